This is an optimization exercise on Yosys and OpenROAD, whose aim is small area, a short achievable clock period and few clock cycles per item, not a production implementation. Where RTL was checked, it was by simulation tests only, not by an equivalence proof against the original. Order is by start time. A run may have started before the one above it ended, and the first run may already hold edits. Not every run is shown, and edits may drop behaviour that the tests do not exercise. The RTL of runs 2 to 5, 7 to 9, 12 and 13 was laid out without a check of its function. Power is estimated from default activity; no workload was simulated.

==> flow/design.v <==
module fpc_sink (
    input  wire        clk,
    input  wire        rst,
    input  wire        in_valid,
    output wire        in_ready,
    input  wire [31:0] in_data,       
    input  wire [2:0]  in_nbytes,     
    input  wire        in_sop,        
    input  wire        in_eop,        
    input  wire        in_fd,         
    input  wire        in_keep,       
    output reg         out_valid,
    input  wire        out_ready,
    output reg  [10:0] out_apid,
    output reg  [2:0]  out_ver,
    output reg         out_type,
    output reg         out_shf,
    output reg  [1:0]  out_sf,
    output reg  [13:0] out_cnt,
    output reg  [16:0] out_len,
    output reg  [31:0] out_rx,
    output reg         out_short,
    output reg         out_long,
    output reg         out_no_trailer,
    output reg         out_crc_fail,
    output reg         out_saved,
    output reg  [15:0] out_crc_rx,
    output reg  [15:0] out_crc_calc,
    output reg         out_fd,
    output reg         out_group_end,
    output reg  [31:0] cnt_saved,
    output reg  [31:0] cnt_crcfail
);
    localparam [10:0] APID_FILL = 11'h7FF;
    reg [31:0] buf_data;
    reg [2:0]  buf_cnt;       
    reg        buf_eop;       
    reg        buf_fd;
    reg        buf_keep;
    assign in_ready = (buf_cnt <= 3'd1) && !buf_eop;
    wire accept = in_valid && in_ready;
    reg [47:0] hdr;           
    reg [2:0]  hdr_cnt;       
    reg [31:0] rx;            
    reg [7:0]  crc_msb;
    reg [7:0]  crc_lsb;
    reg [7:0]  trl_hi;
    reg [7:0]  trl_lo;
    wire [2:0]  hdr_ver   = hdr[47:45];
    wire        hdr_type  = hdr[44];
    wire        hdr_shf   = hdr[43];
    wire [10:0] hdr_apid  = hdr[42:32];
    wire [1:0]  hdr_sf    = hdr[31:30];
    wire [13:0] hdr_cnt_f = hdr[29:16];
    wire [15:0] hdr_lenf  = hdr[15:0];
    wire [16:0] pkt_len   = {1'b0, hdr_lenf} + 17'd1;    
    wire       byte_go  = (buf_cnt != 3'd0);
    wire [7:0] cur_byte = buf_data[31:24];
    wire       in_hdr   = (hdr_cnt != 3'd6);
    wire [32:0] pos_p1 = {1'b0, rx} + 33'd1;
    wire [32:0] pos_p2 = {1'b0, rx} + 33'd2;
    wire [32:0] len33  = {16'd0, pkt_len};
    wire        is_payload = (pos_p2 < len33);    
    wire        is_trl_hi  = (pos_p2 == len33);   
    wire        is_trl_lo  = (pos_p1 == len33);   
    wire [7:0] crc_x0   = cur_byte ^ crc_msb;
    wire [7:0] crc_x    = crc_x0 ^ (crc_x0 >> 4);
    wire [7:0] crc_msb_n = crc_lsb ^ (crc_x >> 3) ^ (crc_x << 4);
    wire [7:0] crc_lsb_n = crc_x ^ (crc_x << 5);
    wire        flush_go   = !byte_go && buf_eop && (!out_valid || out_ready);
    wire        v_fill     = (hdr_apid == APID_FILL);
    wire        v_short    = ({1'b0, rx} < len33);
    wire        v_long     = ({1'b0, rx} > len33);
    wire        v_nt       = (hdr_lenf == 16'd0);
    wire [15:0] v_crc_rx   = v_nt ? 16'h0000 : {trl_hi, trl_lo};
    wire [15:0] v_crc_calc = {crc_msb, crc_lsb};
    wire        v_ok       = !v_nt && (v_crc_rx == v_crc_calc);
    wire        v_fail     = !v_short && !v_ok;
    wire        v_saved    = !v_short && (v_ok || buf_keep);
    always @(posedge clk) begin
        if (rst) begin
            buf_data    <= 32'd0;
            buf_cnt     <= 3'd0;
            buf_eop     <= 1'b0;
            buf_fd      <= 1'b0;
            buf_keep    <= 1'b0;
            hdr         <= 48'd0;
            hdr_cnt     <= 3'd0;
            rx          <= 32'd0;
            crc_msb     <= 8'hFF;
            crc_lsb     <= 8'hFF;
            trl_hi      <= 8'd0;
            trl_lo      <= 8'd0;
            out_valid   <= 1'b0;
            cnt_saved   <= 32'd0;
            cnt_crcfail <= 32'd0;
        end else begin
            if (byte_go) begin
                buf_data <= {buf_data[23:0], 8'd0};
                buf_cnt  <= buf_cnt - 3'd1;
                if (in_hdr) begin
                    hdr     <= {hdr[39:0], cur_byte};
                    hdr_cnt <= hdr_cnt + 3'd1;
                end else begin
                    if (rx != 32'hFFFF_FFFF)
                        rx <= rx + 32'd1;
                    if (is_payload) begin
                        crc_msb <= crc_msb_n;
                        crc_lsb <= crc_lsb_n;
                    end
                    if (is_trl_hi)
                        trl_hi <= cur_byte;
                    if (is_trl_lo)
                        trl_lo <= cur_byte;
                end
            end
            if (accept) begin
                buf_data <= in_data;
                buf_cnt  <= in_nbytes;
                buf_eop  <= in_eop;
                buf_fd   <= in_fd;
                buf_keep <= in_keep;
                if (in_sop) begin
                    hdr_cnt <= 3'd0;
                    rx      <= 32'd0;
                    crc_msb <= 8'hFF;
                    crc_lsb <= 8'hFF;
                    trl_hi  <= 8'd0;
                    trl_lo  <= 8'd0;
                end
            end
            if (out_valid && out_ready)
                out_valid <= 1'b0;
            if (flush_go) begin
                buf_eop <= 1'b0;
                if (!v_fill) begin
                    out_valid      <= 1'b1;
                    out_apid       <= hdr_apid;
                    out_ver        <= hdr_ver;
                    out_type       <= hdr_type;
                    out_shf        <= hdr_shf;
                    out_sf         <= hdr_sf;
                    out_cnt        <= hdr_cnt_f;
                    out_len        <= pkt_len;
                    out_rx         <= rx;
                    out_short      <= v_short;
                    out_long       <= v_long;
                    out_no_trailer <= v_nt;
                    out_crc_fail   <= v_fail;
                    out_saved      <= v_saved;
                    out_crc_rx     <= v_crc_rx;
                    out_crc_calc   <= v_crc_calc;
                    out_fd         <= buf_fd;
                    out_group_end  <= hdr_sf[1];
                    if (v_fail && cnt_crcfail != 32'hFFFF_FFFF)
                        cnt_crcfail <= cnt_crcfail + 32'd1;
                    if (v_saved && cnt_saved != 32'hFFFF_FFFF)
                        cnt_saved <= cnt_saved + 32'd1;
                end
            end
        end
    end
endmodule
==> flow/run.sh <==
#!/bin/bash
# synth_recipe.tcl (not shown) runs the flow's synth.tcl, then flattens the netlist and writes it again
# the make line also repeats each setting of config.mk as NAME=value (left out here)
make -C /OpenROAD-flow-scripts/flow DESIGN_CONFIG=/design/flow/config.mk WORK_HOME=/design/flow/orfs CLKGATE_MAP_FILE= SYNTH_SCRIPT=/design/flow/synth_recipe.tcl finish
==> flow/config.mk <==
export PLATFORM = sky130hd
export DESIGN_NAME = fpc_sink
export DESIGN_NICKNAME = fpc_sink
export VERILOG_FILES = /design/flow/design.v
export SDC_FILE = /design/flow/constraint.sdc
export NUM_CORES = 4
export LEC_CHECK = 0
export CAP_MARGIN = 20
export CORE_MARGIN = 2
export CORE_UTILIZATION = 40
export SLEW_MARGIN = 20
==> flow/constraint.sdc <==
create_clock -name core_clock -period 8.0 [get_ports {clk}]
set_input_delay 1.6000 -clock core_clock [delete_from_list [all_inputs] [get_ports {clk}]]
set_output_delay 1.6000 -clock core_clock [all_outputs]
set_load 0.01 [all_outputs]
==> results of run 1 <==
synthesized netlist by cell type (4+ instances only):
cell / instances
a211o_1: 5
a211oi_1: 4
a21o_1: 5
a21oi_1: 96
a311oi_1: 30
a31oi_1: 5
a41o_1: 5
a41oi_1: 4
and2_1: 32
and3_1: 13
and4_1: 12
buf_1: 7
buf_2: 19
buf_4: 7
clkbuf_1: 77
dfxtp_1: 218
edfxtp_1: 119
ha_1: 39
inv_1: 42
mux2_2: 13
mux2i_1: 27
nand2_1: 242
nand2b_1: 8
nand3_1: 78
nand4_1: 45
nor2_1: 157
nor2b_1: 20
nor3_1: 43
nor3b_1: 5
nor4_1: 29
nor4b_1: 4
o2111ai_1: 4
o21ai_0: 20
o31ai_1: 10
or3_1: 14
or4_1: 10
xnor2_1: 105
xor2_1: 59
cell usage in the layout (no fill, tap or decap), types with 38 or more instances in the layout:
master and count:
clkdlybuf4s50_1 227, inv_1 43, dfxtp_1 218, nor2_1 156, clkbuf_16 38, edfxtp_1 119
xnor2_1 105, xor2_1 59, nand4_1 45, ha_1 39, nor3_1 43, nand2_1 241
nand3_1 78, a21oi_1 95
per-stage QoR:
step           std cells  cell area, µm²  total power [µW]  hold WS, ps
2_1_floorplan       1692           16100              2750          403
3_3_place_gp        2347           18700              3080          414
3_5_place_dp        2347           18700              3090          418
4_1_cts             2415           19900              4770          431
5_1_grt             2415           19900              4960          429
6_report            2415           19900              4720          431
sequential cells by signal, summed over array words and instances, names as in the netlist, 11 cells and up:
| signal | flops |
|---|---|
| out_cnt | 14 |
| cnt_crcfail | 32 |
| cnt_saved | 32 |
| rx | 32 |
| out_crc_calc | 16 |
| hdr | 48 |
| buf_data | 32 |
| out_crc_rx | 16 |
| out_apid | 11 |
| out_rx | 32 |
| out_len | 17 |
cell type report:
type | instances | area share (%)
sequential | 337 | 40.0
multi-input combinational | 1201 | 38.0
timing repair buffer | 241 | 12.0
clock buffer | 52 | 5.30
tap | 525 | 3.31
inverter | 43 | 0.812
clock inverter | 16 | 0.680
power by group:
| group | internal (µW) | total, µW | switching [µW] |
|---|---|---|---|
| clock network | 961 | 1670 | 708 |
| registers | 1900 | 2030 | 132 |
| logic | 347 | 1020 | 669 |
worst paths after layout:
check / to / cells past startpoint / slack [ps]
max: cnt_crcfail[31]$_SDFFE_PP0P_ / 13 / 3270
max reg2reg: cnt_crcfail[31]$_SDFFE_PP0P_ / 13 / 3270
min: out_ver[2]$_DFFE_PP_ / 0 / 430
min reg2reg: out_ver[2]$_DFFE_PP_ / 0 / 430
worst max-delay path, stage by stage (launching register included):
cell	delay, ps
dfxtp_1	460
ha_1	240
nand3_1	330
xnor2_1	530
ha_1	240
nand3_1	80
o21ai_0	150
a31oi_1	80
o311ai_0	590
a41oi_4	180
buf_4	300
nor3_2	630
or4b_1	500
mux2_2	280
routing by layer:
layer	track usage, %	share of wire, %	vias to the layer above
met3	4.62	6.5	65
li1	-	-	6294
met5	0	0.036	-
met2	33.4	46	365
met4	6.26	2.1	2
met1	28.4	45	6074
logic make-up (layout without fill, tap and decap cells):
group	Yosys count	after routing	share of synthesized area, %
flip-flops	337	337	49.4
multiplexers	41	41	2.66
adder cells (fa/ha/maj)	40	40	3.10
buffers and inverters	154	352	3.96
XOR/XNOR	167	167	9.36
AO/OA/AOI/OAI	215	215	8.73
AND/OR/NAND/NOR	738	738	22.8
==> impl_metrics.tcl, run 1 <==
set metrics [dict create \
    status "no timing/DRC/antenna violations" \
    cts_hold_repair.buffers 0 \
    cp.required_ps 8440 \
    insertion_delay_ps 560 \
    min_period_ps 4730 \
    powerDensity_nw_per_um2 237 \
    cts_tree "done" \
    grt_overflow 0 \
    syn-instance-count 1692 \
    cts_resized 0 \
    core_um2 39700 \
    slew_viol_final 0 \
    max_cap_violations 0 \
    synth-edff-count 119 \
    start_kind "flop" \
    antenna_found_initial 1 \
    grt_setup_unrepaired "no" \
    rows 73 \
    avgViaCountPerCell 5.30 \
    dieHeight_um 204 \
    post-cts-setup-buffers 0 \
    drive_gt1_share_pct 5.71 \
    seq_area_um2 7940 \
    cts_max_path_buffers 3 \
    n_antenna_cell 0 \
    yosys_warnings 1 \
    wl_per_cell_um 18.3 \
    regToRegStartpoint "hdr[1]$_SDFFE_PP0P_" \
    h-tree-depth 2 \
    grt_max_degree 94 \
    area_growth_pct 23.7 \
    n_fill_cell 3732 \
    cts.sink_count 337 \
    start_util_pct 40.4 \
    cts_buffers 37 \
    leakagePower_uw 0.00680 \
    endpoint_kind "flop" \
    dp_hpwl_mm 30.9 \
    worst_slack_ps 3270 \
    avgSynthCellArea_um2 9.50 \
    final_antenna_net_count 0 \
    seq_area_frac_synth_pct 49.4 \
    min-delay-start "hdr[47]$_SDFFE_PP0P_" \
    grt_util_all_layers_pct 21.0 \
    multi_input_area_um2 7540 \
    vias 12800 \
    arrival_ps 5170 \
    pre_cts_ws_ps 3140 \
    skew_ps 24.9 \
    synth_cell_type_count 74 \
    wirelength_mm 44.1 \
    gp_congestion 0.898 \
    fin_crit_sh_pct 59.1 \
    tns_ps 0 \
    synth_nets 1774 \
    firstDrtPassIters 5 \
    async_flop_share_pct 0 \
    root_buffer "clkbuf_16" \
    die_width_um 204 \
    ys.flop_type "dfxtp_1" \
    initialDrtViolationCount 796 \
    fmax_mhz 211 \
    grt_pass1_vias 12333 \
    yosysTopAreaCellShare_pct 27.2 \
    critPathKind "flop to flop" \
    io_pins 229 \
    min_path_type "flop to flop" \
    portBuffers 228 \
    synth.area.top_cells "dfxtp_1 27%, edfxtp_1 22%, xnor2_1 5.7%" \
    finalHoldViolations 0 \
    critical_path.max_fanout 38 \
    crit_start "hdr[1]$_SDFFE_PP0P_" \
    slew-limit-headroom_pct 23.1 \
    setup_viol 0 \
    worst-slew-pin-transition_ps 1140 \
    drcViolationCount 0 \
    ir_drop_mv 0.154 \
    grt_pass1_wl_mm 69.5 \
    ys_ff_latch 337 \
    path_clk_slew_ps 60 \
    fin_util_pct 50.0 \
    die_area_um2 41800 \
    final_nets 1943 \
    syn_area_um2 16100 \
    synth_top_cell_by_area "dfxtp_1" \
]
Testbench counts, summed over its fixed seeds: cycles 370,326, bytes 368,401.
==> run 2: changes to the inputs <==
==> flow/design.v (replaced) <==
module fpc_sink (
    input  wire        clk,
    input  wire        rst,
    input  wire        in_valid,
    output wire        in_ready,
    input  wire [31:0] in_data,       
    input  wire [2:0]  in_nbytes,     
    input  wire        in_sop,        
    input  wire        in_eop,        
    input  wire        in_fd,         
    input  wire        in_keep,       
    output reg         out_valid,
    input  wire        out_ready,
    output wire [10:0] out_apid,
    output wire [2:0]  out_ver,
    output wire        out_type,
    output wire        out_shf,
    output wire [1:0]  out_sf,
    output wire [13:0] out_cnt,
    output wire [16:0] out_len,
    output wire [31:0] out_rx,
    output wire        out_short,
    output wire        out_long,
    output wire        out_no_trailer,
    output reg         out_crc_fail,
    output reg         out_saved,
    output wire [15:0] out_crc_rx,
    output wire [15:0] out_crc_calc,
    output wire        out_fd,
    output wire        out_group_end,
    output reg  [31:0] cnt_saved,
    output reg  [31:0] cnt_crcfail
);
    function [15:0] crc_rem48(input [47:0] v);
        reg [47:0] r;
        integer k;
        begin
            r = v;
            for (k = 47; k >= 16; k = k - 1)
                if (r[k])
                    r[k-16 +: 17] = r[k-16 +: 17] ^ 17'h11021;
            crc_rem48 = r[15:0];
        end
    endfunction
    reg        rdy;           
    reg        b_v;
    reg [31:0] b_data;
    reg [2:0]  b_nb;
    reg        b_sop, b_eop, b_fd, b_keep;
    assign in_ready = rdy;
    wire acc = in_valid & rdy;
    reg [2:0]  hc;            
    reg [31:0] hdr;           
    reg [16:0] len;           
    reg [16:0] rem;           
    reg        shrt;          
    reg        lng;           
    reg        nt;            
    reg [31:0] rx;
    reg [7:0]  trl_hi, trl_lo;
    reg        r_fd, r_keep;
    assign out_ver        = hdr[31:29];
    assign out_type       = hdr[28];
    assign out_shf        = hdr[27];
    assign out_apid       = hdr[26:16];
    assign out_sf         = hdr[15:14];
    assign out_cnt        = hdr[13:0];
    assign out_group_end  = hdr[15];
    assign out_len        = len;
    assign out_rx         = rx;
    assign out_short      = shrt;
    assign out_long       = lng;
    assign out_no_trailer = nt;
    assign out_crc_rx     = {trl_hi, trl_lo};
    assign out_fd         = r_fd;
    wire [7:0] lane0 = b_data[31:24];
    wire [7:0] lane1 = b_data[23:16];
    wire [7:0] lane2 = b_data[15:8];
    wire [7:0] lane3 = b_data[7:0];
    function [7:0] lane(input [31:0] d, input [2:0] i);
        case (i[1:0])
            2'd0: lane = d[31:24];
            2'd1: lane = d[23:16];
            2'd2: lane = d[15:8];
            default: lane = d[7:0];
        endcase
    endfunction
    wire [2:0] hc0  = b_sop ? 3'd0 : hc;
    wire       hopen = (hc0 != 3'd6);
    wire [2:0] hneed = 3'd6 - hc0;                        
    wire [2:0] a     = !hopen ? 3'd0 : ((b_nb < hneed) ? b_nb : hneed);
    wire [2:0] m     = b_nb - a;                           
    wire [2:0] hc1   = hc0 + a;
    function hb_in(input [2:0] n, input [2:0] h0, input [2:0] nb);
        hb_in = (h0 <= n) && ({1'b0, n} < {1'b0, h0} + {1'b0, nb});
    endfunction
    wire       got4  = hb_in(3'd4, hc0, b_nb);
    wire       got5  = hb_in(3'd5, hc0, b_nb);
    wire [7:0] byte4 = got4 ? lane(b_data, 3'd4 - hc0) : len[15:8];
    wire [7:0] byte5 = lane(b_data, 3'd5 - hc0);
    wire [15:0] lenf_new = {byte4, byte5};
    wire       hdone = got5;                               
    wire [16:0] len_new = {1'b0, lenf_new} + 17'd1;
    wire [16:0] q     = hdone ? len_new : rem;             
    wire        shrt0 = b_sop ? 1'b1 : shrt;
    wire        lng0  = b_sop ? 1'b0 : lng;
    wire        nt0   = hdone ? (lenf_new == 16'd0) : nt;
    wire [2:0]  qs    = (q[16:3] != 14'd0) ? 3'd7 : q[2:0];
    wire [2:0]  qp    = (qs >= 3'd2) ? qs - 3'd2 : 3'd0;
    wire [2:0]  p     = !shrt0 ? 3'd0 : ((m < qp) ? m : qp);
    wire        th_in = shrt0 && (qs >= 3'd2) && (qp < m);    
    wire        tl_in = shrt0 && !nt0 && (qs - 3'd1 < m);      
    wire [2:0]  th_ln = a + qs - 3'd2;
    wire [2:0]  tl_ln = a + qs - 3'd1;
    wire        fill_full = shrt0 && (m != 3'd0) && ({14'd0, m} >= q);
    wire        over  = (m != 3'd0) && (!shrt0 || ({14'd0, m} > q));
    wire [32:0] rx_sum = {1'b0, (b_sop ? 32'd0 : rx)} + {30'd0, m};
    wire [31:0] rx_new = rx_sum[32] ? 32'hFFFF_FFFF : rx_sum[31:0];
    wire [31:0] d_al  = b_data << {a[1:0], 3'b000};
    wire [31:0] d_msk = {(p > 3'd0) ? 8'hFF : 8'h00, (p > 3'd1) ? 8'hFF : 8'h00,
                         (p > 3'd2) ? 8'hFF : 8'h00, (p > 3'd3) ? 8'hFF : 8'h00};
    reg [31:0] c_data;
    reg [4:0]  c_p;           
    reg        c_sop, c_eop;
    reg [15:0] crc;
    assign out_crc_calc = crc;
    wire [47:0] cx = {crc ^ c_data[31:16], c_data[15:0], 16'd0};
    wire [47:0] cv = ({48{c_p[0]}} & (cx >> 32)) |
                     ({48{c_p[1]}} & (cx >> 24)) |
                     ({48{c_p[2]}} & (cx >> 16)) |
                     ({48{c_p[3]}} & (cx >> 8))  |
                     ({48{c_p[4]}} & cx);
    wire [15:0] crc_nx = crc_rem48(cv);
    reg        d_v;
    wire       v_fill  = (hdr[26:16] == 11'h7FF);
    wire       v_ok    = !nt && ({trl_hi, trl_lo} == crc);
    wire       v_fail  = shrt ? 1'b0 : !v_ok;
    wire       v_saved = shrt ? 1'b0 : (v_ok || r_keep);
    always @(posedge clk) begin
        b_data <= in_data;
        b_nb   <= in_nbytes;
        b_sop  <= in_sop;
        b_eop  <= in_eop;
        b_fd   <= in_fd;
        b_keep <= in_keep;
        if (b_v) begin
            hc <= hc1;
            if (hb_in(3'd0, hc0, b_nb)) hdr[31:24] <= lane(b_data, 3'd0 - hc0);
            if (hb_in(3'd1, hc0, b_nb)) hdr[23:16] <= lane(b_data, 3'd1 - hc0);
            if (hb_in(3'd2, hc0, b_nb)) hdr[15:8]  <= lane(b_data, 3'd2 - hc0);
            if (hb_in(3'd3, hc0, b_nb)) hdr[7:0]   <= lane(b_data, 3'd3 - hc0);
            if (hdone)
                len <= len_new;
            else if (got4)
                len[15:8] <= byte4;
            rem  <= q - {14'd0, m};
            shrt <= shrt0 && !fill_full;
            lng  <= lng0 || over;
            nt   <= nt0;
            rx   <= rx_new;
            if (b_sop) begin
                trl_hi <= 8'd0;
                trl_lo <= 8'd0;
            end else begin
                if (th_in) trl_hi <= lane(b_data, th_ln);
                if (tl_in) trl_lo <= lane(b_data, tl_ln);
            end
            if (b_eop) begin
                r_fd   <= b_fd;
                r_keep <= b_keep;
            end
        end
        c_data <= d_al & d_msk;
        c_p    <= b_v ? (5'd1 << p) : 5'd1;
        c_sop  <= b_v && b_sop;
        c_eop  <= b_v && b_eop;
        if (c_sop)
            crc <= 16'hFFFF;
        else
            crc <= crc_nx;
        if (d_v && !v_fill) begin
            out_crc_fail <= v_fail;
            out_saved    <= v_saved;
        end
        if (rst) begin
            rdy         <= 1'b1;
            b_v         <= 1'b0;
            c_sop       <= 1'b0;
            c_eop       <= 1'b0;
            d_v         <= 1'b0;
            out_valid   <= 1'b0;
            cnt_saved   <= 32'd0;
            cnt_crcfail <= 32'd0;
        end else begin
            b_v <= acc;
            d_v <= c_eop;
            if (acc && in_eop)
                rdy <= 1'b0;
            if (out_valid && out_ready) begin
                out_valid <= 1'b0;
                rdy       <= 1'b1;
            end
            if (d_v) begin
                if (v_fill) begin
                    rdy <= 1'b1;
                end else begin
                    out_valid <= 1'b1;
                    if (v_fail && cnt_crcfail != 32'hFFFF_FFFF)
                        cnt_crcfail <= cnt_crcfail + 32'd1;
                    if (v_saved && cnt_saved != 32'hFFFF_FFFF)
                        cnt_saved <= cnt_saved + 32'd1;
                end
            end
        end
    end
endmodule
==> run 2 against run 1 <==
Compared with the run above:
- power grew 28%
- global-route usage grew 2.0 points
- die area increased by 0.91%
- synthesized cell count increased by 1.1%
- sequential power shrank 4%
- via count increased by 6.7%
- core utilization grew 0.47 points
- register-to-register slack got worse by 2700 ps
- first-iteration DRC count rose by 78%
- clock-buffer cell count down 3
- hold slack worse by 30 ps
- sequential cell count down 51
- largest power group is now combinational cells
==> impl_metrics.tcl, run 2 <==
set metrics [dict create \
    setup.worst_path.end "c_data[14]$_DFF_P_" \
    ir_drop_mv 0.216 \
    n_antenna_cell 0 \
    power_frac_seq_pct 32.2 \
    critPathKind "flop to flop" \
    synth-edff-count 124 \
    placed_cells 2400 \
    syn_area_um2 16200 \
    dp_hpwl_mm 35.9 \
    avgViaCountPerCell 5.54 \
    regToRegStartpoint "hc[0]$_DFFE_PP_" \
    p_comb_share_pct 41.6 \
    gp_congestion 0.877 \
    fin_util_pct 50.5 \
    final_antenna_net_count 0 \
    cp.required_ps 8400 \
    path_clk_slew_ps 60 \
    skew_ps 15.1 \
    synth_cell_type_count 95 \
    firstDrtPassIters 7 \
    h-tree-depth 2 \
    slew-limit-headroom_pct 34.1 \
    fin_crit_sh_pct 92.3 \
    start_kind "flop" \
    rows 73 \
    grt_pass1_vias 13125 \
    final_nets 1987 \
    grt_util_all_layers_pct 23.0 \
    core_um2 39900 \
    powerDensity_nw_per_um2 300 \
    finalHoldViolations 0 \
    cts_resized 0 \
    synth.top_cells.by_count "170 x nand2_1, 162 x dfxtp_1, 160 x nor2_1" \
    whs_ps 401 \
    slew_viol_final 0 \
    grt_max_degree 77 \
    synth_top_cell_by_area "edfxtp_1" \
    synth.area.top_cells "edfxtp_1 23%, dfxtp_1 20%, xor2_1 6.9%" \
    rr_worst_depth 26 \
    avgSynthCellArea_um2 9.48 \
    critPathBufInv 3 \
    seq_area_frac_synth_pct 43.0 \
    grt_overflow 0 \
    area_growth_pct 24.2 \
    synth_nets 1785 \
    initialDrtViolationCount 1413 \
    cts_buffers 35 \
    p_sw_share_pct 36.9 \
    cts_tree "done" \
    worst-slew-pin-transition_ps 988 \
    cellInternalPower_uw 3820 \
    fmax_mhz 135 \
    dieHeight_um 205 \
    start_util_pct 40.6 \
    ys.flop_type "dfxtp_1" \
    final_cells 2464 \
    layout_commonest_cell "clkdlybuf4s50_1" \
    critPathTopFamily "compound AO/OA/AOI/OAI gates" \
    crit_start "hc[0]$_DFFE_PP_" \
    cp.depth 26 \
    die_width_um 205 \
    vias 13660 \
    rrSetupSlack_ps 620 \
    n_fill_cell 3673 \
    root_buffer "clkbuf_16" \
    pre_cts_ws_ps 467 \
    post-cts-setup-buffers 0 \
    max_cap_violations 0 \
    min_path_type "flop to flop" \
    critical_path.max_fanout 14 \
    cts_hold_repair.buffers 0 \
    async_flop_share_pct 0 \
    grt_pass1_wl_mm 75.3 \
    yosysTopAreaCellShare_pct 23.0 \
    worst_path_max_delay_cell "a221oi_2" \
    r2r_end "c_data[14]$_DFF_P_" \
    drive_gt1_share_pct 6.45 \
    yosys_warnings 1 \
    setup_viol 0 \
    wl_per_cell_um 19.8 \
    ys_ff_latch 286 \
    wirelength_mm 48.8 \
    cts.sink_count 286 \
    arrival_ps 7780 \
    portBuffers 228 \
    insertion_delay_ps 550 \
    p_sw_uw 2230 \
    antenna_found_initial 0 \
    leakagePower_uw 0.00738 \
    place_area_um2 19000 \
    drcViolationCount 0 \
    clkPwrFrac_pct 26.2 \
    io_pins 229 \
    min_period_ps 7380 \
    syn-instance-count 1710 \
    endpoint_kind "flop" \
    worst_slack_ps 619 \
    yosysMostFrequentCell "nand2_1" \
    die_area_um2 42200 \
    fin_area_um2 20100 \
    max_stage_delay_ps 660 \
    cts_max_path_buffers 3 \
    mostFrequentLayoutCells "227 x clkdlybuf4s50_1, 170 x nand2_1, 160 x nor2_1, 160 x dfxtp_1, 127 x xor2_1" \
    status "no timing/DRC/antenna violations" \
]
## run 2: how the worst min path moves through the flow
stage / slack (ps) / cells after the start / from / endpoint
floorplan: 390 / 0 / b_fd$_DFF_P_ / r_fd$_DFFE_PP_
global placement: 390 / 0 / b_keep$_DFF_P_ / r_keep$_DFFE_PP_
detailed placement: 390 / 0 / b_keep$_DFF_P_ / r_keep$_DFFE_PP_
CTS: 400 / 0 / b_keep$_DFF_P_ / r_keep$_DFFE_PP_
global route: 410 / 0 / b_keep$_DFF_P_ / r_keep$_DFFE_PP_
finish: 400 / 0 / b_keep$_DFF_P_ / r_keep$_DFFE_PP_
## run 2: logic make-up after synthesis
| logic type | count (synthesis) | synth area share [%] |
|---|---|---|
| AOI/OAI and AO/OA | 323 | 14.1 |
| xor gates and xnor gates | 251 | 13.8 |
| adders and majority gates | 33 | 2.72 |
| buffers and inverters | 147 | 3.77 |
| DFF | 286 | 43.0 |
| muxes | 66 | 4.14 |
| and+or+nand+nor | 604 | 18.5 |
## run 2: layout make-up
class / instances / area [µm²] / area share [%]
clock buffers: 49 / 1020 / 5.07
flip-flops and latches: 286 / 6970 / 34.6
multi-input cells: 1277 / 8660 / 43.0
repair buffers: 255 / 2480 / 12.3
clock inverters: 15 / 141 / 0.702
inverters: 57 / 214 / 1.06
well taps: 525 / 657 / 3.26
## run 2: metrics by stage
step / power, µW / TNS (ps)
after CTS: 6080 / 0
after global placement: 4450 / 0
after detailed placement: 4480 / 0
after global routing: 6420 / -119
after floorplan: 3850 / 0
final: 6050 / 0
## run 2: power groups by stage
stage | Combinational, µW | Clock [µW] | Sequential, µW
after floorplan | 1940 | 0 | 1920
after global placement | 2470 | 0 | 1980
after detailed placement | 2500 | 0 | 1980
after CTS | 2510 | 1620 | 1950
after global routing | 2770 | 1680 | 1960
final | 2520 | 1580 | 1950
## run 2: layer usage
metal  up-vias  track usage, %  wire, µm
li1       6539               -         -
met1      6493            30.9     21200
met2       557            37.1     22600
met3        71            4.37      3820
met4         0            7.50      1130
met5         -               0         0
==> run 3: changes to the inputs <==
==> flow/design.v (replaced) <==
module fpc_sink (
    input  wire        clk,
    input  wire        rst,
    input  wire        in_valid,
    output wire        in_ready,
    input  wire [31:0] in_data,       
    input  wire [2:0]  in_nbytes,     
    input  wire        in_sop,        
    input  wire        in_eop,        
    input  wire        in_fd,         
    input  wire        in_keep,       
    output reg         out_valid,
    input  wire        out_ready,
    output wire [10:0] out_apid,
    output wire [2:0]  out_ver,
    output wire        out_type,
    output wire        out_shf,
    output wire [1:0]  out_sf,
    output wire [13:0] out_cnt,
    output wire [16:0] out_len,
    output wire [31:0] out_rx,
    output wire        out_short,
    output wire        out_long,
    output wire        out_no_trailer,
    output reg         out_crc_fail,
    output reg         out_saved,
    output wire [15:0] out_crc_rx,
    output wire [15:0] out_crc_calc,
    output wire        out_fd,
    output wire        out_group_end,
    output reg  [31:0] cnt_saved,
    output reg  [31:0] cnt_crcfail
);
    function [15:0] crc_rem48(input [47:0] v);
        reg [47:0] r;
        integer k;
        begin
            r = v;
            for (k = 47; k >= 16; k = k - 1)
                if (r[k])
                    r[k-16 +: 17] = r[k-16 +: 17] ^ 17'h11021;
            crc_rem48 = r[15:0];
        end
    endfunction
    function [31:0] inc32(input [31:0] x);
        integer i;
        begin
            for (i = 0; i < 32; i = i + 1)
                inc32[i] = x[i] ^ (&(x | ~((32'd1 << i) - 32'd1)));
        end
    endfunction
    function [31:0] dec32(input [31:0] x);
        integer i;
        begin
            for (i = 0; i < 32; i = i + 1)
                dec32[i] = x[i] ^ ~(|(x & ((32'd1 << i) - 32'd1)));
        end
    endfunction
    function [7:0] lane(input [31:0] d, input [1:0] i);
        case (i)
            2'd0: lane = d[31:24];
            2'd1: lane = d[23:16];
            2'd2: lane = d[15:8];
            default: lane = d[7:0];
        endcase
    endfunction
    function [2:0] min3(input [2:0] x, input [2:0] y);
        min3 = (x < y) ? x : y;
    endfunction
    reg        rdy;           
    assign in_ready = rdy;
    wire acc = in_valid & rdy;
    reg [2:0]  hc;            
    reg [31:0] hdr;           
    reg [16:0] len;           
    wire [2:0] i_hc0   = in_sop ? 3'd0 : hc;
    wire       i_hopen = (i_hc0 != 3'd6);
    wire [2:0] i_a     = i_hopen ? min3(in_nbytes, 3'd6 - i_hc0) : 3'd0;
    wire [2:0] i_m     = in_nbytes - i_a;
    wire       i_hdone = i_hopen && ({1'b0, i_hc0} + {1'b0, in_nbytes} >= 4'd6);
    function hb_in(input [2:0] n, input [2:0] h0, input [2:0] nb);
        hb_in = (h0 <= n) && ({1'b0, n} < {1'b0, h0} + {1'b0, nb});
    endfunction
    reg        b_v;
    reg [31:0] b_data;
    reg [1:0]  b_a;           
    reg [2:0]  b_m;           
    reg        b_hdone;       
    reg        b_sop, b_eop, b_fd, b_keep;
    reg [16:0] rem;           
    reg [2:0]  rem7;          
    reg        shrt;          
    reg        lng;           
    reg        nt;            
    reg [31:0] rx;
    reg [7:0]  trl_hi, trl_lo;
    reg        r_fd, r_keep;
    assign out_ver        = hdr[31:29];
    assign out_type       = hdr[28];
    assign out_shf        = hdr[27];
    assign out_apid       = hdr[26:16];
    assign out_sf         = hdr[15:14];
    assign out_cnt        = hdr[13:0];
    assign out_group_end  = hdr[15];
    assign out_len        = len;
    assign out_rx         = rx;
    assign out_short      = shrt;
    assign out_long       = lng;
    assign out_no_trailer = nt;
    assign out_crc_rx     = {trl_hi, trl_lo};
    assign out_fd         = r_fd;
    wire [2:0]  len7  = (len[15:3] != 13'd0 || len[2:0] == 3'd7) ? 3'd7 : len[2:0] + 3'd1;
    wire [31:0] l_inc16 = inc32({16'd0, len[15:0]});
    wire [2:0]  qs    = b_hdone ? len7 : rem7;            
    wire        nt0   = b_hdone ? (len[15:0] == 16'd0) : nt;
    wire [2:0]  qp    = (qs >= 3'd2) ? qs - 3'd2 : 3'd0;   
    wire [2:0]  p     = shrt ? min3(b_m, qp) : 3'd0;
    wire        th_in = shrt && (qs >= 3'd2) && (qp < b_m);
    wire        tl_in = shrt && !nt0 && (qs - 3'd1 < b_m);
    wire [1:0]  th_ln = b_a + qs[1:0] - 2'd2;
    wire [1:0]  tl_ln = b_a + qs[1:0] - 2'd1;
    wire        to_full = shrt && (b_m != 3'd0) && (b_m >= qs);              
    wire        to_long = (b_m != 3'd0) && (!shrt || (b_m > qs));
    wire        r_brw  = (rem[3:0] < {1'b0, b_m});
    wire [4:0]  r_lo   = {1'b0, rem[3:0]} - {2'd0, b_m};
    wire [31:0] r_dec  = dec32({19'd0, rem[16:4]});
    wire [16:0] rem_n  = {r_brw ? r_dec[12:0] : rem[16:4], r_lo[3:0]};
    wire [4:0]  l_lo   = {1'b0, len[3:0]} + 5'd1 - {2'd0, b_m};    
    wire        l_cry  = (l_lo == 5'd16);
    wire        l_brw  = l_lo[4] && !l_cry;
    wire [31:0] l_inc  = inc32({20'd0, len[15:4]});
    wire [31:0] l_dec  = dec32({20'd0, len[15:4]});
    wire [16:0] len_m  = {l_cry ? l_inc[12:0] : l_brw ? l_dec[12:0] : {1'b0, len[15:4]},
                          l_lo[3:0]};
    wire [16:0] rem_x  = b_hdone ? len_m : rem_n;
    wire        r_hi   = (rem[16:4] != 13'd0);
    wire        l_hi   = (len[15:4] != 12'd0);
    wire [2:0]  r_s7   = (r_hi || r_lo[4] || r_lo[3]) ? 3'd7 : r_lo[2:0];
    wire [2:0]  l_s7   = (l_hi || l_lo[4] || l_lo[3]) ? 3'd7 : l_lo[2:0];
    wire [2:0]  rem7_n = b_hdone ? l_s7 : r_s7;
    wire [3:0]  x_lo  = {1'b0, rx[2:0]} + {1'b0, b_m};
    wire [28:0] x_up  = inc32({3'd0, rx[31:3]});
    wire        x_sat = x_lo[3] && (rx[31:3] == 29'h1FFF_FFFF);
    wire [31:0] rx_n  = b_sop ? 32'd0 : x_sat ? 32'hFFFF_FFFF :
                        {x_lo[3] ? x_up : rx[31:3], x_lo[2:0]};
    wire [31:0] d_al  = b_data << {b_a, 3'b000};
    wire [31:0] d_msk = {(p > 3'd0) ? 8'hFF : 8'h00, (p > 3'd1) ? 8'hFF : 8'h00,
                         (p > 3'd2) ? 8'hFF : 8'h00, (p > 3'd3) ? 8'hFF : 8'h00};
    reg [31:0] c_data;
    reg [4:0]  c_p;           
    reg        c_sop, c_eop;
    reg [15:0] crc;
    assign out_crc_calc = crc;
    wire [47:0] cx = {crc ^ c_data[31:16], c_data[15:0], 16'd0};
    wire [47:0] cv = ({48{c_p[0]}} & (cx >> 32)) |
                     ({48{c_p[1]}} & (cx >> 24)) |
                     ({48{c_p[2]}} & (cx >> 16)) |
                     ({48{c_p[3]}} & (cx >> 8))  |
                     ({48{c_p[4]}} & cx);
    wire [15:0] crc_nx = crc_rem48(cv);
    reg        d_v;
    wire       v_fill  = (hdr[26:16] == 11'h7FF);
    wire       v_ok    = !nt && ({trl_hi, trl_lo} == crc);
    wire       v_fail  = !shrt && !v_ok;
    wire       v_saved = !shrt && (v_ok || r_keep);
    wire [31:0] cs_inc = inc32(cnt_saved);
    wire [31:0] cf_inc = inc32(cnt_crcfail);
    always @(posedge clk) begin
        b_data  <= in_data;
        b_a     <= i_a[1:0];
        b_m     <= i_m;
        b_hdone <= i_hdone;
        b_sop   <= in_sop;
        b_eop   <= in_eop;
        b_fd    <= in_fd;
        b_keep  <= in_keep;
        if (acc) begin
            hc <= i_hc0 + i_a;
            if (in_sop ? (in_nbytes > 3'd0) : hb_in(3'd0, hc, in_nbytes))
                hdr[31:24] <= in_data[31:24];
            if (in_sop ? (in_nbytes > 3'd1) : hb_in(3'd1, hc, in_nbytes))
                hdr[23:16] <= in_sop ? in_data[23:16] : lane(in_data, 2'd1 - hc[1:0]);
            if (in_sop ? (in_nbytes > 3'd2) : hb_in(3'd2, hc, in_nbytes))
                hdr[15:8]  <= in_sop ? in_data[15:8]  : lane(in_data, 2'd2 - hc[1:0]);
            if (in_sop ? (in_nbytes > 3'd3) : hb_in(3'd3, hc, in_nbytes))
                hdr[7:0]   <= in_sop ? in_data[7:0]   : lane(in_data, 2'd3 - hc[1:0]);
            if (!in_sop && hb_in(3'd4, hc, in_nbytes))
                len[15:8]  <= lane(in_data, 2'd0 - hc[1:0]);
            if (!in_sop && hb_in(3'd5, hc, in_nbytes)) begin
                len[7:0]   <= lane(in_data, 2'd1 - hc[1:0]);
                len[16]    <= 1'b0;
            end
        end
        if (b_v) begin
            if (b_hdone) begin
                len <= l_inc16;
                nt  <= nt0;
            end
            rem  <= rem_x;
            rem7 <= rem7_n;
            shrt <= b_sop || (shrt && !to_full);
            lng  <= !b_sop && (lng || to_long);
            rx   <= rx_n;
            if (b_sop) begin
                trl_hi <= 8'd0;
                trl_lo <= 8'd0;
            end else begin
                if (th_in) trl_hi <= lane(b_data, th_ln);
                if (tl_in) trl_lo <= lane(b_data, tl_ln);
            end
            if (b_eop) begin
                r_fd   <= b_fd;
                r_keep <= b_keep;
            end
        end
        c_data <= d_al & d_msk;
        c_p    <= b_v ? (5'd1 << p) : 5'd1;
        c_sop  <= b_v && b_sop;
        c_eop  <= b_v && b_eop;
        if (c_sop)
            crc <= 16'hFFFF;
        else
            crc <= crc_nx;
        if (d_v && !v_fill) begin
            out_crc_fail <= v_fail;
            out_saved    <= v_saved;
        end
        if (rst) begin
            rdy         <= 1'b1;
            b_v         <= 1'b0;
            c_sop       <= 1'b0;
            c_eop       <= 1'b0;
            d_v         <= 1'b0;
            out_valid   <= 1'b0;
            cnt_saved   <= 32'd0;
            cnt_crcfail <= 32'd0;
        end else begin
            b_v <= acc;
            d_v <= c_eop;
            if (acc && in_eop)
                rdy <= 1'b0;
            if (out_valid && out_ready) begin
                out_valid <= 1'b0;
                rdy       <= 1'b1;
            end
            if (d_v) begin
                if (v_fill) begin
                    rdy <= 1'b1;
                end else begin
                    out_valid <= 1'b1;
                    if (v_fail && cnt_crcfail != 32'hFFFF_FFFF)
                        cnt_crcfail <= cf_inc;
                    if (v_saved && cnt_saved != 32'hFFFF_FFFF)
                        cnt_saved <= cs_inc;
                end
            end
        end
    end
endmodule
--- a/flow/config.mk
+++ b/flow/config.mk
@@ -5,7 +5,9 @@
 export SDC_FILE = /design/flow/constraint.sdc
 export NUM_CORES = 4
 export LEC_CHECK = 0
+export ABC_CLOCK_PERIOD_IN_PS = 3000
 export CAP_MARGIN = 20
 export CORE_MARGIN = 2
 export CORE_UTILIZATION = 40
+export SETUP_SLACK_MARGIN = 5
 export SLEW_MARGIN = 20
==> run 3 against run 2 <==
Compared with the run above:
- still clean on timing, DRC and antenna
- area after synthesis rose by 3.5%
- via count is 5.1% higher
- final area rose by 17%
- core utilization grew 5.9 points
- largest power group unchanged
- highest routed layer unchanged
==> impl_metrics.tcl, run 3 <==
set metrics [dict create \
    status "no timing/DRC/antenna violations" \
    dieHeight_um 209 \
    cts_max_path_buffers 3 \
    leakagePower_uw 0.00958 \
    ys_ff_latch 292 \
    drcViolationCount 0 \
    finalHoldViolations 0 \
    synth.top_cells.by_count "182 x dfxtp_1, 162 x nor2_1, 148 x nand2_1" \
    firstDrtPassIters 12 \
    arrival_ps 3780 \
    max_cap_violations 0 \
    portBuffers 228 \
    gp_congestion 0.869 \
    endpoint_kind "flop" \
    synth_nets 1862 \
    yosys_warnings 1 \
    critPathKind "input port to flop" \
    slew_viol_final 0 \
    vias 14358 \
    async_flop_share_pct 0 \
    rr_worst_depth 15 \
    synth-edff-count 110 \
    grt_setup_unrepaired "yes" \
    grt_util_all_layers_pct 22.6 \
    rows 75 \
    worst-slew-pin-transition_ps 1000 \
    drive_gt1_share_pct 24.6 \
    insertion_delay_ps 540 \
    holdPathStages 0 \
    fmax_mhz 287 \
    path_clk_slew_ps 60 \
    grt_pass1_wl_mm 78.1 \
    synth.area.top_cells "dfxtp_1 22%, edfxtp_1 20%, ha_1 5.2%" \
    avgViaCountPerCell 5.44 \
    critical_path.max_fanout 5 \
    fin_crit_sh_pct 43.6 \
    area_growth_pct 39.9 \
    mostFrequentLayoutCells "186 x dlygate4sd2_1, 153 x nor2_1, 133 x nand2_1" \
    ys.flop_type "dfxtp_1" \
    layout_commonest_cell "dlygate4sd2_1" \
    fin_area_um2 23500 \
    cts.sink_count 292 \
    grt_max_degree 71 \
    yosysTopAreaCellShare_pct 21.7 \
    cts_hold_repair.buffers 0 \
    n_fill_cell 3657 \
    min_path_type "flop to flop" \
    antenna_found_initial 0 \
    grt_pass1_vias 13670 \
    die_width_um 209 \
    skew_ps 15.6 \
    syn-instance-count 1742 \
    setup_viol 0 \
    ir_drop_mv 0.215 \
    die_area_um2 43600 \
    final_antenna_net_count 0 \
    initialDrtViolationCount 1379 \
    yosysMostFrequentCell "dfxtp_1" \
    h-tree-depth 2 \
    syn_area_um2 16800 \
    wirelength_mm 51.2 \
    final_nets 2191 \
    start_util_pct 40.3 \
    start_kind "input port" \
    tns_ps 0 \
    io_pins 229 \
    slew-limit-headroom_pct 33.2 \
    grt_overflow 0 \
    cts_tree "done" \
    synth_top_cell_by_area "dfxtp_1" \
    n_antenna_cell 0 \
    core_um2 41700 \
    powerDensity_nw_per_um2 392 \
    cp.required_ps 8300 \
    min_period_ps 3490 \
    wl_per_cell_um 19.4 \
    synth_cell_type_count 76 \
    cts_buffers 35 \
    place_area_um2 19900 \
    dp_hpwl_mm 35.5 \
    seq_area_frac_synth_pct 41.4 \
    avgSynthCellArea_um2 9.63 \
    root_buffer "clkbuf_16" \
]
run 3: critical path, stage by stage:
cell and delay [ps]:
buf_16 120, nor2_4 170, ha_4 200, xnor2_4 120
inv_2 60, ha_4 280, nand3b_1 110, nand2_2 120
nand2_2 80, a21oi_4 190, ha_4 150, inv_2 30
fa_2 510, inv_1 40
run 3: metal layers:
layer  share of wire, %  track usage (%)  wire (µm)
met5                  0                0          0
met4                3.4             7.98       1730
met3                5.9             3.67       3010
met2                 47             36.6      24100
met1                 44             30.6      22300
run 3: per-stage QoR:
step                power, µW  util (%)  hold slack [ps]  std cells  setup WS (ps)
floorplan                5180         -              386       1742           4000
global placement         6130      47.9              389       2435           3210
detailed placement       6190      47.9              397       2435           3140
CTS                      8420      53.8              411       2576           4530
global route             9760      56.3              417       2637           4450
finish                   9200      56.3              407       2637           4510
run 3: worst paths after layout:
kind | startpoint | end | slack (ps)
setup reg to reg | hc[0]$_DFFE_PP_ | hc[1]$_DFFE_PP_ | 4590
hold / removal | b_fd$_DFF_P_ | r_fd$_DFFE_PP_ | 410
setup / recovery | in_sop | hc[1]$_DFFE_PP_ | 4510
hold reg to reg | b_fd$_DFF_P_ | r_fd$_DFFE_PP_ | 410
run 3: cell families (layout without fill, tap and decap cells):
kind of cell               count (synthesis)  count (layout)  share of synthesized area (%)
and+or+nand+nor                          587             587                           16.8
AOI/OAI and AO/OA                        326             326                           12.8
DFF                                      292             292                           41.4
xor gates and xnor gates                 215             216                           12.9
buffers and inverters                    164             519                           3.73
muxes                                     81              81                           6.26
adders and majority gates                 77              77                           6.06
run 3: power breakdown:
group          leakage [µW]  total (µW)  internal [µW]  switching [µW]
combinational       0.00644        5180           2660            2520
sequential          0.00253        2370           1930             442
clock              0.000611        1650            999             653
total               0.00958        9200           5580            3620
run 3: layout make-up:
type                            instances  area (µm²)  share of cell area [%]
Multi-Input combinational cell       1287       10700                    45.7
Sequential cell                       292        7070                    30.1
Timing Repair Buffer                  381        3500                    14.9
Clock buffer                           47        1050                    4.49
Tap cell                              539         674                    2.87
Inverter                               73         292                    1.24
Clock inverter                         17         159                   0.677
Timing Repair inverter                  1        7.51                  0.0320
run 3: repair_timing:
item                                    in CTS  in global routing
pin swaps                                   58                 66
gates cloned                                 5                  1
gates resized for setup                    391                105
endpoints found under the setup margin     418                194
setup buffers                               72                 60
==> run 4: changes to the inputs <==
--- a/flow/config.mk
+++ b/flow/config.mk
@@ -5,9 +5,7 @@
 export SDC_FILE = /design/flow/constraint.sdc
 export NUM_CORES = 4
 export LEC_CHECK = 0
-export ABC_CLOCK_PERIOD_IN_PS = 3000
 export CAP_MARGIN = 20
 export CORE_MARGIN = 2
 export CORE_UTILIZATION = 40
-export SETUP_SLACK_MARGIN = 5
 export SLEW_MARGIN = 20
==> run 4 against run 3 <==
Compared with the run above:
- sequential cell count unchanged
- global-route usage down 1.4 points
- clock-buffer cell count is 3 higher
- still clean
- synthesized cell count unchanged
- highest routed layer unchanged
- fmax down 31%
- sequential share of layout area up 3.3 points
- clock skew rose by 8.7 ps
- critical path depth is 2 higher
- register-to-register slack worse by 1600 ps
- largest power group unchanged
==> impl_metrics.tcl, run 4 <==
set metrics [dict create \
    status "no timing/DRC/antenna violations" \
    vias 13608 \
    grt_util_all_layers_pct 21.2 \
    root_buffer "clkbuf_16" \
    critical_path.max_fanout 37 \
    fin_area_um2 20800 \
    start_util_pct 40.3 \
    p_sw_share_pct 40.0 \
    firstDrtPassIters 8 \
    holdPathStages 0 \
    setup_viol 0 \
    mostFrequentLayoutCells "226 x clkdlybuf4s50_1, 181 x dfxtp_1, 162 x nor2_1" \
    p_comb_share_pct 49.7 \
    initialDrtViolationCount 1232 \
    syn_area_um2 16800 \
    finalHoldViolations 0 \
    rr_worst_depth 16 \
    drcViolationCount 0 \
    skew_ps 24.3 \
    avgSynthCellArea_um2 9.63 \
    powerDensity_nw_per_um2 373 \
    arrival_ps 5420 \
    cts_tree "done" \
    fmax_mhz 198 \
    drive_gt1_share_pct 6.94 \
    dieHeight_um 209 \
    syn-instance-count 1742 \
    cp.depth 16 \
    yosys_warnings 1 \
    yosysTopAreaCellShare_pct 21.7 \
    grt_setup_unrepaired "no" \
    critPathTopFamily "compound AO/OA/AOI/OAI gates" \
    placed_cells 2435 \
    critPathKind "flop to flop" \
    seq_area_um2 6950 \
    place_area_um2 19500 \
    wl_per_cell_um 18.9 \
    layout_commonest_cell "clkdlybuf4s50_1" \
    worst_path_max_delay_cell "o22ai_1" \
    async_flop_share_pct 0 \
    h-tree-depth 2 \
    yosysMostFrequentCell "dfxtp_1" \
    cellInternalPower_uw 4650 \
    worst-slew-pin-transition_ps 1150 \
    clkPwrFrac_pct 21.8 \
    avgViaCountPerCell 5.45 \
    cts_hold_repair.buffers 0 \
    gp_congestion 0.892 \
    ir_drop_mv 0.246 \
    insertion_delay_ps 550 \
    cp.required_ps 8380 \
    io_pins 229 \
    grt_max_degree 71 \
    n_fill_cell 3855 \
    min_path_type "flop to flop" \
    cts_buffers 35 \
    core_um2 41700 \
    min_period_ps 5040 \
    dp_hpwl_mm 34.7 \
    crit_chain "buf_4 -> nor4b_1 -> nand4_1 -> o22ai_1 -> inv_1 -> ha_1 -> a21boi_0 -> or2_2 -> ha_1 -> a21oi_1 -> o21ai_0 -> nand2_1 -> o22ai_1 -> o21a_1 -> nor2_1 -> a211oi_1" \
    critPathBufInv 2 \
    p_total_uw 7740 \
    synth_cell_type_count 76 \
    synth.top_cells.by_count "182 x dfxtp_1, 162 x nor2_1, 148 x nand2_1" \
    slew_viol_final 0 \
    final_nets 2053 \
    power_frac_seq_pct 28.5 \
    final_cells 2499 \
    ys_ff_latch 292 \
    max_cap_violations 0 \
    cts.sink_count 292 \
    cts_max_path_buffers 3 \
    ys.flop_type "dfxtp_1" \
    area_growth_pct 23.8 \
    path_clk_slew_ps 60 \
    rrSetupSlack_ps 2960 \
    multi_input_area_um2 9230 \
    slew-limit-headroom_pct 22.5 \
    synth_top_cell_by_area "dfxtp_1" \
    portBuffers 228 \
    grt_overflow 0 \
    p_sw_uw 3090 \
    cts_resized 0 \
    synth-edff-count 110 \
    antenna_found_initial 1 \
    seq_area_frac_synth_pct 41.4 \
    post-cts-setup-buffers 0 \
    synth.area.top_cells "dfxtp_1 22%, edfxtp_1 20%, ha_1 5.2%" \
    fin_util_pct 49.9 \
    die_width_um 209 \
    max_stage_delay_ps 710 \
    synth_nets 1862 \
    leakagePower_uw 0.00797 \
    rows 75 \
    die_area_um2 43600 \
    wirelength_mm 47.3 \
    start_kind "flop" \
    grt_pass1_wl_mm 73.6 \
    endpoint_kind "flop" \
    tns_ps 0 \
    final_antenna_net_count 0 \
    fin_crit_sh_pct 63.0 \
    grt_pass1_vias 13053 \
]
## run 4: cell counts after synthesis
No cell type changed its count.
## run 4: per-stage QoR
stage | hold slack [ps] | worst slack, ps
finish | 405 | 2960
global route | 423 | 2390
global placement | 388 | 2710
CTS | 405 | 3090
floorplan | 386 | 3380
detailed placement | 391 | 2520
## run 4: path summary, 6_finish.rpt
path | from | endpoint
setup reg to reg | b_hdone$_DFF_P_ | c_data[31]$_DFF_P_
setup / recovery | b_hdone$_DFF_P_ | c_data[31]$_DFF_P_
hold / removal | b_fd$_DFF_P_ | r_fd$_DFFE_PP_
hold reg to reg | b_fd$_DFF_P_ | r_fd$_DFFE_PP_
## run 4: final cells by class
cell class	instances	share of cell area, %
Tap cell	539	3.25
Clock buffer	50	5.34
Multi-Input combinational cell	1286	44.4
Antenna cell	1	0.0120
Timing Repair Buffer	245	11.6
Clock inverter	13	0.656
Sequential cell	292	33.4
Inverter	73	1.32
## run 4: worst reg2reg max path: stages (launching register included)
cell and delay (ps):
dfxtp_1 310, buf_4 340, nor4b_1 420, nand4_1 310, o22ai_1 710, inv_1 130
ha_1 210, a21boi_0 340, or2_2 200, ha_1 250, a21oi_1 200, o21ai_0 240
nand2_1 130, o22ai_1 130, o21a_1 310, nor2_1 530, a211oi_1 120
## run 4: cell families after synthesis
group	Yosys count	share of synthesized area, %
multiplexers	81	6.26
XOR/XNOR	215	12.9
buffers and inverters	164	3.73
AND/OR/NAND/NOR	587	16.8
AO/OA/AOI/OAI	326	12.8
adder cells (fa/ha/maj)	77	6.06
flip-flops	292	41.4
## run 4: power by group through the flow
stage               clock (µW)  sequential (µW)  combinational (µW)
floorplan                    0             2160                2840
global placement             0             2230                3750
detailed placement           0             2230                3820
CTS                       1740             2200                3850
global route              1780             2240                4250
finish                    1690             2200                3850
## run 4: routing by layer
metal / up-vias / global-route usage [%] / part of all wire, %
met5: - / 0 / 0
met4: 0 / 8.50 / 3.7
met3: 89 / 3.53 / 5.8
met2: 451 / 33.3 / 45
met1: 6469 / 29.1 / 46
li1: 6599 / - / -
==> run 5: changes to the inputs <==
--- a/flow/design.v
+++ b/flow/design.v
@@ -75,20 +75,29 @@
     reg [16:0] len;           
     wire [2:0] i_hc0   = in_sop ? 3'd0 : hc;
     wire       i_hopen = (i_hc0 != 3'd6);
-    wire [2:0] i_a     = i_hopen ? min3(in_nbytes, 3'd6 - i_hc0) : 3'd0;
-    wire [2:0] i_m     = in_nbytes - i_a;
-    wire       i_hdone = i_hopen && ({1'b0, i_hc0} + {1'b0, in_nbytes} >= 4'd6);
-    function hb_in(input [2:0] n, input [2:0] h0, input [2:0] nb);
-        hb_in = (h0 <= n) && ({1'b0, n} < {1'b0, h0} + {1'b0, nb});
+    wire [2:0] i_need  = 3'd6 - i_hc0;                   
+    wire [2:0] i_a     = !i_hopen ? 3'd0 : (in_nbytes < i_need) ? in_nbytes : i_need;
+    wire [3:0] i_mt;                                       
+    genvar gk;
+    generate
+        for (gk = 0; gk < 4; gk = gk + 1) begin : g_mt
+            assign i_mt[gk] = !i_hopen ? (in_nbytes > gk) :
+                              ({1'b0, in_nbytes} > gk + {1'b0, i_need});
+        end
+    endgenerate
+    wire       i_hdone = i_hopen && (in_nbytes >= i_need);
+    wire [2:0] i_hc1   = (!i_hopen || i_hdone) ? 3'd6 : i_hc0 + in_nbytes;
+    function hb_w(input [2:0] n, input [2:0] h);
+        hb_w = (h <= n) && ({1'b0, n} <= {1'b0, h} + 4'd3);
     endfunction
     reg        b_v;
     reg [31:0] b_data;
     reg [1:0]  b_a;           
-    reg [2:0]  b_m;           
+    reg [3:0]  b_mt;          
     reg        b_hdone;       
     reg        b_sop, b_eop, b_fd, b_keep;
     reg [16:0] rem;           
-    reg [2:0]  rem7;          
+    reg [5:0]  rem_gt;        
     reg        shrt;          
     reg        lng;           
     reg        nt;            
@@ -109,18 +118,27 @@
     assign out_no_trailer = nt;
     assign out_crc_rx     = {trl_hi, trl_lo};
     assign out_fd         = r_fd;
-    wire [2:0]  len7  = (len[15:3] != 13'd0 || len[2:0] == 3'd7) ? 3'd7 : len[2:0] + 3'd1;
+    wire [5:0]  len_gt;                                    
+    wire [5:0]  q_gt;
+    genvar gj;
+    generate
+        for (gj = 0; gj < 6; gj = gj + 1) begin : g_q
+            assign len_gt[gj] = (len[15:3] != 13'd0) || (len[2:0] >= gj);
+            assign q_gt[gj]   = b_hdone ? len_gt[gj] : rem_gt[gj];
+        end
+    endgenerate
+    wire [2:0]  qs    = q_gt[5] ? 3'd6 : q_gt[4] ? 3'd5 : q_gt[3] ? 3'd4 :
+                        q_gt[2] ? 3'd3 : q_gt[1] ? 3'd2 : q_gt[0] ? 3'd1 : 3'd0;
+    wire        nt0   = b_hdone ? (len[15:0] == 16'd0) : nt;
     wire [31:0] l_inc16 = inc32({16'd0, len[15:0]});
-    wire [2:0]  qs    = b_hdone ? len7 : rem7;            
-    wire        nt0   = b_hdone ? (len[15:0] == 16'd0) : nt;
-    wire [2:0]  qp    = (qs >= 3'd2) ? qs - 3'd2 : 3'd0;   
-    wire [2:0]  p     = shrt ? min3(b_m, qp) : 3'd0;
-    wire        th_in = shrt && (qs >= 3'd2) && (qp < b_m);
-    wire        tl_in = shrt && !nt0 && (qs - 3'd1 < b_m);
+    wire [2:0]  b_m   = {1'b0, b_mt[0]} + {1'b0, b_mt[1]} + {1'b0, b_mt[2]} + {1'b0, b_mt[3]};
+    wire [3:0]  pt    = {4{shrt}} & b_mt & q_gt[5:2];
+    wire        th_in = shrt && q_gt[1] && (qs - 3'd2 < b_m);    
+    wire        tl_in = shrt && !nt0 && (qs - 3'd1 < b_m);       
     wire [1:0]  th_ln = b_a + qs[1:0] - 2'd2;
     wire [1:0]  tl_ln = b_a + qs[1:0] - 2'd1;
-    wire        to_full = shrt && (b_m != 3'd0) && (b_m >= qs);              
-    wire        to_long = (b_m != 3'd0) && (!shrt || (b_m > qs));
+    wire        to_full = shrt && b_mt[0] && (b_m >= qs);        
+    wire        to_long = b_mt[0] && (!shrt || (b_m > qs));
     wire        r_brw  = (rem[3:0] < {1'b0, b_m});
     wire [4:0]  r_lo   = {1'b0, rem[3:0]} - {2'd0, b_m};
     wire [31:0] r_dec  = dec32({19'd0, rem[16:4]});
@@ -135,17 +153,20 @@
     wire [16:0] rem_x  = b_hdone ? len_m : rem_n;
     wire        r_hi   = (rem[16:4] != 13'd0);
     wire        l_hi   = (len[15:4] != 12'd0);
-    wire [2:0]  r_s7   = (r_hi || r_lo[4] || r_lo[3]) ? 3'd7 : r_lo[2:0];
-    wire [2:0]  l_s7   = (l_hi || l_lo[4] || l_lo[3]) ? 3'd7 : l_lo[2:0];
-    wire [2:0]  rem7_n = b_hdone ? l_s7 : r_s7;
+    wire [5:0]  rem_gt_n;
+    generate
+        for (gj = 0; gj < 6; gj = gj + 1) begin : g_r
+            assign rem_gt_n[gj] = b_hdone ? (l_hi || {1'b0, len[3:0]} >= gj + {2'd0, b_m})
+                                          : (r_hi || {1'b0, rem[3:0]} > gj + {2'd0, b_m});
+        end
+    endgenerate
     wire [3:0]  x_lo  = {1'b0, rx[2:0]} + {1'b0, b_m};
     wire [28:0] x_up  = inc32({3'd0, rx[31:3]});
     wire        x_sat = x_lo[3] && (rx[31:3] == 29'h1FFF_FFFF);
     wire [31:0] rx_n  = b_sop ? 32'd0 : x_sat ? 32'hFFFF_FFFF :
                         {x_lo[3] ? x_up : rx[31:3], x_lo[2:0]};
     wire [31:0] d_al  = b_data << {b_a, 3'b000};
-    wire [31:0] d_msk = {(p > 3'd0) ? 8'hFF : 8'h00, (p > 3'd1) ? 8'hFF : 8'h00,
-                         (p > 3'd2) ? 8'hFF : 8'h00, (p > 3'd3) ? 8'hFF : 8'h00};
+    wire [31:0] d_msk = {{8{pt[0]}}, {8{pt[1]}}, {8{pt[2]}}, {8{pt[3]}}};
     reg [31:0] c_data;
     reg [4:0]  c_p;           
     reg        c_sop, c_eop;
@@ -168,25 +189,25 @@
     always @(posedge clk) begin
         b_data  <= in_data;
         b_a     <= i_a[1:0];
-        b_m     <= i_m;
+        b_mt    <= i_mt;
         b_hdone <= i_hdone;
         b_sop   <= in_sop;
         b_eop   <= in_eop;
         b_fd    <= in_fd;
         b_keep  <= in_keep;
         if (acc) begin
-            hc <= i_hc0 + i_a;
-            if (in_sop ? (in_nbytes > 3'd0) : hb_in(3'd0, hc, in_nbytes))
+            hc <= i_hc1;
+            if (in_sop || hb_w(3'd0, hc))
                 hdr[31:24] <= in_data[31:24];
-            if (in_sop ? (in_nbytes > 3'd1) : hb_in(3'd1, hc, in_nbytes))
+            if (in_sop || hb_w(3'd1, hc))
                 hdr[23:16] <= in_sop ? in_data[23:16] : lane(in_data, 2'd1 - hc[1:0]);
-            if (in_sop ? (in_nbytes > 3'd2) : hb_in(3'd2, hc, in_nbytes))
+            if (in_sop || hb_w(3'd2, hc))
                 hdr[15:8]  <= in_sop ? in_data[15:8]  : lane(in_data, 2'd2 - hc[1:0]);
-            if (in_sop ? (in_nbytes > 3'd3) : hb_in(3'd3, hc, in_nbytes))
+            if (in_sop || hb_w(3'd3, hc))
                 hdr[7:0]   <= in_sop ? in_data[7:0]   : lane(in_data, 2'd3 - hc[1:0]);
-            if (!in_sop && hb_in(3'd4, hc, in_nbytes))
+            if (!in_sop && hb_w(3'd4, hc))
                 len[15:8]  <= lane(in_data, 2'd0 - hc[1:0]);
-            if (!in_sop && hb_in(3'd5, hc, in_nbytes)) begin
+            if (!in_sop && hb_w(3'd5, hc)) begin
                 len[7:0]   <= lane(in_data, 2'd1 - hc[1:0]);
                 len[16]    <= 1'b0;
             end
@@ -197,7 +218,7 @@
                 nt  <= nt0;
             end
             rem  <= rem_x;
-            rem7 <= rem7_n;
+            rem_gt <= rem_gt_n;
             shrt <= b_sop || (shrt && !to_full);
             lng  <= !b_sop && (lng || to_long);
             rx   <= rx_n;
@@ -214,7 +235,7 @@
             end
         end
         c_data <= d_al & d_msk;
-        c_p    <= b_v ? (5'd1 << p) : 5'd1;
+        c_p    <= b_v ? {pt[3], pt[2] & ~pt[3], pt[1] & ~pt[2], pt[0] & ~pt[1], ~pt[0]} : 5'd1;
         c_sop  <= b_v && b_sop;
         c_eop  <= b_v && b_eop;
         if (c_sop)
--- a/flow/config.mk
+++ b/flow/config.mk
@@ -5,7 +5,9 @@
 export SDC_FILE = /design/flow/constraint.sdc
 export NUM_CORES = 4
 export LEC_CHECK = 0
+export ABC_CLOCK_PERIOD_IN_PS = 3000
 export CAP_MARGIN = 20
 export CORE_MARGIN = 2
 export CORE_UTILIZATION = 40
+export SETUP_SLACK_MARGIN = 5
 export SLEW_MARGIN = 20
==> run 5 against run 4 <==
Compared with the run above:
- power up 13%
- routed wire length is 20% higher
- largest cell class unchanged
- sequential cell count up 4
- final cell count increased by 12%
- via count grew 15%
- clock power shrank 3%
- still clean on timing, DRC and antenna
- fmax increased by 30%
- critical path type unchanged
- critical path depth unchanged
==> impl_metrics.tcl, run 5 <==
set metrics [dict create \
    firstDrtPassIters 9 \
    slew_viol_final 0 \
    yosysMostFrequentCell "dfxtp_1" \
    rows 77 \
    finalHoldViolations 0 \
    powerDensity_nw_per_um2 353 \
    crit_chain "or2_4 -> nor4_4 -> nand3_2 -> or3b_4 -> nand2b_4 -> o21a_1 -> a221oi_2 -> o21ai_1 -> nor2b_4 -> buf_6 -> ha_4 -> xnor2_4 -> xnor2_4 -> buf_12 -> mux4_2 -> nor2b_1" \
    dp_hpwl_mm 37.6 \
    avgSynthCellArea_um2 9.61 \
    ir_drop_mv 0.212 \
    cts.sink_count 296 \
    slew-limit-headroom_pct 32.5 \
    gp_congestion 0.876 \
    start_util_pct 40.3 \
    wirelength_mm 56.9 \
    drive_gt1_share_pct 23.9 \
    dr_wl_met3_mm 3.87 \
    initialDrtViolationCount 1703 \
    ys.flop_type "dfxtp_1" \
    n_antenna_cell 0 \
    dieHeight_um 214 \
    wl_per_cell_um 20.3 \
    grt_max_degree 71 \
    worst_path_most_repeated_cell "xnor2_4" \
    final_nets 2358 \
    seq_area_um2 7160 \
    min_path_type "flop to flop" \
    insertion_delay_ps 550 \
    cts_max_path_buffers 3 \
    critPathKind "flop to flop" \
    ys_ff_latch 296 \
    skew_ps 23.3 \
    grt_pass1_wl_mm 85.0 \
    hold_end "r_keep$_DFFE_PP_" \
    fmax_mhz 257 \
    async_flop_share_pct 0 \
    grt_setup_unrepaired "yes" \
    cts_hold_repair.buffers 0 \
    rrSetupSlack_ps 4110 \
    h-tree-depth 2 \
    rr_worst_depth 16 \
    endpoint_kind "flop" \
    min-delay-start "b_keep$_DFF_P_" \
    fin_crit_sh_pct 48.7 \
    yosysTopAreaCellShare_pct 20.7 \
    tns_ps 0 \
    top_layer "met4" \
    portBuffers 228 \
    final_antenna_net_count 0 \
    min_period_ps 3890 \
    grt_overflow 0 \
    avgViaCountPerCell 5.56 \
    cp.required_ps 8280 \
    synth-edff-count 113 \
    grt_pass1_vias 14888 \
    setup_viol 0 \
    max_stage_delay_ps 490 \
    drcViolationCount 0 \
    vias 15608 \
    wl_met1_mm 23.9 \
    arrival_ps 4170 \
    io_pins 229 \
    seq_area_frac_synth_pct 39.9 \
    cts_buffers 35 \
    max_cap_violations 0 \
    wl_met2_mm 27.3 \
    synth_nets 2013 \
    synth.area.top_cells "dfxtp_1 21%, edfxtp_1 19%, ha_1 8.6%" \
    synth.top_cells.by_count "183 x dfxtp_1, 172 x nor2_1, 162 x nand2_1" \
    worst-slew-pin-transition_ps 1010 \
    cts_tree "done" \
    die_area_um2 45900 \
    synth_top_cell_by_area "dfxtp_1" \
    start_kind "flop" \
    path_clk_slew_ps 70 \
    die_width_um 214 \
    yosys_warnings 1 \
    syn-instance-count 1841 \
    status "no timing/DRC/antenna violations" \
    critical_path.max_fanout 13 \
    mostFrequentLayoutCells "179 x dlygate4sd2_1, 157 x nand2_1, 155 x nor2_1" \
    antenna_found_initial 0 \
    worst_path_max_delay_cell "mux4_2" \
    r2r_end "trl_lo[5]$_SDFFCE_PP0P_" \
    multi_input_area_um2 11700 \
    leakagePower_uw 0.0101 \
    whs_ps 409 \
    syn_area_um2 17700 \
    grt_util_all_layers_pct 23.2 \
    layout_commonest_cell "dlygate4sd2_1" \
    holdPathStages 0 \
    synth_cell_type_count 81 \
    area_growth_pct 39.9 \
    n_fill_cell 3841 \
    root_buffer "clkbuf_16" \
    core_um2 43900 \
    regToRegStartpoint "len[12]$_DFF_P_" \
]
## run 5: what timing repair did
item / CTS / global route
resized for setup: 401 / 152
setup buffers: 93 / 57
pin swaps: 79 / 85
endpoints found under the setup margin: 395 / 234
cloned: 6 / 5
## run 5: cells by family (layout without fill, tap and decap cells)
family                   count (synthesis)  after routing  share of synthesized area, %
multiplexers                            55             55                          4.28
flip-flops                             296            296                          39.9
AND/OR/NAND/NOR                        591            594                          16.0
adder cells (fa/ha/maj)                129            129                          9.42
buffers and inverters                  163            531                          3.62
XOR/XNOR                               210            210                          11.5
AO/OA/AOI/OAI                          397            398                          15.3
## run 5: cell type report
cell class,instances,area share [%]
clock inverters,18,0.758
multi-input cells,1386,47.1
repair buffers,396,15.0
inverters,71,1.29
clock buffers,46,4.00
well taps,592,2.99
flip-flops and latches,296,28.9
## run 5: critical path: cells and delay by family, from the launching register on
kind                       cells  cell delay (ps)
adders and majority gates      1              170
and+or+nand+nor                7             1460
xor gates and xnor gates       2              370
muxes                          1              490
buffers and inverters          2              330
AOI/OAI and AO/OA              3              450
DFF                            1              340
## run 5: metal layers
metal	GRT usage (%)	up-vias
li1	-	7363
met4	7.45	0
met1	30.1	7537
met5	0	-
met3	5.02	125
met2	38.5	583
## run 5: per-stage QoR
stage               utilization, %  area [µm²]  std cells  power (µW)  setup WS [ps]
floorplan                        -       18100       1841        4660           4100
detailed placement            47.4       20800       2580        5600           3510
global route                  56.4       24800       2805        9240           3930
global placement              47.4       20800       2580        5540           3650
finish                        56.4       24800       2805        8750           4110
CTS                           53.6       23500       2743        8070           4120
## run 5: power breakdown
group | switching (µW) | leakage [µW] | internal [µW]
Combinational | 2470 | 0.00699 | 2440
Clock | 663 | 0.000582 | 976
Sequential | 345 | 0.00255 | 1860
## run 5: worst max-delay path by stage
stage	startpoint	endpoint	slack, ps	cells after the start
6_report	len[12]$_DFF_P_	trl_lo[5]$_SDFFCE_PP0P_	4110	16
5_1_grt	len[12]$_DFF_P_	trl_lo[3]$_SDFFCE_PP0P_	3930	16
4_1_cts	len[12]$_DFF_P_	trl_lo[3]$_SDFFCE_PP0P_	4120	16
3_5_place_dp	len[12]$_DFF_P_	trl_lo[5]$_SDFFCE_PP0P_	3510	14
3_3_place_gp	len[12]$_DFF_P_	trl_lo[1]$_SDFFCE_PP0P_	3650	18
2_1_floorplan	len[13]$_DFF_P_	trl_lo[2]$_SDFFCE_PP0P_	4100	16
==> run 6: changes to the inputs <==
--- a/flow/design.v
+++ b/flow/design.v
@@ -94,6 +94,7 @@
     reg [31:0] b_data;
     reg [1:0]  b_a;           
     reg [3:0]  b_mt;          
+    reg [2:0]  b_m;           
     reg        b_hdone;       
     reg        b_sop, b_eop, b_fd, b_keep;
     reg [16:0] rem;           
@@ -127,18 +128,12 @@
             assign q_gt[gj]   = b_hdone ? len_gt[gj] : rem_gt[gj];
         end
     endgenerate
-    wire [2:0]  qs    = q_gt[5] ? 3'd6 : q_gt[4] ? 3'd5 : q_gt[3] ? 3'd4 :
-                        q_gt[2] ? 3'd3 : q_gt[1] ? 3'd2 : q_gt[0] ? 3'd1 : 3'd0;
     wire        nt0   = b_hdone ? (len[15:0] == 16'd0) : nt;
     wire [31:0] l_inc16 = inc32({16'd0, len[15:0]});
-    wire [2:0]  b_m   = {1'b0, b_mt[0]} + {1'b0, b_mt[1]} + {1'b0, b_mt[2]} + {1'b0, b_mt[3]};
     wire [3:0]  pt    = {4{shrt}} & b_mt & q_gt[5:2];
-    wire        th_in = shrt && q_gt[1] && (qs - 3'd2 < b_m);    
-    wire        tl_in = shrt && !nt0 && (qs - 3'd1 < b_m);       
-    wire [1:0]  th_ln = b_a + qs[1:0] - 2'd2;
-    wire [1:0]  tl_ln = b_a + qs[1:0] - 2'd1;
-    wire        to_full = shrt && b_mt[0] && (b_m >= qs);        
-    wire        to_long = b_mt[0] && (!shrt || (b_m > qs));
+    wire [3:0]  kt    = {4{shrt && !nt0}} & b_mt & q_gt[3:0];
+    wire        to_full = shrt && b_mt[0] && !(|(q_gt[4:0] & ~{1'b0, b_mt}));   
+    wire        to_long = b_mt[0] && (!shrt || (|(b_mt & ~q_gt[3:0])));          
     wire        r_brw  = (rem[3:0] < {1'b0, b_m});
     wire [4:0]  r_lo   = {1'b0, rem[3:0]} - {2'd0, b_m};
     wire [31:0] r_dec  = dec32({19'd0, rem[16:4]});
@@ -190,6 +185,7 @@
         b_data  <= in_data;
         b_a     <= i_a[1:0];
         b_mt    <= i_mt;
+        b_m     <= in_nbytes - i_a;
         b_hdone <= i_hdone;
         b_sop   <= in_sop;
         b_eop   <= in_eop;
@@ -226,8 +222,12 @@
                 trl_hi <= 8'd0;
                 trl_lo <= 8'd0;
             end else begin
-                if (th_in) trl_hi <= lane(b_data, th_ln);
-                if (tl_in) trl_lo <= lane(b_data, tl_ln);
+                if (kt[0]) begin
+                    trl_lo <= kt[3] ? d_al[7:0] : kt[2] ? d_al[15:8] :
+                              kt[1] ? d_al[23:16] : d_al[31:24];
+                    trl_hi <= kt[3] ? d_al[15:8] : kt[2] ? d_al[23:16] :
+                              kt[1] ? d_al[31:24] : trl_lo;
+                end
             end
             if (b_eop) begin
                 r_fd   <= b_fd;
==> run 6 against run 5 <==
Compared with the run above:
- sequential power about the same
- fmax grew 14%
- core utilization fell by 3.1 points
- via count decreased by 3.1%
- clock skew is 3.5 ps higher
- clock-buffer cell count rose by 2
- still clean on timing, DRC and antenna
- global-route usage shrank 0.67 points
- worst setup slack better by 470 ps
- non-clock buffer count is 49 lower
- highest routed layer is now met5
- synthesized cell count is 1.1% higher
- combinational power shrank 35%
- final cell count down 1.6%
==> impl_metrics.tcl, run 6 <==
set metrics [dict create \
    placed_cells 2594 \
    arrival_ps 3880 \
    cts_buffers 35 \
    fin_crit_sh_pct 42.8 \
    final_antenna_net_count 0 \
    start_kind "input port" \
    p_comb_share_pct 45.8 \
    yosys_warnings 1 \
    insertion_delay_ps 550 \
    grt_overflow 0 \
    fin_util_pct 53.3 \
    initialDrtViolationCount 1587 \
    max_stage_delay_ps 510 \
    max_cap_violations 0 \
    yosysMostFrequentCell "nor2_1" \
    rrSetupSlack_ps 4860 \
    drive_gt1_share_pct 16.6 \
    start_util_pct 40.5 \
    syn-instance-count 1862 \
    area_growth_pct 31.6 \
    n_fill_cell 3916 \
    yosysTopAreaCellShare_pct 21.3 \
    slew-limit-headroom_pct 35.2 \
    setup_viol 0 \
    r2r_end "rem[15]$_DFFE_PP_" \
    synthAdderAreaFrac_pct 8.20 \
    n_antenna_cell 0 \
    powerDensity_nw_per_um2 302 \
    wirelength_mm 52.7 \
    portBuffers 228 \
    worst-slew-pin-transition_ps 972 \
    ys.flop_type "dfxtp_1" \
    synth_cell_type_count 75 \
    regToRegStartpoint "len[1]$_DFF_P_" \
    syn_area_um2 17400 \
    crit_chain "buf_8 -> buf_12 -> nand2b_4 -> inv_4 -> ha_4 -> ha_4 -> o22ai_2 -> maj3_2 -> a21oi_2 -> nor2_2 -> ha_4 -> fa_2 -> inv_1" \
    ir_drop_mv 0.155 \
    clkPwrFrac_pct 22.8 \
    worst_path_most_repeated_cell "ha_4" \
    synth.area.top_cells "dfxtp_1 21%, edfxtp_1 19%, ha_1 7.5%" \
    synth_compound_area_share_pct 16.2 \
    slew_viol_final 0 \
    place_area_um2 20300 \
    avgViaCountPerCell 5.48 \
    p_sw_share_pct 38.4 \
    synthXorXnorAreaFrac_pct 12.0 \
    min-delay-start "b_fd$_DFF_P_" \
    hold_end "r_fd$_DFFE_PP_" \
    h-tree-depth 2 \
    grt_max_degree 71 \
    gp_congestion 0.883 \
    tns_ps 0 \
    drcViolationCount 0 \
    final_cells 2760 \
    holdPathStages 0 \
    avgSynthCellArea_um2 9.37 \
    io_pins 229 \
    core_um2 43100 \
    layout_commonest_cell "nor2_1" \
    async_flop_share_pct 0 \
    synthSimpleGateAreaFrac_pct 16.0 \
    fin_area_um2 23000 \
    die_area_um2 45300 \
    ys_ff_latch 299 \
    mostFrequentLayoutCells "187 x nor2_1, 186 x dlygate4sd2_1, 143 x dfxtp_1" \
    whs_ps 402 \
    worst_path_max_delay_cell "fa_2" \
    endpoint_kind "flop" \
    die_width_um 213 \
    vias 15125 \
    grt_pass1_wl_mm 80.1 \
    power_frac_seq_pct 31.4 \
    grt_util_all_layers_pct 22.5 \
    path_clk_slew_ps 60 \
    synth_nets 2015 \
    min_period_ps 3430 \
    cellInternalPower_uw 4270 \
    rows 76 \
    synth-edff-count 113 \
    status "no timing/DRC/antenna violations" \
    synth_comb_area_leader "compound AO/OA/AOI/OAI gates" \
    wl_per_cell_um 19.1 \
    fmax_mhz 292 \
    critical_path.max_fanout 6 \
    critPathKind "input port to flop" \
    finalHoldViolations 0 \
    leakagePower_uw 0.00944 \
    p_sw_uw 2660 \
    min_path_type "flop to flop" \
    skew_ps 26.8 \
    antenna_found_initial 1 \
    cts_hold_repair.buffers 0 \
    dp_hpwl_mm 36.4 \
    cts_max_path_buffers 3 \
    synth_top_cell_by_area "dfxtp_1" \
    muxShareOfSynthArea_pct 2.96 \
    root_buffer "clkbuf_16" \
    cp.required_ps 8450 \
    grt_pass1_vias 14295 \
    final_nets 2301 \
    grt_setup_unrepaired "yes" \
    synth.top_cells.by_count "195 x nor2_1, 186 x dfxtp_1, 144 x a21oi_1" \
    firstDrtPassIters 8 \
    cts_tree "done" \
    seq_area_frac_synth_pct 40.8 \
    cts.sink_count 299 \
    rr_worst_depth 12 \
    dieHeight_um 213 \
]
==> run 6: stage by stage <==
step	power, µW	setup slack [ps]
floorplan	4130	4230
global placement	4910	3290
detailed placement	4960	3250
CTS	6760	4610
global route	7380	4510
finish	6920	4570
==> run 6: cells by family (layout without fill, tap and decap cells) <==
| group | after synthesis | in the layout |
|---|---|---|
| buf+inv | 176 | 488 |
| xor+xnor | 215 | 215 |
| fa+ha+maj | 111 | 111 |
| simple gates | 589 | 590 |
| compound gates | 422 | 422 |
| flops | 299 | 299 |
| mux | 50 | 50 |
==> run 6: final cells by class <==
type,count,area [µm²],area share (%)
repair buffers,347,3080,13.4
flip-flops and latches,299,7220,31.4
well taps,585,732,3.19
inverters,77,299,1.30
multi-input cells,1388,10500,45.7
clock buffers,48,1010,4.39
clock inverters,16,123,0.534
==> run 6: power by group through the flow <==
| stage | combinational, µW | clock (µW) | sequential, µW |
|---|---|---|---|
| floorplan | 2050 | 0 | 2080 |
| global placement | 2770 | 0 | 2140 |
| detailed placement | 2820 | 0 | 2140 |
| CTS | 2980 | 1620 | 2160 |
| global route | 3500 | 1680 | 2210 |
| finish | 3170 | 1580 | 2170 |
==> run 6: worst max-delay path by stage <==
stage / startpoint / end / slack [ps] / cells after the start
6_report: in_sop / b_m[1]$_DFF_P_ / 4570 / 13
5_1_grt: in_sop / b_m[1]$_DFF_P_ / 4510 / 14
4_1_cts: in_sop / b_m[1]$_DFF_P_ / 4610 / 13
3_5_place_dp: in_sop / b_m[1]$_DFF_P_ / 3250 / 13
3_3_place_gp: in_sop / b_m[1]$_DFF_P_ / 3290 / 13
2_1_floorplan: in_sop / b_m[1]$_DFF_P_ / 4230 / 11
==> run 6: worst max-delay path: cells and delay by family <==
kind | cells | cell delay (ps)
adder cells (fa/ha/maj) | 5 | 1520
AND/OR/NAND/NOR | 2 | 220
AO/OA/AOI/OAI | 2 | 200
buffers and inverters | 4 | 340
==> run 6: layer usage <==
| layer | wire, µm | GRT usage, % |
|---|---|---|
| met2 | 24200 | 35.7 |
| met3 | 3460 | 3.96 |
| met1 | 23400 | 31.1 |
| met5 | 13 | 0 |
| met4 | 1650 | 7.43 |
==> run 6: repair_timing <==
item,in CTS,in global routing
setup endpoints to repair,404,148
resized for setup,337,85
pin swaps,29,46
gates cloned,3,3
setup buffers,61,35
Testbench counts for the RTL of run 6, summed over its fixed seeds: cycles 102,698, bytes 368,401.
==> run 7: changes to the inputs <==
--- a/flow/design.v
+++ b/flow/design.v
@@ -73,20 +73,33 @@
     reg [2:0]  hc;            
     reg [31:0] hdr;           
     reg [16:0] len;           
-    wire [2:0] i_hc0   = in_sop ? 3'd0 : hc;
-    wire       i_hopen = (i_hc0 != 3'd6);
-    wire [2:0] i_need  = 3'd6 - i_hc0;                   
-    wire [2:0] i_a     = !i_hopen ? 3'd0 : (in_nbytes < i_need) ? in_nbytes : i_need;
-    wire [3:0] i_mt;                                       
-    genvar gk;
-    generate
-        for (gk = 0; gk < 4; gk = gk + 1) begin : g_mt
-            assign i_mt[gk] = !i_hopen ? (in_nbytes > gk) :
-                              ({1'b0, in_nbytes} > gk + {1'b0, i_need});
-        end
-    endgenerate
-    wire       i_hdone = i_hopen && (in_nbytes >= i_need);
-    wire [2:0] i_hc1   = (!i_hopen || i_hdone) ? 3'd6 : i_hc0 + in_nbytes;
+    function [12:0] itab(input [2:0] h0, input [2:0] nb);
+        integer hh, nn, nd, aa, mm, k;
+        reg [12:0] t;
+        begin
+            itab = 13'd0;
+            for (hh = 0; hh < 7; hh = hh + 1)
+                for (nn = 0; nn < 5; nn = nn + 1)
+                    if (h0 == hh && nb == nn) begin
+                        nd = 6 - hh;
+                        aa = (nn < nd) ? nn : nd;
+                        mm = nn - aa;
+                        t[12:10] = hh + aa;
+                        t[9:8]   = aa;
+                        t[7:5]   = mm;
+                        for (k = 0; k < 4; k = k + 1)
+                            t[1 + k] = (mm > k);
+                        t[0]     = (hh < 6) && (hh + nn >= 6);
+                        itab = t;
+                    end
+        end
+    endfunction
+    wire [12:0] i_tab  = in_sop ? itab(3'd0, in_nbytes) : itab(hc, in_nbytes);
+    wire [2:0]  i_hc1  = i_tab[12:10];
+    wire [1:0]  i_a    = i_tab[9:8];
+    wire [2:0]  i_m    = i_tab[7:5];
+    wire [3:0]  i_mt   = i_tab[4:1];
+    wire        i_hdone = i_tab[0];
     function hb_w(input [2:0] n, input [2:0] h);
         hb_w = (h <= n) && ({1'b0, n} <= {1'b0, h} + 4'd3);
     endfunction
@@ -146,13 +159,23 @@
     wire [16:0] len_m  = {l_cry ? l_inc[12:0] : l_brw ? l_dec[12:0] : {1'b0, len[15:4]},
                           l_lo[3:0]};
     wire [16:0] rem_x  = b_hdone ? len_m : rem_n;
+    function gtab(input [3:0] x, input [2:0] m, input integer j);
+        integer xx, mm;
+        begin
+            gtab = 1'b0;
+            for (xx = 0; xx < 16; xx = xx + 1)
+                for (mm = 0; mm < 5; mm = mm + 1)
+                    if (x == xx && m == mm)
+                        gtab = (xx > j + mm);
+        end
+    endfunction
     wire        r_hi   = (rem[16:4] != 13'd0);
     wire        l_hi   = (len[15:4] != 12'd0);
     wire [5:0]  rem_gt_n;
     generate
         for (gj = 0; gj < 6; gj = gj + 1) begin : g_r
-            assign rem_gt_n[gj] = b_hdone ? (l_hi || {1'b0, len[3:0]} >= gj + {2'd0, b_m})
-                                          : (r_hi || {1'b0, rem[3:0]} > gj + {2'd0, b_m});
+            assign rem_gt_n[gj] = b_hdone ? (l_hi || gtab(len[3:0], b_m, gj - 1))
+                                          : (r_hi || gtab(rem[3:0], b_m, gj));
         end
     endgenerate
     wire [3:0]  x_lo  = {1'b0, rx[2:0]} + {1'b0, b_m};
@@ -183,9 +206,9 @@
     wire [31:0] cf_inc = inc32(cnt_crcfail);
     always @(posedge clk) begin
         b_data  <= in_data;
-        b_a     <= i_a[1:0];
+        b_a     <= i_a;
         b_mt    <= i_mt;
-        b_m     <= in_nbytes - i_a;
+        b_m     <= i_m;
         b_hdone <= i_hdone;
         b_sop   <= in_sop;
         b_eop   <= in_eop;
==> flow/config.mk (replaced) <==
export PLATFORM = sky130hd
export DESIGN_NAME = fpc_sink
export DESIGN_NICKNAME = fpc_sink
export VERILOG_FILES = /design/flow/design.v
export SDC_FILE = /design/flow/constraint.sdc
export NUM_CORES = 4
export LEC_CHECK = 0
export ABC_CLOCK_PERIOD_IN_PS = 3300
export CAP_MARGIN = 20
export CORE_MARGIN = 2
export CORE_UTILIZATION = 40
export SETUP_SLACK_MARGIN = 4.7
export SLEW_MARGIN = 20
==> run 7 against run 6 <==
Compared with the run above:
- register-to-register slack got worse by 100 ps
- area after synthesis grew 1.1%
- still clean on timing, DRC and antenna
- largest power group is now sequential cells
- final area decreased by 2.0%
- via count rose by 5.9%
- power fell by 23%
- first-iteration DRC count rose by 19%
- fmax grew 2.8%
- non-clock buffer count is 69 lower
- hold slack better by 4.5 ps
- sequential cell count fell by 1
- die area grew 1.1%
==> impl_metrics.tcl, run 7 <==
set metrics [dict create \
    status "no timing/DRC/antenna violations" \
    syn-instance-count 2005 \
    start_kind "flop" \
    powerDensity_nw_per_um2 237 \
    cts_max_path_buffers 3 \
    worst_path_max_delay_cell "clkdlybuf4s50_1" \
    synth-edff-count 113 \
    dp_hpwl_mm 38.7 \
    critPathBufInv 1 \
    insertion_delay_ps 570 \
    yosysTopAreaCellShare_pct 21.0 \
    cts_tree "done" \
    die_area_um2 45800 \
    seq_area_frac_synth_pct 40.2 \
    wirelength_mm 55.5 \
    rows 76 \
    avgViaCountPerCell 5.69 \
    ir_drop_mv 0.145 \
    grt_pass1_vias 14943 \
    avgSynthCellArea_um2 8.80 \
    fin_crit_sh_pct 41.7 \
    mostFrequentLayoutCells "224 x clkdlybuf4s50_1, 222 x nand2_1, 218 x nor2_1" \
    grt_util_all_layers_pct 23.3 \
    vias 16016 \
    grt_setup_unrepaired "yes" \
    portBuffers 228 \
    cts.sink_count 298 \
    max_cap_violations 0 \
    yosys_warnings 1 \
    leakagePower_uw 0.00859 \
    start_util_pct 40.8 \
    grt_overflow 0 \
    gp_congestion 0.901 \
    min_period_ps 3330 \
    cts_hold_repair.buffers 0 \
    h-tree-depth 2 \
    io_pins 229 \
    crit_chain "clkdlybuf4s50_1" \
    critPathTopFamily "buffers and inverters" \
    n_antenna_cell 0 \
    critical_path.max_fanout 7 \
    final_antenna_net_count 0 \
    area_growth_pct 27.5 \
    slew_viol_final 0 \
    max_stage_delay_ps 640 \
    endpoint_kind "primary output" \
    firstDrtPassIters 7 \
    ys_ff_latch 298 \
    min_path_type "flop to flop" \
    synth_nets 2106 \
    root_buffer "clkbuf_16" \
    wl_per_cell_um 19.7 \
    synth_top_cell_by_area "dfxtp_1" \
    arrival_ps 1730 \
    final_cells 2817 \
    setup_viol 0 \
    placed_cells 2716 \
    path_clk_slew_ps 60 \
    grt_pass1_wl_mm 86.4 \
    seq_area_um2 7140 \
    layout_commonest_cell "clkdlybuf4s50_1" \
    tns_ps 0 \
    ys.flop_type "dfxtp_1" \
    cp.required_ps 6400 \
    yosysMostFrequentCell "nand2_1" \
    initialDrtViolationCount 1885 \
    dieHeight_um 214 \
    synth.area.top_cells "dfxtp_1 21%, edfxtp_1 19%, xnor2_1 5.1%" \
    cts_buffers 37 \
    n_fill_cell 3944 \
    worst-slew-pin-transition_ps 976 \
    core_um2 43300 \
    critPathKind "flop to primary output" \
    finalHoldViolations 0 \
    synth.top_cells.by_count "223 x nand2_1, 222 x nor2_1, 185 x dfxtp_1" \
    antenna_found_initial 1 \
    synth_cell_type_count 74 \
    fmax_mhz 300 \
    grt_max_degree 71 \
    syn_area_um2 17600 \
    drive_gt1_share_pct 10.2 \
    die_width_um 214 \
    drcViolationCount 0 \
    whs_ps 407 \
    multi_input_area_um2 10300 \
    slew-limit-headroom_pct 34.7 \
    async_flop_share_pct 0 \
    skew_ps 34.8 \
    final_nets 2304 \
]
run 7: changes by cell type after synthesis, sizes merged, moves of 20 or more:
cell   previous run  this run
nand2           144       223
o21ai            63       135
nor2            195       222
and3             18        38
ha              104        55
a21oi           144       120
nor2b            33        10
run 7: metal layers:
| layer | vias up | track usage (%) | routed length [µm] |
|---|---|---|---|
| li1 | 7609 | - | - |
| met1 | 7633 | 32.6 | 24400 |
| met2 | 681 | 36.2 | 25100 |
| met3 | 91 | 3.91 | 4260 |
| met4 | 2 | 8.37 | 1720 |
| met5 | - | 0 | 13 |
run 7: final cells by class:
cell class | count | area share [%]
clock buffers | 51 | 4.90
well taps | 585 | 3.25
inverters | 70 | 1.21
repair buffers | 278 | 12.1
repair inverters | 1 | 0.0334
flip-flops and latches | 298 | 31.8
clock inverters | 17 | 0.990
multi-input cells | 1517 | 45.8
run 7: path summary, 6_finish.rpt:
kind	cells past startpoint	endpoint	start	slack (ps)
worst max-delay path	1	cnt_crcfail[30]	cnt_crcfail[30]$_SDFFE_PP0P_	4670
worst min-delay path	0	r_fd$_DFFE_PP_	b_fd$_DFF_P_	410
worst max register to register	14	rem[15]$_DFFE_PP_	b_mt[3]$_SDFF_PP0_	4760
worst min register to register	0	r_fd$_DFFE_PP_	b_fd$_DFF_P_	410
run 7: through the flow:
stage	power [µW]	area (µm²)	util, %	setup slack [ps]
after CTS	5290	22100	51.2	4640
final	5340	22500	52.0	4670
after global routing	5600	22500	52.0	4570
after global placement	3370	20300	47.0	3990
after detailed placement	3390	20400	47.1	3970
after floorplan	2850	17600	-	4730
run 7: what timing repair did:
item | CTS | global route
gates resized for setup | 69 | 39
setup endpoints to repair | 102 | 113
setup buffers | 11 | 17
gates cloned | 3 | 2
pin swaps | 6 | 10
run 7: where the power goes:
| part | total, µW | internal (µW) | switching, µW | leakage [µW] |
|---|---|---|---|---|
| combinational | 1600 | 731 | 871 | 0.00538 |
| clock | 1790 | 1080 | 710 | 0.000656 |
| sequential | 1950 | 1710 | 236 | 0.00256 |
| total | 5340 | 3520 | 1820 | 0.00859 |
run 7: kinds of logic (layout without fill, tap and decap cells):
kind of cell               after synthesis  count (layout)  synth area share [%]
adders and majority gates               59              59                  4.30
muxes                                   72              72                  4.22
xor gates and xnor gates               210             211                  11.4
AOI/OAI and AO/OA                      478             479                  17.9
DFF                                    298             298                  40.2
and+or+nand+nor                        695             696                  17.8
buffers and inverters                  193             417                  4.16
==> run 8: changes to the inputs <==
--- a/flow/design.v
+++ b/flow/design.v
@@ -70,6 +70,7 @@
     reg        rdy;           
     assign in_ready = rdy;
     wire acc = in_valid & rdy;
+    wire acc_nr = acc & !rst;      
     reg [2:0]  hc;            
     reg [31:0] hdr;           
     reg [16:0] len;           
@@ -103,7 +104,6 @@
     function hb_w(input [2:0] n, input [2:0] h);
         hb_w = (h <= n) && ({1'b0, n} <= {1'b0, h} + 4'd3);
     endfunction
-    reg        b_v;
     reg [31:0] b_data;
     reg [1:0]  b_a;           
     reg [3:0]  b_mt;          
@@ -207,11 +207,11 @@
     always @(posedge clk) begin
         b_data  <= in_data;
         b_a     <= i_a;
-        b_mt    <= i_mt;
-        b_m     <= i_m;
-        b_hdone <= i_hdone;
-        b_sop   <= in_sop;
-        b_eop   <= in_eop;
+        b_mt    <= acc_nr ? i_mt : 4'd0;
+        b_m     <= acc_nr ? i_m : 3'd0;
+        b_hdone <= acc_nr && i_hdone;
+        b_sop   <= acc_nr && in_sop;
+        b_eop   <= acc_nr && in_eop;
         b_fd    <= in_fd;
         b_keep  <= in_keep;
         if (acc) begin
@@ -231,7 +231,7 @@
                 len[16]    <= 1'b0;
             end
         end
-        if (b_v) begin
+        begin
             if (b_hdone) begin
                 len <= l_inc16;
                 nt  <= nt0;
@@ -258,9 +258,9 @@
             end
         end
         c_data <= d_al & d_msk;
-        c_p    <= b_v ? {pt[3], pt[2] & ~pt[3], pt[1] & ~pt[2], pt[0] & ~pt[1], ~pt[0]} : 5'd1;
-        c_sop  <= b_v && b_sop;
-        c_eop  <= b_v && b_eop;
+        c_p    <= {pt[3], pt[2] & ~pt[3], pt[1] & ~pt[2], pt[0] & ~pt[1], ~pt[0]};
+        c_sop  <= b_sop;
+        c_eop  <= b_eop;
         if (c_sop)
             crc <= 16'hFFFF;
         else
@@ -271,7 +271,6 @@
         end
         if (rst) begin
             rdy         <= 1'b1;
-            b_v         <= 1'b0;
             c_sop       <= 1'b0;
             c_eop       <= 1'b0;
             d_v         <= 1'b0;
@@ -279,7 +278,6 @@
             cnt_saved   <= 32'd0;
             cnt_crcfail <= 32'd0;
         end else begin
-            b_v <= acc;
             d_v <= c_eop;
             if (acc && in_eop)
                 rdy <= 1'b0;
==> run 8 against run 7 <==
Compared with the run above:
- still clean on timing, DRC and antenna
- register-to-register slack gained 60 ps
- combinational power is 29% lower
- clock power shrank 3%
- sequential share of layout area fell by 0.38 points
- global-route usage increased by 0.29 points
- sequential power down 5%
- final area shrank 5.6%
- sequential cell count down 1
- critical endpoint is now len[4]$_DFFE_PP_
==> impl_metrics.tcl, run 8 <==
set metrics [dict create \
    cts_buffers 37 \
    synth-edff-count 70 \
    yosys_warnings 1 \
    cts_max_path_buffers 3 \
    insertion_delay_ps 560 \
    avgViaCountPerCell 5.69 \
    pre_cts_ws_ps 3730 \
    yosysTopAreaCellShare_pct 26.8 \
    syn-instance-count 1969 \
    core_um2 41900 \
    ir_drop_mv 0.143 \
    grt_max_degree 57 \
    drcViolationCount 0 \
    cts_tree "done" \
    final_nets 2252 \
    fin_crit_sh_pct 41.0 \
    cts.sink_count 297 \
    seq_area_frac_synth_pct 39.2 \
    worst_path_most_repeated_cell "o21ai_0" \
    worst_path_max_delay_cell "a222oi_1" \
    yosysMostFrequentCell "nand2_1" \
    worst_slack_ps 4720 \
    min_period_ps 3280 \
    crit_chain "clkdlybuf4s50_1 -> a222oi_1 -> nand2_1 -> o21ai_0 -> o21ai_0" \
    leakagePower_uw 0.00795 \
    min_path_type "flop to flop" \
    synth.area.top_cells "dfxtp_1 27%, edfxtp_1 12%, nand2_1 5.4%" \
    arrival_ps 3550 \
    grt_pass1_wl_mm 82.2 \
    worst-slew-pin-transition_ps 1110 \
    layout_commonest_cell "nand2_1" \
    mostFrequentLayoutCells "243 x nand2_1, 222 x clkdlybuf4s50_1, 220 x dfxtp_1" \
    slew_viol_final 0 \
    n_fill_cell 3966 \
    dp_hpwl_mm 38.8 \
    synth.top_cells.by_count "243 x nand2_1, 227 x dfxtp_1, 190 x nor2_1" \
    die_width_um 210 \
    status "no timing/DRC/antenna violations" \
    p_total_uw 4730 \
    seq_area_um2 6660 \
    max_cap_violations 0 \
    placed_cells 2632 \
    setup_viol 0 \
    path_clk_slew_ps 60 \
    critPathTopFamily "compound AO/OA/AOI/OAI gates" \
    fmax_mhz 305 \
    cp.required_ps 8270 \
    finalHoldViolations 0 \
    slew-limit-headroom_pct 26.0 \
    rows 75 \
    die_area_um2 44000 \
    initialDrtViolationCount 1498 \
    critPathKind "input port to flop" \
    wl_per_cell_um 19.7 \
    regToRegStartpoint "len[1]$_DFFE_PP_" \
    critical_path.max_fanout 6 \
    grt_setup_unrepaired "yes" \
    portBuffers 228 \
    async_flop_share_pct 0 \
    h-tree-depth 2 \
    rrSetupSlack_ps 4820 \
    synth_top_cell_by_area "dfxtp_1" \
    synth_cell_type_count 76 \
    vias 15486 \
    area_growth_pct 25.3 \
    start_kind "input port" \
    powerDensity_nw_per_um2 223 \
    ys.flop_type "dfxtp_1" \
    syn_area_um2 16900 \
    antenna_found_initial 1 \
    ys_ff_latch 297 \
    avgSynthCellArea_um2 8.60 \
    drive_gt1_share_pct 7.84 \
    cts_hold_repair.buffers 0 \
    wirelength_mm 53.5 \
    multi_input_area_um2 9790 \
    dieHeight_um 210 \
    endpoint_kind "flop" \
    r2r_end "trl_lo[7]$_SDFFE_PP0P_" \
    rr_worst_depth 10 \
    synth_nets 2070 \
    io_pins 229 \
    firstDrtPassIters 9 \
    critPathBufInv 1 \
    gp_congestion 0.925 \
    max_stage_delay_ps 800 \
    final_cells 2720 \
    holdPathStages 0 \
    root_buffer "clkbuf_16" \
    min-delay-start "b_fd$_DFF_P_" \
    grt_pass1_vias 14320 \
    grt_overflow 0 \
    skew_ps 13.8 \
    final_antenna_net_count 0 \
    tns_ps 0 \
    start_util_pct 40.5 \
    grt_util_all_layers_pct 23.6 \
    hold_end "r_fd$_DFFE_PP_" \
]
[run 8: through the flow]
stage	utilization (%)	instance area, µm²	hold slack, ps
2_1_floorplan	-	16900	386
3_3_place_gp	46.8	19600	389
3_5_place_dp	46.8	19600	389
4_1_cts	50.1	21000	402
5_1_grt	50.7	21200	415
6_report	50.7	21200	402
[run 8: how the worst max path moves through the flow]
stage | from | endpoint | slack, ps | cells past startpoint
finish | in_data[20] | len[4]$_DFFE_PP_ | 4720 | 5
floorplan | in_nbytes[0] | hc[0]$_DFFE_PP_ | 4760 | 10
global placement | in_nbytes[0] | hc[0]$_DFFE_PP_ | 3800 | 9
CTS | crc[13]$_SDFF_PP1_ | crc[13]$_SDFF_PP1_ | 4680 | 9
detailed placement | in_nbytes[0] | hc[0]$_DFFE_PP_ | 3730 | 9
global route | len[1]$_DFFE_PP_ | rem[15]$_DFFE_PP_ | 4600 | 13
[run 8: what timing repair did]
action / CTS / global route
setup buffers: 11 / 8
endpoints found under the setup margin: 80 / 89
resized for setup: 15 / 36
pin swaps: 0 / 3
[run 8: logic make-up (layout without fill, tap and decap cells)]
kind of cell	after synthesis	count (layout)	synth area share (%)
compound gates	481	481	18.7
buf+inv	186	397	4.19
simple gates	692	692	18.6
flops	297	297	39.2
other cells	0	1	0
xor+xnor	218	218	12.6
mux	37	37	2.22
fa+ha+maj	58	58	4.42
[run 8: routing by layer]
metal  track usage (%)  up-vias  wire [µm]  part of all wire [%]
met3              4.92      100       4390                   8.2
li1                  -     7379          -                     -
met1              32.4     7347      23700                    44
met2              37.1      660      23900                    45
met4              7.63        0       1510                   2.8
met5                 0        -          0                     0
[run 8: cell type report]
cell class | count | area share [%]
Tap cell | 539 | 3.18
Multi-Input combinational cell | 1486 | 46.1
Clock inverter | 18 | 0.920
Sequential cell | 297 | 31.4
Clock buffer | 50 | 5.09
Timing Repair Buffer | 267 | 12.2
Inverter | 62 | 1.13
Antenna cell | 1 | 0.0118
[run 8: where the power goes]
group	switching (µW)	total, µW	internal, µW	leakage [µW]
Combinational	616	1130	518	0.00481
Clock	712	1740	1030	0.000630
Sequential	180	1860	1680	0.00251
Total	1510	4730	3220	0.00795
==> run 9: changes to the inputs <==
--- a/flow/config.mk
+++ b/flow/config.mk
@@ -9,5 +9,5 @@
 export CAP_MARGIN = 20
 export CORE_MARGIN = 2
 export CORE_UTILIZATION = 40
-export SETUP_SLACK_MARGIN = 4.7
+export SETUP_SLACK_MARGIN = 5.0
 export SLEW_MARGIN = 20
==> run 9 against run 8 <==
Compared with the run above:
- still clean on timing, DRC and antenna
- power decreased by 0.50%
- sequential cell count unchanged
- critical path depth increased by 1
- register-to-register slack improved by 210 ps
- worst setup slack improved by 300 ps
- final cell count increased by 1.5%
- hold slack improved by 1.7 ps
- sequential power about the same
- critical path type unchanged
==> impl_metrics.tcl, run 9 <==
set metrics [dict create \
    die_area_um2 44000 \
    grt_util_all_layers_pct 23.8 \
    path_clk_slew_ps 60 \
    drcViolationCount 0 \
    tns_ps 0 \
    slew-limit-headroom_pct 29.0 \
    async_flop_share_pct 0 \
    cts_hold_repair.buffers 0 \
    synth.top_cells.by_count "243 x nand2_1, 227 x dfxtp_1, 190 x nor2_1" \
    fin_util_pct 51.5 \
    synth.area.top_cells "dfxtp_1 27%, edfxtp_1 12%, nand2_1 5.4%" \
    final_antenna_net_count 0 \
    synth_compound_area_share_pct 18.7 \
    grt_pass1_wl_mm 82.4 \
    ys.flop_type "dfxtp_1" \
    grt_max_degree 72 \
    antenna_found_initial 0 \
    vias 15700 \
    max_stage_delay_ps 450 \
    avgViaCountPerCell 5.69 \
    muxShareOfSynthArea_pct 2.22 \
    fin_crit_sh_pct 37.2 \
    portBuffers 228 \
    crit_chain "clkdlybuf4s50_1 -> buf_4 -> inv_1 -> o21ai_1 -> nand2_1 -> o21ai_0" \
    rows 75 \
    synthXorXnorAreaFrac_pct 12.6 \
    skew_ps 23.4 \
    root_buffer "clkbuf_16" \
    synth_top_cell_by_area "dfxtp_1" \
    final_nets 2296 \
    die_width_um 210 \
    avgSynthCellArea_um2 8.60 \
    grt_overflow 0 \
    h-tree-depth 2 \
    status "no timing/DRC/antenna violations" \
    fin_area_um2 21600 \
    place_area_um2 19600 \
    critical_path.max_fanout 34 \
    worst-slew-pin-transition_ps 1070 \
    leakagePower_uw 0.00879 \
    synth_nets 2070 \
    gp_congestion 0.944 \
    cts_tree "done" \
    cts_max_path_buffers 3 \
    grt_setup_unrepaired "yes" \
    yosysMostFrequentCell "nand2_1" \
    drive_gt1_share_pct 12.4 \
    synth_comb_area_leader "compound AO/OA/AOI/OAI gates" \
    slew_viol_final 0 \
    min_period_ps 2980 \
    fmax_mhz 336 \
    powerDensity_nw_per_um2 218 \
    critPathKind "input port to flop" \
    insertion_delay_ps 550 \
    ys_ff_latch 297 \
    cts_buffers 36 \
    n_antenna_cell 0 \
    setup_viol 0 \
    min_path_type "flop to flop" \
    cp.required_ps 8370 \
    cts.sink_count 297 \
    start_util_pct 40.5 \
    start_kind "input port" \
    synth_cell_type_count 76 \
    worst_path_max_delay_cell "clkdlybuf4s50_1" \
    layout_commonest_cell "nand2_1" \
    max_cap_violations 0 \
    io_pins 229 \
    yosysTopAreaCellShare_pct 26.8 \
    firstDrtPassIters 10 \
    synthSimpleGateAreaFrac_pct 18.6 \
    yosys_warnings 1 \
    ir_drop_mv 0.129 \
    syn_area_um2 16900 \
    dieHeight_um 210 \
    grt_pass1_vias 14373 \
    area_growth_pct 27.3 \
    wl_per_cell_um 19.9 \
    finalHoldViolations 0 \
    initialDrtViolationCount 1750 \
    seq_area_frac_synth_pct 39.2 \
    mostFrequentLayoutCells "241 x nand2_1, 185 x nor2_1, 185 x dlygate4sd2_1" \
    wirelength_mm 54.9 \
    arrival_ps 3350 \
    synth-edff-count 70 \
    syn-instance-count 1969 \
    endpoint_kind "flop" \
    dp_hpwl_mm 38.4 \
    core_um2 41900 \
    synthAdderAreaFrac_pct 4.42 \
]
[run 9: changes by cell type in the layout (fill, tap and decap cells not counted), moves of 5 or more]
cell	delta
dfxtp_2	+33
clkdlybuf4s50_1	-184
buf_4	+35
dfxtp_4	+5
clkinv_1	+5
dfxtp_1	-38
dlygate4sd2_1	+184
[run 9: layout make-up]
class / count / area [µm²]
multi-input cells: 1490 / 10100
clock buffers: 47 / 1000
inverters: 62 / 240
repair buffers: 307 / 2650
repair inverters: 1 / 5.00
well taps: 539 / 674
flip-flops and latches: 297 / 6720
fillers: 3933 / 20300
clock inverters: 17 / 204
[run 9: through the flow]
stage | cells | hold WS, ps | power, µW | setup slack [ps]
after floorplan | 1969 | 386 | 2560 | 4910
after global placement | 2631 | 392 | 2950 | 3770
after detailed placement | 2631 | 391 | 2970 | 3680
after CTS | 2725 | 405 | 4660 | 4830
after global routing | 2760 | 414 | 4930 | 4890
final | 2760 | 404 | 4710 | 5020
[run 9: kinds of logic (layout without fill, tap and decap cells)]
logic type	after synthesis	after routing
AO/OA/AOI/OAI	481	481
XOR/XNOR	218	218
multiplexers	37	37
buffers and inverters	186	434
AND/OR/NAND/NOR	692	696
adder cells (fa/ha/maj)	58	58
flip-flops	297	297
[run 9: critical path, delay by kind of cell]
family / cells / cell delay, ps
AOI/OAI and AO/OA: 2 / 530
buffers and inverters: 3 / 1110
and+or+nand+nor: 1 / 100
[run 9: what timing repair did]
action                                  in CTS  in global routing
endpoints found under the setup margin     332                113
pin swaps                                    4                 15
gates cloned                                 0                  6
setup buffers                               30                 29
resized for setup                          285                 51
[run 9: final timing paths]
path,to,cells after the start,start,slack [ps]
setup reg to reg,trl_hi[5]$_SDFFE_PP0P_,11,len[9]$_DFFE_PP_,5030
setup / recovery,hdr[8]$_DFFE_PP_,6,in_sop,5020
hold reg to reg,r_fd$_DFFE_PP_,0,b_fd$_DFF_P_,400
hold / removal,r_fd$_DFFE_PP_,0,b_fd$_DFF_P_,400
[run 9: report_power, final]
part | internal (µW) | switching, µW
logic | 518 | 646
clock network | 1010 | 656
registers | 1690 | 185
total | 3220 | 1490
[run 9: routing by layer]
layer	part of all wire, %	track usage (%)	up-vias	routed length (µm)
li1	-	-	7474	-
met1	44	33.0	7382	24300
met2	44	36.8	719	24200
met3	7.6	4.37	125	4150
met4	4.1	8.76	0	2220
met5	0	0	-	0
==> run 10: changes to the inputs <==
--- a/flow/design.v
+++ b/flow/design.v
@@ -110,7 +110,7 @@
     reg [2:0]  b_m;           
     reg        b_hdone;       
     reg        b_sop, b_eop, b_fd, b_keep;
-    reg [16:0] rem;           
+    reg [15:0] rem;           
     reg [5:0]  rem_gt;        
     reg        shrt;          
     reg        lng;           
@@ -147,18 +147,11 @@
     wire [3:0]  kt    = {4{shrt && !nt0}} & b_mt & q_gt[3:0];
     wire        to_full = shrt && b_mt[0] && !(|(q_gt[4:0] & ~{1'b0, b_mt}));   
     wire        to_long = b_mt[0] && (!shrt || (|(b_mt & ~q_gt[3:0])));          
-    wire        r_brw  = (rem[3:0] < {1'b0, b_m});
-    wire [4:0]  r_lo   = {1'b0, rem[3:0]} - {2'd0, b_m};
-    wire [31:0] r_dec  = dec32({19'd0, rem[16:4]});
-    wire [16:0] rem_n  = {r_brw ? r_dec[12:0] : rem[16:4], r_lo[3:0]};
-    wire [4:0]  l_lo   = {1'b0, len[3:0]} + 5'd1 - {2'd0, b_m};    
-    wire        l_cry  = (l_lo == 5'd16);
-    wire        l_brw  = l_lo[4] && !l_cry;
-    wire [31:0] l_inc  = inc32({20'd0, len[15:4]});
-    wire [31:0] l_dec  = dec32({20'd0, len[15:4]});
-    wire [16:0] len_m  = {l_cry ? l_inc[12:0] : l_brw ? l_dec[12:0] : {1'b0, len[15:4]},
-                          l_lo[3:0]};
-    wire [16:0] rem_x  = b_hdone ? len_m : rem_n;
+    wire [15:0] r_base = b_hdone ? len[15:0] : rem;
+    wire        r_brw  = (r_base[3:0] < {1'b0, b_m});
+    wire [3:0]  r_lo   = r_base[3:0] - {1'b0, b_m};
+    wire [31:0] r_dec  = dec32({20'd0, r_base[15:4]});
+    wire [15:0] rem_x  = {r_brw ? r_dec[11:0] : r_base[15:4], r_lo};
     function gtab(input [3:0] x, input [2:0] m, input integer j);
         integer xx, mm;
         begin
@@ -169,13 +162,13 @@
                         gtab = (xx > j + mm);
         end
     endfunction
-    wire        r_hi   = (rem[16:4] != 13'd0);
+    wire        r_hi   = (rem[15:4] != 12'd0);
     wire        l_hi   = (len[15:4] != 12'd0);
     wire [5:0]  rem_gt_n;
     generate
         for (gj = 0; gj < 6; gj = gj + 1) begin : g_r
             assign rem_gt_n[gj] = b_hdone ? (l_hi || gtab(len[3:0], b_m, gj - 1))
-                                          : (r_hi || gtab(rem[3:0], b_m, gj));
+                                          : (r_hi || gtab(rem[3:0], b_m, gj - 1));
         end
     endgenerate
     wire [3:0]  x_lo  = {1'b0, rx[2:0]} + {1'b0, b_m};
==> flow/flow/run.sh (new file) <==
#!/bin/bash
# Standard layout, with the port buffers made from a plain buffer cell
# (buffer_ports otherwise picks the delay cell clkdlybuf4s50_1).
set -euo pipefail
export BUFFER_PORTS_ARGS="-buffer_cell sky130_fd_sc_hd__buf_2"
bash standard.sh > standard_flow.log 2>&1
==> flow/standard.sh (new file) <==
#!/bin/bash
# synth_recipe.tcl (not shown) runs the flow's synth.tcl, then flattens the netlist and writes it again
# the make line also repeats each setting of config.mk as NAME=value (left out here)
make -C /OpenROAD-flow-scripts/flow DESIGN_CONFIG=/design/flow/config.mk WORK_HOME=/design/flow/orfs CLKGATE_MAP_FILE= SYNTH_SCRIPT=/design/flow/synth_recipe.tcl "${@:-finish}"
removed: flow/run.sh
==> run 10 against run 9 <==
Compared with the run above:
- final cell count decreased by 6.4%
- critical path type is now flop to flop
- highest routed layer is now met5
- via count decreased by 7.2%
- sequential power about the same
- register-to-register slack improved by 50 ps
- still clean on timing, DRC and antenna
- worst setup slack improved by 59 ps
- combinational power about the same
- clock-buffer cell count increased by 3
==> impl_metrics.tcl, run 10 <==
set metrics [dict create \
    status "no timing/DRC/antenna violations" \
    insertion_delay_ps 550 \
    pre_cts_ws_ps 4070 \
    powerDensity_nw_per_um2 236 \
    grt_overflow 0 \
    regToRegStartpoint "crc[1]$_SDFF_PP1_" \
    rr_worst_depth 9 \
    worst_slack_ps 5080 \
    placed_cells 2489 \
    cts_tree "done" \
    n_fill_cell 3890 \
    yosysMostFrequentCell "dfxtp_1" \
    synth_top_cell_by_area "dfxtp_1" \
    final_antenna_net_count 0 \
    final_nets 2119 \
    firstDrtPassIters 9 \
    place_area_um2 17700 \
    start_util_pct 40.7 \
    setup.worst_path.end "crc[13]$_SDFF_PP1_" \
    synth_nets 1924 \
    h-tree-depth 2 \
    finalHoldViolations 0 \
    setup_viol 0 \
    dieHeight_um 205 \
    slew-limit-headroom_pct 32.3 \
    layout_commonest_cell "buf_2" \
    final_cells 2582 \
    critPathKind "flop to flop" \
    die_area_um2 42100 \
    synth_cell_type_count 75 \
    gr-usage-met2_pct 37.7 \
    initialDrtViolationCount 1706 \
    grt_max_degree 73 \
    portBuffers 228 \
    crit_start "crc[1]$_SDFF_PP1_" \
    area_growth_pct 21.1 \
    worst_path_max_delay_cell "dfxtp_1" \
    grt_pass1_vias 13588 \
    r2r_end "crc[13]$_SDFF_PP1_" \
    avgSynthCellArea_um2 8.82 \
    gp_congestion 0.905 \
    worst-slew-pin-transition_ps 1010 \
    io_pins 229 \
    wirelength_mm 50.7 \
    drive_gt1_share_pct 21.2 \
    tns_ps 0 \
    grt_setup_unrepaired "yes" \
    synth.area.top_cells "dfxtp_1 30%, edfxtp_1 11%, xor2_1 5.6%" \
    synth.top_cells.by_count "239 x dfxtp_1, 208 x nor2_1, 193 x nand2_1" \
    core_um2 39800 \
    worst_path_most_repeated_cell "xnor2_4" \
    root_buffer "clkbuf_16" \
    endpoint_kind "flop" \
    drcViolationCount 0 \
    syn_area_um2 16200 \
    mostFrequentLayoutCells "227 x buf_2, 218 x dfxtp_1, 207 x nor2_1" \
    synth-edff-count 57 \
    async_flop_share_pct 0 \
    slew_viol_final 0 \
    leakagePower_uw 0.00801 \
    crit_chain "xor2_2 -> o21ai_0 -> a21oi_2 -> xnor2_4 -> xnor3_2 -> xnor2_4 -> xnor2_2 -> and2_0 -> or3_1" \
    cts_buffers 35 \
    cts_hold_repair.buffers 0 \
    critical_path.max_fanout 6 \
    yosysTopAreaCellShare_pct 29.5 \
    max_cap_violations 0 \
    wl_per_cell_um 19.6 \
    start_kind "flop" \
    grt.busiest_layer "met2" \
    avgViaCountPerCell 5.64 \
    cp.required_ps 8420 \
    antenna_found_initial 1 \
    grt_pass1_wl_mm 77.0 \
    die_width_um 205 \
    skew_ps 15.1 \
    met1_usage_pct 30.7 \
    fmax_mhz 343 \
    dp_hpwl_mm 35.8 \
    min_path_type "flop to flop" \
    seq_area_um2 6540 \
    fin_crit_sh_pct 36.5 \
    ys.flop_type "dfxtp_1" \
    ir_drop_mv 0.109 \
    max_stage_delay_ps 480 \
    yosys_warnings 1 \
    rows 73 \
    n_antenna_cell 0 \
    arrival_ps 3340 \
    min_period_ps 2920 \
    rrSetupSlack_ps 5080 \
    fin_area_um2 19600 \
    met3_usage_pct 4.39 \
    whs_ps 403 \
    cts.sink_count 296 \
    syn-instance-count 1838 \
    seq_area_frac_synth_pct 40.1 \
    ys_ff_latch 296 \
    grt_util_all_layers_pct 23.2 \
    cts_max_path_buffers 3 \
    vias 14565 \
    path_clk_slew_ps 60 \
    multi_input_area_um2 9580 \
]
==> run 10: changes by cell type after synthesis, moves of 17 or more <==
cell     before  now
a21oi_1     145  124
inv_1        60   43
mux2i_1      32   60
nand2_1     243  193
nor2_1      190  208
nor2b_1      38   18
nor3_1       54   37
==> run 10: layout make-up <==
cell class	count	share of cell area (%)
Inverter	45	0.861
Sequential cell	296	33.3
Multi-Input combinational cell	1386	48.8
Clock inverter	11	0.561
Timing Repair Buffer	269	7.73
Tap cell	525	3.35
Clock buffer	50	5.38
==> run 10: cells by family after synthesis <==
logic type / synth area share (%)
simple gates: 17.8
compound gates: 17.3
xor+xnor: 13.1
flops: 40.1
buf+inv: 3.74
fa+ha+maj: 3.41
mux: 4.47
==> run 10: worst min-delay path by stage <==
| stage | startpoint | endpoint | slack (ps) | cells past startpoint |
|---|---|---|---|---|
| after floorplan | b_fd$_DFF_P_ | r_fd$_DFFE_PP_ | 390 | 0 |
| after global placement | b_fd$_DFF_P_ | r_fd$_DFFE_PP_ | 390 | 0 |
| after detailed placement | b_fd$_DFF_P_ | r_fd$_DFFE_PP_ | 390 | 0 |
| after CTS | b_fd$_DFF_P_ | r_fd$_DFFE_PP_ | 400 | 0 |
| after global routing | b_keep$_DFF_P_ | r_keep$_DFFE_PP_ | 410 | 0 |
| final | b_fd$_DFF_P_ | r_fd$_DFFE_PP_ | 400 | 0 |
==> run 10: layer usage <==
metal	share of wire, %	vias up
li1	-	6941
met1	42	6852
met2	46	660
met3	8.0	110
met4	3.4	2
met5	0.026	-
==> run 10: through the flow <==
step | power, µW | util [%]
finish | 4620 | 49.3
global route | 4840 | 49.3
global placement | 2860 | 44.4
CTS | 4570 | 48.3
floorplan | 2560 | -
detailed placement | 2880 | 44.4
==> run 10: worst max-delay path, delay by kind of cell (launching register included) <==
kind	cells	cell delay (ps)
XOR/XNOR	5	1390
AND/OR/NAND/NOR	2	480
AO/OA/AOI/OAI	2	440
flip-flops	1	480
==> run 10: power breakdown <==
| group | switching (µW) | internal (µW) | total, µW | leakage [µW] |
|---|---|---|---|---|
| Clock | 657 | 959 | 1620 | 0.000572 |
| Combinational | 636 | 503 | 1140 | 0.00494 |
| Sequential | 201 | 1670 | 1870 | 0.00249 |
==> run 10: timing repair <==
item | CTS | global route
setup endpoints to repair | 126 | 111
setup buffers | 12 | 16
pin swaps | 8 | 16
resized for setup | 51 | 55
cloned | 3 | 1
Testbench counts for the RTL of run 10, summed over its fixed seeds: cycles 102,698, bytes 368,401.
==> run 11: changes to the inputs <==
--- a/flow/config.mk
+++ b/flow/config.mk
@@ -8,6 +8,6 @@
 export ABC_CLOCK_PERIOD_IN_PS = 3300
 export CAP_MARGIN = 20
 export CORE_MARGIN = 2
-export CORE_UTILIZATION = 40
+export CORE_UTILIZATION = 55
 export SETUP_SLACK_MARGIN = 5.0
 export SLEW_MARGIN = 20
==> run 11 against run 10 <==
Compared with the run above:
- critical path type unchanged
- global-route usage is 6.9 points higher
- sequential power hardly changed
- hold slack better by 17 ps
- final area is 0.42% lower
- power is 0.35% lower
- largest cell class unchanged
- synthesized cell count stayed put
- die area is 27% lower
- critical path depth is 1 lower
- fmax is 1.0% lower
- combinational power hardly changed
==> impl_metrics.tcl, run 11 <==
set metrics [dict create \
    grt_pass1_wl_mm 74.1 \
    area_growth_pct 20.6 \
    yosysTopAreaCellShare_pct 29.5 \
    cts_hold_repair.buffers 0 \
    grt_pass1_vias 13528 \
    yosysMostFrequentCell "dfxtp_1" \
    start_kind "flop" \
    fin_crit_sh_pct 36.9 \
    synth_top_cell_by_area "dfxtp_1" \
    synth_nets 1924 \
    arrival_ps 3330 \
    rows 62 \
    h-tree-depth 2 \
    powerDensity_nw_per_um2 236 \
    vias 14709 \
    cts_tree "done" \
    cp.required_ps 8380 \
    gp_congestion 0.950 \
    worst-slew-pin-transition_ps 1020 \
    syn-instance-count 1838 \
    status "no timing/DRC/antenna violations" \
    wl_per_cell_um 19.7 \
    cts_max_path_buffers 3 \
    grt_setup_unrepaired "yes" \
    grt_util_all_layers_pct 30.1 \
    layout_commonest_cell "buf_2" \
    synth.area.top_cells "dfxtp_1 30%, edfxtp_1 11%, xor2_1 5.6%" \
    synthSimpleGateAreaFrac_pct 17.8 \
    muxShareOfSynthArea_pct 4.47 \
    critical_path.max_fanout 5 \
    initialDrtViolationCount 1817 \
    fmax_mhz 339 \
    yosys_warnings 1 \
    final_cells 2456 \
    synth.top_cells.by_count "239 x dfxtp_1, 208 x nor2_1, 193 x nand2_1" \
    grt_max_degree 73 \
    cts_buffers 34 \
    firstDrtPassIters 9 \
    final_nets 2133 \
    ys_ff_latch 296 \
    seq_area_frac_synth_pct 40.1 \
    synthAdderAreaFrac_pct 3.41 \
    place_area_um2 17500 \
    async_flop_share_pct 0 \
    avgViaCountPerCell 5.99 \
    io_pins 229 \
    syn_area_um2 16200 \
    insertion_delay_ps 520 \
    synth_comb_area_leader "simple AND/OR/NAND/NOR gates" \
    ys.flop_type "dfxtp_1" \
    grt_overflow 0 \
    skew_ps 14.9 \
    tns_ps 0 \
    n_antenna_cell 0 \
    synth_compound_area_share_pct 17.3 \
    cts.sink_count 296 \
    slew_viol_final 0 \
    drive_gt1_share_pct 22.2 \
    min_path_type "flop to flop" \
    portBuffers 228 \
    pre_cts_ws_ps 4020 \
    endpoint_kind "flop" \
    min_period_ps 2950 \
    wirelength_mm 48.5 \
    placed_cells 2351 \
    drcViolationCount 0 \
    critPathKind "flop to flop" \
    setup_viol 0 \
    core_um2 28900 \
    antenna_found_initial 1 \
    ir_drop_mv 0.186 \
    die_width_um 176 \
    dieHeight_um 176 \
    worst_slack_ps 5050 \
    synthXorXnorAreaFrac_pct 13.1 \
    leakagePower_uw 0.00809 \
    mostFrequentLayoutCells "229 x buf_2, 222 x dfxtp_1, 207 x nor2_1" \
    slew-limit-headroom_pct 31.9 \
    finalHoldViolations 0 \
    synth-edff-count 57 \
    root_buffer "clkbuf_16" \
    die_area_um2 30900 \
    synth_cell_type_count 75 \
    avgSynthCellArea_um2 8.82 \
    max_cap_violations 0 \
    dp_hpwl_mm 34.1 \
    start_util_pct 56.2 \
    path_clk_slew_ps 60 \
    final_antenna_net_count 0 \
    fin_area_um2 19500 \
]
-- run 11: cell counts after synthesis --
No cell type changed its count.
-- run 11: path summary, 6_finish.rpt --
check / from / to / slack, ps / cells after the start
setup / recovery: crc[4]$_SDFF_PP1_ / crc[13]$_SDFF_PP1_ / 5050 / 8
hold / removal: b_fd$_DFF_P_ / r_fd$_DFFE_PP_ / 420 / 0
setup reg to reg: crc[4]$_SDFF_PP1_ / crc[13]$_SDFF_PP1_ / 5050 / 8
hold reg to reg: b_fd$_DFF_P_ / r_fd$_DFFE_PP_ / 420 / 0
-- run 11: final cells by class --
cell class / instances / area [µm²]
Fill cell: 2440 / 9320
Multi-Input combinational cell: 1383 / 9550
Inverter: 45 / 169
Clock inverter: 17 / 185
Sequential cell: 296 / 6530
Timing Repair Buffer: 287 / 1670
Tap cell: 384 / 480
Clock buffer: 44 / 960
-- run 11: routing by layer --
metal	part of all wire, %	GRT usage (%)	vias to the layer above
met5	0.027	0	-
met4	3.9	11.7	2
met3	8.3	5.39	122
met2	47	48.7	731
met1	41	40.2	6894
li1	-	-	6960
-- run 11: cells by family (layout without fill, tap and decap cells) --
group,count (synthesis),after routing
AO/OA/AOI/OAI,424,424
flip-flops,296,296
AND/OR/NAND/NOR,632,632
multiplexers,71,71
buffers and inverters,159,393
adder cells (fa/ha/maj),43,43
XOR/XNOR,213,213
-- run 11: repair_timing --
action | 4_1_cts | 5_1_grt
pin swaps | 8 | 16
setup buffers | 14 | 27
endpoints found under the setup margin | 84 | 117
cloned | 1 | 2
resized for setup | 42 | 59
-- run 11: worst max-delay path: stages, from the launching register on --
cell	delay [ps]
dfxtp_1	430
xor2_2	400
a22oi_1	240
xor2_1	310
xnor3_2	550
xnor2_4	250
xnor2_4	150
and2_0	160
or3_1	340
-- run 11: where the power goes --
group / switching (µW) / internal [µW] / total (µW)
Clock: 634 / 951 / 1590
Sequential: 188 / 1660 / 1850
Combinational: 662 / 508 / 1170
-- run 11: through the flow --
step | total power (µW) | util, % | hold WS (ps)
detailed placement | 2890 | 60.8 | 405
finish | 4610 | 67.7 | 419
global route | 4800 | 67.7 | 421
CTS | 4520 | 65.9 | 420
floorplan | 2560 | - | 386
global placement | 2870 | 60.7 | 386
==> run 12: changes to the inputs <==
--- a/flow/design.v
+++ b/flow/design.v
@@ -109,7 +109,7 @@
     reg [3:0]  b_mt;          
     reg [2:0]  b_m;           
     reg        b_hdone;       
-    reg        b_sop, b_eop, b_fd, b_keep;
+    reg        b_sop, b_eop;
     reg [15:0] rem;           
     reg [5:0]  rem_gt;        
     reg        shrt;          
@@ -205,10 +205,12 @@
         b_hdone <= acc_nr && i_hdone;
         b_sop   <= acc_nr && in_sop;
         b_eop   <= acc_nr && in_eop;
-        b_fd    <= in_fd;
-        b_keep  <= in_keep;
         if (acc) begin
             hc <= i_hc1;
+            if (in_eop) begin
+                r_fd   <= in_fd;
+                r_keep <= in_keep;
+            end
             if (in_sop || hb_w(3'd0, hc))
                 hdr[31:24] <= in_data[31:24];
             if (in_sop || hb_w(3'd1, hc))
@@ -245,10 +247,6 @@
                               kt[1] ? d_al[31:24] : trl_lo;
                 end
             end
-            if (b_eop) begin
-                r_fd   <= b_fd;
-                r_keep <= b_keep;
-            end
         end
         c_data <= d_al & d_msk;
         c_p    <= {pt[3], pt[2] & ~pt[3], pt[1] & ~pt[2], pt[0] & ~pt[1], ~pt[0]};
--- a/flow/config.mk
+++ b/flow/config.mk
@@ -5,9 +5,9 @@
 export SDC_FILE = /design/flow/constraint.sdc
 export NUM_CORES = 4
 export LEC_CHECK = 0
-export ABC_CLOCK_PERIOD_IN_PS = 3300
+export ABC_AREA = 1
 export CAP_MARGIN = 20
 export CORE_MARGIN = 2
-export CORE_UTILIZATION = 55
+export CORE_UTILIZATION = 40
 export SETUP_SLACK_MARGIN = 5.0
 export SLEW_MARGIN = 20
==> run 12 against run 11 <==
Compared with the run above:
- largest power group unchanged
- sequential cell count down 2
- register-to-register slack better by 110 ps
- first-iteration DRC count up 4.1%
- sequential power down 2%
- clock skew up 12 ps
- global-route usage down 4.5 points
==> impl_metrics.tcl, run 12 <==
set metrics [dict create \
    status "no timing/DRC/antenna violations" \
    syn-instance-count 2727 \
    grt_setup_unrepaired "yes" \
    async_flop_share_pct 0 \
    grt_pass1_wl_mm 97.7 \
    final_nets 3007 \
    area_growth_pct 16.0 \
    die_area_um2 48400 \
    holdPathStages 2 \
    yosysMostFrequentCell "nand2_1" \
    ys.flop_type "dfxtp_1" \
    start_util_pct 40.3 \
    ys_ff_latch 294 \
    grt_overflow 0 \
    worst_slack_ps 5050 \
    slew_viol_final 0 \
    cts_max_path_buffers 3 \
    min_period_ps 2950 \
    syn_area_um2 18700 \
    root_buffer "clkbuf_16" \
    ir_drop_mv 0.176 \
    crit_chain "buf_2" \
    synth-edff-count 57 \
    synth.area.top_cells "dfxtp_1 25%, nand2_1 13%, edfxtp_1 9.2%" \
    wirelength_mm 64.1 \
    max_cap_violations 0 \
    arrival_ps 1350 \
    grt_util_all_layers_pct 25.6 \
    skew_ps 27.2 \
    setup_viol 0 \
    pre_cts_ws_ps 3910 \
    cts_tree "done" \
    vias 19347 \
    path_clk_slew_ps 70 \
    rows 79 \
    synth_top_cell_by_area "dfxtp_1" \
    antenna_found_initial 0 \
    wl_per_cell_um 18.0 \
    max_stage_delay_ps 580 \
    synth_cell_type_count 67 \
    avgViaCountPerCell 5.44 \
    yosysTopAreaCellShare_pct 25.4 \
    core_um2 46300 \
    finalHoldViolations 0 \
    io_pins 229 \
    powerDensity_nw_per_um2 217 \
    final_antenna_net_count 0 \
    worst-slew-pin-transition_ps 948 \
    endpoint_kind "primary output" \
    leakagePower_uw 0.00964 \
    drcViolationCount 0 \
    fmax_mhz 339 \
    cts_buffers 35 \
    fin_crit_sh_pct 36.9 \
    cp.required_ps 6400 \
    h-tree-depth 2 \
    critPathBufInv 1 \
    initialDrtViolationCount 1891 \
    dp_hpwl_mm 48.1 \
    mostFrequentLayoutCells "659 x nand2_1, 283 x inv_1, 234 x dfxtp_1" \
    start_kind "flop" \
    cts.sink_count 294 \
    rr_worst_depth 12 \
    min_path_type "flop to flop" \
    synth.top_cells.by_count "661 x nand2_1, 285 x inv_1, 237 x dfxtp_1" \
    n_fill_cell 4671 \
    cp.depth 1 \
    die_width_um 220 \
    grt_max_degree 58 \
    critical_path.max_fanout 9 \
    critPathKind "flop to primary output" \
    slew-limit-headroom_pct 36.7 \
    layout_commonest_cell "nand2_1" \
    critPathTopFamily "flip-flops" \
    gp_congestion 0.914 \
    tns_ps 0 \
    worst_path_max_delay_cell "edfxtp_1" \
    firstDrtPassIters 8 \
    avgSynthCellArea_um2 6.84 \
    portBuffers 228 \
    seq_area_frac_synth_pct 34.6 \
    dieHeight_um 220 \
    grt_pass1_vias 17372 \
    yosys_warnings 1 \
    drive_gt1_share_pct 16.6 \
    cts_hold_repair.buffers 0 \
    insertion_delay_ps 570 \
    synth_nets 2813 \
]
==> run 12: cell types whose count changed after synthesis, sizes merged, moves of 25 or more <==
cell	delta
xor2	-70
buf	+25
xnor2	-61
o21ai	+108
nand2	+533
clkbuf	-41
inv	+262
a222oi	-50
mux2i	-50
and3	-28
a211oi	-28
nand3	+201
a21oi	+76
nor2	+38
==> run 12: worst register-to-register path, cell delays in order, from the launching register on <==
cell and delay (ps):
edfxtp_1 550, inv_1 280, ha_2 410, clkinv_2 250, nor2_1 190, inv_1 140
o211ai_1 180, a21oi_1 90, o21ai_0 200, nand3_1 110, nand3_1 110, o21ai_0 80
o21ai_0 100
==> run 12: cells by family (layout without fill, tap and decap cells) <==
group / Yosys count / count (layout) / share of synthesized area (%)
simple gates: 1351 / 1353 / 32.9
compound gates: 539 / 539 / 16.4
buf+inv: 413 / 631 / 8.96
flops: 294 / 294 / 34.6
xor+xnor: 77 / 77 / 3.61
fa+ha+maj: 43 / 43 / 2.96
mux: 10 / 10 / 0.536
other cells: 0 / 1 / 0
==> run 12: final timing paths <==
path                                         to         startpoint  slack, ps
worst max-delay path                out_len[11]  len[11]$_DFFE_PP_       5050
worst min-delay path             d_v$_SDFF_PP0_   c_eop$_SDFF_PP0_        410
worst max register to register  hc[1]$_DFFE_PP_    hc[0]$_DFFE_PP_       5160
worst min register to register   d_v$_SDFF_PP0_   c_eop$_SDFF_PP0_        410
==> run 12: final cells by class <==
cell class	instances	area [µm²]	share of cell area, %
diodes	1	2.50	0.0116
clock buffers	48	1010	4.67
clock inverters	15	178	0.821
inverters	315	1210	5.60
multi-input cells	2022	10700	49.4
flip-flops and latches	294	6460	29.8
well taps	607	759	3.51
repair buffers	253	1340	6.17
==> run 12: repair_timing <==
item,4_1_cts,5_1_grt
cloned,0,2
gates resized for setup,18,25
endpoints found under the setup margin,178,92
pin swaps,1,3
setup buffers,3,8
hold endpoints to repair,0,0
==> run 12: layer usage <==
layer | track usage (%) | up-vias | part of all wire [%]
met3 | 4.10 | 121 | 6.9
met2 | 40.6 | 750 | 45
met4 | 9.06 | 0 | 3.3
met5 | 0 | - | 0
li1 | - | 9481 | -
met1 | 35.2 | 8995 | 45
==> run 12: report_power, final <==
| part | leakage [µW] | switching (µW) | internal, µW |
|---|---|---|---|
| Combinational | 0.00658 | 807 | 411 |
| Clock | 0.000588 | 679 | 990 |
| Sequential | 0.00247 | 161 | 1650 |
==> run 12: stage by stage <==
step	power (µW)	utilization, %	hold slack (ps)	cell area, µm²	instances
global route	4960	46.8	435	21600	3554
CTS	4720	46.4	405	21500	3544
finish	4700	46.8	405	21600	3555
detailed placement	3030	43.7	396	20200	3478
global placement	3010	43.7	392	20200	3478
floorplan	2600	-	388	18700	2727
==> run 13: changes to the inputs <==
--- a/flow/config.mk
+++ b/flow/config.mk
@@ -5,9 +5,9 @@
 export SDC_FILE = /design/flow/constraint.sdc
 export NUM_CORES = 4
 export LEC_CHECK = 0
-export ABC_AREA = 1
+export ABC_CLOCK_PERIOD_IN_PS = 3300
 export CAP_MARGIN = 20
 export CORE_MARGIN = 2
 export CORE_UTILIZATION = 40
-export SETUP_SLACK_MARGIN = 5.0
+export SETUP_SLACK_MARGIN = 4.9
 export SLEW_MARGIN = 20
==> run 13 against run 12 <==
Compared with the run above:
- worst setup slack got worse by 88 ps
- global-route usage fell by 2.1 points
- critical path depth did not move
- synthesized cell count fell by 32%
- clock-buffer cell count did not move
- first-iteration DRC count fell by 22%
- fmax fell by 2.9%
- critical path type unchanged
- critical endpoint is now out_len[3]
==> impl_metrics.tcl, run 13 <==
set metrics [dict create \
    crit_chain "buf_2" \
    powerDensity_nw_per_um2 236 \
    grt_util_all_layers_pct 23.6 \
    vias 14710 \
    fin_util_pct 49.0 \
    arrival_ps 1440 \
    io_pins 229 \
    syn-instance-count 1857 \
    wl_per_cell_um 19.8 \
    max_stage_delay_ps 670 \
    synth_cell_type_count 78 \
    wirelength_mm 51.6 \
    max_cap_violations 0 \
    async_flop_share_pct 0 \
    min_path_type "flop to flop" \
    status "no timing/DRC/antenna violations" \
    insertion_delay_ps 540 \
    rows 73 \
    avgViaCountPerCell 5.66 \
    synth.top_cells.by_count "237 x dfxtp_1, 210 x nand2_1, 193 x nor2_1" \
    worst-slew-pin-transition_ps 1100 \
    finalHoldViolations 0 \
    root_buffer "clkbuf_16" \
    slew_viol_final 0 \
    skew_ps 19.9 \
    dp_hpwl_mm 36.9 \
    ir_drop_mv 0.171 \
    yosys_warnings 1 \
    layout_commonest_cell "buf_2" \
    drcViolationCount 0 \
    ys.flop_type "dfxtp_1" \
    final_cells 2598 \
    yosysMostFrequentCell "dfxtp_1" \
    gp_congestion 0.924 \
    critPathKind "flop to primary output" \
    seq_area_frac_synth_pct 39.7 \
    multi_input_area_um2 9580 \
    grt_setup_unrepaired "yes" \
    critPathTopFamily "flip-flops" \
    worst_path_max_delay_cell "edfxtp_1" \
    synth.area.top_cells "dfxtp_1 29%, edfxtp_1 11%, xor2_1 5.3%" \
    start_kind "flop" \
    avgSynthCellArea_um2 8.76 \
    cts_buffers 35 \
    slew-limit-headroom_pct 26.9 \
    final_nets 2131 \
    grt_pass1_wl_mm 78.0 \
    fin_crit_sh_pct 38.0 \
    ys_ff_latch 294 \
    synth_nets 1943 \
    endpoint_kind "primary output" \
    initialDrtViolationCount 1469 \
    cp.required_ps 6400 \
    cts.sink_count 294 \
    cts_tree "done" \
    grt_max_degree 72 \
    leakagePower_uw 0.00792 \
    h-tree-depth 2 \
    drive_gt1_share_pct 20.1 \
    die_width_um 206 \
    portBuffers 228 \
    cts_max_path_buffers 3 \
    syn_area_um2 16300 \
    seq_area_um2 6480 \
    die_area_um2 42300 \
    dieHeight_um 206 \
    mostFrequentLayoutCells "227 x buf_2, 224 x dfxtp_1, 209 x nand2_1" \
    fmax_mhz 329 \
    critical_path.max_fanout 13 \
    setup_viol 0 \
    grt_overflow 0 \
    path_clk_slew_ps 60 \
    firstDrtPassIters 11 \
    yosysTopAreaCellShare_pct 29.2 \
    start_util_pct 40.8 \
    pre_cts_ws_ps 3840 \
    worst_slack_ps 4960 \
    final_antenna_net_count 0 \
    grt_pass1_vias 13634 \
    min_period_ps 3040 \
    synth_top_cell_by_area "dfxtp_1" \
    area_growth_pct 20.2 \
    tns_ps 0 \
    n_fill_cell 3831 \
    core_um2 39900 \
    antenna_found_initial 1 \
    synth-edff-count 57 \
    critPathBufInv 1 \
    placed_cells 2506 \
]
==> run 13: changes by cell type in the layout (fill, tap and decap cells not counted), moves of 56 or more <==
cell	previous run	this run
inv_1	283	38
a21oi_1	197	119
nand2_1	659	209
o21ai_0	192	111
nand3_1	228	45
nand2_2	59	1
xnor2_1	37	93
==> run 13: cell type report <==
type	instances	share of cell area [%]
timing repair buffer	270	7.65
tap	525	3.36
sequential	294	33.1
clock buffer	48	5.25
inverter	42	0.832
clock inverter	16	0.819
antenna	1	0.0128
multi-input combinational	1402	49.0
==> run 13: power by group <==
part	total, µW	switching, µW	internal [µW]
clock network	1620	651	974
logic	1150	651	498
registers	1840	193	1650
total	4620	1490	3120
==> run 13: repair_timing <==
item / CTS / global route
hold buffers: 0 / 0
setup buffers: 11 / 15
endpoints found under the hold margin: 0 / 0
gates cloned: 0 / 1
pin swaps: 10 / 9
endpoints found under the setup margin: 88 / 71
gates resized for setup: 34 / 41
==> run 13: cell families after synthesis <==
| group | share of synthesized area (%) |
|---|---|
| AO/OA/AOI/OAI | 18.0 |
| XOR/XNOR | 13.0 |
| adder cells (fa/ha/maj) | 3.40 |
| buffers and inverters | 3.83 |
| flip-flops | 39.7 |
| multiplexers | 4.38 |
| AND/OR/NAND/NOR | 17.7 |
==> run 13: worst paths after layout <==
kind	start	endpoint	slack, ps	cells after the start
worst max register to register	len[13]$_DFFE_PP_	trl_lo[5]$_SDFFE_PP0P_	5020	10
worst min register to register	c_eop$_SDFF_PP0_	d_v$_SDFF_PP0_	440	1
worst max-delay path	len[3]$_DFFE_PP_	out_len[3]	4960	1
worst min-delay path	c_eop$_SDFF_PP0_	d_v$_SDFF_PP0_	440	1
==> run 13: per-stage QoR <==
stage / total power (µW) / instance area [µm²] / hold slack (ps)
after floorplan: 2590 / 16300 / 414
after global placement: 2890 / 17700 / 419
after detailed placement: 2910 / 17800 / 429
after CTS: 4580 / 19200 / 443
after global routing: 4840 / 19600 / 469
final: 4620 / 19600 / 439
==> run 13: routing by layer <==
layer  share of wire, %  wire (µm)  global-route usage, %
met1                 42      21700                   31.7
met2                 46      23500                   37.2
met3                8.9       4580                   4.77
met4                3.4       1770                   8.84
met5                  0          0                      0
==> run 14: changes to the inputs <==
--- a/flow/design.v
+++ b/flow/design.v
@@ -111,7 +111,7 @@
     reg        b_hdone;       
     reg        b_sop, b_eop;
     reg [15:0] rem;           
-    reg [5:0]  rem_gt;        
+    wire [5:0] rem_gt;        
     reg        shrt;          
     reg        lng;           
     reg        nt;            
@@ -138,6 +138,7 @@
     generate
         for (gj = 0; gj < 6; gj = gj + 1) begin : g_q
             assign len_gt[gj] = (len[15:3] != 13'd0) || (len[2:0] >= gj);
+            assign rem_gt[gj] = (rem[15:3] != 13'd0) || (rem[2:0] >= gj);
             assign q_gt[gj]   = b_hdone ? len_gt[gj] : rem_gt[gj];
         end
     endgenerate
@@ -162,15 +163,6 @@
                         gtab = (xx > j + mm);
         end
     endfunction
-    wire        r_hi   = (rem[15:4] != 12'd0);
-    wire        l_hi   = (len[15:4] != 12'd0);
-    wire [5:0]  rem_gt_n;
-    generate
-        for (gj = 0; gj < 6; gj = gj + 1) begin : g_r
-            assign rem_gt_n[gj] = b_hdone ? (l_hi || gtab(len[3:0], b_m, gj - 1))
-                                          : (r_hi || gtab(rem[3:0], b_m, gj - 1));
-        end
-    endgenerate
     wire [3:0]  x_lo  = {1'b0, rx[2:0]} + {1'b0, b_m};
     wire [28:0] x_up  = inc32({3'd0, rx[31:3]});
     wire        x_sat = x_lo[3] && (rx[31:3] == 29'h1FFF_FFFF);
@@ -232,7 +224,6 @@
                 nt  <= nt0;
             end
             rem  <= rem_x;
-            rem_gt <= rem_gt_n;
             shrt <= b_sop || (shrt && !to_full);
             lng  <= !b_sop && (lng || to_long);
             rx   <= rx_n;
--- a/flow/config.mk
+++ b/flow/config.mk
@@ -9,5 +9,5 @@
 export CAP_MARGIN = 20
 export CORE_MARGIN = 2
 export CORE_UTILIZATION = 40
-export SETUP_SLACK_MARGIN = 4.9
+export SETUP_SLACK_MARGIN = 5.0
 export SLEW_MARGIN = 20
==> run 14 against run 13 <==
Compared with the run above:
- worst setup slack improved by 140 ps
- global-route usage fell by 0.18 points
- combinational power barely moved
- non-clock buffer count rose by 12
- clock power barely moved
- die area fell by 6.2%
- synthesized cell count fell by 8.9%
- clock-buffer cell count rose by 1
==> impl_metrics.tcl, run 14 <==
set metrics [dict create \
    initialDrtViolationCount 1585 \
    grt_pass1_vias 12683 \
    core_um2 37600 \
    cellInternalPower_uw 3120 \
    synth_nets 1777 \
    cts.sink_count 288 \
    grt_max_degree 73 \
    cts_tree "done" \
    endpoint_kind "flop" \
    crit_chain "buf_4 -> nand2b_1 -> nor2_1 -> a31oi_1 -> o21ai_2 -> xnor2_1 -> xnor3_2 -> xnor3_2 -> xnor3_2 -> xnor2_2 -> nand2b_1" \
    synth_top_cell_by_area "dfxtp_1" \
    syn_area_um2 15200 \
    worst_path_max_delay_cell "xnor3_2" \
    mostFrequentLayoutCells "228 x buf_2, 206 x dfxtp_1, 176 x nor2_1" \
    finalHoldViolations 0 \
    status "no timing/DRC/antenna violations" \
    arrival_ps 3310 \
    avgViaCountPerCell 5.62 \
    root_buffer "clkbuf_16" \
    synth.top_cells.by_count "231 x dfxtp_1, 179 x nor2_1, 175 x nand2_1" \
    start_util_pct 40.5 \
    max_cap_violations 0 \
    critical_path.max_fanout 36 \
    whs_ps 437 \
    yosysMostFrequentCell "dfxtp_1" \
    yosys_warnings 1 \
    slew_viol_final 0 \
    leakagePower_uw 0.00784 \
    fin_area_um2 19100 \
    pre_cts_ws_ps 4210 \
    cts_hold_repair.buffers 0 \
    final_nets 1992 \
    rr_worst_depth 11 \
    final_antenna_net_count 0 \
    wirelength_mm 48.1 \
    max_stage_delay_ps 470 \
    portBuffers 228 \
    insertion_delay_ps 540 \
    fin_util_pct 50.9 \
    fin_crit_sh_pct 36.3 \
    min_path_type "flop to flop" \
    skew_ps 25.6 \
    syn-instance-count 1692 \
    yosysTopAreaCellShare_pct 30.3 \
    place_area_um2 16800 \
    cts_buffers 34 \
    layout_commonest_cell "buf_2" \
    die_area_um2 39700 \
    gp_congestion 0.935 \
    rows 71 \
    seq_area_frac_synth_pct 41.6 \
    critPathBufInv 1 \
    met1_usage_pct 30.8 \
    async_flop_share_pct 0 \
    avgSynthCellArea_um2 9.01 \
    ys.flop_type "dfxtp_1" \
    critPathKind "flop to flop" \
    ir_drop_mv 0.147 \
    grt_util_all_layers_pct 23.4 \
    drive_gt1_share_pct 24.7 \
    wl_per_cell_um 19.7 \
    worst_slack_ps 5100 \
    drcViolationCount 0 \
    vias 13734 \
    synth.area.top_cells "dfxtp_1 30%, edfxtp_1 11%, xor2_1 5.8%" \
    min_period_ps 2900 \
    grt_pass1_wl_mm 72.5 \
    path_clk_slew_ps 60 \
    io_pins 229 \
    synth-edff-count 57 \
    grt.busiest_layer "met2" \
    dp_hpwl_mm 34.0 \
    grt_overflow 0 \
    slew-limit-headroom_pct 28.4 \
    tns_ps 0 \
    synth_cell_type_count 69 \
    p_sw_share_pct 31.4 \
    clkPwrFrac_pct 35.4 \
    cp.depth 11 \
    grt_setup_unrepaired "yes" \
    power_frac_seq_pct 39.8 \
    firstDrtPassIters 9 \
    worst_path_most_repeated_cell "xnor3_2" \
    critPathTopFamily "XOR/XNOR gates" \
    ys_ff_latch 288 \
    fmax_mhz 345 \
    holdPathStages 1 \
    gr-usage-met2_pct 37.6 \
    h-tree-depth 2 \
    die_width_um 199 \
    met3_usage_pct 4.61 \
    antenna_found_initial 3 \
    dieHeight_um 199 \
    worst-slew-pin-transition_ps 1070 \
    start_kind "flop" \
    p_sw_uw 1430 \
    powerDensity_nw_per_um2 238 \
    cp.required_ps 8410 \
    p_comb_share_pct 24.8 \
    setup_viol 0 \
    n_fill_cell 3554 \
    cts_max_path_buffers 3 \
    area_growth_pct 25.4 \
]
[run 14: cell count changes in the layout (fill, tap and decap cells not counted), sizes merged, moves of 6 or more]
cell / change
nand2: -34
xnor2: -25
mux2i: -13
nand3: -13
nor2: -13
a21oi: -12
buf: +11
o21ai: -10
xnor3: +9
nor3: -8
a21o: -6
a31oi: -6
dfxtp: -6
o211ai: +6
[run 14: repair_timing]
| action | 4_1_cts | 5_1_grt |
|---|---|---|
| gates cloned | 0 | 4 |
| gates resized for setup | 96 | 58 |
| hold endpoints to repair | 0 | 0 |
| pin swaps | 22 | 19 |
| setup buffers | 19 | 24 |
| setup endpoints to repair | 150 | 138 |
[run 14: layer usage]
metal	wire (µm)	vias up
li1	-	6510
met2	22400	569
met5	23	-
met1	20000	6546
met3	3920	105
met4	1720	4
[run 14: path summary, 6_finish.rpt]
path / start / endpoint / slack, ps
worst min-delay path: b_eop$_DFF_P_ / c_eop$_SDFF_PP0_ / 440
worst min register to register: b_eop$_DFF_P_ / c_eop$_SDFF_PP0_ / 440
worst max register to register: c_p[2]$_DFF_P_ / crc[0]$_SDFF_PP1_ / 5100
worst max-delay path: c_p[2]$_DFF_P_ / crc[0]$_SDFF_PP1_ / 5100
[run 14: power by group through the flow]
stage / Sequential [µW] / Clock [µW] / Combinational [µW]
after floorplan: 1770 / 0 / 669
after global placement: 1790 / 0 / 947
after detailed placement: 1800 / 0 / 955
after CTS: 1800 / 1650 / 1060
after global routing: 1820 / 1700 / 1230
final: 1810 / 1610 / 1130
[run 14: logic make-up (layout without fill, tap and decap cells)]
logic type | after synthesis | count (layout) | share of synthesized area [%]
AND/OR/NAND/NOR | 564 | 564 | 17.1
AO/OA/AOI/OAI | 395 | 397 | 17.2
flip-flops | 288 | 288 | 41.6
XOR/XNOR | 199 | 199 | 13.0
buffers and inverters | 146 | 383 | 3.65
multiplexers | 58 | 58 | 3.90
adder cells (fa/ha/maj) | 42 | 42 | 3.55
other | 0 | 1 | 0
[run 14: area by class of cell]
type	instances	area (µm²)	share of cell area [%]
multi-input cells	1260	9130	47.8
flip-flops and latches	288	6380	33.4
repair buffers	282	1650	8.64
clock buffers	49	988	5.17
well taps	511	639	3.35
clock inverters	11	165	0.864
inverters	41	156	0.818
diodes	1	2.50	0.0131
[run 14: through the flow]
stage               cells  power (µW)
finish               2443        4550
global route         2443        4760
CTS                  2414        4500
detailed placement   2335        2750
global placement     2335        2740
floorplan            1692        2440
Testbench counts for the RTL of run 14, summed over its fixed seeds: cycles 102,698, bytes 368,401.

[re-timing with driven ports]
Ports are ideal in the flow. The routed layouts listed here were re-timed in OpenROAD. Step 1 sets driving cells, clkbuf_16 on the clock port and buf_2 on the other inputs (assumed; they add their load-dependent delay and slew). Step 2 times the ports against the registers' clock, not the clock port: input delays grow and output delays shrink by t, the midpoint of the rising clock arrivals with the driver on. Slacks: ideal / step 1 / step 2; pairs: ideal / step 1.
run | shift t [ns] | setup WS [ns] | worst setup path at the end | latest minus earliest clock arrival (ns) | worst register clock-pin slew, ns
run 1 | 0.597 | 3.271 / 3.271 / 3.199 | input to register | 0.025 / 0.025 | 0.06 / 0.06
run 2 | 0.595 | 0.619 / 0.619 / 0.619 | register to register | 0.015 / 0.015 | 0.06 / 0.06
run 3 | 0.586 | 4.514 / 4.456 / 3.870 | input to register | 0.016 / 0.016 | 0.06 / 0.06
run 4 | 0.599 | 2.958 / 2.958 / 2.430 | input to register | 0.027 / 0.027 | 0.07 / 0.07
run 5 | 0.599 | 4.107 / 4.107 / 4.107 | register to register | 0.024 / 0.023 | 0.07 / 0.07
run 6 | 0.591 | 4.573 / 4.588 / 3.996 | input to register | 0.027 / 0.027 | 0.07 / 0.07
run 7 | 0.611 | 4.666 / 4.610 / 4.264 | input to register | 0.035 / 0.034 | 0.07 / 0.07
run 8 | 0.607 | 4.719 / 4.685 / 4.131 | input to register | 0.018 / 0.018 | 0.07 / 0.07
run 9 | 0.595 | 5.022 / 4.972 / 4.459 | input to register | 0.025 / 0.026 | 0.06 / 0.06
run 10 | 0.592 | 5.081 / 5.063 / 4.603 | input to register | 0.015 / 0.016 | 0.06 / 0.06
run 11 | 0.557 | 5.051 / 5.014 / 4.598 | input to register | 0.015 / 0.015 | 0.06 / 0.06
run 12 | 0.615 | 5.048 / 4.988 / 4.493 | input to register | 0.027 / 0.027 | 0.07 / 0.07
run 13 | 0.590 | 4.960 / 4.906 / 4.460 | input to register | 0.021 / 0.022 | 0.06 / 0.06
run 14 | 0.580 | 5.098 / 5.055 / 4.624 | input to register | 0.028 / 0.028 | 0.06 / 0.06
After both steps every run listed still meets setup and hold. For run 3, which loses most, drivers alone change the setup slack by -0.058 ns; drivers and shift together by -0.644 ns.
